This design comes from an exercise in tuning for small area, a short achievable clock period and few clock cycles on the open sky130 flow, not from production work. In this exercise RTL edits were held to simulation tests only and were not proved equivalent to the original. The runs stand in the order in which they began. Some may have run side by side, so a run need not build on the results above it, and the first need not be the original design. Some runs may be left out. An edit can pass the tests and still lose a function that they never use. Power is estimated from default activity; no workload was simulated.

==> design/flow/design.v <==
module saes_sbox (
    input  wire [3:0] x,
    output reg  [3:0] y
);
    always @(*) begin
        case (x)
            4'h0: y = 4'h9; 4'h1: y = 4'h4; 4'h2: y = 4'hA; 4'h3: y = 4'hB;
            4'h4: y = 4'hD; 4'h5: y = 4'h1; 4'h6: y = 4'h8; 4'h7: y = 4'h5;
            4'h8: y = 4'h6; 4'h9: y = 4'h2; 4'hA: y = 4'h0; 4'hB: y = 4'h3;
            4'hC: y = 4'hC; 4'hD: y = 4'hE; 4'hE: y = 4'hF; default: y = 4'h7;
        endcase
    end
endmodule
module saes_isbox (
    input  wire [3:0] x,
    output reg  [3:0] y
);
    always @(*) begin
        case (x)
            4'h0: y = 4'hA; 4'h1: y = 4'h5; 4'h2: y = 4'h9; 4'h3: y = 4'hB;
            4'h4: y = 4'h1; 4'h5: y = 4'h7; 4'h6: y = 4'h8; 4'h7: y = 4'hF;
            4'h8: y = 4'h6; 4'h9: y = 4'h0; 4'hA: y = 4'h2; 4'hB: y = 4'h3;
            4'hC: y = 4'hC; 4'hD: y = 4'h4; 4'hE: y = 4'hD; default: y = 4'hE;
        endcase
    end
endmodule
module saes_sub_nib (
    input  wire [15:0] x,
    output wire [15:0] y
);
    saes_sbox s3 (.x(x[15:12]), .y(y[15:12]));
    saes_sbox s2 (.x(x[11:8]),  .y(y[11:8]));
    saes_sbox s1 (.x(x[7:4]),   .y(y[7:4]));
    saes_sbox s0 (.x(x[3:0]),   .y(y[3:0]));
endmodule
module saes_inv_sub_nib (
    input  wire [15:0] x,
    output wire [15:0] y
);
    saes_isbox s3 (.x(x[15:12]), .y(y[15:12]));
    saes_isbox s2 (.x(x[11:8]),  .y(y[11:8]));
    saes_isbox s1 (.x(x[7:4]),   .y(y[7:4]));
    saes_isbox s0 (.x(x[3:0]),   .y(y[3:0]));
endmodule
module saes_gmul (
    input  wire [3:0] a,
    input  wire [3:0] b,
    output wire [3:0] p
);
    wire [3:0] a0 = a;
    wire [3:0] a1 = a0[3] ? ({a0[2:0], 1'b0} ^ 4'h3) : {a0[2:0], 1'b0};
    wire [3:0] a2 = a1[3] ? ({a1[2:0], 1'b0} ^ 4'h3) : {a1[2:0], 1'b0};
    wire [3:0] a3 = a2[3] ? ({a2[2:0], 1'b0} ^ 4'h3) : {a2[2:0], 1'b0};
    assign p = (b[0] ? a0 : 4'h0) ^ (b[1] ? a1 : 4'h0) ^
               (b[2] ? a2 : 4'h0) ^ (b[3] ? a3 : 4'h0);
endmodule
module saes_mix_col (
    input  wire [15:0] x,
    output wire [15:0] y
);
    wire [3:0] a4, b4, c4, d4;
    saes_gmul m_a (.a(x[15:12]), .b(4'h4), .p(a4));
    saes_gmul m_b (.a(x[11:8]),  .b(4'h4), .p(b4));
    saes_gmul m_c (.a(x[7:4]),   .b(4'h4), .p(c4));
    saes_gmul m_d (.a(x[3:0]),   .b(4'h4), .p(d4));
    assign y = {x[15:12] ^ c4, x[11:8] ^ d4, a4 ^ x[7:4], b4 ^ x[3:0]};
endmodule
module saes_inv_mix_col (
    input  wire [15:0] x,
    output wire [15:0] y
);
    wire [3:0] a9, b9, c9, d9, a2, b2, c2, d2;
    saes_gmul m_a9 (.a(x[15:12]), .b(4'h9), .p(a9));
    saes_gmul m_b9 (.a(x[11:8]),  .b(4'h9), .p(b9));
    saes_gmul m_c9 (.a(x[7:4]),   .b(4'h9), .p(c9));
    saes_gmul m_d9 (.a(x[3:0]),   .b(4'h9), .p(d9));
    saes_gmul m_a2 (.a(x[15:12]), .b(4'h2), .p(a2));
    saes_gmul m_b2 (.a(x[11:8]),  .b(4'h2), .p(b2));
    saes_gmul m_c2 (.a(x[7:4]),   .b(4'h2), .p(c2));
    saes_gmul m_d2 (.a(x[3:0]),   .b(4'h2), .p(d2));
    assign y = {a9 ^ c2, b9 ^ d2, a2 ^ c9, b2 ^ d9};
endmodule
module saes_keyexp (
    input  wire [15:0] key,
    output wire [15:0] rk0,
    output wire [15:0] rk1,
    output wire [15:0] rk2
);
    wire [7:0] w0 = key[15:8];
    wire [7:0] w1 = key[7:0];
    wire [7:0] t1, t2;
    wire [7:0] w2, w3, w4, w5;
    saes_sbox s1h (.x(w1[3:0]), .y(t1[7:4]));
    saes_sbox s1l (.x(w1[7:4]), .y(t1[3:0]));
    assign w2 = w0 ^ t1 ^ 8'h80;
    assign w3 = w1 ^ w2;
    saes_sbox s2h (.x(w3[3:0]), .y(t2[7:4]));
    saes_sbox s2l (.x(w3[7:4]), .y(t2[3:0]));
    assign w4 = w2 ^ t2 ^ 8'h30;
    assign w5 = w3 ^ w4;
    assign rk0 = {w0, w1};
    assign rk1 = {w2, w3};
    assign rk2 = {w4, w5};
endmodule
module saes_enc (
    input  wire [15:0] pt,
    input  wire [15:0] rk0,
    input  wire [15:0] rk1,
    input  wire [15:0] rk2,
    output wire [15:0] ct,
    output wire [15:0] r1i
);
    wire [15:0] s0 = pt ^ rk0;
    wire [15:0] sub1, mix1, sub2;
    saes_sub_nib u_sub1 (.x(s0), .y(sub1));
    saes_mix_col u_mix1 (.x({sub1[15:8], sub1[3:0], sub1[7:4]}), .y(mix1));
    assign r1i = mix1 ^ rk1;
    saes_sub_nib u_sub2 (.x(r1i), .y(sub2));
    assign ct = {sub2[15:8], sub2[3:0], sub2[7:4]} ^ rk2;
endmodule
module saes_dec (
    input  wire [15:0] ct,
    input  wire [15:0] rk0,
    input  wire [15:0] rk1,
    input  wire [15:0] rk2,
    output wire [15:0] pt
);
    wire [15:0] s0 = ct ^ rk2;
    wire [15:0] inv1, mix1, inv2;
    saes_inv_sub_nib u_isub1 (.x({s0[15:8], s0[3:0], s0[7:4]}), .y(inv1));
    saes_inv_mix_col u_imix1 (.x(inv1 ^ rk1), .y(mix1));
    saes_inv_sub_nib u_isub2 (.x({mix1[15:8], mix1[3:0], mix1[7:4]}), .y(inv2));
    assign pt = inv2 ^ rk0;
endmodule
module saes_core (
    input  wire        clk,
    input  wire        rst,      
    input  wire        req,
    input  wire        we,
    input  wire [3:0]  addr,
    input  wire [15:0] wdata,
    output reg         ack,
    output reg  [15:0] rdata
);
    localparam [3:0] A_DIN    = 4'h0;
    localparam [3:0] A_KEY1   = 4'h1;
    localparam [3:0] A_KEY2   = 4'h2;
    localparam [3:0] A_KEY3   = 4'h3;
    localparam [3:0] A_IV     = 4'h4;
    localparam [3:0] A_CMD    = 4'h5;
    localparam [3:0] A_STATUS = 4'h6;
    localparam [3:0] A_DOUT   = 4'h7;
    localparam [3:0] A_R1I    = 4'h8;
    localparam [3:0] A_CHAIN  = 4'h9;
    localparam [3:0] A_RK0    = 4'hA;
    localparam [3:0] A_RK1    = 4'hB;
    localparam [3:0] A_RK2    = 4'hC;
    localparam [3:0] OP_NOP   = 4'h0;
    localparam [3:0] OP_GMUL  = 4'h1;
    localparam [3:0] OP_SUBN  = 4'h2;
    localparam [3:0] OP_ISUBN = 4'h3;
    localparam [3:0] OP_SHROW = 4'h4;
    localparam [3:0] OP_MIXC  = 4'h5;
    localparam [3:0] OP_IMIXC = 4'h6;
    localparam [3:0] OP_KEXP  = 4'h7;
    localparam [3:0] OP_ENC   = 4'h8;
    localparam [3:0] OP_DEC   = 4'h9;
    localparam [3:0] OP_CBCI  = 4'hA;
    localparam [3:0] OP_CBCE  = 4'hB;
    localparam [3:0] OP_CBCD  = 4'hC;
    localparam [1:0] EC_OK      = 2'b00;
    localparam [1:0] EC_ILLEGAL = 2'b01;
    localparam [1:0] EC_NOCHAIN = 2'b10;
    reg [15:0] din, key1, key2, key3, iv;
    reg [7:0]  cmd_code;
    reg        cv;
    reg [1:0]  ecode;
    reg        eany;
    reg [15:0] dout, r1i, chain, rk0, rk1, rk2;
    wire [15:0] status = {12'h000, eany, ecode, cv};
    wire [7:0] code = wdata[7:0];
    wire [3:0] opc  = code[7:4];
    wire [1:0] var_sel = code[3:2];
    reg legal;
    always @(*) begin
        legal = 1'b0;
        if (code[1:0] == 2'b00) begin
            case (opc)
                OP_NOP, OP_GMUL, OP_SUBN, OP_ISUBN, OP_SHROW,
                OP_MIXC, OP_IMIXC, OP_KEXP, OP_CBCI:
                    legal = (var_sel == 2'b00);
                OP_ENC, OP_DEC, OP_CBCE, OP_CBCD:
                    legal = (var_sel != 2'b11);
                default:
                    legal = 1'b0;
            endcase
        end
    end
    wire needs_chain = (opc == OP_CBCE) || (opc == OP_CBCD);
    wire [15:0] k1_rk0, k1_rk1, k1_rk2;
    wire [15:0] k2_rk0, k2_rk1, k2_rk2;
    wire [15:0] k3_rk0, k3_rk1, k3_rk2;
    saes_keyexp u_kx1 (.key(key1), .rk0(k1_rk0), .rk1(k1_rk1), .rk2(k1_rk2));
    saes_keyexp u_kx2 (.key(key2), .rk0(k2_rk0), .rk1(k2_rk1), .rk2(k2_rk2));
    saes_keyexp u_kx3 (.key(key3), .rk0(k3_rk0), .rk1(k3_rk1), .rk2(k3_rk2));
    wire [15:0] enc_in = (opc == OP_CBCE) ? (din ^ chain) : din;
    wire [15:0] e1_out, e1_r1i, e2_out, t2_out, t3_out;
    saes_enc u_e1 (.pt(enc_in), .rk0(k1_rk0), .rk1(k1_rk1), .rk2(k1_rk2), .ct(e1_out), .r1i(e1_r1i));
    saes_enc u_e2 (.pt(e1_out), .rk0(k2_rk0), .rk1(k2_rk1), .rk2(k2_rk2), .ct(e2_out), .r1i());
    saes_dec u_t2 (.ct(e1_out), .rk0(k2_rk0), .rk1(k2_rk1), .rk2(k2_rk2), .pt(t2_out));
    saes_enc u_t3 (.pt(t2_out), .rk0(k3_rk0), .rk1(k3_rk1), .rk2(k3_rk2), .ct(t3_out), .r1i());
    wire [15:0] d1_out, dd2_out, dd1_out, dt3_out, dt2_out, dt1_out;
    saes_dec u_d1  (.ct(din),     .rk0(k1_rk0), .rk1(k1_rk1), .rk2(k1_rk2), .pt(d1_out));
    saes_dec u_dd2 (.ct(din),     .rk0(k2_rk0), .rk1(k2_rk1), .rk2(k2_rk2), .pt(dd2_out));
    saes_dec u_dd1 (.ct(dd2_out), .rk0(k1_rk0), .rk1(k1_rk1), .rk2(k1_rk2), .pt(dd1_out));
    saes_dec u_dt3 (.ct(din),     .rk0(k3_rk0), .rk1(k3_rk1), .rk2(k3_rk2), .pt(dt3_out));
    saes_enc u_dt2 (.pt(dt3_out), .rk0(k2_rk0), .rk1(k2_rk1), .rk2(k2_rk2), .ct(dt2_out), .r1i());
    saes_dec u_dt1 (.ct(dt2_out), .rk0(k1_rk0), .rk1(k1_rk1), .rk2(k1_rk2), .pt(dt1_out));
    reg [15:0] enc_res, dec_res;
    always @(*) begin
        case (var_sel)
            2'b00:   begin enc_res = e1_out; dec_res = d1_out;  end
            2'b01:   begin enc_res = e2_out; dec_res = dd1_out; end
            default: begin enc_res = t3_out; dec_res = dt1_out; end
        endcase
    end
    wire [3:0]  gmul_res;
    wire [15:0] subn_res, isubn_res, mixc_res, imixc_res;
    saes_gmul        u_gmul  (.a(din[7:4]), .b(din[3:0]), .p(gmul_res));
    saes_sub_nib     u_subn  (.x(din), .y(subn_res));
    saes_inv_sub_nib u_isubn (.x(din), .y(isubn_res));
    saes_mix_col     u_mixc  (.x(din), .y(mixc_res));
    saes_inv_mix_col u_imixc (.x(din), .y(imixc_res));
    always @(posedge clk) begin
        if (rst) begin
            din      <= 16'h0000;
            key1     <= 16'h0000;
            key2     <= 16'h0000;
            key3     <= 16'h0000;
            iv       <= 16'h0000;
            cmd_code <= 8'h00;
            cv       <= 1'b0;
            ecode    <= EC_OK;
            eany     <= 1'b0;
            dout     <= 16'h0000;
            r1i      <= 16'h0000;
            chain    <= 16'h0000;
            rk0      <= 16'h0000;
            rk1      <= 16'h0000;
            rk2      <= 16'h0000;
            ack      <= 1'b0;
            rdata    <= 16'h0000;
        end else begin
            ack <= 1'b0;
            if (req && !ack) begin
                ack <= 1'b1;
                if (we) begin
                    case (addr)
                        A_DIN:  din  <= wdata;
                        A_KEY1: key1 <= wdata;
                        A_KEY2: key2 <= wdata;
                        A_KEY3: key3 <= wdata;
                        A_IV:   iv   <= wdata;
                        A_CMD: begin
                            cmd_code <= code;
                            if (!legal) begin
                                ecode <= EC_ILLEGAL;
                                eany  <= 1'b1;
                            end else if (needs_chain && !cv) begin
                                ecode <= EC_NOCHAIN;
                                eany  <= 1'b1;
                            end else begin
                                ecode <= EC_OK;
                                case (opc)
                                    OP_GMUL:  dout <= {12'h000, gmul_res};
                                    OP_SUBN:  dout <= subn_res;
                                    OP_ISUBN: dout <= isubn_res;
                                    OP_SHROW: dout <= {din[15:8], din[3:0], din[7:4]};
                                    OP_MIXC:  dout <= mixc_res;
                                    OP_IMIXC: dout <= imixc_res;
                                    OP_KEXP: begin
                                        rk0 <= k1_rk0;
                                        rk1 <= k1_rk1;
                                        rk2 <= k1_rk2;
                                    end
                                    OP_ENC: begin
                                        dout <= enc_res;
                                        if (var_sel == 2'b00) r1i <= e1_r1i;
                                    end
                                    OP_DEC:   dout <= dec_res;
                                    OP_CBCI: begin
                                        chain <= iv;
                                        cv    <= 1'b1;
                                    end
                                    OP_CBCE: begin
                                        dout  <= enc_res;
                                        chain <= enc_res;
                                    end
                                    OP_CBCD: begin
                                        dout  <= dec_res ^ chain;
                                        chain <= din;
                                    end
                                    default: ;  
                                endcase
                            end
                        end
                        default: ;  
                    endcase
                end else begin
                    case (addr)
                        A_DIN:    rdata <= din;
                        A_KEY1:   rdata <= key1;
                        A_KEY2:   rdata <= key2;
                        A_KEY3:   rdata <= key3;
                        A_IV:     rdata <= iv;
                        A_CMD:    rdata <= {8'h00, cmd_code};
                        A_STATUS: rdata <= status;
                        A_DOUT:   rdata <= dout;
                        A_R1I:    rdata <= r1i;
                        A_CHAIN:  rdata <= chain;
                        A_RK0:    rdata <= rk0;
                        A_RK1:    rdata <= rk1;
                        A_RK2:    rdata <= rk2;
                        default:  rdata <= 16'h0000;
                    endcase
                end
            end
        end
    end
endmodule
==> design/flow/run.sh <==
#!/bin/bash
# synth_recipe.tcl (not shown) runs the flow's synth.tcl, then flattens the netlist and writes it again
# the make line also repeats each setting of config.mk as NAME=value (left out here)
make -C /OpenROAD-flow-scripts/flow DESIGN_CONFIG=/design/flow/config.mk WORK_HOME=/design/flow/orfs CLKGATE_MAP_FILE= SYNTH_SCRIPT=/design/flow/synth_recipe.tcl finish
==> design/flow/config.mk <==
export PLATFORM = sky130hd
export DESIGN_NAME = saes_core
export DESIGN_NICKNAME = saes_core
export VERILOG_FILES = /design/flow/design.v
export SDC_FILE = /design/flow/constraint.sdc
export NUM_CORES = 4
export LEC_CHECK = 0
export CAP_MARGIN = 20
export CORE_MARGIN = 2
export CORE_UTILIZATION = 40
export SLEW_MARGIN = 20
==> design/flow/constraint.sdc <==
create_clock -name core_clock -period 20.0 [get_ports {clk}]
set_input_delay 4.0000 -clock core_clock [delete_from_list [all_inputs] [get_ports {clk}]]
set_output_delay 4.0000 -clock core_clock [all_outputs]
set_load 0.01 [all_outputs]
==> flow_summary.yaml, run 1 <==
timing:
  max_freq_ghz: 0.0616
  fin_crit_sh_pct: 81.1
  setup_viol: 0
  finalClockSkew_ns: 0.0383
  rsz0062_at_grt: "no"
  finalCriticalPeriod_ns: 16.23
  tightest_slew_ns: 1.22
  tns_ns: 0
  fin_ws_ns: 3.77
  slew_viol_final: 0
  hold_viol_final: 0
  relSlewSlack_pct: 18.4
routing:
  route.vias.total: 37600
  first_pass_iters: 7
  wl_microns: 151000
  wl_per_cell_microns: 23.7
  post-route-drc-count: 0
  drt_iter0_drc: 4186
  via_per_inst: 5.92
  final_antenna_net_count: 0
cells_and_area:
  diodes: 0
  mostFrequentLayoutCell: "ha_1"
  layout_common_cells: "ha_1, nand2_1, xnor2_1, a21oi_1, nor2_1"
  final_cells: 6347
  nFillCells: 10300
  drive_above_1_share_pct: 9.08
  final_core_util_pct: 43.3
  nets: 5546
  synthToLayoutAreaGrowth_pct: 7.03
yosys:
  synth_area_leaders: "ha_1, dfxtp_1, xnor2_1, mux2i_1, xor2_1"
  yosys.cell_types.count: 133
  syn_area_sq_um: 41400
  syn_area_per_cell_sq_um: 8.24
  synth_nets: 5610
  synth_warnings: 3
  ys.flop_type: "dfxtp_1"
  synth_top_area_share_pct: 17.1
  synth_edf_count: 0
  ys_seq_elements: 261
  async_flop_share_pct: 0
  yosysSeqAreaShare_pct: 12.6
  yosys.area.top_type: "ha_1"
  synth_cells: 5022
worst_setup_path:
  worst-setup-path-type: "input pin to register"
  critical-path-top-delay-family: "XOR/XNOR gates"
  end_kind: "register"
  r2r_setup_slack_ns: 5.90
  cp_max_fo: 45
  crit_arrival_ns: 16.67
  slowest_delay_ns: 1.00
  crit_required_ns: 20.44
  cpMostUsedCell: "xnor2_1"
  cp-start-kind: "input pin"
  crit_buf_inv: 7
  cp_slowest_cell: "clkdlybuf4s50_1"
clock_network:
  root_buffer: "clkbuf_16"
  cts_tree: "done"
  clk_latency_ns: 0.59
  post-cts-setup-buffers: 0
  holdBufCountCts: 0
  cts_buffer_depth: 3
  h-tree-depth: 1
  path_clk_slew_ns: 0.07
  clkSinkCount: 261
  cts_resized: 0
  numCtsBuffers: 28
grt:
  gr-usage-all-layers_pct: 27.0
  grt_pass1_vias: 34000
  gr-total-overflow: 0
  grt_max_degree: 83
  antenna_found_initial: 1
  grt_pass1_wl_microns: 220000
floorplanning:
  dieArea_sq_um: 106000
  row_count: 117
  ios: 41
  die_h_microns: 326
  core_sq_um: 102000
  start_util_pct: 40.5
  die_w_microns: 326
place:
  dp_cells: 6295
  dp_hpwl_microns: 116000
  place_ws_ns: 3.49
  gp_congestion: 0.981
  io_buffer_count: 40
flow_run:
  drv_cap: 0
status:
  outcome: "no timing/DRC/antenna violations"
min_path:
  worstHoldPathType: "register to register"
path summary, 6_finish.rpt:
| path | startpoint | end | depth (start not counted) |
|---|---|---|---|
| worst max-delay path | wdata[5] | dout[4] | 42 |
| worst min-delay path | rk1[2] | rk1[2] | 2 |
| worst max register to register | key3[6] | dout[2] | 45 |
| worst min register to register | rk1[2] | rk1[2] | 2 |
synth_stat cells (19+ instances only):
| library cell | n |
|---|---|
| a211oi_1 | 96 |
| a21oi_1 | 356 |
| a221oi_1 | 42 |
| a22o_1 | 38 |
| a22oi_1 | 77 |
| a311oi_1 | 20 |
| a31oi_1 | 58 |
| and2_1 | 25 |
| and3_1 | 47 |
| buf_1 | 19 |
| buf_2 | 40 |
| clkbuf_1 | 166 |
| dfxtp_1 | 261 |
| ha_1 | 564 |
| inv_1 | 311 |
| mux2_2 | 37 |
| mux2i_1 | 181 |
| mux4_2 | 44 |
| nand2_1 | 465 |
| nand2b_1 | 40 |
| nand3_1 | 88 |
| nand4_1 | 35 |
| nor2_1 | 324 |
| nor2b_1 | 46 |
| nor3_1 | 114 |
| nor4_1 | 38 |
| o211ai_1 | 44 |
| o21ai_0 | 144 |
| o22ai_1 | 37 |
| o31ai_1 | 25 |
| or2_2 | 22 |
| or3_1 | 33 |
| xnor2_1 | 444 |
| xnor2_2 | 30 |
| xnor3_1 | 44 |
| xor2_1 | 206 |
| xor3_1 | 21 |
worst reg2reg max path: cells and delay by family (launching register included):
kind / cells / cell delay [ns]
adder cells (fa/ha/maj): 6 / 1.47
flip-flops: 1 / 1.03
AND/OR/NAND/NOR: 7 / 1.31
XOR/XNOR: 11 / 5.17
multiplexers: 4 / 1.56
AO/OA/AOI/OAI: 11 / 2.60
buffers and inverters: 6 / 0.95
logic make-up (layout without fill, tap and decap cells):
family                   Yosys count  in the layout  synth area share (%)
flip-flops                       261            261                  12.6
adder cells (fa/ha/maj)          564            564                  17.1
AND/OR/NAND/NOR                 1370           1370                  15.9
XOR/XNOR                         776            776                  20.3
AO/OA/AOI/OAI                   1200           1200                  20.2
multiplexers                     275            275                  8.29
buffers and inverters            576            533                  5.63
routing by layer:
layer / GRT usage [%] / part of all wire, % / up-vias / wire length [microns]
met3: 4.96 / 9.2 / 331 / 13800
met5: 0 / 0 / - / 0
li1: - / - / 17700 / -
met4: 10.2 / 4.7 / 0 / 7040
met1: 36.9 / 43 / 18000 / 64500
met2: 42.2 / 43 / 1592 / 65300
final cells by class:
| cell class | count | area [sq um] | share of cell area, % |
|---|---|---|---|
| Multi-Input combinational cell | 4185 | 33900 | 76.6 |
| Clock inverter | 11 | 119 | 0.268 |
| Tap cell | 1368 | 1710 | 3.87 |
| Timing Repair Buffer | 156 | 1260 | 2.85 |
| Inverter | 326 | 1230 | 2.78 |
| Clock buffer | 40 | 827 | 1.87 |
| Sequential cell | 261 | 5230 | 11.8 |
registers in the layout, indices dropped and copies added (netlist names), 8 cells and up:
signal,flops
key2,16
rk0,16
rk2,16
key1,16
dout,16
rdata,16
cmd_code,8
rk1,16
key3,16
iv,16
r1i,16
din,16
chain,16
through the flow:
stage	instance area, sq um	hold slack [ns]
2_1_floorplan	41400	0.436
3_3_place_gp	43300	0.441
3_5_place_dp	43300	0.448
4_1_cts	44300	0.456
5_1_grt	44300	0.473
6_report	44300	0.457
Testbench counts, summed over its fixed seeds: cycles 103,864.
Power of run 1 is not shown: default switching activity piles up to over one toggle a cycle in this logic, so the estimate is an artifact.
==> inputs of run 2 (changes only) <==
==> design/flow/design.v (replaced) <==
module saes_sbox (
    input  wire [3:0] x,
    output reg  [3:0] y
);
    always @(*) begin
        case (x)
            4'h0: y = 4'h9; 4'h1: y = 4'h4; 4'h2: y = 4'hA; 4'h3: y = 4'hB;
            4'h4: y = 4'hD; 4'h5: y = 4'h1; 4'h6: y = 4'h8; 4'h7: y = 4'h5;
            4'h8: y = 4'h6; 4'h9: y = 4'h2; 4'hA: y = 4'h0; 4'hB: y = 4'h3;
            4'hC: y = 4'hC; 4'hD: y = 4'hE; 4'hE: y = 4'hF; default: y = 4'h7;
        endcase
    end
endmodule
module saes_isbox (
    input  wire [3:0] x,
    output reg  [3:0] y
);
    always @(*) begin
        case (x)
            4'h0: y = 4'hA; 4'h1: y = 4'h5; 4'h2: y = 4'h9; 4'h3: y = 4'hB;
            4'h4: y = 4'h1; 4'h5: y = 4'h7; 4'h6: y = 4'h8; 4'h7: y = 4'hF;
            4'h8: y = 4'h6; 4'h9: y = 4'h0; 4'hA: y = 4'h2; 4'hB: y = 4'h3;
            4'hC: y = 4'hC; 4'hD: y = 4'h4; 4'hE: y = 4'hD; default: y = 4'hE;
        endcase
    end
endmodule
module saes_sbox1 (
    input  wire       m,
    input  wire [3:0] x,
    output reg  [3:0] y
);
    always @(*) begin
        case ({m, x})
            5'h00: y = 4'h9; 5'h01: y = 4'h4; 5'h02: y = 4'hA; 5'h03: y = 4'hB;
            5'h04: y = 4'hD; 5'h05: y = 4'h1; 5'h06: y = 4'h8; 5'h07: y = 4'h5;
            5'h08: y = 4'h6; 5'h09: y = 4'h2; 5'h0A: y = 4'h0; 5'h0B: y = 4'h3;
            5'h0C: y = 4'hC; 5'h0D: y = 4'hE; 5'h0E: y = 4'hF; 5'h0F: y = 4'h7;
            5'h10: y = 4'h5; 5'h11: y = 4'hB; 5'h12: y = 4'hD; 5'h13: y = 4'hC;
            5'h14: y = 4'h9; 5'h15: y = 4'hA; 5'h16: y = 4'h4; 5'h17: y = 4'hE;
            5'h18: y = 4'h3; 5'h19: y = 4'h0; 5'h1A: y = 4'h1; 5'h1B: y = 4'h8;
            5'h1C: y = 4'h6; 5'h1D: y = 4'h2; 5'h1E: y = 4'hF; default: y = 4'h7;
        endcase
    end
endmodule
module saes_sbox2 (
    input  wire       m,
    input  wire [3:0] x,
    output reg  [3:0] y
);
    always @(*) begin
        case ({m, x})
            5'h00: y = 4'h9; 5'h01: y = 4'h4; 5'h02: y = 4'hA; 5'h03: y = 4'hB;
            5'h04: y = 4'hD; 5'h05: y = 4'h1; 5'h06: y = 4'h8; 5'h07: y = 4'h5;
            5'h08: y = 4'h6; 5'h09: y = 4'h2; 5'h0A: y = 4'h0; 5'h0B: y = 4'h3;
            5'h0C: y = 4'hC; 5'h0D: y = 4'hE; 5'h0E: y = 4'hF; 5'h0F: y = 4'h7;
            5'h10: y = 4'hA; 5'h11: y = 4'h5; 5'h12: y = 4'h9; 5'h13: y = 4'hB;
            5'h14: y = 4'h1; 5'h15: y = 4'h7; 5'h16: y = 4'h8; 5'h17: y = 4'hF;
            5'h18: y = 4'h6; 5'h19: y = 4'h0; 5'h1A: y = 4'h2; 5'h1B: y = 4'h3;
            5'h1C: y = 4'hC; 5'h1D: y = 4'h4; 5'h1E: y = 4'hD; default: y = 4'hE;
        endcase
    end
endmodule
module saes_gmul (
    input  wire [3:0] a,
    input  wire [3:0] b,
    output wire [3:0] p
);
    wire [3:0] a0 = a;
    wire [3:0] a1 = {a0[2:0], 1'b0} ^ {2'b00, a0[3], a0[3]};
    wire [3:0] a2 = {a1[2:0], 1'b0} ^ {2'b00, a1[3], a1[3]};
    wire [3:0] a3 = {a2[2:0], 1'b0} ^ {2'b00, a2[3], a2[3]};
    assign p = ({4{b[0]}} & a0) ^ ({4{b[1]}} & a1) ^
               ({4{b[2]}} & a2) ^ ({4{b[3]}} & a3);
endmodule
module saes_mul4 (
    input  wire [3:0] a,
    output wire [3:0] p
);
    assign p = {a[1], a[0] ^ a[3], a[2] ^ a[3], a[2]};
endmodule
module saes_mul9 (
    input  wire [3:0] a,
    output wire [3:0] p
);
    assign p = {a[0], a[3], a[2], a[1] ^ a[0]};
endmodule
module saes_mix_col (
    input  wire [15:0] x,
    output wire [15:0] y
);
    wire [3:0] a4, b4, c4, d4;
    saes_mul4 m_a (.a(x[15:12]), .p(a4));
    saes_mul4 m_b (.a(x[11:8]),  .p(b4));
    saes_mul4 m_c (.a(x[7:4]),   .p(c4));
    saes_mul4 m_d (.a(x[3:0]),   .p(d4));
    assign y = {x[15:12] ^ c4, x[11:8] ^ d4, a4 ^ x[7:4], b4 ^ x[3:0]};
endmodule
module saes_mul9_16 (
    input  wire [15:0] x,
    output wire [15:0] y
);
    saes_mul9 m3 (.a(x[15:12]), .p(y[15:12]));
    saes_mul9 m2 (.a(x[11:8]),  .p(y[11:8]));
    saes_mul9 m1 (.a(x[7:4]),   .p(y[7:4]));
    saes_mul9 m0 (.a(x[3:0]),   .p(y[3:0]));
endmodule
module saes_keyexp (
    input  wire [15:0] key,
    output wire [15:0] rk0,
    output wire [15:0] rk1,
    output wire [15:0] rk2
);
    wire [7:0] w0 = key[15:8];
    wire [7:0] w1 = key[7:0];
    wire [7:0] t1, t2;
    wire [7:0] w2, w3, w4, w5;
    saes_sbox s1h (.x(w1[3:0]), .y(t1[7:4]));
    saes_sbox s1l (.x(w1[7:4]), .y(t1[3:0]));
    assign w2 = w0 ^ t1 ^ 8'h80;
    assign w3 = w1 ^ w2;
    saes_sbox s2h (.x(w3[3:0]), .y(t2[7:4]));
    saes_sbox s2l (.x(w3[7:4]), .y(t2[3:0]));
    assign w4 = w2 ^ t2 ^ 8'h30;
    assign w5 = w3 ^ w4;
    assign rk0 = {w0, w1};
    assign rk1 = {w2, w3};
    assign rk2 = {w4, w5};
endmodule
module saes_stage (
    input  wire        m,
    input  wire [15:0] x,
    input  wire [15:0] key,
    output wire [15:0] y,
    output wire [15:0] mid
);
    wire [15:0] r0, r1, r2, r1m, r1i;
    saes_keyexp u_kx (.key(key), .rk0(r0), .rk1(r1), .rk2(r2));
    saes_mix_col u_mk (.x(r1), .y(r1m));
    saes_mul9_16 u_m9 (.x(r1m), .y(r1i));
    wire [15:0] ka = m ? r2 : r0;
    wire [15:0] kb = m ? r1i : r1;
    wire [15:0] kc = m ? r0 : r2;
    wire [15:0] a  = x ^ ka;
    wire [15:0] as = {a[15:8], a[3:0], a[7:4]};
    wire [15:0] b, bm, c, cs, d;
    saes_sbox1 b3 (.m(m), .x(as[15:12]), .y(b[15:12]));
    saes_sbox1 b2 (.m(m), .x(as[11:8]),  .y(b[11:8]));
    saes_sbox1 b1 (.m(m), .x(as[7:4]),   .y(b[7:4]));
    saes_sbox1 b0 (.m(m), .x(as[3:0]),   .y(b[3:0]));
    saes_mix_col u_mc (.x(b), .y(bm));
    assign c  = bm ^ kb;
    assign cs = {c[15:8], c[3:0], c[7:4]};
    saes_sbox2 d3 (.m(m), .x(cs[15:12]), .y(d[15:12]));
    saes_sbox2 d2 (.m(m), .x(cs[11:8]),  .y(d[11:8]));
    saes_sbox2 d1 (.m(m), .x(cs[7:4]),   .y(d[7:4]));
    saes_sbox2 d0 (.m(m), .x(cs[3:0]),   .y(d[3:0]));
    assign y   = d ^ kc;
    assign mid = c;
endmodule
module saes_core (
    input  wire        clk,
    input  wire        rst,      
    input  wire        req,
    input  wire        we,
    input  wire [3:0]  addr,
    input  wire [15:0] wdata,
    output wire        ack,
    output reg  [15:0] rdata
);
    localparam [3:0] A_DIN    = 4'h0;
    localparam [3:0] A_KEY1   = 4'h1;
    localparam [3:0] A_KEY2   = 4'h2;
    localparam [3:0] A_KEY3   = 4'h3;
    localparam [3:0] A_IV     = 4'h4;
    localparam [3:0] A_CMD    = 4'h5;
    localparam [3:0] A_STATUS = 4'h6;
    localparam [3:0] A_DOUT   = 4'h7;
    localparam [3:0] A_R1I    = 4'h8;
    localparam [3:0] A_CHAIN  = 4'h9;
    localparam [3:0] A_RK0    = 4'hA;
    localparam [3:0] A_RK1    = 4'hB;
    localparam [3:0] A_RK2    = 4'hC;
    localparam [3:0] OP_NOP   = 4'h0;
    localparam [3:0] OP_GMUL  = 4'h1;
    localparam [3:0] OP_SUBN  = 4'h2;
    localparam [3:0] OP_ISUBN = 4'h3;
    localparam [3:0] OP_SHROW = 4'h4;
    localparam [3:0] OP_MIXC  = 4'h5;
    localparam [3:0] OP_IMIXC = 4'h6;
    localparam [3:0] OP_KEXP  = 4'h7;
    localparam [3:0] OP_ENC   = 4'h8;
    localparam [3:0] OP_DEC   = 4'h9;
    localparam [3:0] OP_CBCI  = 4'hA;
    localparam [3:0] OP_CBCE  = 4'hB;
    localparam [3:0] OP_CBCD  = 4'hC;
    reg [15:0] din, key1, key2, key3, iv;
    reg [7:0]  cmd_code;
    reg        cv;
    reg [1:0]  ecode;
    reg        eany;
    reg [15:0] dout, r1i, chain, rk0;
    reg        dv, rv, kv;           
    reg        md_dec, md_cbc;       
    reg [1:0]  md_v;
    reg [15:0] s1;                   
    reg        s1v;
    reg        pend;                 
    assign ack = req & ~pend;
    wire acc    = req & ~pend;
    wire acc_wr = acc & we;
    wire [7:0] code    = wdata[7:0];
    wire [3:0] opc     = code[7:4];
    wire [1:0] var_sel = code[3:2];
    reg legal;
    always @(*) begin
        legal = 1'b0;
        if (code[1:0] == 2'b00) begin
            case (opc)
                OP_NOP, OP_GMUL, OP_SUBN, OP_ISUBN, OP_SHROW,
                OP_MIXC, OP_IMIXC, OP_KEXP, OP_CBCI:
                    legal = (var_sel == 2'b00);
                OP_ENC, OP_DEC, OP_CBCE, OP_CBCD:
                    legal = (var_sel != 2'b11);
                default:
                    legal = 1'b0;
            endcase
        end
    end
    wire needs_chain = (opc == OP_CBCE) || (opc == OP_CBCD);
    wire is_cipher   = (opc == OP_ENC) || (opc == OP_DEC) || needs_chain;
    wire run_ok      = legal && !(needs_chain && !cv);
    wire c_dec       = (opc == OP_DEC) || (opc == OP_CBCD);
    wire [3:0] md_opc = md_dec ? (md_cbc ? OP_CBCD : OP_DEC) : (md_cbc ? OP_CBCE : OP_ENC);
    wire hit = (code[7:2] == {md_opc, md_v}) && ((md_v == 2'b00) || s1v);
    wire acc_cmd = acc_wr && (addr == A_CMD);
    wire cfg2 = s1v && (md_v != 2'b00);    
    reg        mP;
    reg [15:0] keyP;
    always @(*) begin
        if (cfg2) begin
            mP   = md_dec ? (md_v == 2'b01) : (md_v == 2'b10);
            keyP = (md_dec && md_v == 2'b01) ? key1 : key2;
        end else begin
            mP   = md_dec;
            case (md_v)
                2'b01:   keyP = md_dec ? key2 : key1;
                2'b10:   keyP = md_dec ? key3 : key1;
                default: keyP = key1;
            endcase
        end
    end
    wire [15:0] base = ((md_v == 2'b00) || pend) ? din : wdata;
    wire [15:0] xP   = cfg2 ? s1 : (base ^ ((md_cbc && !md_dec) ? chain : 16'h0000));
    wire [15:0] yP, midP, yQ;
    saes_stage u_p (.m(mP), .x(xP), .key(keyP), .y(yP), .mid(midP));
    saes_stage u_q (.m(md_dec), .x(yP), .key(md_dec ? key1 : key3), .y(yQ), .mid());
    wire [15:0] res = md_v[1] ? yQ : yP;
    wire commit = pend ? ((md_v == 2'b00) || s1v)
                       : (acc_cmd && run_ok && is_cipher && hit);
    wire [3:0]  gmul_res;
    wire [15:0] subn_res, isubn_res, mixc_res, imixc_res;
    saes_gmul    u_gmul  (.a(din[7:4]), .b(din[3:0]), .p(gmul_res));
    saes_sbox    u_s3 (.x(din[15:12]), .y(subn_res[15:12]));
    saes_sbox    u_s2 (.x(din[11:8]),  .y(subn_res[11:8]));
    saes_sbox    u_s1 (.x(din[7:4]),   .y(subn_res[7:4]));
    saes_sbox    u_s0 (.x(din[3:0]),   .y(subn_res[3:0]));
    saes_isbox   u_i3 (.x(din[15:12]), .y(isubn_res[15:12]));
    saes_isbox   u_i2 (.x(din[11:8]),  .y(isubn_res[11:8]));
    saes_isbox   u_i1 (.x(din[7:4]),   .y(isubn_res[7:4]));
    saes_isbox   u_i0 (.x(din[3:0]),   .y(isubn_res[3:0]));
    saes_mix_col u_mixc  (.x(din), .y(mixc_res));
    saes_mul9_16 u_imixc (.x(mixc_res), .y(imixc_res));
    reg [15:0] prim_res;
    always @(*) begin
        case (opc)
            OP_GMUL:  prim_res = {12'h000, gmul_res};
            OP_SUBN:  prim_res = subn_res;
            OP_ISUBN: prim_res = isubn_res;
            OP_SHROW: prim_res = {din[15:8], din[3:0], din[7:4]};
            OP_MIXC:  prim_res = mixc_res;
            default:  prim_res = imixc_res;
        endcase
    end
    wire is_prim = (opc >= OP_GMUL) && (opc <= OP_IMIXC);
    wire [15:0] rk1x, rk2x;
    saes_keyexp u_kr (.key(rk0), .rk0(), .rk1(rk1x), .rk2(rk2x));
    always @(posedge clk) begin
        if (rst) begin
            din      <= 16'h0000;
            key1     <= 16'h0000;
            key2     <= 16'h0000;
            key3     <= 16'h0000;
            iv       <= 16'h0000;
            cmd_code <= 8'h00;
            cv       <= 1'b0;
            ecode    <= 2'b00;
            eany     <= 1'b0;
            dv       <= 1'b0;
            rv       <= 1'b0;
            kv       <= 1'b0;
            md_dec   <= 1'b0;
            md_cbc   <= 1'b1;
            md_v     <= 2'b00;
            s1v      <= 1'b0;
            pend     <= 1'b0;
        end else begin
            if (acc_wr) begin
                case (addr)
                    A_DIN:  din  <= wdata;
                    A_KEY1: key1 <= wdata;
                    A_KEY2: key2 <= wdata;
                    A_KEY3: key3 <= wdata;
                    A_IV:   iv   <= wdata;
                    default: ;
                endcase
            end
            if (acc_cmd) begin
                cmd_code <= code;
                if (!legal) begin
                    ecode <= 2'b01;
                    eany  <= 1'b1;
                end else if (needs_chain && !cv) begin
                    ecode <= 2'b10;
                    eany  <= 1'b1;
                end else begin
                    ecode <= 2'b00;
                    if (is_prim)
                        dv <= 1'b1;
                    if (opc == OP_KEXP)
                        kv <= 1'b1;
                    if (opc == OP_CBCI) begin
                        cv <= 1'b1;
                        if (md_cbc && !md_dec)
                            md_dec <= 1'b1;
                    end
                    if (is_cipher && !hit) begin
                        md_dec <= c_dec;
                        md_cbc <= needs_chain;
                        md_v   <= var_sel;
                        pend   <= 1'b1;
                    end
                end
            end
            if (commit) begin
                dv <= 1'b1;
                if (!md_dec && !md_cbc && md_v == 2'b00)
                    rv <= 1'b1;
            end
            if (pend) begin
                s1v <= (md_v != 2'b00) && !s1v;
                if (commit)
                    pend <= 1'b0;
            end else if (acc_wr) begin
                s1v <= (addr == A_DIN) && (md_v != 2'b00) && !s1v;
            end
        end
    end
    always @(posedge clk) begin
        if (!s1v)
            s1 <= yP;
        if (commit) begin
            dout <= res ^ ((md_dec && md_cbc) ? chain : 16'h0000);
            if (md_cbc)
                chain <= md_dec ? din : res;
            if (!md_dec && !md_cbc && md_v == 2'b00)
                r1i <= midP;
        end else if (acc_cmd && run_ok && is_prim) begin
            dout <= prim_res;
        end
        if (acc_cmd && run_ok) begin
            if (opc == OP_KEXP)
                rk0 <= key1;
            if (opc == OP_CBCI)
                chain <= iv;
        end
    end
    always @(*) begin
        case (addr)
            A_DIN:    rdata = din;
            A_KEY1:   rdata = key1;
            A_KEY2:   rdata = key2;
            A_KEY3:   rdata = key3;
            A_IV:     rdata = iv;
            A_CMD:    rdata = {8'h00, cmd_code};
            A_STATUS: rdata = {12'h000, eany, ecode, cv};
            A_DOUT:   rdata = dv ? dout : 16'h0000;
            A_R1I:    rdata = rv ? r1i : 16'h0000;
            A_CHAIN:  rdata = cv ? chain : 16'h0000;
            A_RK0:    rdata = kv ? rk0 : 16'h0000;
            A_RK1:    rdata = kv ? rk1x : 16'h0000;
            A_RK2:    rdata = kv ? rk2x : 16'h0000;
            default:  rdata = 16'h0000;
        endcase
    end
endmodule
--- a/design/flow/config.mk
+++ b/design/flow/config.mk
@@ -5,6 +5,7 @@
 export SDC_FILE = /design/flow/constraint.sdc
 export NUM_CORES = 4
 export LEC_CHECK = 0
+export ABC_AREA = 1
 export CAP_MARGIN = 20
 export CORE_MARGIN = 2
 export CORE_UTILIZATION = 40
==> run 2 against run 1 <==
- still clean
- synthesized cell count is 15% lower
- maximum frequency up 42%
- first-iteration DRC count down 23%
- sequential cell count decreased by 40
- register-to-register slack gained 2.7 ns
- final area shrank 37%
==> flow_summary.yaml, run 2 <==
grt:
  grt_pass1_vias: 25400
  antenna_found_initial: 3
  grt_max_degree: 73
  grt_pass1_wl_microns: 156000
  gr-usage-all-layers_pct: 30.0
  gr-total-overflow: 0
timing:
  whs_ns: 0.470
  max_freq_ghz: 0.0875
  setup_viol: 0
  tns_ns: 0
  rsz0062_at_grt: "no"
  slew_viol_final: 0
  relSlewSlack_pct: 27.9
  hold_viol_final: 0
  tightest_slew_ns: 1.08
  finalCriticalPeriod_ns: 11.42
  finalClockSkew_ns: 0.0193
  fin_crit_sh_pct: 57.1
yosys:
  synth_edf_count: 64
  synth_comb_area_leader: "simple AND/OR/NAND/NOR gates"
  async_flop_share_pct: 0
  synth_cells: 4255
  synth_warnings: 5
  synth_xor_area_share_pct: 3.79
  yosysSeqAreaShare_pct: 19.6
  syn_area_per_cell_sq_um: 6.09
  yosys-mux-area-fraction_pct: 0
  ys_seq_elements: 221
  synth_compound_area_share_pct: 16.1
  ys.flop_type: "dfxtp_1"
  syn_area_sq_um: 25900
  yosys.cell_types.count: 59
  synthSimpleGateAreaFrac_pct: 41.5
  synth_area_leaders: "nand2_1, dfxtp_1, nand3_1, ha_1, edfxtp_1"
  synth_nets: 4472
  yosys.area.top_type: "nand2_1"
  ys_top_cells_by_count: "nand2_1, nand3_1, inv_1, o21ai_0, nor2_1"
  synth_top_area_share_pct: 18.6
  synth_most_common_cell: "nand2_1"
  synthAdderAreaFrac_pct: 9.32
pwr:
  p_comb_share_pct: 72.4
  p_int_mw: 1.57
  power.share.clock_pct: 13.4
  cellLeakagePower_nw: 13.3
  swShare_pct: 56.1
  p_sw_mw: 2.01
  power_frac_seq_pct: 14.2
  peakVddDrop_mv: 0.0993
  powerDensity_nw_per_um2: 129
min_path:
  holdPathStages: 1
  hp-start: "rv"
  worstHoldPathType: "register to register"
  hold_end: "rv"
place:
  io_buffer_count: 40
  gp_congestion: 1.08
  dp_hpwl_microns: 80900
status:
  outcome: "no timing/DRC/antenna violations"
worst_setup_path:
  cp_slowest_cell: "ha_1"
  slowest_delay_ns: 0.72
  cp-start-kind: "register"
  crit_arrival_ns: 11.75
  r2r_cells: 71
  r2r_start: "md_v[1]"
  crit_required_ns: 20.33
  r2r_setup_slack_ns: 8.58
  reg2reg_to: "dout[1]"
  critical-path-top-delay-family: "simple AND/OR/NAND/NOR gates"
  cpMostUsedCell: "nand2_1"
  cp_max_fo: 28
  worst-setup-path-type: "register to register"
  crit_buf_inv: 9
  end_kind: "register"
clock_network:
  cts_resized: 0
  cts_buffer_depth: 3
  clkSinkCount: 221
  holdBufCountCts: 0
  clk_latency_ns: 0.58
  numCtsBuffers: 26
  h-tree-depth: 1
  post-cts-setup-buffers: 0
  cts_tree: "done"
  path_clk_slew_ns: 0.06
  root_buffer: "clkbuf_16"
cells_and_area:
  layout_common_cells: "nand2_1, nand3_1, inv_1, o21ai_0, nor2_1"
  synthToLayoutAreaGrowth_pct: 7.09
  nets: 4430
  nFillCells: 7030
  drive_above_1_share_pct: 8.24
  mostFrequentLayoutCell: "nand2_1"
  diodes: 0
routing:
  drt_iter0_drc: 3227
  wl_per_cell_microns: 20.2
  final_antenna_net_count: 0
  wl_microns: 103000
  first_pass_iters: 6
  post-route-drc-count: 0
  route.vias.total: 28500
  via_per_inst: 5.59
floorplanning:
  dieArea_sq_um: 66800
  start_util_pct: 40.3
  ios: 41
  die_h_microns: 258
  row_count: 93
  core_sq_um: 64200
  die_w_microns: 258
flow_run:
  drv_cap: 0
-- run 2: cell count changes in the layout (fill, tap and decap cells not counted), sizes merged, moves of 76 or more --
cell	before	now
ha	564	193
buf	119	30
nand2	467	1430
dfxtp	261	157
a22oi	79	3
nand3	91	598
xor2	214	86
nor3	119	33
mux2i	190	0
inv	324	466
a211oi	105	5
xnor2	481	26
a21oi	361	249
o21ai	153	297
-- run 2: per-stage QoR --
step / power, mW / util (%) / cells / setup WS, ns / area (sq um)
after floorplan: 2.56 / - / 4255 / 10.20 / 25900
after global placement: 3.07 / 41.9 / 5040 / 8.53 / 26900
after detailed placement: 3.07 / 41.9 / 5040 / 8.42 / 26900
after CTS: 3.55 / 43.2 / 5088 / 8.75 / 27700
after global routing: 3.96 / 43.2 / 5088 / 7.66 / 27700
final: 3.58 / 43.2 / 5088 / 8.58 / 27700
-- run 2: cells by family after synthesis --
| family | after synthesis |
|---|---|
| buf+inv | 615 |
| fa+ha+maj | 193 |
| compound gates | 723 |
| simple gates | 2391 |
| xor+xnor | 112 |
| flops | 221 |
-- run 2: worst max-delay path by stage --
stage | startpoint | endpoint | slack, ns | cells past startpoint
4_1_cts | md_v[1] | dout[1] | 8.75 | 69
3_5_place_dp | wdata[4] | dout[4] | 8.42 | 53
6_report | md_v[1] | dout[1] | 8.58 | 71
2_1_floorplan | wdata[4] | dout[8] | 10.20 | 52
3_3_place_gp | wdata[1] | dout[1] | 8.53 | 52
5_1_grt | md_v[1] | dout[4] | 7.66 | 76
-- run 2: worst register-to-register path: cells and delay by family, from the launching register on --
kind / cells / cell delay [ns]
AOI/OAI and AO/OA: 3 / 0.50
adders and majority gates: 7 / 2.43
buffers and inverters: 9 / 1.71
DFF: 1 / 0.33
and+or+nand+nor: 52 / 6.19
-- run 2: area by class of cell --
cell class,instances,area [sq um],share of cell area (%)
multi-input combinational,3419,18300,66.1
clock inverter,10,70.1,0.253
inverter,475,1790,6.44
timing repair buffer,70,626,2.26
tap,855,1070,3.86
sequential,221,5070,18.3
clock buffer,38,778,2.81
-- run 2: power groups by stage --
stage	combinational, mW	sequential (mW)	clock [mW]
floorplan	2.05	0.511	0
global route	2.95	0.511	0.498
finish	2.59	0.509	0.480
CTS	2.56	0.509	0.480
detailed placement	2.55	0.519	0
global placement	2.56	0.518	0
-- run 2: metal layers --
metal / GRT usage, % / wire [microns] / vias up
met5: 0 / 40 / -
met4: 12.3 / 5010 / 6
met3: 5.06 / 8720 / 230
met2: 47.3 / 44800 / 1167
met1: 40.4 / 44300 / 13100
li1: - / - / 13900
Testbench counts for the RTL of run 2, summed over its fixed seeds: cycles 54,662.
==> inputs of run 3 (changes only) <==
--- a/design/flow/design.v
+++ b/design/flow/design.v
@@ -131,7 +131,9 @@
     input  wire [15:0] x,
     input  wire [15:0] key,
     output wire [15:0] y,
-    output wire [15:0] mid
+    output wire [15:0] mid,
+    output wire [15:0] rk1,
+    output wire [15:0] rk2
 );
     wire [15:0] r0, r1, r2, r1m, r1i;
     saes_keyexp u_kx (.key(key), .rk0(r0), .rk1(r1), .rk2(r2));
@@ -156,6 +158,8 @@
     saes_sbox2 d0 (.m(m), .x(cs[3:0]),   .y(d[3:0]));
     assign y   = d ^ kc;
     assign mid = c;
+    assign rk1 = r1;
+    assign rk2 = r2;
 endmodule
 module saes_core (
     input  wire        clk,
@@ -202,10 +206,12 @@
     reg        dv, rv, kv;           
     reg        md_dec, md_cbc;       
     reg [1:0]  md_v;
-    reg [15:0] s1;                   
-    reg        s1v;
+    reg [1:0]  stg;                  
+    reg [15:0] s;                    
     reg        pend;                 
-    assign ack = req & ~pend;
+    reg        kxr;                  
+    wire rd_rk12 = !we && (addr == A_RK1 || addr == A_RK2) && !kxr;
+    assign ack = req & ~pend & ~rd_rk12;
     wire acc    = req & ~pend;
     wire acc_wr = acc & we;
     wire [7:0] code    = wdata[7:0];
@@ -231,32 +237,43 @@
     wire run_ok      = legal && !(needs_chain && !cv);
     wire c_dec       = (opc == OP_DEC) || (opc == OP_CBCD);
     wire [3:0] md_opc = md_dec ? (md_cbc ? OP_CBCD : OP_DEC) : (md_cbc ? OP_CBCE : OP_ENC);
-    wire hit = (code[7:2] == {md_opc, md_v}) && ((md_v == 2'b00) || s1v);
+    wire hit = (code[7:2] == {md_opc, md_v}) && ((md_v == 2'b00) || (stg == 2'd2)) && !kxr;
     wire acc_cmd = acc_wr && (addr == A_CMD);
-    wire cfg2 = s1v && (md_v != 2'b00);    
-    reg        mP;
+    reg       mP;
+    reg [1:0] ksel;                  
+    always @(*) begin
+        case (stg)
+            2'd2: begin
+                mP   = md_dec ? (md_v == 2'b01) : (md_v == 2'b10);
+                ksel = (md_dec && md_v == 2'b01) ? 2'd0 : 2'd1;
+            end
+            2'd3: begin
+                mP   = md_dec;
+                ksel = md_dec ? 2'd0 : 2'd2;
+            end
+            default: begin
+                mP   = md_dec;
+                ksel = md_dec ? md_v : 2'd0;
+            end
+        endcase
+    end
     reg [15:0] keyP;
     always @(*) begin
-        if (cfg2) begin
-            mP   = md_dec ? (md_v == 2'b01) : (md_v == 2'b10);
-            keyP = (md_dec && md_v == 2'b01) ? key1 : key2;
-        end else begin
-            mP   = md_dec;
-            case (md_v)
-                2'b01:   keyP = md_dec ? key2 : key1;
-                2'b10:   keyP = md_dec ? key3 : key1;
-                default: keyP = key1;
-            endcase
-        end
+        if (kxr)
+            keyP = rk0;
+        else case (ksel)
+            2'd1:    keyP = key2;
+            2'd2:    keyP = key3;
+            default: keyP = key1;
+        endcase
     end
     wire [15:0] base = ((md_v == 2'b00) || pend) ? din : wdata;
-    wire [15:0] xP   = cfg2 ? s1 : (base ^ ((md_cbc && !md_dec) ? chain : 16'h0000));
-    wire [15:0] yP, midP, yQ;
-    saes_stage u_p (.m(mP), .x(xP), .key(keyP), .y(yP), .mid(midP));
-    saes_stage u_q (.m(md_dec), .x(yP), .key(md_dec ? key1 : key3), .y(yQ), .mid());
-    wire [15:0] res = md_v[1] ? yQ : yP;
-    wire commit = pend ? ((md_v == 2'b00) || s1v)
-                       : (acc_cmd && run_ok && is_cipher && hit);
+    wire [15:0] xP   = (stg != 2'd1) ? s : (base ^ ((md_cbc && !md_dec) ? chain : 16'h0000));
+    wire [15:0] yP, midP, rk1x, rk2x;
+    saes_stage u_p (.m(mP), .x(xP), .key(keyP), .y(yP), .mid(midP), .rk1(rk1x), .rk2(rk2x));
+    wire last   = (stg == {1'b0, md_v[1]} + {1'b0, md_v != 2'b00} + 2'd1);    
+    wire commit = pend ? last : (acc_cmd && run_ok && is_cipher && hit && !md_v[1]);
+    wire step   = pend ? !last : (acc_cmd && run_ok && is_cipher && hit && md_v[1]);
     wire [3:0]  gmul_res;
     wire [15:0] subn_res, isubn_res, mixc_res, imixc_res;
     saes_gmul    u_gmul  (.a(din[7:4]), .b(din[3:0]), .p(gmul_res));
@@ -282,8 +299,6 @@
         endcase
     end
     wire is_prim = (opc >= OP_GMUL) && (opc <= OP_IMIXC);
-    wire [15:0] rk1x, rk2x;
-    saes_keyexp u_kr (.key(rk0), .rk0(), .rk1(rk1x), .rk2(rk2x));
     always @(posedge clk) begin
         if (rst) begin
             din      <= 16'h0000;
@@ -301,8 +316,9 @@
             md_dec   <= 1'b0;
             md_cbc   <= 1'b1;
             md_v     <= 2'b00;
-            s1v      <= 1'b0;
+            stg      <= 2'd1;
             pend     <= 1'b0;
+            kxr      <= 1'b0;
         end else begin
             if (acc_wr) begin
                 case (addr)
@@ -314,6 +330,10 @@
                     default: ;
                 endcase
             end
+            if (req && !pend && rd_rk12)
+                kxr <= 1'b1;
+            else if (acc_wr)
+                kxr <= acc_cmd && run_ok && (opc == OP_KEXP);
             if (acc_cmd) begin
                 cmd_code <= code;
                 if (!legal) begin
@@ -339,6 +359,8 @@
                         md_v   <= var_sel;
                         pend   <= 1'b1;
                     end
+                    if (is_cipher && hit && md_v[1])
+                        pend   <= 1'b1;
                 end
             end
             if (commit) begin
@@ -347,21 +369,29 @@
                     rv <= 1'b1;
             end
             if (pend) begin
-                s1v <= (md_v != 2'b00) && !s1v;
-                if (commit)
+                if (last) begin
                     pend <= 1'b0;
+                    stg  <= 2'd1;
+                end else begin
+                    stg  <= stg + 2'd1;
+                end
             end else if (acc_wr) begin
-                s1v <= (addr == A_DIN) && (md_v != 2'b00) && !s1v;
+                if (step)
+                    stg <= 2'd3;
+                else if (addr == A_DIN && md_v != 2'b00 && stg == 2'd1 && !kxr)
+                    stg <= 2'd2;
+                else
+                    stg <= 2'd1;
             end
         end
     end
     always @(posedge clk) begin
-        if (!s1v)
-            s1 <= yP;
+        if (stg == 2'd1 || step)
+            s <= yP;
         if (commit) begin
-            dout <= res ^ ((md_dec && md_cbc) ? chain : 16'h0000);
+            dout <= yP ^ ((md_dec && md_cbc) ? chain : 16'h0000);
             if (md_cbc)
-                chain <= md_dec ? din : res;
+                chain <= md_dec ? din : yP;
             if (!md_dec && !md_cbc && md_v == 2'b00)
                 r1i <= midP;
         end else if (acc_cmd && run_ok && is_prim) begin
==> run 3 against run 2 <==
- clock-buffer cell count decreased by 7
- still clean
- register-to-register slack improved by 1.7 ns
- non-clock buffer count decreased by 1
- clock skew increased by 0.0049 ns
- power decreased by 23%
- hold slack got worse by 0.037 ns
- die area decreased by 26%
- synthesized cell count decreased by 31%
- critical path depth decreased by 40
- clock power decreased by 11%
- largest power group unchanged
- critical path type is now register to primary output
==> flow_summary.yaml, run 3 <==
yosys:
  ys.flop_type: "dfxtp_1"
  syn_area_per_cell_sq_um: 6.46
  syn_area_sq_um: 18900
  yosysSeqAreaShare_pct: 26.1
  yosys.area.top_type: "nand2_1"
  yosys.cell_types.count: 62
  synth_edf_count: 64
  synth_area_leaders: "nand2_1, dfxtp_1, edfxtp_1, nand3_1, ha_1"
  synth_most_common_cell: "nand2_1"
  synth_cells: 2932
  async_flop_share_pct: 0
  synth_top_area_share_pct: 16.4
  synth_nets: 3052
  synth_warnings: 5
  ys_top_cells_by_count: "nand2_1, nand3_1, inv_1, nor2_1, o21ai_0"
  ys_seq_elements: 215
floorplanning:
  row_count: 79
  ios: 41
  core_sq_um: 46700
  dieArea_sq_um: 49100
  die_w_microns: 222
  start_util_pct: 40.6
  die_h_microns: 222
routing:
  via_per_inst: 5.75
  final_antenna_net_count: 0
  first_pass_iters: 17
  post-route-drc-count: 0
  drt_iter0_drc: 2318
  wl_per_cell_microns: 21.8
  route.vias.total: 20300
  wl_microns: 77000
worst_setup_path:
  cp-start-kind: "register"
  slowest_delay_ns: 0.96
  crit_required_ns: 16.00
  r2r_start: "md_dec"
  cp_slowest_cell: "dfxtp_1"
  crit_arrival_ns: 8.22
  worst-setup-path-type: "register to primary output"
  critPathLaunch: "md_dec"
  cp_max_fo: 25
  end_kind: "primary output"
grt:
  grt_pass1_wl_microns: 115000
  grt_pass1_vias: 18400
  gr-usage-all-layers_pct: 30.3
  antenna_found_initial: 1
  gr-total-overflow: 0
  grt_max_degree: 65
timing:
  relSlewSlack_pct: 30.2
  tightest_slew_ns: 1.04
  fin_crit_sh_pct: 61.1
  max_freq_ghz: 0.0818
  finalClockSkew_ns: 0.0242
  fin_ws_ns: 7.78
  tns_ns: 0
  slew_viol_final: 0
  finalCriticalPeriod_ns: 12.22
  rsz0062_at_grt: "no"
  hold_viol_final: 0
  setup_viol: 0
clock_network:
  path_clk_slew_ns: 0.07
  holdBufCountCts: 0
  cts_buffer_depth: 3
  h-tree-depth: 1
  clkSinkCount: 215
  clk_latency_ns: 0.55
  root_buffer: "clkbuf_16"
  numCtsBuffers: 23
  cts_resized: 0
  cts_tree: "done"
  post-cts-setup-buffers: 0
place:
  io_buffer_count: 40
  dp_hpwl_microns: 60800
  gp_congestion: 1.01
  place_ws_ns: 8.62
cells_and_area:
  layout_common_cells: "nand2_1, nand3_1, inv_1, nor2_1, o21ai_0"
  diodes: 0
  drive_above_1_share_pct: 10.0
  mostFrequentLayoutCell: "nand2_1"
  nets: 3032
  synthToLayoutAreaGrowth_pct: 8.31
min_path:
  hp-start: "key1[14]"
  worstHoldPathType: "register to register"
pwr:
  totalPowerFinal_mw: 2.76
  peakVddDrop_mv: 0.0734
  powerDensity_nw_per_um2: 134
  cellLeakagePower_nw: 9.02
status:
  outcome: "no timing/DRC/antenna violations"
flow_run:
  drv_cap: 0
[run 3: changes by cell type in the layout (fill, tap and decap cells not counted), sizes merged, moves of 12 or more]
cell	before	now
o22ai	28	9
nand3	598	373
o21a	14	1
ha	193	96
nand3b	28	16
inv	466	285
nand2	1430	948
xor2	86	31
a21oi	249	154
nor2	255	218
o21ai	297	222
[run 3: area by class of cell]
class,count,area [sq um]
fill,4935,26100
inverter,295,1130
clock inverter,10,87.6
clock buffer,31,647
timing repair buffer,69,626
tap,607,759
sequential,215,4940
multi-input combinational,2308,12300
[run 3: routing by layer]
| layer | GRT usage, % | vias to the layer above | routed length [microns] |
|---|---|---|---|
| met3 | 3.41 | 175 | 5680 |
| met1 | 40.0 | 9486 | 32600 |
| met2 | 49.9 | 930 | 35000 |
| li1 | - | 9733 | - |
| met5 | 0 | - | 12 |
| met4 | 13.6 | 2 | 3770 |
[run 3: worst max-delay path, delay by kind of cell, from the launching register on]
family | cells | cell delay [ns]
compound gates | 6 | 1.94
fa+ha+maj | 3 | 1.13
buf+inv | 8 | 2.07
flops | 1 | 0.96
simple gates | 14 | 1.54
[run 3: per-stage QoR]
step | hold WS (ns) | area [sq um] | instances | util (%)
6_report | 0.433 | 20500 | 3535 | 44.0
5_1_grt | 0.459 | 20500 | 3535 | 44.0
4_1_cts | 0.433 | 20500 | 3534 | 43.9
3_5_place_dp | 0.418 | 19800 | 3493 | 42.4
3_3_place_gp | 0.415 | 19800 | 3493 | 42.4
2_1_floorplan | 0.408 | 18900 | 2932 | -
[run 3: logic make-up (layout without fill, tap and decap cells)]
logic type | after synthesis | after routing | share of synthesized area (%)
and+or+nand+nor | 1628 | 1628 | 39.1
AOI/OAI and AO/OA | 524 | 524 | 16.7
buffers and inverters | 409 | 405 | 8.95
DFF | 215 | 215 | 26.1
adders and majority gates | 96 | 96 | 6.34
xor gates and xnor gates | 60 | 60 | 2.85
[run 3: path summary, 6_finish.rpt]
| path | slack [ns] | endpoint | depth (start not counted) |
|---|---|---|---|
| hold reg to reg | 0.43 | rk0[14] | 0 |
| hold / removal | 0.43 | rk0[14] | 0 |
| setup reg to reg | 10.23 | dout[10] | 50 |
| setup / recovery | 7.78 | rdata[6] | 31 |
[run 3: where the power goes]
part           internal, mW  leakage, nW  switching (mW)
clock                 0.241        0.354           0.188
combinational         0.517         6.87            1.27
sequential            0.517         1.80          0.0250
total                  1.27         9.02            1.49
Testbench counts for the RTL of run 3, summed over its fixed seeds: cycles 59,011.
==> inputs of run 4 (changes only) <==
==> design/flow/flow/run.sh (new file) <==
#!/bin/bash
set -euo pipefail
bash standard.sh synth > synth.log 2>&1
bash standard.sh \
  BUFFER_PORTS_ARGS="-buffer_cell sky130_fd_sc_hd__buf_2" \
  SETUP_SLACK_MARGIN=11 \
  finish > layout.log 2>&1
==> design/flow/standard.sh (new file) <==
#!/bin/bash
# synth_recipe.tcl (not shown) runs the flow's synth.tcl, then flattens the netlist and writes it again
# the make line also repeats each setting of config.mk as NAME=value (left out here)
make -C /OpenROAD-flow-scripts/flow DESIGN_CONFIG=/design/flow/config.mk WORK_HOME=/design/flow/orfs CLKGATE_MAP_FILE= SYNTH_SCRIPT=/design/flow/synth_recipe.tcl "${@:-finish}"
removed: design/flow/run.sh
==> run 4 against run 3 <==
- still clean
- final cell count grew 1.6%
- synthesized cell count unchanged
- final area rose by 5.6%
- die area stayed put
- critical path type is now input pin to primary output
- largest cell class unchanged
==> flow_summary.yaml, run 4 <==
status:
  outcome: "no timing/DRC/antenna violations"
cells_and_area:
  nets: 3088
  final_cells: 3593
  layout_common_cells: "nand2_1, nand3_1, inv_1, nor2_1, o21ai_0"
  synthToLayoutAreaGrowth_pct: 14.4
  seq_area_sq_um: 4950
  multiInputGateArea_sq_um: 12900
  nFillCells: 4831
  final_core_util_pct: 46.5
  drive_above_1_share_pct: 16.4
  mostFrequentLayoutCell: "nand2_1"
  diodes: 0
yosys:
  yosys.area.top_type: "nand2_1"
  yosys.cell_types.count: 62
  synth_area_leaders: "nand2_1, dfxtp_1, edfxtp_1, nand3_1, ha_1"
  syn_area_per_cell_sq_um: 6.46
  synth_warnings: 5
  synth_edf_count: 64
  synth_top_area_share_pct: 16.4
  syn_area_sq_um: 18900
  yosysSeqAreaShare_pct: 26.1
  ys.flop_type: "dfxtp_1"
  synth_cells: 2932
  synth_nets: 3052
  async_flop_share_pct: 0
  ys_top_cells_by_count: "nand2_1, nand3_1, inv_1, nor2_1, o21ai_0"
  ys_seq_elements: 215
  synth_most_common_cell: "nand2_1"
worst_setup_path:
  r2r_setup_slack_ns: 12.22
  crit_buf_inv: 6
  critical-path-top-delay-family: "compound AO/OA/AOI/OAI gates"
  worst-setup-path-type: "input pin to primary output"
  cp_max_fo: 4
  crit_arrival_ns: 5.84
  end_kind: "primary output"
  cp-start-kind: "input pin"
  cpMostUsedCell: "nor2_4"
  cp_cell_sequence: "buf_12, nor2_4, inv_4, nor2_4, inv_2, buf_4, buf_6, o22ai_4, a221oi_2, nand4_1, a2111oi_4, nand3_1, buf_2"
  crit_required_ns: 16.00
  cp_slowest_cell: "a2111oi_4"
  slowest_delay_ns: 0.50
timing:
  finalCriticalPeriod_ns: 9.84
  hold_viol_final: 0
  tightest_slew_ns: 0.919
  whs_ns: 0.425
  setup_viol: 0
  finalClockSkew_ns: 0.0140
  max_freq_ghz: 0.102
  tns_ns: 0
  relSlewSlack_pct: 38.6
  slew_viol_final: 0
  fin_crit_sh_pct: 49.2
  rsz0062_at_grt: "yes"
pwr:
  cellLeakagePower_nw: 9.67
  powerDensity_nw_per_um2: 129
  peakVddDrop_mv: 0.104
  totalPowerFinal_mw: 2.80
floorplanning:
  row_count: 79
  core_sq_um: 46700
  start_util_pct: 40.6
  ios: 41
  die_w_microns: 222
  die_h_microns: 222
  dieArea_sq_um: 49100
grt:
  gr-usage-all-layers_pct: 30.1
  grt_max_degree: 76
  antenna_found_initial: 1
  grt_pass1_vias: 18500
  gr-total-overflow: 0
  grt_pass1_wl_microns: 114000
routing:
  first_pass_iters: 17
  route.vias.total: 20700
  drt_iter0_drc: 2232
  wl_per_cell_microns: 21.4
  wl_microns: 76900
  final_antenna_net_count: 0
  via_per_inst: 5.77
  post-route-drc-count: 0
clock_network:
  h-tree-depth: 1
  cts_buffer_depth: 3
  path_clk_slew_ns: 0.06
  cts_tree: "done"
  root_buffer: "clkbuf_16"
  clk_latency_ns: 0.55
  clkSinkCount: 215
  numCtsBuffers: 24
min_path:
  worstHoldPathType: "register to register"
place:
  io_buffer_count: 40
  dp_cells: 3483
  dp_hpwl_microns: 59700
  gp_congestion: 1.02
flow_run:
  drv_cap: 0
[run 4: changes by cell type in the layout (fill, tap and decap cells not counted), sizes merged]
cell / previous run / this run
clkdlybuf4s50: 40 / 0
buf: 29 / 123
clkinvlp: 2 / 6
bufinv: 2 / 3
clkinv: 16 / 20
inv: 285 / 280
clkbuf: 31 / 30
nor2: 218 / 219
[run 4: cells by family (layout without fill, tap and decap cells)]
family	count (synthesis)	count (layout)	synth area share, %
and+or+nand+nor	1628	1629	39.1
buffers and inverters	409	462	8.95
xor gates and xnor gates	60	60	2.85
AOI/OAI and AO/OA	524	524	16.7
adders and majority gates	96	96	6.34
DFF	215	215	26.1
[run 4: worst reg2reg max path: cells and delay by family, from the launching register on]
family                     cells  cell delay (ns)
AOI/OAI and AO/OA              2             0.53
adders and majority gates      6             1.75
buffers and inverters          9             1.12
DFF                            1             0.39
and+or+nand+nor               34             3.74
[run 4: path summary, 6_finish.rpt]
check / end / cells past startpoint / from
hold reg to reg: rk0[10] / 0 / key1[10]
setup reg to reg: dout[10] / 51 / stg[0]
hold / removal: rk0[10] / 0 / key1[10]
setup / recovery: rdata[3] / 13 / addr[0]
[run 4: area by class of cell]
class | instances | area share [%]
multi-input combinational | 2309 | 59.5
clock inverter | 14 | 0.652
tap | 607 | 3.50
timing repair buffer | 123 | 4.79
sequential | 215 | 22.8
inverter | 295 | 5.54
clock buffer | 30 | 3.21
[run 4: per-layer routing]
metal | GRT usage [%] | vias to the layer above | part of all wire (%)
met5 | 0 | - | 0.013
met1 | 39.6 | 9739 | 42
met3 | 3.76 | 209 | 7.7
met2 | 48.9 | 951 | 45
li1 | - | 9843 | -
met4 | 14.4 | 2 | 5.6
[run 4: report_power, final]
group | internal [mW] | switching (mW)
combinational | 0.523 | 1.26
sequential | 0.517 | 0.0250
clock | 0.275 | 0.197
[run 4: metrics by stage]
| step | setup WS, ns | area (sq um) |
|---|---|---|
| final | 10.16 | 21700 |
| after global routing | 10.15 | 21700 |
| after global placement | 9.36 | 19600 |
| after CTS | 10.26 | 21200 |
| after detailed placement | 9.13 | 19600 |
| after floorplan | 10.75 | 19000 |
[run 4: repair_timing]
item                       in CTS  in global routing
cloned                          0                  1
setup endpoints to repair      40                 16
hold buffers                    0                  0
hold endpoints to repair        0                  0
setup buffers                  36                 26
gates resized for setup       103                 55
pin swaps                      34                 31
==> inputs of run 5 (changes only) <==
--- a/design/flow/design.v
+++ b/design/flow/design.v
@@ -1,64 +1,113 @@
 module saes_sbox (
     input  wire [3:0] x,
-    output reg  [3:0] y
+    output wire [3:0] y
 );
-    always @(*) begin
-        case (x)
-            4'h0: y = 4'h9; 4'h1: y = 4'h4; 4'h2: y = 4'hA; 4'h3: y = 4'hB;
-            4'h4: y = 4'hD; 4'h5: y = 4'h1; 4'h6: y = 4'h8; 4'h7: y = 4'h5;
-            4'h8: y = 4'h6; 4'h9: y = 4'h2; 4'hA: y = 4'h0; 4'hB: y = 4'h3;
-            4'hC: y = 4'hC; 4'hD: y = 4'hE; 4'hE: y = 4'hF; default: y = 4'h7;
-        endcase
-    end
-endmodule
-module saes_isbox (
-    input  wire [3:0] x,
-    output reg  [3:0] y
-);
-    always @(*) begin
-        case (x)
-            4'h0: y = 4'hA; 4'h1: y = 4'h5; 4'h2: y = 4'h9; 4'h3: y = 4'hB;
-            4'h4: y = 4'h1; 4'h5: y = 4'h7; 4'h6: y = 4'h8; 4'h7: y = 4'hF;
-            4'h8: y = 4'h6; 4'h9: y = 4'h0; 4'hA: y = 4'h2; 4'hB: y = 4'h3;
-            4'hC: y = 4'hC; 4'hD: y = 4'h4; 4'hE: y = 4'hD; default: y = 4'hE;
-        endcase
-    end
+wire new_n9, new_n10, new_n11, new_n12, new_n13, new_n14, new_n15, new_n16,
+    new_n17, new_n18, new_n19, new_n20, new_n21, new_n23, new_n24, new_n25,
+    new_n26, new_n27, new_n29, new_n30, new_n32;
+    assign new_n9 = (~(x[1]));
+    assign new_n10 = (~(new_n9)) | (~(x[2]));
+    assign new_n11 = (~(new_n10)) | (~(x[0]));
+    assign new_n12 = (~(x[3]));
+    assign new_n13 = (~(new_n11)) | (~(new_n12));
+    assign new_n14 = (~(new_n13)) | (~(new_n9));
+    assign new_n15 = (~(new_n12)) | (~(x[1]));
+    assign new_n16 = (~(x[2]));
+    assign new_n17 = (~(new_n16)) | (~(x[3]));
+    assign new_n18 = (~(new_n15)) | (~(new_n17));
+    assign new_n19 = (~(x[0]));
+    assign new_n20 = (~(new_n18)) | (~(new_n19));
+    assign new_n21 = (~(new_n14)) | (~(new_n20));
+    assign y[0]= (~(new_n21));
+    assign new_n23 = (~(x[0])&~(new_n10));
+    assign new_n24 = (~(new_n20)) | (~(x[3]));
+    assign new_n25 = (~(x[1])&~(new_n12));
+    assign new_n26 = (~(new_n15));
+    assign new_n27 = (~(new_n25)&~(new_n26)) | (~(new_n16));
+    assign y[1]= (~(new_n23)&~(new_n24)) | (~(new_n27));
+    assign new_n29 = (~(new_n24)) | (~(new_n9));
+    assign new_n30 = (~(new_n23)&~(new_n13));
+    assign y[2]= (~(new_n29)&~(new_n30)) | (~(new_n16)&~(new_n30));
+    assign new_n32 = (~(new_n19)&~(new_n25));
+    assign y[3]= (~(new_n27)&(new_n17)) | (~(new_n32)&(new_n17));
 endmodule
 module saes_sbox1 (
     input  wire       m,
     input  wire [3:0] x,
-    output reg  [3:0] y
+    output wire [3:0] y
 );
-    always @(*) begin
-        case ({m, x})
-            5'h00: y = 4'h9; 5'h01: y = 4'h4; 5'h02: y = 4'hA; 5'h03: y = 4'hB;
-            5'h04: y = 4'hD; 5'h05: y = 4'h1; 5'h06: y = 4'h8; 5'h07: y = 4'h5;
-            5'h08: y = 4'h6; 5'h09: y = 4'h2; 5'h0A: y = 4'h0; 5'h0B: y = 4'h3;
-            5'h0C: y = 4'hC; 5'h0D: y = 4'hE; 5'h0E: y = 4'hF; 5'h0F: y = 4'h7;
-            5'h10: y = 4'h5; 5'h11: y = 4'hB; 5'h12: y = 4'hD; 5'h13: y = 4'hC;
-            5'h14: y = 4'h9; 5'h15: y = 4'hA; 5'h16: y = 4'h4; 5'h17: y = 4'hE;
-            5'h18: y = 4'h3; 5'h19: y = 4'h0; 5'h1A: y = 4'h1; 5'h1B: y = 4'h8;
-            5'h1C: y = 4'h6; 5'h1D: y = 4'h2; 5'h1E: y = 4'hF; default: y = 4'h7;
-        endcase
-    end
+    wire [4:0] xm = {m, x};
+wire new_n10, new_n11, new_n12, new_n13, new_n14, new_n15, new_n16,
+    new_n17, new_n18, new_n19, new_n21, new_n22, new_n23, new_n24, new_n25,
+    new_n26, new_n27, new_n28, new_n30, new_n31, new_n32, new_n34, new_n35;
+    assign new_n10 = (~(xm[1]));
+    assign new_n11 = (~(xm[3]));
+    assign new_n12 = (~(xm[2]));
+    assign new_n13 = (~(new_n12)) | (~(xm[4]));
+    assign new_n14 = (~(new_n12)&~(xm[4])) | (~(xm[0])) | (~(new_n13));
+    assign new_n15 = (~(xm[4]));
+    assign new_n16 = (~(new_n12)&~(new_n11));
+    assign new_n17 = (~(xm[0])&~(new_n16)) | (~(new_n15)&~(new_n16));
+    assign new_n18 = (~(new_n10)&~(new_n17));
+    assign new_n19 = (~(xm[0])&~(new_n13));
+    assign y[0]= ((new_n10)&(new_n11)&(new_n14)) | ((new_n18)) | ((new_n19));
+    assign new_n21 = (~(xm[1])&~(new_n12));
+    assign new_n22 = (~(xm[0])&~(xm[4]));
+    assign new_n23 = (~(new_n10)&~(xm[2]));
+    assign new_n24 = (~(xm[0])&~(new_n23)) | (~(xm[4])&~(new_n23));
+    assign new_n25 = ((new_n24)) | (~(new_n11));
+    assign new_n26 = (~(xm[0])) | (~(new_n12));
+    assign new_n27 = (~(new_n15)&~(new_n26)) | (~(xm[3]));
+    assign new_n28 = (~(new_n11)&~(new_n18)) | (~(new_n15)&~(new_n18));
+    assign y[1]= (~(new_n21)&~(new_n25)&~(new_n23)) | (~(new_n21)&~(new_n25)&~(new_n28)) | (~(new_n21)&~(new_n27)&~(new_n23)) | (~(new_n22)&~(new_n25)&~(new_n23)) | (~(new_n21)&~(new_n27)&~(new_n28)) | (~(new_n22)&~(new_n25)&~(new_n28)) | (~(new_n22)&~(new_n27)&~(new_n23)) | (~(new_n22)&~(new_n27)&~(new_n28));
+    assign new_n30 = (~(xm[3])&~(new_n21));
+    assign new_n31 = (~(new_n16)&~(new_n30)&~(new_n22));
+    assign new_n32 = (~(xm[1])&~(new_n24)) | (~(xm[4])&~(new_n24));
+    assign y[2]= (~(new_n22)&~(new_n31)&~(new_n32)) | (~(new_n30)&~(new_n31)&~(new_n32));
+    assign new_n34 = (~(xm[0])) | (~(xm[4])) | (~(new_n23));
+    assign new_n35 = (~(new_n11)&~(new_n15)) | (~(xm[3])&~(xm[4])) | (~(new_n21));
+    assign y[3]= (~(xm[0])&~(new_n28)) | (~(new_n25)) | (~(new_n34)) | (~(new_n35));
 endmodule
 module saes_sbox2 (
     input  wire       m,
     input  wire [3:0] x,
-    output reg  [3:0] y
+    output wire [3:0] y
 );
-    always @(*) begin
-        case ({m, x})
-            5'h00: y = 4'h9; 5'h01: y = 4'h4; 5'h02: y = 4'hA; 5'h03: y = 4'hB;
-            5'h04: y = 4'hD; 5'h05: y = 4'h1; 5'h06: y = 4'h8; 5'h07: y = 4'h5;
-            5'h08: y = 4'h6; 5'h09: y = 4'h2; 5'h0A: y = 4'h0; 5'h0B: y = 4'h3;
-            5'h0C: y = 4'hC; 5'h0D: y = 4'hE; 5'h0E: y = 4'hF; 5'h0F: y = 4'h7;
-            5'h10: y = 4'hA; 5'h11: y = 4'h5; 5'h12: y = 4'h9; 5'h13: y = 4'hB;
-            5'h14: y = 4'h1; 5'h15: y = 4'h7; 5'h16: y = 4'h8; 5'h17: y = 4'hF;
-            5'h18: y = 4'h6; 5'h19: y = 4'h0; 5'h1A: y = 4'h2; 5'h1B: y = 4'h3;
-            5'h1C: y = 4'hC; 5'h1D: y = 4'h4; 5'h1E: y = 4'hD; default: y = 4'hE;
-        endcase
-    end
+    wire [4:0] xm = {m, x};
+wire new_n10, new_n11, new_n12, new_n13, new_n14, new_n15, new_n16,
+    new_n17, new_n18, new_n19, new_n20, new_n21, new_n22, new_n23, new_n25,
+    new_n26, new_n27, new_n28, new_n29, new_n31, new_n32, new_n33, new_n34,
+    new_n35, new_n37, new_n38;
+    assign new_n10 = (~(xm[0]));
+    assign new_n11 = (~(xm[2]));
+    assign new_n12 = (~(xm[3]));
+    assign new_n13 = (~(xm[4]));
+    assign new_n14 = (~(new_n11)&~(new_n13));
+    assign new_n15 = (~(new_n11)&~(new_n14)) | (~(new_n12)&~(new_n14));
+    assign new_n16 = (~(new_n10)&~(new_n15)) | (~(xm[1]));
+    assign new_n17 = (~(xm[2])&~(new_n13));
+    assign new_n18 = (~(xm[1])&~(xm[2])) | (~(xm[0])&~(xm[3]));
+    assign new_n19 = (~(xm[0])&~(xm[1])) | (~(new_n18));
+    assign new_n20 = (~(new_n10)) | (~(new_n11)) | (~(xm[1])) | (~(xm[3]));
+    assign new_n21 = (~(xm[0])&~(xm[1]));
+    assign new_n22 = (~(new_n17)) | (~(new_n21));
+    assign new_n23 = (~(new_n17)&~(new_n19)) | (~(new_n20)) | (~(new_n22));
+    assign y[0]= (~(new_n16)&~(new_n23)) | (~(xm[3])&~(new_n23));
+    assign new_n25 = (~(xm[1]));
+    assign new_n26 = (~(new_n10)&~(new_n25)) | (~(xm[2])) | (~(xm[3]));
+    assign new_n27 = (~(new_n26)) | (~(new_n19));
+    assign new_n28 = (~(xm[2])&~(new_n25)) | (~(new_n12));
+    assign new_n29 = (~(new_n28)&~(xm[4])) | (~(new_n20)&~(xm[4]));
+    assign y[1]= (~(xm[2])&~(new_n27)&~(new_n29)) | (~(xm[2])&~(xm[4])&~(new_n29)) | (~(new_n21)&~(new_n27)&~(new_n29)) | (~(new_n21)&~(xm[4])&~(new_n29));
+    assign new_n31 = (~(xm[0])&~(xm[3])) | (~(xm[1])&~(xm[3]));
+    assign new_n32 = (~(new_n10)&~(new_n15));
+    assign new_n33 = (~(new_n15));
+    assign new_n34 = (~(xm[0])&~(new_n33));
+    assign new_n35 = (~(new_n32)&~(new_n34)) | (~(new_n25));
+    assign y[2]= (~(new_n11)&~(new_n31)) | (~(new_n35));
+    assign new_n37 = (~(xm[0])&~(xm[3])&~(new_n14));
+    assign new_n38 = (~(new_n33)&~(new_n37)) | (~(xm[1])&~(new_n37));
+    assign y[3]= (~(new_n26)&~(new_n32)) | (~(new_n38));
 endmodule
 module saes_gmul (
     input  wire [3:0] a,
@@ -108,7 +157,8 @@
     input  wire [15:0] key,
     output wire [15:0] rk0,
     output wire [15:0] rk1,
-    output wire [15:0] rk2
+    output wire [15:0] rk2,
+    output wire [15:0] sb            
 );
     wire [7:0] w0 = key[15:8];
     wire [7:0] w1 = key[7:0];
@@ -128,18 +178,20 @@
 endmodule
 module saes_stage (
     input  wire        m,
+    input  wire        kz,           
     input  wire [15:0] x,
     input  wire [15:0] key,
     output wire [15:0] y,
     output wire [15:0] mid,
     output wire [15:0] rk1,
-    output wire [15:0] rk2
+    output wire [15:0] rk2,
+    output wire [15:0] sb            
 );
     wire [15:0] r0, r1, r2, r1m, r1i;
     saes_keyexp u_kx (.key(key), .rk0(r0), .rk1(r1), .rk2(r2));
     saes_mix_col u_mk (.x(r1), .y(r1m));
     saes_mul9_16 u_m9 (.x(r1m), .y(r1i));
-    wire [15:0] ka = m ? r2 : r0;
+    wire [15:0] ka = kz ? 16'h0000 : (m ? r2 : r0);
     wire [15:0] kb = m ? r1i : r1;
     wire [15:0] kc = m ? r0 : r2;
     wire [15:0] a  = x ^ ka;
@@ -158,6 +210,7 @@
     saes_sbox2 d0 (.m(m), .x(cs[3:0]),   .y(d[3:0]));
     assign y   = d ^ kc;
     assign mid = c;
+    assign sb  = b;
     assign rk1 = r1;
     assign rk2 = r2;
 endmodule
@@ -209,8 +262,10 @@
     reg [1:0]  stg;                  
     reg [15:0] s;                    
     reg        pend;                 
-    reg        kxr;                  
-    wire rd_rk12 = !we && (addr == A_RK1 || addr == A_RK2) && !kxr;
+    reg        rkv;                  
+    reg        pm;                   
+    wire rd_rk12 = !we && (addr == A_RK1 || addr == A_RK2) && !rkv;
+    wire rkx     = req && !pend && rd_rk12;
     assign ack = req & ~pend & ~rd_rk12;
     wire acc    = req & ~pend;
     wire acc_wr = acc & we;
@@ -237,7 +292,7 @@
     wire run_ok      = legal && !(needs_chain && !cv);
     wire c_dec       = (opc == OP_DEC) || (opc == OP_CBCD);
     wire [3:0] md_opc = md_dec ? (md_cbc ? OP_CBCD : OP_DEC) : (md_cbc ? OP_CBCE : OP_ENC);
-    wire hit = (code[7:2] == {md_opc, md_v}) && ((md_v == 2'b00) || (stg == 2'd2)) && !kxr;
+    wire hit = (code[7:2] == {md_opc, md_v}) && ((md_v == 2'b00) || (stg == 2'd2));
     wire acc_cmd = acc_wr && (addr == A_CMD);
     reg       mP;
     reg [1:0] ksel;                  
@@ -252,14 +307,14 @@
                 ksel = md_dec ? 2'd0 : 2'd2;
             end
             default: begin
-                mP   = md_dec;
+                mP   = pm ? cmd_code[4] : md_dec;
                 ksel = md_dec ? md_v : 2'd0;
             end
         endcase
     end
     reg [15:0] keyP;
     always @(*) begin
-        if (kxr)
+        if (rkx)
             keyP = rk0;
         else case (ksel)
             2'd1:    keyP = key2;
@@ -268,37 +323,32 @@
         endcase
     end
     wire [15:0] base = ((md_v == 2'b00) || pend) ? din : wdata;
-    wire [15:0] xP   = (stg != 2'd1) ? s : (base ^ ((md_cbc && !md_dec) ? chain : 16'h0000));
-    wire [15:0] yP, midP, rk1x, rk2x;
-    saes_stage u_p (.m(mP), .x(xP), .key(keyP), .y(yP), .mid(midP), .rk1(rk1x), .rk2(rk2x));
+    wire [15:0] xP   = (stg != 2'd1) ? s : (base ^ ((md_cbc && !md_dec && !pm) ? chain : 16'h0000));
+    wire [15:0] yP, midP, rk1x, rk2x, sbP;
+    saes_stage u_p (.m(mP), .kz(pm), .x(xP), .key(keyP), .y(yP), .mid(midP), .rk1(rk1x), .rk2(rk2x), .sb(sbP));
+    wire [15:0] sb2P = {sbP[14:12], sbP[15], sbP[10:8], sbP[11], sbP[6:4], sbP[7], sbP[2:0], sbP[3]}
+                     ^ {2'b00, sbP[15], 1'b0, 2'b00, sbP[11], 1'b0, 2'b00, sbP[7], 1'b0, 2'b00, sbP[3], 1'b0};
+    wire [15:0] sbsel = cmd_code[4] ? sb2P : sbP;
+    wire [15:0] subn_res = {sbsel[15:8], sbsel[3:0], sbsel[7:4]};
     wire last   = (stg == {1'b0, md_v[1]} + {1'b0, md_v != 2'b00} + 2'd1);    
-    wire commit = pend ? last : (acc_cmd && run_ok && is_cipher && hit && !md_v[1]);
+    wire commit = pend ? (last && !pm) : (acc_cmd && run_ok && is_cipher && hit && !md_v[1]);
     wire step   = pend ? !last : (acc_cmd && run_ok && is_cipher && hit && md_v[1]);
     wire [3:0]  gmul_res;
-    wire [15:0] subn_res, isubn_res, mixc_res, imixc_res;
+    wire [15:0] mixc_res, imixc_res;
     saes_gmul    u_gmul  (.a(din[7:4]), .b(din[3:0]), .p(gmul_res));
-    saes_sbox    u_s3 (.x(din[15:12]), .y(subn_res[15:12]));
-    saes_sbox    u_s2 (.x(din[11:8]),  .y(subn_res[11:8]));
-    saes_sbox    u_s1 (.x(din[7:4]),   .y(subn_res[7:4]));
-    saes_sbox    u_s0 (.x(din[3:0]),   .y(subn_res[3:0]));
-    saes_isbox   u_i3 (.x(din[15:12]), .y(isubn_res[15:12]));
-    saes_isbox   u_i2 (.x(din[11:8]),  .y(isubn_res[11:8]));
-    saes_isbox   u_i1 (.x(din[7:4]),   .y(isubn_res[7:4]));
-    saes_isbox   u_i0 (.x(din[3:0]),   .y(isubn_res[3:0]));
     saes_mix_col u_mixc  (.x(din), .y(mixc_res));
     saes_mul9_16 u_imixc (.x(mixc_res), .y(imixc_res));
     reg [15:0] prim_res;
     always @(*) begin
         case (opc)
             OP_GMUL:  prim_res = {12'h000, gmul_res};
-            OP_SUBN:  prim_res = subn_res;
-            OP_ISUBN: prim_res = isubn_res;
             OP_SHROW: prim_res = {din[15:8], din[3:0], din[7:4]};
             OP_MIXC:  prim_res = mixc_res;
             default:  prim_res = imixc_res;
         endcase
     end
-    wire is_prim = (opc >= OP_GMUL) && (opc <= OP_IMIXC);
+    wire is_prim = (opc == OP_GMUL) || (opc == OP_SHROW) || (opc == OP_MIXC) || (opc == OP_IMIXC);
+    wire is_sub  = (opc == OP_SUBN) || (opc == OP_ISUBN);
     always @(posedge clk) begin
         if (rst) begin
             din      <= 16'h0000;
@@ -318,7 +368,8 @@
             md_v     <= 2'b00;
             stg      <= 2'd1;
             pend     <= 1'b0;
-            kxr      <= 1'b0;
+            rkv      <= 1'b0;
+            pm       <= 1'b0;
         end else begin
             if (acc_wr) begin
                 case (addr)
@@ -330,10 +381,7 @@
                     default: ;
                 endcase
             end
-            if (req && !pend && rd_rk12)
-                kxr <= 1'b1;
-            else if (acc_wr)
-                kxr <= acc_cmd && run_ok && (opc == OP_KEXP);
+            rkv <= rkx;
             if (acc_cmd) begin
                 cmd_code <= code;
                 if (!legal) begin
@@ -344,8 +392,12 @@
                     eany  <= 1'b1;
                 end else begin
                     ecode <= 2'b00;
-                    if (is_prim)
+                    if (is_prim || is_sub)
                         dv <= 1'b1;
+                    if (is_sub) begin
+                        pm   <= 1'b1;
+                        pend <= 1'b1;
+                    end
                     if (opc == OP_KEXP)
                         kv <= 1'b1;
                     if (opc == OP_CBCI) begin
@@ -369,7 +421,10 @@
                     rv <= 1'b1;
             end
             if (pend) begin
-                if (last) begin
+                if (pm) begin
+                    pend <= 1'b0;
+                    pm   <= 1'b0;
+                end else if (last) begin
                     pend <= 1'b0;
                     stg  <= 2'd1;
                 end else begin
@@ -378,15 +433,19 @@
             end else if (acc_wr) begin
                 if (step)
                     stg <= 2'd3;
-                else if (addr == A_DIN && md_v != 2'b00 && stg == 2'd1 && !kxr)
+                else if (addr == A_DIN && md_v != 2'b00 && stg == 2'd1)
                     stg <= 2'd2;
                 else
                     stg <= 2'd1;
+            end else if (rkx) begin
+                stg <= 2'd1;
             end
         end
     end
     always @(posedge clk) begin
-        if (stg == 2'd1 || step)
+        if (rkx)
+            s <= addr[2] ? rk2x : rk1x;
+        else if (stg == 2'd1 || step)
             s <= yP;
         if (commit) begin
             dout <= yP ^ ((md_dec && md_cbc) ? chain : 16'h0000);
@@ -394,6 +453,8 @@
                 chain <= md_dec ? din : yP;
             if (!md_dec && !md_cbc && md_v == 2'b00)
                 r1i <= midP;
+        end else if (pend && pm) begin
+            dout <= subn_res;
         end else if (acc_cmd && run_ok && is_prim) begin
             dout <= prim_res;
         end
@@ -417,8 +478,8 @@
             A_R1I:    rdata = rv ? r1i : 16'h0000;
             A_CHAIN:  rdata = cv ? chain : 16'h0000;
             A_RK0:    rdata = kv ? rk0 : 16'h0000;
-            A_RK1:    rdata = kv ? rk1x : 16'h0000;
-            A_RK2:    rdata = kv ? rk2x : 16'h0000;
+            A_RK1:    rdata = kv ? s : 16'h0000;
+            A_RK2:    rdata = kv ? s : 16'h0000;
             default:  rdata = 16'h0000;
         endcase
     end
==> design/flow/flow/run.sh (replaced) <==
#!/bin/bash
# Layout flow:
#  1. the standard synthesis, with only the ABC mapping script changed
#     (flow/synth_custom.tcl, flow/abc_custom.script);
set -euo pipefail
W=$PWD
export FLOW_ABC_SCRIPT=$W/flow/abc_custom.script
sed "s#SYNTH_SCRIPT=[^ ]*#SYNTH_SCRIPT=$W/flow/synth_custom.tcl#" standard.sh > custom.sh
grep -q "SYNTH_SCRIPT=$W/flow/synth_custom.tcl" custom.sh
bash custom.sh synth > synth.log 2>&1
bash custom.sh \
  BUFFER_PORTS_ARGS="-buffer_cell sky130_fd_sc_hd__buf_2" \
  SETUP_SLACK_MARGIN=10.5 \
  finish > layout.log 2>&1
==> design/flow/flow/abc_custom.script (new file) <==
strash
dch
amap
topo
stime -c
buffer -c
upsize -c
dnsize -c
==> design/flow/flow/synth_custom.tcl (new file) <==
# The standard synthesis script (synth_recipe.tcl), with one change: the
# ABC technology-mapping script is replaced by flow/abc_custom.script (area
# mapping with amap, which maps XOR logic to XOR cells). Everything else,
# including the flip-flop mapping, is the standard synthesis.
proc synth {args} { yosys synth -nofsm -noshare {*}$args }
proc my_swap_abc_script {name1 name2 op} {
  global abc_args
  set i [lsearch -exact $abc_args -script]
  if {$i >= 0} { lset abc_args [expr {$i + 1}] $::env(FLOW_ABC_SCRIPT) }
}
trace add variable ::abc_args write my_swap_abc_script
source $::env(SCRIPTS_DIR)/synth.tcl
# left out here: clear keep_hierarchy, flatten, clean up, hide names made inside functions, write 1_2_yosys.v
--- a/design/flow/config.mk
+++ b/design/flow/config.mk
@@ -5,7 +5,6 @@
 export SDC_FILE = /design/flow/constraint.sdc
 export NUM_CORES = 4
 export LEC_CHECK = 0
-export ABC_AREA = 1
 export CAP_MARGIN = 20
 export CORE_MARGIN = 2
 export CORE_UTILIZATION = 40
==> run 5 against run 4 <==
- still clean on timing, DRC and antenna
- critical path depth grew 37
- sequential share of layout area decreased by 1.8 points
- combinational power decreased by 12%
- clock skew up 0.0044 ns
- final cell count fell by 26%
- wire length shrank 1.8%
- final area shrank 5.0%
- utilization grew 15 points
- first-iteration DRC count grew 21%
- critical endpoint is now dout[0]
- largest power group unchanged
==> flow_summary.yaml, run 5 <==
status:
  outcome: "no timing/DRC/antenna violations"
clock_network:
  numCtsBuffers: 17
  clkSinkCount: 184
  cts_buffer_depth: 2
  root_buffer: "clkbuf_16"
  h-tree-depth: 4
  holdBufCountCts: 0
  cts_tree: "done"
  clk_latency_ns: 0.46
  path_clk_slew_ns: 0.08
grt:
  antenna_found_initial: 6
  gr-usage-all-layers_pct: 40.4
  grt_pass1_vias: 17000
  grt_pass1_wl_microns: 108000
  gr-total-overflow: 0
  grt_max_degree: 68
pwr:
  totalPowerFinal_mw: 2.37
  peakVddDrop_mv: 0.0801
  cellLeakagePower_nw: 7.31
  powerDensity_nw_per_um2: 115
yosys:
  yosys.cell_types.count: 77
  ys_top_cells_by_count: "nor2_1, o22ai_1, a21oi_1, inv_1, nand2_1"
  synthAdderAreaFrac_pct: 1.56
  synth_xor_area_share_pct: 0.183
  syn_area_per_cell_sq_um: 7.30
  ys_seq_elements: 184
  synth_most_common_cell: "nor2_1"
  synthSimpleGateAreaFrac_pct: 15.8
  synth_compound_area_share_pct: 41.4
  yosys.area.top_type: "dfxtp_1"
  synth_warnings: 1
  synth_cells: 1869
  yosysSeqAreaShare_pct: 31.7
  synth_nets: 1910
  synth_top_area_share_pct: 17.6
  synth_edf_count: 64
  synth_area_leaders: "dfxtp_1, edfxtp_1, o22ai_1, nor2_1, a21oi_1"
  ys.flop_type: "dfxtp_1"
  async_flop_share_pct: 0
  syn_area_sq_um: 13600
  yosys-mux-area-fraction_pct: 0
  synth_comb_area_leader: "compound AO/OA/AOI/OAI gates"
routing:
  drt_iter0_drc: 2696
  post-route-drc-count: 0
  wl_per_cell_microns: 28.5
  route.vias.total: 18100
  via_per_inst: 6.85
  final_antenna_net_count: 0
  first_pass_iters: 10
  wl_microns: 75500
worst_setup_path:
  cp_max_fo: 6
  cp_slowest_cell: "o32a_1"
  end_kind: "register"
  cp-start-kind: "input pin"
  crit_arrival_ns: 11.85
  crit_required_ns: 20.19
  worst-setup-path-type: "input pin to register"
  cpMostUsedCell: "nor2_1"
  slowest_delay_ns: 0.36
timing:
  whs_ns: 0.440
  rsz0062_at_grt: "yes"
  hold_viol_final: 0
  relSlewSlack_pct: 32.5
  fin_crit_sh_pct: 58.3
  fin_ws_ns: 8.34
  slew_viol_final: 0
  finalCriticalPeriod_ns: 11.66
  finalClockSkew_ns: 0.0184
  max_freq_ghz: 0.0857
  setup_viol: 0
  tightest_slew_ns: 1.00
  tns_ns: 0
place:
  gp_congestion: 1.03
  place_area_sq_um: 14600
  dp_hpwl_microns: 49000
  place_ws_ns: 5.11
  io_buffer_count: 40
floorplanning:
  row_count: 67
  start_util_pct: 40.7
  die_h_microns: 189
  ios: 41
  core_sq_um: 33500
  die_w_microns: 189
  dieArea_sq_um: 35600
cells_and_area:
  nFillCells: 2790
  mostFrequentLayoutCell: "buf_4"
  nets: 2222
  synthToLayoutAreaGrowth_pct: 50.8
  layout_common_cells: "buf_4, nor2_1, o22ai_1, inv_1, dfxtp_1"
  final_area_sq_um: 20600
  drive_above_1_share_pct: 41.1
flow_run:
  drv_cap: 0
min_path:
  worstHoldPathType: "register to register"
[run 5: changes by cell type after synthesis, sizes merged, moves of 35 or more]
| cell | delta |
|---|---|
| nand3 | -367 |
| o21ai | -75 |
| o221ai | +35 |
| a21oi | +38 |
| nor2 | +93 |
| o22ai | +201 |
| inv | -82 |
| a22oi | +42 |
| ha | -79 |
| nand2 | -818 |
[run 5: cell families (layout without fill, tap and decap cells)]
family | Yosys count | after routing
compound gates | 813 | 813
simple gates | 522 | 522
buf+inv | 331 | 656
flops | 184 | 184
fa+ha+maj | 17 | 17
xor+xnor | 2 | 2
other cells | 0 | 3
[run 5: cell type report]
| class | count | area (sq um) | area share (%) |
|---|---|---|---|
| antenna | 3 | 7.51 | 0.0365 |
| clock buffer | 19 | 454 | 2.21 |
| clock inverter | 13 | 143 | 0.693 |
| inverter | 221 | 920 | 4.47 |
| multi-input combinational | 1354 | 10600 | 51.6 |
| sequential | 184 | 4320 | 21.0 |
| tap | 448 | 561 | 2.72 |
| timing repair buffer | 400 | 3510 | 17.1 |
| timing repair inverter | 3 | 37.5 | 0.182 |
[run 5: timing repair]
item	CTS	global route
setup buffers	246	80
cloned	5	1
gates resized for setup	399	158
endpoints found under the setup margin	81	80
pin swaps	177	84
[run 5: critical path, delay by kind of cell]
family | cells | cell delay [ns]
compound gates | 20 | 3.96
simple gates | 16 | 1.94
buf+inv | 13 | 1.67
xor+xnor | 1 | 0.23
[run 5: metrics by stage]
| stage | utilization, % | instances |
|---|---|---|
| after global placement | 43.5 | 2278 |
| after CTS | 57.1 | 2561 |
| after floorplan | - | 1869 |
| after detailed placement | 43.5 | 2278 |
| after global routing | 61.4 | 2642 |
| final | 61.4 | 2645 |
[run 5: routing by layer]
layer  vias to the layer above  wire (microns)  GRT usage, %
li1                       7633               -             -
met1                      8560           27100          50.2
met2                      1502           31600          60.6
met3                       414           10300          12.2
met4                         8            6400          26.3
met5                         -              52             0
[run 5: path summary, 6_finish.rpt]
| kind | start | endpoint | slack, ns | cells after the start |
|---|---|---|---|---|
| max reg2reg | stg[0] | dout[0] | 9.73 | 49 |
| min | key1[14] | rk0[14] | 0.44 | 0 |
| min reg2reg | key1[14] | rk0[14] | 0.44 | 0 |
| max | addr[2] | dout[0] | 8.34 | 50 |
[run 5: where the power goes]
part / internal [mW] / total [mW] / switching (mW)
clock: 0.186 / 0.362 / 0.176
combinational: 0.715 / 1.56 / 0.843
sequential: 0.427 / 0.446 / 0.0191
total: 1.33 / 2.37 / 1.04
Testbench counts for the RTL of run 5, summed over its fixed seeds: cycles 59,491.
==> inputs of run 6 (changes only) <==
--- a/design/flow/flow/run.sh
+++ b/design/flow/flow/run.sh
@@ -10,5 +10,5 @@
 bash custom.sh synth > synth.log 2>&1
 bash custom.sh \
   BUFFER_PORTS_ARGS="-buffer_cell sky130_fd_sc_hd__buf_2" \
-  SETUP_SLACK_MARGIN=10.5 \
+  SETUP_SLACK_MARGIN=12 \
   finish > layout.log 2>&1
==> run 6 against run 5 <==
- worst setup slack worse by 0.056 ns
- via count is 0.35% higher
- sequential power hardly changed
- die area stayed put
- still clean
- final area is 0.15% higher
- synthesized cell count stayed put
- utilization is 0.089 points higher
- final cell count is 0.34% higher
- clock skew is 0.0049 ns higher
- critical path depth is 6 lower
- critical path type unchanged
- register-to-register slack hardly changed
==> flow_summary.yaml, run 6 <==
worst_setup_path:
  crit_required_ns: 20.20
  critical-path-top-delay-family: "compound AO/OA/AOI/OAI gates"
  crit_buf_inv: 14
  r2r_start: "stg[0]"
  worst-setup-path-type: "input pin to register"
  slowest_delay_ns: 0.80
  critPathLaunch: "addr[0]"
  r2r_setup_slack_ns: 9.73
  r2r_cells: 50
  end_kind: "register"
  endpoint: "dout[12]"
  crit_arrival_ns: 11.92
  cp-start-kind: "input pin"
  reg2reg_to: "dout[12]"
  worstSetupPathDepth: 44
  cp_slowest_cell: "o22ai_1"
  cp_max_fo: 6
cells_and_area:
  final_cells: 2654
  final_core_util_pct: 61.5
  synthToLayoutAreaGrowth_pct: 51.1
  drive_above_1_share_pct: 41.1
  seq_area_sq_um: 4320
  diodes: 0
  nFillCells: 2847
  multiInputGateArea_sq_um: 10600
  final_area_sq_um: 20600
  mostFrequentLayoutCell: "buf_4"
  nets: 2234
  layout_common_cells: "buf_4, nor2_1, o22ai_1, inv_1, dfxtp_1"
place:
  place_ws_ns: 5.23
  gp_congestion: 1.01
  place_area_sq_um: 14600
  io_buffer_count: 40
  dp_cells: 2277
  dp_hpwl_microns: 48600
yosys:
  ys_top_cells_by_count: "nor2_1, o22ai_1, a21oi_1, inv_1, nand2_1"
  synth_cells: 1869
  synth_edf_count: 64
  yosys.cell_types.count: 77
  ys_seq_elements: 184
  yosys.area.top_type: "dfxtp_1"
  synth_warnings: 1
  synth_top_area_share_pct: 17.6
  synth_area_leaders: "dfxtp_1, edfxtp_1, o22ai_1, nor2_1, a21oi_1"
  yosysSeqAreaShare_pct: 31.7
  async_flop_share_pct: 0
  synth_nets: 1910
  syn_area_per_cell_sq_um: 7.30
  synth_most_common_cell: "nor2_1"
  ys.flop_type: "dfxtp_1"
  syn_area_sq_um: 13600
timing:
  relSlewSlack_pct: 28.6
  max_freq_ghz: 0.0853
  tightest_slew_ns: 1.07
  tns_ns: 0
  rsz0062_at_grt: "yes"
  fin_crit_sh_pct: 58.6
  finalCriticalPeriod_ns: 11.72
  slew_viol_final: 0
  setup_viol: 0
  fin_ws_ns: 8.28
  whs_ns: 0.432
  finalClockSkew_ns: 0.0233
  hold_viol_final: 0
clock_network:
  holdBufCountCts: 0
  clkSinkCount: 184
  clk_latency_ns: 0.46
  h-tree-depth: 4
  numCtsBuffers: 17
  root_buffer: "clkbuf_16"
  cts_buffer_depth: 2
  path_clk_slew_ns: 0.09
  cts_tree: "done"
routing:
  route.vias.total: 18200
  post-route-drc-count: 0
  wl_per_cell_microns: 28.6
  wl_microns: 75900
  drt_iter0_drc: 2603
  final_antenna_net_count: 0
  via_per_inst: 6.85
  first_pass_iters: 6
grt:
  grt_pass1_vias: 16300
  grt_max_degree: 68
  gr-total-overflow: 0
  grt_pass1_wl_microns: 105000
  gr-usage-all-layers_pct: 39.3
  antenna_found_initial: 2
pwr:
  cellLeakagePower_nw: 7.35
  totalPowerFinal_mw: 2.31
  powerDensity_nw_per_um2: 112
  peakVddDrop_mv: 0.0597
floorplanning:
  start_util_pct: 40.7
  dieArea_sq_um: 35600
  die_w_microns: 189
  row_count: 67
  die_h_microns: 189
  ios: 41
  core_sq_um: 33500
min_path:
  worstHoldPathType: "register to register"
flow_run:
  drv_cap: 0
status:
  outcome: "no timing/DRC/antenna violations"
run 6: cell counts after synthesis:
No cell type changed its count.
run 6: what timing repair did:
item	CTS	global route
setup buffers	215	124
setup endpoints to repair	168	97
pin swaps	138	151
gates cloned	5	1
resized for setup	332	193
run 6: worst min path at each step:
stage,depth (start not counted),start,slack (ns),to
final,0,key1[11],0.43,rk0[11]
after global routing,0,key1[11],0.43,rk0[11]
after CTS,0,key1[11],0.42,rk0[11]
after detailed placement,0,key1[10],0.41,rk0[10]
after global placement,0,key1[6],0.41,rk0[6]
after floorplan,0,key1[10],0.41,rk0[10]
run 6: power by group:
group	total [mW]	internal (mW)	switching, mW
Combinational	1.50	0.671	0.824
Clock	0.372	0.183	0.190
Sequential	0.447	0.427	0.0202
run 6: per-layer routing:
metal	wire (microns)	track usage, %	vias up
met3	9630	7.97	426
met5	13	0	-
met1	27500	51.1	8611
li1	-	-	7641
met4	6450	23.3	2
met2	32300	60.4	1500
run 6: cell type report:
class,instances,share of cell area (%)
tap,448,2.72
clock buffer,17,2.06
sequential,184,21.0
clock inverter,15,1.01
timing repair inverter,2,0.103
multi-input combinational,1355,51.5
inverter,221,4.53
timing repair buffer,412,17.1
run 6: logic make-up after synthesis:
logic type	synth area share (%)
AO/OA/AOI/OAI	41.4
buffers and inverters	9.39
XOR/XNOR	0.183
adder cells (fa/ha/maj)	1.56
AND/OR/NAND/NOR	15.8
flip-flops	31.7
run 6: worst reg2reg max path: cells and delay by family (launching register included):
family          cells  cell delay (ns)
buf+inv            15             2.47
fa+ha+maj           2             1.03
flops               1             0.41
compound gates     22             4.76
simple gates       11             1.37
==> inputs of run 7 (changes only) <==
--- a/design/flow/design.v
+++ b/design/flow/design.v
@@ -262,11 +262,11 @@
     reg [1:0]  stg;                  
     reg [15:0] s;                    
     reg        pend;                 
-    reg        rkv;                  
+    reg [3:0]  pa;                   
     reg        pm;                   
-    wire rd_rk12 = !we && (addr == A_RK1 || addr == A_RK2) && !rkv;
-    wire rkx     = req && !pend && rd_rk12;
-    assign ack = req & ~pend & ~rd_rk12;
+    wire parr = (pa == A_RK1) || (pa == A_RK2);
+    wire rd_hit = (addr == pa);
+    assign ack = req & ~pend & (we | rd_hit);
     wire acc    = req & ~pend;
     wire acc_wr = acc & we;
     wire [7:0] code    = wdata[7:0];
@@ -292,7 +292,7 @@
     wire run_ok      = legal && !(needs_chain && !cv);
     wire c_dec       = (opc == OP_DEC) || (opc == OP_CBCD);
     wire [3:0] md_opc = md_dec ? (md_cbc ? OP_CBCD : OP_DEC) : (md_cbc ? OP_CBCE : OP_ENC);
-    wire hit = (code[7:2] == {md_opc, md_v}) && ((md_v == 2'b00) || (stg == 2'd2));
+    wire hit = (code[7:2] == {md_opc, md_v}) && ((md_v == 2'b00) || (stg == 2'd2)) && !parr;
     wire acc_cmd = acc_wr && (addr == A_CMD);
     reg       mP;
     reg [1:0] ksel;                  
@@ -314,7 +314,7 @@
     end
     reg [15:0] keyP;
     always @(*) begin
-        if (rkx)
+        if (parr)
             keyP = rk0;
         else case (ksel)
             2'd1:    keyP = key2;
@@ -368,7 +368,7 @@
             md_v     <= 2'b00;
             stg      <= 2'd1;
             pend     <= 1'b0;
-            rkv      <= 1'b0;
+            pa       <= A_DOUT;
             pm       <= 1'b0;
         end else begin
             if (acc_wr) begin
@@ -381,7 +381,28 @@
                     default: ;
                 endcase
             end
-            rkv <= rkx;
+            if (req && !pend && !we) begin
+                if (!rd_hit)
+                    pa <= addr;
+                else case (addr)
+                    A_DOUT:  pa <= (cmd_code == 8'h80) ? A_R1I : A_CHAIN;
+                    A_R1I:   pa <= A_STATUS;
+                    A_CHAIN: pa <= A_STATUS;
+                    A_STATUS: pa <= A_DOUT;
+                    A_RK0:   pa <= A_RK1;
+                    A_RK1:   pa <= A_RK2;
+                    default: ;
+                endcase
+            end else if (acc_cmd) begin
+                if (!run_ok)
+                    pa <= A_STATUS;
+                else if (is_prim || is_sub || is_cipher)
+                    pa <= A_DOUT;
+                else if (opc == OP_KEXP)
+                    pa <= A_RK0;
+                else
+                    pa <= A_STATUS;
+            end
             if (acc_cmd) begin
                 cmd_code <= code;
                 if (!legal) begin
@@ -433,19 +454,15 @@
             end else if (acc_wr) begin
                 if (step)
                     stg <= 2'd3;
-                else if (addr == A_DIN && md_v != 2'b00 && stg == 2'd1)
+                else if (addr == A_DIN && md_v != 2'b00 && stg == 2'd1 && !parr)
                     stg <= 2'd2;
                 else
                     stg <= 2'd1;
-            end else if (rkx) begin
-                stg <= 2'd1;
             end
         end
     end
     always @(posedge clk) begin
-        if (rkx)
-            s <= addr[2] ? rk2x : rk1x;
-        else if (stg == 2'd1 || step)
+        if (stg == 2'd1 || step)
             s <= yP;
         if (commit) begin
             dout <= yP ^ ((md_dec && md_cbc) ? chain : 16'h0000);
@@ -466,7 +483,7 @@
         end
     end
     always @(*) begin
-        case (addr)
+        case (pa)
             A_DIN:    rdata = din;
             A_KEY1:   rdata = key1;
             A_KEY2:   rdata = key2;
@@ -478,8 +495,8 @@
             A_R1I:    rdata = rv ? r1i : 16'h0000;
             A_CHAIN:  rdata = cv ? chain : 16'h0000;
             A_RK0:    rdata = kv ? rk0 : 16'h0000;
-            A_RK1:    rdata = kv ? s : 16'h0000;
-            A_RK2:    rdata = kv ? s : 16'h0000;
+            A_RK1:    rdata = kv ? rk1x : 16'h0000;
+            A_RK2:    rdata = kv ? rk2x : 16'h0000;
             default:  rdata = 16'h0000;
         endcase
     end
--- a/design/flow/flow/run.sh
+++ b/design/flow/flow/run.sh
@@ -10,5 +10,5 @@
 bash custom.sh synth > synth.log 2>&1
 bash custom.sh \
   BUFFER_PORTS_ARGS="-buffer_cell sky130_fd_sc_hd__buf_2" \
-  SETUP_SLACK_MARGIN=12 \
+  SETUP_SLACK_MARGIN=10.5 \
   finish > layout.log 2>&1
==> run 7 against run 6 <==
- clock-buffer cell count increased by 1
- hold slack improved by 0.047 ns
- final area is 18% lower
- wire length fell by 13%
- synthesized cell count rose by 0.54%
- power is 13% lower
- sequential cell count up 3
- sequential share of layout area increased by 5.0 points
- critical path depth shrank 12
- non-clock buffer count is 245 lower
- clock power shrank 2%
==> flow_summary.yaml, run 7 <==
place:
  io_buffer_count: 40
  gp_congestion: 1.07
  place_area_sq_um: 14300
  dp_hpwl_microns: 46700
  place_ws_ns: 8.24
cells_and_area:
  final_area_sq_um: 16900
  final_core_util_pct: 50.2
  layout_common_cells: "nor2_1, inv_1, o22ai_1, a21oi_1, dfxtp_1"
  synthToLayoutAreaGrowth_pct: 23.3
  drive_above_1_share_pct: 24.8
  nets: 2013
  nFillCells: 3271
  mostFrequentLayoutCell: "nor2_1"
worst_setup_path:
  r2r_setup_slack_ns: 10.77
  cp_max_fo: 8
  worst-setup-path-type: "register to primary output"
  crit_required_ns: 16.00
  crit_arrival_ns: 5.72
  r2r_start: "stg[0]"
  reg2reg_to: "dout[6]"
  r2r_cells: 57
  slowest_delay_ns: 0.39
  cp-start-kind: "register"
  cp_slowest_cell: "dfxtp_4"
  end_kind: "primary output"
pwr:
  powerDensity_nw_per_um2: 119
  cellLeakagePower_nw: 5.95
  peakVddDrop_mv: 0.0773
status:
  outcome: "no timing/DRC/antenna violations"
min_path:
  hp-start: "cmd_code[1]"
  holdPathStages: 2
  hold_end: "cmd_code[1]"
  worstHoldPathType: "register to register"
clock_network:
  h-tree-depth: 4
  numCtsBuffers: 17
  path_clk_slew_ns: 0.08
  cts_buffer_depth: 2
  root_buffer: "clkbuf_16"
  clkSinkCount: 187
  cts_tree: "done"
  clk_latency_ns: 0.48
grt:
  gr-usage-all-layers_pct: 35.0
  grt_pass1_vias: 14200
  grt_max_degree: 68
  grt_pass1_wl_microns: 93000
  antenna_found_initial: 1
  gr-total-overflow: 0
timing:
  tns_ns: 0
  setup_viol: 0
  max_freq_ghz: 0.103
  relSlewSlack_pct: 28.8
  hold_viol_final: 0
  slew_viol_final: 0
  fin_crit_sh_pct: 48.6
  fin_ws_ns: 10.28
  finalClockSkew_ns: 0.0161
  tightest_slew_ns: 1.06
  finalCriticalPeriod_ns: 9.72
  rsz0062_at_grt: "yes"
yosys:
  ys.flop_type: "dfxtp_1"
  syn_area_sq_um: 13700
  synth_most_common_cell: "nor2_1"
  synth_edf_count: 64
  synth_area_leaders: "dfxtp_1, edfxtp_1, nor2_1, o22ai_1, a21oi_1"
  synth_cells: 1879
  yosysSeqAreaShare_pct: 31.9
  yosys.cell_types.count: 72
  synth_top_area_share_pct: 17.9
  synth_nets: 1920
  ys_top_cells_by_count: "nor2_1, inv_1, a21oi_1, o22ai_1, dfxtp_1"
  syn_area_per_cell_sq_um: 7.31
  async_flop_share_pct: 0
  synth_warnings: 1
  yosys.area.top_type: "dfxtp_1"
  ys_seq_elements: 187
floorplanning:
  die_h_microns: 189
  die_w_microns: 189
  row_count: 67
  core_sq_um: 33700
  start_util_pct: 40.7
  ios: 41
  dieArea_sq_um: 35800
routing:
  via_per_inst: 6.72
  post-route-drc-count: 0
  first_pass_iters: 8
  wl_microns: 65900
  final_antenna_net_count: 0
  route.vias.total: 16400
  wl_per_cell_microns: 27.1
  drt_iter0_drc: 2783
flow_run:
  drv_cap: 0
-- run 7: cell count changes in the layout (fill, tap and decap cells not counted), sizes merged, moves of 7 or more --
| cell | delta |
|---|---|
| a221oi | -15 |
| inv | +65 |
| a222oi | +12 |
| nand2 | -39 |
| o221a | +10 |
| o22ai | -34 |
| nor2 | +28 |
| nor3 | -14 |
| clkinv | -14 |
| o32ai | +7 |
| buf | -243 |
| o21ai | +8 |
| a22oi | -13 |
-- run 7: power by group --
group	internal (mW)	switching (mW)	total [mW]
logic	0.386	0.791	1.18
clock network	0.181	0.183	0.364
registers	0.455	0.0124	0.467
-- run 7: worst max-delay path by stage --
| stage | start | to | slack, ns | cells past startpoint |
|---|---|---|---|---|
| after floorplan | md_dec | rdata[1] | 10.58 | 28 |
| after global placement | md_dec | rdata[1] | 8.43 | 27 |
| after detailed placement | md_dec | rdata[1] | 8.24 | 27 |
| after CTS | stg[0] | rdata[1] | 10.40 | 29 |
| after global routing | stg[0] | rdata[1] | 10.13 | 29 |
| final | stg[0] | rdata[7] | 10.28 | 32 |
-- run 7: critical path: cells and delay by family (launching register included) --
kind	cells	cell delay, ns
buffers and inverters	10	1.30
flip-flops	1	0.39
AO/OA/AOI/OAI	12	2.04
adder cells (fa/ha/maj)	2	0.54
AND/OR/NAND/NOR	8	0.97
-- run 7: per-stage QoR --
| step | total power [mW] | std cells | hold WS [ns] |
|---|---|---|---|
| after floorplan | 1.20 | 1879 | 0.431 |
| after global placement | 1.44 | 2295 | 0.456 |
| after detailed placement | 1.46 | 2295 | 0.467 |
| after CTS | 1.83 | 2401 | 0.477 |
| after global routing | 2.11 | 2433 | 0.508 |
| final | 2.01 | 2434 | 0.479 |
-- run 7: cell families after synthesis --
kind of cell,count (synthesis),synth area share [%]
AOI/OAI and AO/OA,808,41.2
xor gates and xnor gates,3,0.191
adders and majority gates,17,1.55
buffers and inverters,367,10.1
DFF,187,31.9
and+or+nand+nor,497,15.0
-- run 7: cell type report --
cell class              instances  area [sq um]  share of cell area [%]
diodes                          1          2.50                  0.0148
clock buffers                  18           439                    2.60
clock inverters                14           151                   0.895
inverters                     272          1070                    6.31
multi-input cells            1325          9050                    53.5
flip-flops and latches        187          4400                    26.0
well taps                     448           561                    3.31
repair buffers                167          1240                    7.33
repair inverters                2          12.5                  0.0739
-- run 7: timing repair --
item,in CTS,in global routing
gates cloned,2,0
hold buffers,0,0
setup endpoints to repair,81,55
pin swaps,43,48
gates resized for setup,109,119
endpoints found under the hold margin,0,0
setup buffers,72,32
-- run 7: routing by layer --
layer / vias up / global-route usage, % / part of all wire, %
li1: 7190 / - / -
met1: 7705 / 47.9 / 39
met2: 1238 / 51.9 / 43
met3: 225 / 8.88 / 13
met4: 0 / 15.5 / 5.4
met5: - / 0 / 0
Testbench counts for the RTL of run 7, summed over its fixed seeds: cycles 59,713.
==> inputs of run 8 (changes only) <==
==> design/flow/flow/run.sh (replaced) <==
#!/bin/bash
# Layout flow: the standard synthesis unchanged, then the standard ORFS
# layout with buf_2 port buffers instead of delay cells, and timing repair
# asked for extra setup margin. Constraints and clock are the standard flow's.
set -euo pipefail
bash standard.sh synth > synth.log 2>&1
bash standard.sh \
  BUFFER_PORTS_ARGS="-buffer_cell sky130_fd_sc_hd__buf_2" \
  SETUP_SLACK_MARGIN=10.5 \
  finish > layout.log 2>&1
--- a/design/flow/config.mk
+++ b/design/flow/config.mk
@@ -5,6 +5,7 @@
 export SDC_FILE = /design/flow/constraint.sdc
 export NUM_CORES = 4
 export LEC_CHECK = 0
+export ABC_AREA = 1
 export CAP_MARGIN = 20
 export CORE_MARGIN = 2
 export CORE_UTILIZATION = 40
removed: design/flow/flow/abc_custom.script
removed: design/flow/flow/synth_custom.tcl
==> run 8 against run 7 <==
- still clean on timing, DRC and antenna
- die area rose by 18%
- sequential power barely moved
- combinational power rose by 13%
- largest power group unchanged
- highest routed layer unchanged
==> flow_summary.yaml, run 8 <==
status:
  outcome: "no timing/DRC/antenna violations"
routing:
  wl_per_cell_microns: 23.1
  post-route-drc-count: 0
  route.vias.total: 18000
  via_per_inst: 5.82
  final_antenna_net_count: 0
  wl_microns: 71500
  drt_iter0_drc: 2176
  first_pass_iters: 6
floorplanning:
  ios: 41
  dieArea_sq_um: 42100
  die_w_microns: 205
  row_count: 73
  start_util_pct: 40.6
  die_h_microns: 205
  core_sq_um: 39800
clock_network:
  cts_buffer_depth: 2
  clkSinkCount: 187
  clk_latency_ns: 0.47
  cts_tree: "done"
  numCtsBuffers: 17
  h-tree-depth: 4
  holdBufCountCts: 0
  path_clk_slew_ns: 0.08
  root_buffer: "clkbuf_16"
grt:
  gr-usage-all-layers_pct: 33.8
  grt_pass1_vias: 16200
  antenna_found_initial: 0
  grt_max_degree: 99
  gr-total-overflow: 0
  grt_pass1_wl_microns: 104000
yosys:
  synth_nets: 2588
  synth_compound_area_share_pct: 20.6
  synth_cells: 2547
  ys.flop_type: "dfxtp_1"
  yosys.cell_types.count: 62
  synthAdderAreaFrac_pct: 1.31
  synth_comb_area_leader: "simple AND/OR/NAND/NOR gates"
  synth_most_common_cell: "nand2_1"
  yosysSeqAreaShare_pct: 27.1
  synth_xor_area_share_pct: 4.92
  synth_edf_count: 64
  yosys.area.top_type: "nand2_1"
  synth_warnings: 1
  ys_top_cells_by_count: "nand2_1, inv_1, a21oi_1, nand3_1, o21ai_0"
  yosys-mux-area-fraction_pct: 0
  synth_top_area_share_pct: 17.0
  synthSimpleGateAreaFrac_pct: 37.1
  synth_area_leaders: "nand2_1, dfxtp_1, edfxtp_1, a21oi_1, nand3_1"
  syn_area_per_cell_sq_um: 6.36
  ys_seq_elements: 187
  async_flop_share_pct: 0
  syn_area_sq_um: 16200
worst_setup_path:
  cp-start-kind: "register"
  crit_required_ns: 16.00
  end_kind: "primary output"
  slowest_delay_ns: 0.38
  crit_arrival_ns: 5.29
  worst-setup-path-type: "register to primary output"
  cp_max_fo: 9
  cp_slowest_cell: "dfxtp_4"
timing:
  hold_viol_final: 0
  finalClockSkew_ns: 0.0139
  tns_ns: 0
  tightest_slew_ns: 1.24
  finalCriticalPeriod_ns: 9.29
  fin_crit_sh_pct: 46.4
  max_freq_ghz: 0.108
  rsz0062_at_grt: "yes"
  setup_viol: 0
  relSlewSlack_pct: 17.3
  slew_viol_final: 0
cells_and_area:
  nets: 2601
  mostFrequentLayoutCell: "nand2_1"
  synthToLayoutAreaGrowth_pct: 10.3
  drive_above_1_share_pct: 14.4
  final_area_sq_um: 17900
  diodes: 0
  layout_common_cells: "nand2_1, inv_1, a21oi_1, o21ai_0, nand3_1"
place:
  io_buffer_count: 40
  gp_congestion: 0.999
  dp_hpwl_microns: 55100
  place_area_sq_um: 16900
pwr:
  cellLeakagePower_nw: 7.96
  peakVddDrop_mv: 0.0618
  totalPowerFinal_mw: 2.16
  powerDensity_nw_per_um2: 121
flow_run:
  drv_cap: 0
min_path:
  worstHoldPathType: "register to register"
run 8: metrics by stage:
step / setup slack [ns] / cells / hold slack [ns] / util [%]
finish: 10.71 / 3098 / 0.476 / 44.8
global route: 10.46 / 3098 / 0.491 / 44.8
CTS: 10.47 / 3082 / 0.474 / 44.2
detailed placement: 10.03 / 3043 / 0.462 / 42.4
global placement: 10.14 / 3043 / 0.447 / 42.4
floorplan: 11.34 / 2547 / 0.425 / -
run 8: cell type report:
cell class	instances	area [sq um]
fillers	4245	22000
multi-input cells	1984	10500
flip-flops and latches	187	4390
inverters	277	1050
well taps	525	657
repair buffers	93	609
clock buffers	18	450
clock inverters	14	166
run 8: cell families (layout without fill, tap and decap cells):
kind of cell               Yosys count  after routing
adders and majority gates           17             17
AOI/OAI and AO/OA                  574            574
and+or+nand+nor                   1315           1315
DFF                                187            187
xor gates and xnor gates            78             78
buffers and inverters              376            402
run 8: final timing paths:
check,start,endpoint,slack (ns),cells past startpoint
min,ecode[1],ecode[1],0.48,2
max,stg[0],rdata[11],10.71,31
min reg2reg,ecode[1],ecode[1],0.48,2
max reg2reg,stg[0],dout[10],12.82,48
run 8: power breakdown:
group | internal, mW | switching (mW) | leakage, nW
clock | 0.177 | 0.185 | 0.304
sequential | 0.456 | 0.0145 | 1.64
combinational | 0.402 | 0.929 | 6.02
total | 1.03 | 1.13 | 7.96
run 8: layer usage:
metal	global-route usage [%]	wire (microns)	share of wire, %
met5	0	0	0
met4	15.5	3520	4.9
met3	4.53	6290	8.8
met2	52.1	31000	43
met1	46.8	30700	43
run 8: worst max-delay path: cells and delay by family (launching register included):
family	cells	cell delay, ns
AND/OR/NAND/NOR	15	1.68
adder cells (fa/ha/maj)	4	1.00
AO/OA/AOI/OAI	5	1.04
buffers and inverters	7	0.68
flip-flops	1	0.38
run 8: what timing repair did:
| action | in CTS | in global routing |
|---|---|---|
| pin swaps | 3 | 10 |
| endpoints found under the setup margin | 16 | 8 |
| setup buffers | 7 | 16 |
| gates resized for setup | 12 | 28 |
==> inputs of run 9 (changes only) <==
--- a/design/flow/design.v
+++ b/design/flow/design.v
@@ -263,9 +263,14 @@
     reg [15:0] s;                    
     reg        pend;                 
     reg [3:0]  pa;                   
+    reg        pav;                  
     reg        pm;                   
-    wire parr = (pa == A_RK1) || (pa == A_RK2);
-    wire rd_hit = (addr == pa);
+    wire ld1  = (pa == A_RK0 && pav) || (pa == A_RK1 && !pav);
+    wire ld2  = (pa == A_RK1 && pav) || (pa == A_RK2 && !pav);
+    wire parr = ld1 || ld2;
+    wire hold = (pa == A_RK1 || pa == A_RK2) && pav;    
+    wire rd_hit = (addr == pa) && pav;
+    wire ldrk   = pav ? (req && !pend && !we && rd_hit) : 1'b1;
     assign ack = req & ~pend & (we | rd_hit);
     wire acc    = req & ~pend;
     wire acc_wr = acc & we;
@@ -369,6 +374,7 @@
             stg      <= 2'd1;
             pend     <= 1'b0;
             pa       <= A_DOUT;
+            pav      <= 1'b1;
             pm       <= 1'b0;
         end else begin
             if (acc_wr) begin
@@ -381,10 +387,12 @@
                     default: ;
                 endcase
             end
+            pav <= 1'b1;
             if (req && !pend && !we) begin
-                if (!rd_hit)
-                    pa <= addr;
-                else case (addr)
+                if (!rd_hit) begin
+                    pa  <= addr;
+                    pav <= !(addr == A_RK1 || addr == A_RK2) || (addr == pa && !pav);
+                end else case (addr)
                     A_DOUT:  pa <= (cmd_code == 8'h80) ? A_R1I : A_CHAIN;
                     A_R1I:   pa <= A_STATUS;
                     A_CHAIN: pa <= A_STATUS;
@@ -393,6 +401,11 @@
                     A_RK1:   pa <= A_RK2;
                     default: ;
                 endcase
+            end else if (acc_wr && !acc_cmd) begin
+                if (pa == A_RK0 || pa == A_RK1 || pa == A_RK2) begin
+                    pa  <= A_DOUT;
+                    pav <= 1'b1;
+                end
             end else if (acc_cmd) begin
                 if (!run_ok)
                     pa <= A_STATUS;
@@ -462,7 +475,11 @@
         end
     end
     always @(posedge clk) begin
-        if (stg == 2'd1 || step)
+        if (parr) begin
+            if (ldrk)
+                s <= ld1 ? rk1x : rk2x;
+        end else if (hold && !acc_wr) begin
+        end else if (stg == 2'd1 || step)
             s <= yP;
         if (commit) begin
             dout <= yP ^ ((md_dec && md_cbc) ? chain : 16'h0000);
@@ -495,8 +512,8 @@
             A_R1I:    rdata = rv ? r1i : 16'h0000;
             A_CHAIN:  rdata = cv ? chain : 16'h0000;
             A_RK0:    rdata = kv ? rk0 : 16'h0000;
-            A_RK1:    rdata = kv ? rk1x : 16'h0000;
-            A_RK2:    rdata = kv ? rk2x : 16'h0000;
+            A_RK1:    rdata = kv ? s : 16'h0000;
+            A_RK2:    rdata = kv ? s : 16'h0000;
             default:  rdata = 16'h0000;
         endcase
     end
==> design/flow/flow/run.sh (replaced) <==
#!/bin/bash
# Layout flow:
#  1. the standard synthesis, with only the ABC mapping script changed
#     (flow/synth_custom.tcl, flow/abc_custom.script);
set -euo pipefail
W=$PWD
export FLOW_ABC_SCRIPT=$W/flow/abc_custom.script
sed "s#SYNTH_SCRIPT=[^ ]*#SYNTH_SCRIPT=$W/flow/synth_custom.tcl#" standard.sh > custom.sh
grep -q "SYNTH_SCRIPT=$W/flow/synth_custom.tcl" custom.sh
bash custom.sh synth > synth.log 2>&1
bash custom.sh \
  BUFFER_PORTS_ARGS="-buffer_cell sky130_fd_sc_hd__buf_2" \
  SETUP_SLACK_MARGIN=11 \
  finish > layout.log 2>&1
==> design/flow/flow/abc_custom.script (new file) <==
strash
dch
amap
topo
stime -c
buffer -c
upsize -c
dnsize -c
==> design/flow/flow/synth_custom.tcl (new file) <==
# The standard synthesis script (synth_recipe.tcl), with one change: the
# ABC technology-mapping script is replaced by flow/abc_custom.script (area
# mapping with amap, which maps XOR logic to XOR cells). Everything else,
# including the flip-flop mapping, is the standard synthesis.
proc synth {args} { yosys synth -nofsm -noshare {*}$args }
proc my_swap_abc_script {name1 name2 op} {
  global abc_args
  set i [lsearch -exact $abc_args -script]
  if {$i >= 0} { lset abc_args [expr {$i + 1}] $::env(FLOW_ABC_SCRIPT) }
}
trace add variable ::abc_args write my_swap_abc_script
source $::env(SCRIPTS_DIR)/synth.tcl
# left out here: clear keep_hierarchy, flatten, clean up, hide names made inside functions, write 1_2_yosys.v
--- a/design/flow/config.mk
+++ b/design/flow/config.mk
@@ -5,8 +5,7 @@
 export SDC_FILE = /design/flow/constraint.sdc
 export NUM_CORES = 4
 export LEC_CHECK = 0
-export ABC_AREA = 1
 export CAP_MARGIN = 20
 export CORE_MARGIN = 2
-export CORE_UTILIZATION = 40
+export CORE_UTILIZATION = 55
 export SLEW_MARGIN = 20
==> run 9 against run 8 <==
- still clean
- hold slack worse by 0.040 ns
- clock power down 5%
- clock-buffer cell count stayed put
- wire length decreased by 4.4%
- maximum frequency increased by 3.1%
- final cell count is 22% lower
- worst setup slack better by 0.28 ns
- sequential cell count grew 1
- power rose by 22%
- critical path type is now register to register
- largest cell class unchanged
==> flow_summary.yaml, run 9 <==
grt:
  gr-usage-all-layers_pct: 47.5
  grt_max_degree: 61
  grt_pass1_wl_microns: 94000
  antenna_found_initial: 0
  grt_pass1_vias: 14800
  gr-total-overflow: 0
routing:
  via_per_inst: 7.39
  final_antenna_net_count: 0
  wl_microns: 68400
  first_pass_iters: 9
  route.vias.total: 17900
  drt_iter0_drc: 3495
  post-route-drc-count: 0
  wl_per_cell_microns: 28.3
floorplanning:
  ios: 41
  die_h_microns: 163
  start_util_pct: 55.6
  dieArea_sq_um: 26500
  row_count: 58
  die_w_microns: 163
  core_sq_um: 25000
cells_and_area:
  nFillCells: 2027
  nets: 2114
  synthToLayoutAreaGrowth_pct: 28.0
  layout_common_cells: "nor2_1, buf_4, o22ai_1, a21oi_1, inv_1"
  final_cells: 2416
  mostFrequentLayoutCell: "nor2_1"
  diodes: 0
  final_area_sq_um: 17800
  drive_above_1_share_pct: 28.3
worst_setup_path:
  cp_slowest_cell: "dfxtp_4"
  r2r_setup_slack_ns: 10.99
  end_kind: "register"
  cp_max_fo: 6
  cpMostUsedCell: "inv_2"
  reg2reg_to: "dout[15]"
  cp-start-kind: "register"
  crit_required_ns: 20.17
  worst-setup-path-type: "register to register"
  slowest_delay_ns: 0.39
  crit_arrival_ns: 9.19
  r2r_cells: 51
  r2r_start: "stg[0]"
yosys:
  synth_edf_count: 64
  ys_seq_elements: 188
  ys_top_cells_by_count: "nor2_1, a21oi_1, o22ai_1, inv_1, o21ai_0"
  synth_warnings: 1
  syn_area_per_cell_sq_um: 7.26
  synth_area_leaders: "dfxtp_1, edfxtp_1, nor2_1, o22ai_1, a21oi_1"
  yosysSeqAreaShare_pct: 31.7
  syn_area_sq_um: 13900
  ys.flop_type: "dfxtp_1"
  synth_nets: 1954
  synth_most_common_cell: "nor2_1"
  synth_top_area_share_pct: 17.9
  yosys.cell_types.count: 75
  synth_cells: 1913
  async_flop_share_pct: 0
  yosys.area.top_type: "dfxtp_1"
pwr:
  p_sw_mw: 1.32
  p_comb_share_pct: 68.1
  peakVddDrop_mv: 0.228
  cellLeakagePower_nw: 6.39
  totalPowerFinal_mw: 2.63
  swShare_pct: 50.2
  powerDensity_nw_per_um2: 148
  power_frac_seq_pct: 18.8
  power.share.clock_pct: 13.1
  p_int_mw: 1.31
clock_network:
  numCtsBuffers: 17
  root_buffer: "clkbuf_16"
  cts_tree: "done"
  cts_buffer_depth: 2
  h-tree-depth: 4
  holdBufCountCts: 0
  clkSinkCount: 188
  clk_latency_ns: 0.46
  path_clk_slew_ns: 0.09
place:
  place_area_sq_um: 14400
  dp_hpwl_microns: 46300
  gp_congestion: 1.05
  place_ws_ns: 8.05
  dp_cells: 2217
  io_buffer_count: 40
min_path:
  hp-start: "key1[14]"
  holdPathStages: 0
  worstHoldPathType: "register to register"
  hold_end: "rk0[14]"
timing:
  max_freq_ghz: 0.111
  relSlewSlack_pct: 10.4
  fin_ws_ns: 10.99
  fin_crit_sh_pct: 45.1
  hold_viol_final: 0
  setup_viol: 0
  finalCriticalPeriod_ns: 9.01
  tightest_slew_ns: 1.33
  tns_ns: 0
  finalClockSkew_ns: 0.0158
  rsz0062_at_grt: "yes"
  slew_viol_final: 0
status:
  outcome: "no timing/DRC/antenna violations"
flow_run:
  drv_cap: 0
[run 9: worst max-delay path by stage]
stage                        from  endpoint  slack (ns)  depth (start not counted)
final                      stg[0]  dout[15]       10.99                         51
after global routing       stg[0]  dout[15]       10.76                         53
after CTS                  stg[0]   dout[5]       10.96                         53
after detailed placement   md_dec   dout[6]        8.05                         41
after global placement     md_dec  dout[10]        8.08                         42
after floorplan           addr[3]       ack       11.04                          5
[run 9: cell type report]
class	instances	area (sq um)	share of cell area, %
clock buffers	18	429	2.42
clock inverters	14	144	0.810
inverters	222	926	5.21
multi-input cells	1403	9590	54.0
flip-flops and latches	188	4410	24.8
well taps	330	413	2.32
repair buffers	241	1850	10.4
[run 9: cell families (layout without fill, tap and decap cells)]
logic type | after synthesis | after routing | synth area share [%]
AO/OA/AOI/OAI | 852 | 852 | 41.9
XOR/XNOR | 1 | 1 | 0.0631
flip-flops | 188 | 188 | 31.7
AND/OR/NAND/NOR | 533 | 533 | 16.0
adder cells (fa/ha/maj) | 17 | 17 | 1.53
buffers and inverters | 322 | 495 | 8.85
[run 9: worst max-delay path, delay by kind of cell (launching register included)]
kind / cells / cell delay [ns]
fa+ha+maj: 4 / 0.97
flops: 1 / 0.39
compound gates: 23 / 4.22
buf+inv: 13 / 1.82
simple gates: 11 / 1.27
[run 9: routing by layer]
| layer | vias up | share of wire [%] | track usage [%] |
|---|---|---|---|
| met3 | 428 | 16 | 17.4 |
| li1 | 7514 | - | - |
| met2 | 1711 | 40 | 68.3 |
| met4 | 0 | 7.9 | 23.4 |
| met1 | 8198 | 36 | 62.7 |
| met5 | - | 0 | 0 |
[run 9: what timing repair did]
action                                  in CTS  in global routing
resized for setup                          115                223
setup buffers                               78                 88
cloned                                       0                  1
pin swaps                                   21                 75
endpoints found under the setup margin      65                 69
[run 9: power by group through the flow]
stage	logic (mW)	registers (mW)	clock network, mW
finish	1.79	0.495	0.344
global route	1.88	0.494	0.355
CTS	1.43	0.490	0.341
detailed placement	1.20	0.499	0
global placement	1.18	0.498	0
floorplan	0.866	0.482	0
[run 9: per-stage QoR]
stage | utilization (%) | hold WS [ns]
floorplan | - | 0.408
global placement | 57.7 | 0.415
detailed placement | 57.7 | 0.427
CTS | 64.4 | 0.435
global route | 71.2 | 0.451
finish | 71.2 | 0.436
Testbench counts for the RTL of run 9, summed over its fixed seeds: cycles 59,727.
==> inputs of run 10 (changes only) <==
--- a/design/flow/design.v
+++ b/design/flow/design.v
@@ -181,6 +181,8 @@
     input  wire        kz,           
     input  wire [15:0] x,
     input  wire [15:0] key,
+    input  wire [15:0] xa,           
+    input  wire [15:0] xc,           
     output wire [15:0] y,
     output wire [15:0] mid,
     output wire [15:0] rk1,
@@ -191,9 +193,9 @@
     saes_keyexp u_kx (.key(key), .rk0(r0), .rk1(r1), .rk2(r2));
     saes_mix_col u_mk (.x(r1), .y(r1m));
     saes_mul9_16 u_m9 (.x(r1m), .y(r1i));
-    wire [15:0] ka = kz ? 16'h0000 : (m ? r2 : r0);
+    wire [15:0] ka = (kz ? 16'h0000 : (m ? r2 : r0)) ^ xa;
     wire [15:0] kb = m ? r1i : r1;
-    wire [15:0] kc = m ? r0 : r2;
+    wire [15:0] kc = (m ? r0 : r2) ^ xc;
     wire [15:0] a  = x ^ ka;
     wire [15:0] as = {a[15:8], a[3:0], a[7:4]};
     wire [15:0] b, bm, c, cs, d;
@@ -257,6 +259,7 @@
     reg        eany;
     reg [15:0] dout, r1i, chain, rk0;
     reg        dv, rv, kv;           
+    reg        fin, fin_ce;
     reg        md_dec, md_cbc;       
     reg [1:0]  md_v;
     reg [1:0]  stg;                  
@@ -328,14 +331,19 @@
         endcase
     end
     wire [15:0] base = ((md_v == 2'b00) || pend) ? din : wdata;
-    wire [15:0] xP   = (stg != 2'd1) ? s : (base ^ ((md_cbc && !md_dec && !pm) ? chain : 16'h0000));
+    wire last   = (stg == {1'b0, md_v[1]} + {1'b0, md_v != 2'b00} + 2'd1);    
+    wire [15:0] chain_eff = fin_ce ? s : chain;
+    wire [15:0] dout_eff  = fin ? s : dout;
+    wire [15:0] xP   = (stg != 2'd1) ? s : base;
+    wire [15:0] xaP  = (stg == 2'd1 && md_cbc && !md_dec && !pm) ? chain_eff : 16'h0000;
+    wire [15:0] xcP  = (last && md_cbc && md_dec) ? chain_eff : 16'h0000;
     wire [15:0] yP, midP, rk1x, rk2x, sbP;
-    saes_stage u_p (.m(mP), .kz(pm), .x(xP), .key(keyP), .y(yP), .mid(midP), .rk1(rk1x), .rk2(rk2x), .sb(sbP));
+    saes_stage u_p (.m(mP), .kz(pm), .x(xP), .key(keyP), .xa(xaP), .xc(xcP),
+                    .y(yP), .mid(midP), .rk1(rk1x), .rk2(rk2x), .sb(sbP));
     wire [15:0] sb2P = {sbP[14:12], sbP[15], sbP[10:8], sbP[11], sbP[6:4], sbP[7], sbP[2:0], sbP[3]}
                      ^ {2'b00, sbP[15], 1'b0, 2'b00, sbP[11], 1'b0, 2'b00, sbP[7], 1'b0, 2'b00, sbP[3], 1'b0};
     wire [15:0] sbsel = cmd_code[4] ? sb2P : sbP;
     wire [15:0] subn_res = {sbsel[15:8], sbsel[3:0], sbsel[7:4]};
-    wire last   = (stg == {1'b0, md_v[1]} + {1'b0, md_v != 2'b00} + 2'd1);    
     wire commit = pend ? (last && !pm) : (acc_cmd && run_ok && is_cipher && hit && !md_v[1]);
     wire step   = pend ? !last : (acc_cmd && run_ok && is_cipher && hit && md_v[1]);
     wire [3:0]  gmul_res;
@@ -376,7 +384,11 @@
             pa       <= A_DOUT;
             pav      <= 1'b1;
             pm       <= 1'b0;
+            fin      <= 1'b0;
+            fin_ce   <= 1'b0;
         end else begin
+            fin    <= commit;
+            fin_ce <= commit && md_cbc && !md_dec;
             if (acc_wr) begin
                 case (addr)
                     A_DIN:  din  <= wdata;
@@ -471,6 +483,8 @@
                     stg <= 2'd2;
                 else
                     stg <= 2'd1;
+            end else if (parr && ldrk) begin
+                stg <= 2'd1;             
             end
         end
     end
@@ -479,15 +493,20 @@
             if (ldrk)
                 s <= ld1 ? rk1x : rk2x;
         end else if (hold && !acc_wr) begin
-        end else if (stg == 2'd1 || step)
+        end else if (stg == 2'd1 || step || commit)
             s <= yP;
+        if (fin) begin
+            dout <= s;
+            if (fin_ce)
+                chain <= s;
+        end
         if (commit) begin
-            dout <= yP ^ ((md_dec && md_cbc) ? chain : 16'h0000);
-            if (md_cbc)
-                chain <= md_dec ? din : yP;
+            if (md_cbc && md_dec)
+                chain <= din;
             if (!md_dec && !md_cbc && md_v == 2'b00)
                 r1i <= midP;
-        end else if (pend && pm) begin
+        end
+        if (pend && pm) begin
             dout <= subn_res;
         end else if (acc_cmd && run_ok && is_prim) begin
             dout <= prim_res;
@@ -508,9 +527,9 @@
             A_IV:     rdata = iv;
             A_CMD:    rdata = {8'h00, cmd_code};
             A_STATUS: rdata = {12'h000, eany, ecode, cv};
-            A_DOUT:   rdata = dv ? dout : 16'h0000;
+            A_DOUT:   rdata = dv ? dout_eff : 16'h0000;
             A_R1I:    rdata = rv ? r1i : 16'h0000;
-            A_CHAIN:  rdata = cv ? chain : 16'h0000;
+            A_CHAIN:  rdata = cv ? chain_eff : 16'h0000;
             A_RK0:    rdata = kv ? rk0 : 16'h0000;
             A_RK1:    rdata = kv ? s : 16'h0000;
             A_RK2:    rdata = kv ? s : 16'h0000;
==> design/flow/flow/run.sh (replaced) <==
#!/bin/bash
# Layout flow: the standard synthesis unchanged, then the standard ORFS
# layout with buf_2 port buffers instead of delay cells, and timing repair
# asked for extra setup margin. Constraints and clock are the standard flow's.
set -euo pipefail
bash standard.sh synth > synth.log 2>&1
bash standard.sh \
  BUFFER_PORTS_ARGS="-buffer_cell sky130_fd_sc_hd__buf_2" \
  SETUP_SLACK_MARGIN=11 \
  finish > layout.log 2>&1
--- a/design/flow/config.mk
+++ b/design/flow/config.mk
@@ -5,7 +5,8 @@
 export SDC_FILE = /design/flow/constraint.sdc
 export NUM_CORES = 4
 export LEC_CHECK = 0
+export ABC_AREA = 1
 export CAP_MARGIN = 20
 export CORE_MARGIN = 2
-export CORE_UTILIZATION = 55
+export CORE_UTILIZATION = 40
 export SLEW_MARGIN = 20
removed: design/flow/flow/abc_custom.script
removed: design/flow/flow/synth_custom.tcl
==> run 10 against run 9 <==
- hold slack got worse by 0.012 ns
- still clean
- sequential share of layout area decreased by 0.57 points
- synthesized cell count increased by 35%
- critical path depth is 43 lower
- highest routed layer unchanged
- worst setup slack improved by 0.084 ns
- sequential cell count is 2 higher
- non-clock buffer count decreased by 167
- first-iteration DRC count is 37% lower
- via count is 2.1% higher
- final cell count rose by 28%
==> flow_summary.yaml, run 10 <==
status:
  outcome: "no timing/DRC/antenna violations"
yosys:
  synth_area_leaders: "dfxtp_1, nand2_1, edfxtp_1, o21ai_0, nand3_1"
  syn_area_per_cell_sq_um: 6.32
  synth_compound_area_share_pct: 23.6
  synth_most_common_cell: "nand2_1"
  async_flop_share_pct: 0
  yosys-mux-area-fraction_pct: 0.0614
  synthSimpleGateAreaFrac_pct: 33.3
  ys_top_cells_by_count: "nand2_1, inv_1, o21ai_0, nand3_1, nor2_1"
  synth_warnings: 1
  yosys.area.top_type: "dfxtp_1"
  synthAdderAreaFrac_pct: 1.31
  synth_edf_count: 48
  synth_xor_area_share_pct: 5.21
  ys_seq_elements: 190
  synth_top_area_share_pct: 17.4
  yosysSeqAreaShare_pct: 26.3
  synth_nets: 2618
  yosys.cell_types.count: 64
  ys.flop_type: "dfxtp_1"
  synth_cells: 2577
  synth_comb_area_leader: "simple AND/OR/NAND/NOR gates"
  syn_area_sq_um: 16300
place:
  io_buffer_count: 40
  gp_congestion: 1.01
  dp_hpwl_microns: 52600
  dp_cells: 3061
timing:
  slew_viol_final: 0
  fin_crit_sh_pct: 44.6
  whs_ns: 0.424
  setup_viol: 0
  tns_ns: 0
  hold_viol_final: 0
  finalClockSkew_ns: 0.0221
  rsz0062_at_grt: "yes"
  relSlewSlack_pct: 28.1
  tightest_slew_ns: 1.07
  max_freq_ghz: 0.112
  finalCriticalPeriod_ns: 8.93
floorplanning:
  row_count: 73
  die_w_microns: 206
  dieArea_sq_um: 42400
  die_h_microns: 206
  start_util_pct: 40.7
  ios: 41
  core_sq_um: 40000
pwr:
  powerDensity_nw_per_um2: 117
  peakVddDrop_mv: 0.0681
  cellLeakagePower_nw: 7.71
clock_network:
  h-tree-depth: 4
  cts_tree: "done"
  root_buffer: "clkbuf_16"
  cts_buffer_depth: 2
  path_clk_slew_ns: 0.08
  clkSinkCount: 190
  holdBufCountCts: 0
  clk_latency_ns: 0.47
  numCtsBuffers: 17
cells_and_area:
  synthToLayoutAreaGrowth_pct: 8.29
  layout_common_cells: "nand2_1, inv_1, o21ai_0, nand3_1, nor2_1"
  final_cells: 3101
  final_core_util_pct: 44.1
  drive_above_1_share_pct: 11.2
  nets: 2602
  mostFrequentLayoutCell: "nand2_1"
grt:
  grt_pass1_vias: 16100
  use_met2_pct: 49.9
  grt_pass1_wl_microns: 101000
  use_met1_pct: 44.8
  gr-total-overflow: 0
  gr-usage-all-layers_pct: 32.2
  grt_max_degree: 99
  antenna_found_initial: 1
  grt_use_met3_pct: 7.51
  grt-busiest-layer: "met2"
worst_setup_path:
  cp-start-kind: "input pin"
  crit_arrival_ns: 4.93
  reg2reg_to: "s[12]"
  slowest_delay_ns: 0.14
  end_kind: "primary output"
  r2r_start: "stg[0]"
  cp_cell_sequence: "buf_8, xor2_2, a21oi_2, nand3_2, nor2_4, inv_2, o21ai_2, buf_2"
  r2r_setup_slack_ns: 11.89
  r2r_cells: 50
  cp_max_fo: 5
  worst-setup-path-type: "input pin to primary output"
  crit_required_ns: 16.00
  endpoint: "ack"
  critPathLaunch: "addr[0]"
  cp_slowest_cell: "xor2_2"
flow_run:
  drv_cap: 0
routing:
  post-route-drc-count: 0
  first_pass_iters: 6
  wl_per_cell_microns: 22.0
  drt_iter0_drc: 2195
  final_antenna_net_count: 0
  wl_microns: 68200
  route.vias.total: 18200
  via_per_inst: 5.88
min_path:
  hp-start: "key1[8]"
  worstHoldPathType: "register to register"
## run 10: cell types whose count changed after synthesis, sizes merged, moves of 66 or more
| cell | delta |
|---|---|
| nand2 | +590 |
| nor2 | -132 |
| nand3 | +236 |
| inv | +99 |
| o21ai | +112 |
| o22ai | -126 |
| xor2 | +66 |
## run 10: final cells by class
cell class	count	area, sq um
multi-input cells	1964	10400
well taps	525	657
inverters	314	1190
clock inverters	13	151
flip-flops and latches	190	4280
diodes	2	5.00
fillers	4270	22400
clock buffers	19	475
repair buffers	74	472
## run 10: repair_timing
item,4_1_cts,5_1_grt
pin swaps,2,3
resized for setup,4,14
endpoints found under the setup margin,1,17
endpoints found under the hold margin,0,0
setup buffers,1,5
## run 10: worst min-delay path by stage
stage                     cells past startpoint       to
after floorplan                               0  rk0[10]
after global placement                        0  rk0[14]
after detailed placement                      0   rk0[8]
after CTS                                     0   rk0[8]
after global routing                          0   rk0[8]
final                                         0   rk0[8]
## run 10: metrics by stage
| stage | area [sq um] | worst slack (ns) | total power [mW] |
|---|---|---|---|
| 3_3_place_gp | 16900 | 10.78 | 1.66 |
| 6_report | 17600 | 11.07 | 2.07 |
| 2_1_floorplan | 16300 | 11.00 | 1.38 |
| 4_1_cts | 17600 | 11.01 | 2.05 |
| 5_1_grt | 17600 | 10.99 | 2.24 |
| 3_5_place_dp | 16900 | 10.80 | 1.68 |
## run 10: worst max-delay path: cells and delay by family
| kind | cells | cell delay, ns |
|---|---|---|
| XOR/XNOR | 1 | 0.14 |
| AND/OR/NAND/NOR | 2 | 0.24 |
| AO/OA/AOI/OAI | 2 | 0.25 |
| buffers and inverters | 3 | 0.30 |
## run 10: report_power, final
part | leakage [nW] | switching, mW | internal (mW)
registers | 1.60 | 0.0222 | 0.458
clock network | 0.306 | 0.170 | 0.202
logic | 5.81 | 0.847 | 0.372
total | 7.71 | 1.04 | 1.03
## run 10: logic make-up (layout without fill, tap and decap cells)
family / Yosys count / in the layout
and+or+nand+nor: 1204 / 1204
AOI/OAI and AO/OA: 652 / 652
buffers and inverters: 423 / 420
DFF: 190 / 190
xor gates and xnor gates: 90 / 90
adders and majority gates: 17 / 17
muxes: 1 / 1
other: 0 / 2
## run 10: per-layer routing
metal	share of wire (%)	vias up
li1	-	8676
met1	43	8551
met2	44	916
met3	10	91
met4	2.3	0
met5	0	-
Testbench counts for the RTL of run 10, summed over its fixed seeds: cycles 59,727.
==> inputs of run 11 (changes only) <==
==> design/flow/flow/run.sh (replaced) <==
#!/bin/bash
# Layout flow:
#  1. the standard synthesis, with only the ABC mapping script changed
#     (flow/synth_custom.tcl, flow/abc_custom.script);
set -euo pipefail
W=$PWD
export FLOW_ABC_SCRIPT=$W/flow/abc_custom.script
sed "s#SYNTH_SCRIPT=[^ ]*#SYNTH_SCRIPT=$W/flow/synth_custom.tcl#" standard.sh > custom.sh
grep -q "SYNTH_SCRIPT=$W/flow/synth_custom.tcl" custom.sh
bash custom.sh synth > synth.log 2>&1
bash custom.sh \
  BUFFER_PORTS_ARGS="-buffer_cell sky130_fd_sc_hd__buf_2" \
  SETUP_SLACK_MARGIN=11 \
  finish > layout.log 2>&1
==> design/flow/flow/abc_custom.script (new file) <==
strash
dch
amap
topo
stime -c
buffer -c
upsize -c
dnsize -c
==> design/flow/flow/synth_custom.tcl (new file) <==
# The standard synthesis script (synth_recipe.tcl), with one change: the
# ABC technology-mapping script is replaced by flow/abc_custom.script (area
# mapping with amap, which maps XOR logic to XOR cells). Everything else,
# including the flip-flop mapping, is the standard synthesis.
proc synth {args} { yosys synth -nofsm -noshare {*}$args }
proc my_swap_abc_script {name1 name2 op} {
  global abc_args
  set i [lsearch -exact $abc_args -script]
  if {$i >= 0} { lset abc_args [expr {$i + 1}] $::env(FLOW_ABC_SCRIPT) }
}
trace add variable ::abc_args write my_swap_abc_script
source $::env(SCRIPTS_DIR)/synth.tcl
# left out here: clear keep_hierarchy, flatten, clean up, hide names made inside functions, write 1_2_yosys.v
--- a/design/flow/config.mk
+++ b/design/flow/config.mk
@@ -5,7 +5,6 @@
 export SDC_FILE = /design/flow/constraint.sdc
 export NUM_CORES = 4
 export LEC_CHECK = 0
-export ABC_AREA = 1
 export CAP_MARGIN = 20
 export CORE_MARGIN = 2
 export CORE_UTILIZATION = 40
==> run 11 against run 10 <==
- via count decreased by 4.9%
- utilization grew 4.6 points
- clock-buffer cell count did not move
- critical path type unchanged
- largest power group unchanged
- first-iteration DRC count rose by 22%
- critical endpoint unchanged
- still clean on timing, DRC and antenna
- highest routed layer is now met5
- sequential share of layout area up 0.65 points
==> flow_summary.yaml, run 11 <==
timing:
  hold_viol_final: 0
  fin_ws_ns: 10.93
  setup_viol: 0
  slew_viol_final: 0
  whs_ns: 0.432
  finalCriticalPeriod_ns: 9.07
  rsz0062_at_grt: "no"
  relSlewSlack_pct: 20.8
  finalClockSkew_ns: 0.0134
  tns_ns: 0
  max_freq_ghz: 0.110
  fin_crit_sh_pct: 45.4
  tightest_slew_ns: 1.17
clock_network:
  cts_buffer_depth: 2
  root_buffer: "clkbuf_16"
  clkSinkCount: 190
  path_clk_slew_ns: 0.08
  h-tree-depth: 4
  clk_latency_ns: 0.46
  numCtsBuffers: 17
  cts_tree: "done"
routing:
  final_antenna_net_count: 0
  drt_iter0_drc: 2676
  first_pass_iters: 12
  wl_per_cell_microns: 27.4
  via_per_inst: 6.82
  post-route-drc-count: 0
  wl_microns: 69600
  route.vias.total: 17300
yosys:
  syn_area_sq_um: 14200
  syn_area_per_cell_sq_um: 7.25
  ys_top_cells_by_count: "nor2_1, o22ai_1, a21oi_1, inv_1, dfxtp_1"
  synth_edf_count: 48
  async_flop_share_pct: 0
  yosys.cell_types.count: 79
  yosys.area.top_type: "dfxtp_1"
  synth_nets: 2001
  synth_warnings: 1
  ys_seq_elements: 190
  yosysSeqAreaShare_pct: 30.1
  synth_top_area_share_pct: 20.0
  synth_most_common_cell: "nor2_1"
  ys.flop_type: "dfxtp_1"
  synth_cells: 1960
  synth_area_leaders: "dfxtp_1, edfxtp_1, o22ai_1, nor2_1, a21oi_1"
cells_and_area:
  synthToLayoutAreaGrowth_pct: 20.9
  layout_common_cells: "nor2_1, o22ai_1, a21oi_1, buf_4, inv_1"
  mostFrequentLayoutCell: "nor2_1"
  nFillCells: 3439
  seq_area_sq_um: 4290
  nets: 2107
  final_cells: 2541
  multiInputGateArea_sq_um: 9440
  drive_above_1_share_pct: 22.8
worst_setup_path:
  r2r_cells: 43
  r2r_setup_slack_ns: 11.32
  r2r_start: "pa[0]"
  crit_arrival_ns: 5.07
  reg2reg_to: "s[8]"
  worst-setup-path-type: "input pin to primary output"
  cp_max_fo: 9
  cp-start-kind: "input pin"
  end_kind: "primary output"
  crit_required_ns: 16.00
pwr:
  powerDensity_nw_per_um2: 98.3
  totalPowerFinal_mw: 1.69
  peakVddDrop_mv: 0.0603
  cellLeakagePower_nw: 6.21
floorplanning:
  die_h_microns: 193
  ios: 41
  die_w_microns: 193
  dieArea_sq_um: 37100
  row_count: 69
  start_util_pct: 40.3
  core_sq_um: 35300
grt:
  gr-usage-all-layers_pct: 35.8
  grt_pass1_wl_microns: 97800
  grt_pass1_vias: 15000
  use_met2_pct: 55.7
  grt-busiest-layer: "met2"
  grt_max_degree: 63
  antenna_found_initial: 2
  gr-total-overflow: 0
  use_met1_pct: 47.8
  grt_use_met3_pct: 8.17
min_path:
  hp-start: "key1[1]"
  hold_end: "rk0[1]"
  holdPathStages: 0
  worstHoldPathType: "register to register"
place:
  place_ws_ns: 9.47
  dp_cells: 2377
  dp_hpwl_microns: 49000
  gp_congestion: 1.03
  io_buffer_count: 40
status:
  outcome: "no timing/DRC/antenna violations"
flow_run:
  drv_cap: 0
-- run 11: cell count changes in the layout (fill, tap and decap cells not counted), moves of 59 or more --
cell	before	now
nand2_1	607	85
o211ai_1	75	12
buf_4	34	149
nand2_2	73	3
a22oi_1	4	77
o21ai_0	254	113
nand3_1	221	11
inv_1	270	148
nor2_1	198	324
o22ai_1	62	210
xor2_1	62	3
-- run 11: worst max-delay path by stage --
stage | start | to | slack, ns | depth (start not counted)
global route | stg[0] | s[4] | 10.85 | 47
global placement | stg[0] | s[8] | 9.55 | 46
CTS | addr[0] | ack | 11.00 | 7
floorplan | addr[1] | ack | 11.03 | 6
finish | addr[0] | ack | 10.93 | 7
detailed placement | stg[0] | s[8] | 9.47 | 46
-- run 11: layout make-up --
type / count / area share (%)
Multi-Input combinational cell: 1445 / 54.9
Sequential cell: 190 / 24.9
Timing Repair Buffer: 199 / 8.60
Inverter: 213 / 4.83
Tap cell: 461 / 3.35
Clock buffer: 19 / 2.53
Clock inverter: 13 / 0.851
Antenna cell: 1 / 0.0146
-- run 11: logic make-up after synthesis --
group | after synthesis | share of synthesized area [%]
AOI/OAI and AO/OA | 903 | 43.3
xor gates and xnor gates | 9 | 0.713
adders and majority gates | 17 | 1.50
buffers and inverters | 325 | 8.76
DFF | 190 | 30.1
and+or+nand+nor | 516 | 15.6
-- run 11: layer usage --
layer,wire length [microns],vias to the layer above
met5,12,-
met4,3950,2
met3,8590,274
met2,30200,1298
met1,26900,8217
li1,-,7551
-- run 11: where the power goes --
part,switching [mW],internal (mW)
registers,0.0503,0.438
logic,0.525,0.324
clock network,0.184,0.169
total,0.759,0.931
-- run 11: timing repair --
action	in CTS	in global routing
pin swaps	13	47
endpoints found under the setup margin	28	39
hold buffers	0	0
setup buffers	53	76
gates cloned	0	1
resized for setup	41	132
hold endpoints to repair	0	0
-- run 11: through the flow --
step / util [%] / instance area, sq um
2_1_floorplan: - / 14200
3_3_place_gp: 41.9 / 14800
3_5_place_dp: 41.9 / 14800
4_1_cts: 45.3 / 16000
5_1_grt: 48.7 / 17200
6_report: 48.7 / 17200
-- run 11: critical path, cell delays in order --
cell	delay, ns
buf_12	0.12
clkinv_4	0.05
o22ai_2	0.07
nor4_4	0.35
nand2_2	0.13
o21ai_1	0.18
buf_2	0.17
==> inputs of run 12 (changes only) <==
--- a/design/flow/design.v
+++ b/design/flow/design.v
@@ -405,10 +405,11 @@
                     pa  <= addr;
                     pav <= !(addr == A_RK1 || addr == A_RK2) || (addr == pa && !pav);
                 end else case (addr)
-                    A_DOUT:  pa <= (cmd_code == 8'h80) ? A_R1I : A_CHAIN;
+                    A_DOUT:  pa <= (cmd_code == 8'h80) ? A_R1I :
+                                   (cmd_code[7:4] == OP_CBCE || cmd_code[7:4] == OP_CBCD) ? A_CHAIN : A_STATUS;
                     A_R1I:   pa <= A_STATUS;
                     A_CHAIN: pa <= A_STATUS;
-                    A_STATUS: pa <= A_DOUT;
+                    A_STATUS: pa <= (ecode == 2'b01) ? A_CMD : A_DOUT;
                     A_RK0:   pa <= A_RK1;
                     A_RK1:   pa <= A_RK2;
                     default: ;
==> run 12 against run 11 <==
- synthesized area rose by 0.41%
- first-iteration DRC count fell by 24%
- non-clock buffer count fell by 37
- critical path type unchanged
- via count fell by 2.1%
- combinational power rose by 18%
- clock-buffer cell count did not move
- sequential share of layout area rose by 0.45 points
- sequential power rose by 3%
==> flow_summary.yaml, run 12 <==
status:
  outcome: "no timing/DRC/antenna violations"
timing:
  finalCriticalPeriod_ns: 8.95
  tightest_slew_ns: 1.13
  finalClockSkew_ns: 0.0150
  tns_ns: 0
  slew_viol_final: 0
  hold_viol_final: 0
  whs_ns: 0.436
  max_freq_ghz: 0.112
  setup_viol: 0
  fin_crit_sh_pct: 44.8
  rsz0062_at_grt: "yes"
  relSlewSlack_pct: 24.7
flow_run:
  drv_cap: 0
routing:
  wl_per_cell_microns: 27.2
  route.vias.total: 17000
  drt_iter0_drc: 2035
  wl_microns: 68600
  first_pass_iters: 7
  via_per_inst: 6.74
  post-route-drc-count: 0
  final_antenna_net_count: 0
floorplanning:
  start_util_pct: 40.3
  die_h_microns: 193
  ios: 41
  core_sq_um: 35400
  dieArea_sq_um: 37200
  die_w_microns: 193
  row_count: 69
grt:
  grt_pass1_wl_microns: 98400
  gr-usage-all-layers_pct: 35.7
  grt_max_degree: 66
  antenna_found_initial: 1
  gr-total-overflow: 0
  grt_pass1_vias: 15300
clock_network:
  path_clk_slew_ns: 0.08
  numCtsBuffers: 17
  cts_buffer_depth: 2
  clkSinkCount: 190
  h-tree-depth: 4
  root_buffer: "clkbuf_16"
  cts_tree: "done"
  clk_latency_ns: 0.47
worst_setup_path:
  crit_required_ns: 16.00
  r2r_start: "stg[0]"
  cp-start-kind: "input pin"
  cp_max_fo: 4
  crit_arrival_ns: 4.95
  r2r_setup_slack_ns: 11.21
  worst-setup-path-type: "input pin to primary output"
  reg2reg_to: "s[8]"
  end_kind: "primary output"
  r2r_cells: 46
yosys:
  synth_xor_area_share_pct: 0.368
  synth_edf_count: 48
  synth_top_area_share_pct: 19.9
  ys_seq_elements: 190
  yosys-mux-area-fraction_pct: 0
  syn_area_per_cell_sq_um: 7.24
  synth_nets: 2012
  yosys.cell_types.count: 75
  synth_cells: 1971
  synth_comb_area_leader: "compound AO/OA/AOI/OAI gates"
  ys.flop_type: "dfxtp_1"
  synthAdderAreaFrac_pct: 1.49
  synth_area_leaders: "dfxtp_1, edfxtp_1, o22ai_1, nor2_1, a21oi_1"
  synth_warnings: 1
  synthSimpleGateAreaFrac_pct: 15.4
  synth_compound_area_share_pct: 43.6
  ys_top_cells_by_count: "nor2_1, o22ai_1, a21oi_1, inv_1, dfxtp_1"
  yosys.area.top_type: "dfxtp_1"
  async_flop_share_pct: 0
  synth_most_common_cell: "nor2_1"
  yosysSeqAreaShare_pct: 30.0
  syn_area_sq_um: 14300
pwr:
  cellLeakagePower_nw: 5.94
  totalPowerFinal_mw: 1.84
  peakVddDrop_mv: 0.108
  powerDensity_nw_per_um2: 109
cells_and_area:
  nets: 2086
  layout_common_cells: "nor2_1, o22ai_1, a21oi_1, inv_1, dfxtp_1"
  diodes: 0
  synthToLayoutAreaGrowth_pct: 18.3
  drive_above_1_share_pct: 21.4
  mostFrequentLayoutCell: "nor2_1"
place:
  dp_hpwl_microns: 49700
  gp_congestion: 1.01
  io_buffer_count: 40
min_path:
  worstHoldPathType: "register to register"
  hold_end: "rk0[8]"
  holdPathStages: 0
  hp-start: "key1[8]"
-- run 12: changes by cell type after synthesis, sizes merged, moves of 4 or more --
cell,change
a221oi,+6
clkbuf,-14
o22ai,-4
nand2,+6
o221ai,+7
a31oi,+4
buf,+7
nor2,+5
a22oi,-8
inv,+8
-- run 12: timing repair --
action,in CTS,in global routing
setup endpoints to repair,41,17
setup buffers,24,68
hold buffers,0,0
gates resized for setup,56,91
pin swaps,16,40
-- run 12: critical path, stage by stage --
cell	delay, ns
buf_6	0.11
inv_4	0.05
o22ai_2	0.06
nor4_2	0.31
nand2_1	0.14
o21ai_1	0.12
buf_2	0.15
-- run 12: power by group --
group	internal, mW	switching, mW
Clock	0.165	0.179
Combinational	0.367	0.634
Sequential	0.449	0.0516
-- run 12: cell type report --
cell class / instances / area (sq um)
tap: 461 / 577
fill: 3564 / 18500
clock inverter: 13 / 124
inverter: 224 / 872
sequential: 190 / 4290
multi-input combinational: 1450 / 9460
clock buffer: 19 / 433
timing repair buffer: 162 / 1140
-- run 12: kinds of logic (layout without fill, tap and decap cells) --
group | count (synthesis) | count (layout)
compound gates | 904 | 904
xor+xnor | 6 | 6
fa+ha+maj | 17 | 17
buf+inv | 331 | 418
flops | 190 | 190
simple gates | 523 | 523
-- run 12: worst max-delay path by stage --
| stage | startpoint | to | cells past startpoint | slack (ns) |
|---|---|---|---|---|
| after floorplan | addr[3] | ack | 5 | 11.05 |
| after global routing | stg[0] | s[8] | 51 | 10.76 |
| after detailed placement | stg[0] | s[8] | 46 | 9.02 |
| after global placement | stg[0] | s[8] | 46 | 9.27 |
| after CTS | stg[0] | s[12] | 48 | 10.97 |
| final | addr[0] | ack | 7 | 11.05 |
-- run 12: metal layers --
metal	up-vias	share of wire, %	GRT usage, %
met5	-	0.013	0
met4	2	7.2	21.1
met2	1100	44	55.9
li1	7514	-	-
met1	8100	39	46.2
met3	270	9.5	6.31
-- run 12: metrics by stage --
stage	utilization, %	worst slack (ns)	instances	instance area [sq um]
after floorplan	-	11.05	1971	14300
after global placement	42.0	9.27	2395	14900
after detailed placement	42.0	9.02	2395	14900
after CTS	45.0	10.97	2451	15900
after global routing	47.7	10.76	2519	16900
final	47.7	11.05	2519	16900
Testbench counts for the RTL of run 12, summed over its fixed seeds: cycles 59,570.
==> inputs of run 13 (changes only) <==
--- a/design/flow/flow/run.sh
+++ b/design/flow/flow/run.sh
@@ -10,5 +10,5 @@
 bash custom.sh synth > synth.log 2>&1
 bash custom.sh \
   BUFFER_PORTS_ARGS="-buffer_cell sky130_fd_sc_hd__buf_2" \
-  SETUP_SLACK_MARGIN=11 \
+  SETUP_SLACK_MARGIN=10.6 \
   finish > layout.log 2>&1
==> run 13 against run 12 <==
- final area fell by 3.6%
- register-to-register slack worse by 0.33 ns
- first-iteration DRC count increased by 7.3%
- final cell count down 1.5%
- non-clock buffer count shrank 38
- largest power group unchanged
- synthesized area stayed put
- synthesized cell count is the same
==> flow_summary.yaml, run 13 <==
status:
  outcome: "no timing/DRC/antenna violations"
floorplanning:
  die_w_microns: 193
  start_util_pct: 40.3
  die_h_microns: 193
  dieArea_sq_um: 37200
  core_sq_um: 35400
  ios: 41
  row_count: 69
yosys:
  synth_cells: 1971
  synth_warnings: 1
  async_flop_share_pct: 0
  yosysSeqAreaShare_pct: 30.0
  synth_area_leaders: "dfxtp_1, edfxtp_1, o22ai_1, nor2_1, a21oi_1"
  synth_edf_count: 48
  synth_nets: 2012
  yosys.cell_types.count: 75
  syn_area_per_cell_sq_um: 7.24
  ys_top_cells_by_count: "nor2_1, o22ai_1, a21oi_1, inv_1, dfxtp_1"
  yosys.area.top_type: "dfxtp_1"
  ys.flop_type: "dfxtp_1"
  synth_top_area_share_pct: 19.9
  syn_area_sq_um: 14300
  synth_most_common_cell: "nor2_1"
  ys_seq_elements: 190
clock_network:
  root_buffer: "clkbuf_16"
  holdBufCountCts: 0
  cts_buffer_depth: 2
  numCtsBuffers: 17
  clkSinkCount: 190
  path_clk_slew_ns: 0.08
  cts_tree: "done"
  clk_latency_ns: 0.48
  h-tree-depth: 4
min_path:
  hp-start: "key1[10]"
  hold_end: "rk0[10]"
  holdPathStages: 0
  worstHoldPathType: "register to register"
worst_setup_path:
  worst-setup-path-type: "input pin to primary output"
  crit_arrival_ns: 5.22
  r2r_setup_slack_ns: 10.88
  reg2reg_to: "s[12]"
  crit_required_ns: 16.00
  cp_max_fo: 7
  r2r_cells: 42
  end_kind: "primary output"
  cp-start-kind: "input pin"
  r2r_start: "stg[0]"
grt:
  grt_pass1_vias: 15000
  grt_max_degree: 66
  grt_pass1_wl_microns: 97500
  antenna_found_initial: 1
  gr-usage-all-layers_pct: 35.5
  gr-total-overflow: 0
timing:
  tightest_slew_ns: 1.15
  tns_ns: 0
  hold_viol_final: 0
  fin_crit_sh_pct: 46.1
  slew_viol_final: 0
  relSlewSlack_pct: 23.4
  max_freq_ghz: 0.108
  setup_viol: 0
  whs_ns: 0.436
  finalClockSkew_ns: 0.0141
  rsz0062_at_grt: "yes"
  finalCriticalPeriod_ns: 9.22
cells_and_area:
  nets: 2048
  drive_above_1_share_pct: 18.2
  final_core_util_pct: 46.0
  layout_common_cells: "nor2_1, o22ai_1, a21oi_1, inv_1, dfxtp_1"
  synthToLayoutAreaGrowth_pct: 14.1
  diodes: 0
  mostFrequentLayoutCell: "nor2_1"
routing:
  drt_iter0_drc: 2183
  route.vias.total: 16700
  via_per_inst: 6.71
  wl_microns: 67300
  first_pass_iters: 6
  final_antenna_net_count: 0
  post-route-drc-count: 0
  wl_per_cell_microns: 27.1
pwr:
  cellLeakagePower_nw: 5.71
  peakVddDrop_mv: 0.100
  powerDensity_nw_per_um2: 110
place:
  io_buffer_count: 40
  dp_hpwl_microns: 49700
  gp_congestion: 1.01
flow_run:
  drv_cap: 0
[run 13: worst max path at each step]
stage / startpoint / to / slack (ns) / cells after the start
2_1_floorplan: addr[3] / ack / 11.05 / 5
3_3_place_gp: stg[0] / s[8] / 9.27 / 46
3_5_place_dp: stg[0] / s[8] / 9.02 / 46
4_1_cts: stg[0] / s[8] / 10.55 / 46
5_1_grt: stg[0] / s[7] / 10.44 / 48
6_report: addr[3] / ack / 10.78 / 7
[run 13: logic make-up (layout without fill, tap and decap cells)]
group / count (synthesis) / in the layout / share of synthesized area (%)
simple gates: 523 / 523 / 15.4
flops: 190 / 190 / 30.0
compound gates: 904 / 904 / 43.6
buf+inv: 331 / 380 / 9.11
xor+xnor: 6 / 6 / 0.368
fa+ha+maj: 17 / 17 / 1.49
[run 13: final cells by class]
class,instances,area [sq um]
Fill cell,3608,19100
Inverter,224,852
Multi-Input combinational cell,1450,9180
Clock inverter,13,124
Sequential cell,190,4290
Tap cell,461,577
Clock buffer,19,433
Timing Repair Buffer,124,831
[run 13: critical path, cell delays in order]
cell     delay [ns]
buf_2          0.13
inv_1          0.14
o22ai_1        0.11
nor4_2         0.30
nand2_1        0.21
o21ai_0        0.18
buf_2          0.15
[run 13: power by group]
part	total, mW	internal [mW]	switching (mW)
combinational	0.941	0.335	0.606
clock	0.345	0.165	0.181
sequential	0.501	0.449	0.0520
[run 13: stage by stage]
step	instances	setup WS, ns	power (mW)	area (sq um)
6_report	2481	10.78	1.79	16300
2_1_floorplan	1971	11.05	1.08	14300
3_5_place_dp	2395	9.02	1.32	14900
3_3_place_gp	2395	9.27	1.30	14900
5_1_grt	2481	10.44	1.88	16300
4_1_cts	2434	10.55	1.67	15600
[run 13: layer usage]
layer	global-route usage (%)	vias up	share of wire (%)
met5	0	-	0.019
met1	46.1	7912	40
met2	55.1	1051	44
met3	6.84	240	9.7
met4	20.2	2	6.6
li1	-	7449	-
[run 13: what timing repair did]
action	CTS	global route
gates resized for setup	18	59
pin swaps	6	27
setup buffers	7	47
cloned	0	0
setup endpoints to repair	33	17
==> inputs of run 14 (changes only) <==
--- a/design/flow/flow/run.sh
+++ b/design/flow/flow/run.sh
@@ -10,5 +10,5 @@
 bash custom.sh synth > synth.log 2>&1
 bash custom.sh \
   BUFFER_PORTS_ARGS="-buffer_cell sky130_fd_sc_hd__buf_2" \
-  SETUP_SLACK_MARGIN=10.6 \
+  SETUP_SLACK_MARGIN=10.8 \
   finish > layout.log 2>&1
--- a/design/flow/config.mk
+++ b/design/flow/config.mk
@@ -7,5 +7,5 @@
 export LEC_CHECK = 0
 export CAP_MARGIN = 20
 export CORE_MARGIN = 2
-export CORE_UTILIZATION = 40
+export CORE_UTILIZATION = 50
 export SLEW_MARGIN = 20
==> run 14 against run 13 <==
- highest routed layer unchanged
- via count is 1.4% higher
- first-iteration DRC count is 20% higher
- final cell count is 2.1% lower
- wire length down 3.0%
- sequential share of layout area decreased by 0.67 points
- combinational power rose by 4.8%
- register-to-register slack better by 0.08 ns
- critical path depth unchanged
==> flow_summary.yaml, run 14 <==
cells_and_area:
  synthToLayoutAreaGrowth_pct: 17.0
  layout_common_cells: "nor2_1, o22ai_1, a21oi_1, inv_1, dfxtp_1"
  final_core_util_pct: 59.8
  nets: 2078
  drive_above_1_share_pct: 21.1
  mostFrequentLayoutCell: "nor2_1"
  diodes: 0
clock_network:
  clkSinkCount: 190
  clk_latency_ns: 0.46
  root_buffer: "clkbuf_16"
  path_clk_slew_ns: 0.07
  numCtsBuffers: 17
  cts_buffer_depth: 2
  holdBufCountCts: 0
  cts_tree: "done"
  h-tree-depth: 4
worst_setup_path:
  cp_cell_sequence: "buf_2, inv_1, o22ai_1, nor4_2, nand2_1, o21ai_0, buf_2"
  critical-path-top-delay-family: "simple AND/OR/NAND/NOR gates"
  worst-setup-path-type: "input pin to primary output"
  end_kind: "primary output"
  cp_max_fo: 5
  crit_required_ns: 16.00
  cpMostUsedCell: "buf_2"
  crit_buf_inv: 3
  slowest_delay_ns: 0.28
  cp_slowest_cell: "nor4_2"
  cp-start-kind: "input pin"
  crit_arrival_ns: 5.10
timing:
  finalClockSkew_ns: 0.0124
  slew_viol_final: 0
  hold_viol_final: 0
  tns_ns: 0
  max_freq_ghz: 0.110
  finalCriticalPeriod_ns: 9.10
  rsz0062_at_grt: "yes"
  relSlewSlack_pct: 18.2
  tightest_slew_ns: 1.23
  fin_crit_sh_pct: 45.5
  setup_viol: 0
yosys:
  ys_top_cells_by_count: "nor2_1, o22ai_1, a21oi_1, inv_1, dfxtp_1"
  synth_nets: 2012
  yosysSeqAreaShare_pct: 30.0
  synth_cells: 1971
  synth_edf_count: 48
  yosys.cell_types.count: 75
  syn_area_per_cell_sq_um: 7.24
  synth_area_leaders: "dfxtp_1, edfxtp_1, o22ai_1, nor2_1, a21oi_1"
  syn_area_sq_um: 14300
  synth_top_area_share_pct: 19.9
  synth_warnings: 1
  ys_seq_elements: 190
  ys.flop_type: "dfxtp_1"
  yosys.area.top_type: "dfxtp_1"
  synth_most_common_cell: "nor2_1"
  async_flop_share_pct: 0
floorplanning:
  start_util_pct: 51.1
  core_sq_um: 27900
  row_count: 61
  die_h_microns: 173
  ios: 41
  die_w_microns: 173
  dieArea_sq_um: 29900
place:
  io_buffer_count: 40
  dp_hpwl_microns: 48100
  gp_congestion: 1.08
grt:
  grt_pass1_vias: 14900
  grt_pass1_wl_microns: 94700
  gr-total-overflow: 0
  grt_max_degree: 62
  gr-usage-all-layers_pct: 41.3
  antenna_found_initial: 2
pwr:
  peakVddDrop_mv: 0.0733
  totalPowerFinal_mw: 1.85
  powerDensity_nw_per_um2: 111
  cellLeakagePower_nw: 5.93
routing:
  final_antenna_net_count: 0
  route.vias.total: 16900
  drt_iter0_drc: 2615
  first_pass_iters: 8
  via_per_inst: 6.96
  wl_microns: 65300
  wl_per_cell_microns: 26.9
  post-route-drc-count: 0
flow_run:
  drv_cap: 0
status:
  outcome: "no timing/DRC/antenna violations"
min_path:
  worstHoldPathType: "register to register"
## run 14: what timing repair did
action	in CTS	in global routing
endpoints found under the setup margin	24	17
pin swaps	7	36
setup buffers	13	67
gates resized for setup	31	100
## run 14: routing by layer
layer  GRT usage, %  part of all wire, %
met4           18.4                  5.6
met2           60.7                   42
met5              0                0.020
met1           55.7                   39
met3           12.5                   14
## run 14: layout make-up
type	instances	area, sq um
multi-input cells	1450	9420
inverters	224	855
well taps	378	473
clock inverters	12	149
repair buffers	154	1080
fillers	2614	11200
clock buffers	20	447
flip-flops and latches	190	4290
## run 14: final timing paths
| kind | start | slack, ns | endpoint | depth (start not counted) |
|---|---|---|---|---|
| worst min register to register | key1[1] | 0.43 | rk0[1] | 0 |
| worst max register to register | stg[0] | 10.96 | s[8] | 48 |
| worst min-delay path | key1[1] | 0.43 | rk0[1] | 0 |
| worst max-delay path | addr[3] | 10.90 | ack | 7 |
## run 14: power by group
| part | switching, mW | internal [mW] |
|---|---|---|
| Sequential | 0.0531 | 0.449 |
| Clock | 0.173 | 0.191 |
| Combinational | 0.624 | 0.362 |
## run 14: kinds of logic (layout without fill, tap and decap cells)
logic type,count (synthesis),count (layout),share of synthesized area (%)
and+or+nand+nor,523,523,15.4
DFF,190,190,30.0
adders and majority gates,17,17,1.49
buffers and inverters,331,410,9.11
AOI/OAI and AO/OA,904,904,43.6
xor gates and xnor gates,6,6,0.368
## run 14: per-stage QoR
stage	setup slack, ns	cell area, sq um	instances	hold slack (ns)
2_1_floorplan	11.05	14300	1971	0.408
3_3_place_gp	9.58	14800	2315	0.409
3_5_place_dp	9.44	14800	2315	0.416
4_1_cts	10.83	15600	2360	0.432
5_1_grt	10.57	16700	2428	0.434
6_report	10.90	16700	2428	0.433
==> inputs of run 15 (changes only) <==
--- a/design/flow/config.mk
+++ b/design/flow/config.mk
@@ -7,5 +7,5 @@
 export LEC_CHECK = 0
 export CAP_MARGIN = 20
 export CORE_MARGIN = 2
-export CORE_UTILIZATION = 50
+export CORE_UTILIZATION = 30
 export SLEW_MARGIN = 20
==> run 15 against run 14 <==
- utilization shrank 24 points
- register-to-register slack improved by 0.15 ns
- via count is 0.49% lower
- global-route usage shrank 15 points
- still clean on timing, DRC and antenna
- sequential power down 0.8%
- final cell count grew 8.8%
- clock-buffer cell count unchanged
==> flow_summary.yaml, run 15 <==
cells_and_area:
  mostFrequentLayoutCell: "nor2_1"
  multiInputGateArea_sq_um: 9260
  final_area_sq_um: 16700
  seq_area_sq_um: 4290
  diodes: 0
  nFillCells: 4919
  layout_common_cells: "nor2_1, o22ai_1, a21oi_1, inv_1, dfxtp_1"
  nets: 2062
  drive_above_1_share_pct: 19.8
  synthToLayoutAreaGrowth_pct: 17.1
  final_core_util_pct: 35.8
pwr:
  totalPowerFinal_mw: 1.78
  swShare_pct: 46.4
  cellLeakagePower_nw: 5.81
  peakVddDrop_mv: 0.0780
  power_frac_seq_pct: 27.9
  powerDensity_nw_per_um2: 107
  power.share.clock_pct: 20.2
  p_comb_share_pct: 51.9
  p_int_mw: 0.956
  p_sw_mw: 0.827
worst_setup_path:
  worst-setup-path-type: "input pin to primary output"
  crit_buf_inv: 3
  critPathLaunch: "addr[2]"
  cp_cell_sequence: "buf_2, inv_1, o22ai_1, nor4_2, nand2_1, o21ai_1, buf_2"
  cpMostUsedCell: "buf_2"
  crit_required_ns: 16.00
  cp_max_fo: 6
  cp_slowest_cell: "nor4_2"
  end_kind: "primary output"
  crit_arrival_ns: 5.07
  slowest_delay_ns: 0.31
  critical-path-top-delay-family: "simple AND/OR/NAND/NOR gates"
  r2r_start: "stg[0]"
  cp-start-kind: "input pin"
routing:
  wl_microns: 68500
  final_antenna_net_count: 0
  wl_met1_microns: 27800
  route.vias.total: 16800
  met3WireLength_microns: 6300
  via_per_inst: 6.36
  routed.top_layer: "met5"
  wl_per_cell_microns: 26.0
  first_pass_iters: 8
  drt_iter0_drc: 2128
  post-route-drc-count: 0
  met2_length_microns: 31000
clock_network:
  path_clk_slew_ns: 0.08
  numCtsBuffers: 17
  root_buffer: "clkbuf_16"
  cts_buffer_depth: 2
  clkSinkCount: 190
  cts_tree: "done"
  h-tree-depth: 4
  clk_latency_ns: 0.46
timing:
  fin_crit_sh_pct: 45.4
  tns_ns: 0
  finalClockSkew_ns: 0.0226
  hold_viol_final: 0
  tightest_slew_ns: 1.09
  fin_ws_ns: 10.93
  slew_viol_final: 0
  finalCriticalPeriod_ns: 9.07
  rsz0062_at_grt: "no"
  max_freq_ghz: 0.110
  relSlewSlack_pct: 27.2
  setup_viol: 0
yosys:
  synth_edf_count: 48
  yosys.cell_types.count: 75
  synth_nets: 2012
  yosysSeqAreaShare_pct: 30.0
  ys_top_cells_by_count: "nor2_1, o22ai_1, a21oi_1, inv_1, dfxtp_1"
  syn_area_per_cell_sq_um: 7.24
  ys.flop_type: "dfxtp_1"
  synth_top_area_share_pct: 19.9
  synth_most_common_cell: "nor2_1"
  ys_seq_elements: 190
  yosys.area.top_type: "dfxtp_1"
  synth_cells: 1971
  syn_area_sq_um: 14300
  async_flop_share_pct: 0
  synth_area_leaders: "dfxtp_1, edfxtp_1, o22ai_1, nor2_1, a21oi_1"
  synth_warnings: 1
grt:
  grt_pass1_vias: 15200
  grt_max_degree: 72
  antenna_found_initial: 1
  gr-usage-all-layers_pct: 26.6
  gr-total-overflow: 0
  grt_pass1_wl_microns: 99500
place:
  place_area_sq_um: 15100
  io_buffer_count: 40
  gp_congestion: 0.993
  dp_hpwl_microns: 50500
  place_ws_ns: 9.60
flow_run:
  drv_cap: 0
floorplanning:
  die_h_microns: 222
  dieArea_sq_um: 49300
  start_util_pct: 30.5
  die_w_microns: 222
  core_sq_um: 46800
  row_count: 79
  ios: 41
status:
  outcome: "no timing/DRC/antenna violations"
min_path:
  hp-start: "key1[14]"
  worstHoldPathType: "register to register"
==> run 15: cell counts after synthesis <==
No cell type changed its count.
==> run 15: what timing repair did <==
action | 4_1_cts | 5_1_grt
resized for setup | 23 | 80
hold buffers | 0 | 0
setup buffers | 7 | 58
pin swaps | 4 | 25
hold endpoints to repair | 0 | 0
endpoints found under the setup margin | 20 | 17
==> run 15: per-stage QoR <==
stage,instances,hold slack (ns)
floorplan,1971,0.408
global placement,2544,0.410
detailed placement,2544,0.415
CTS,2583,0.434
global route,2641,0.438
finish,2641,0.433
==> run 15: final timing paths <==
| kind | end | slack, ns | cells past startpoint |
|---|---|---|---|
| max | ack | 10.93 | 7 |
| min | rk0[14] | 0.43 | 0 |
| max reg2reg | s[2] | 11.11 | 46 |
| min reg2reg | rk0[14] | 0.43 | 0 |
==> run 15: cell families (layout without fill, tap and decap cells) <==
kind of cell	Yosys count	after routing	share of synthesized area, %
compound gates	904	904	43.6
xor+xnor	6	6	0.368
fa+ha+maj	17	17	1.49
buf+inv	331	394	9.11
flops	190	190	30.0
simple gates	523	523	15.4
==> run 15: layout make-up <==
type | count | share of cell area [%]
Clock inverter | 12 | 0.868
Timing Repair Buffer | 138 | 5.70
Sequential cell | 190 | 25.7
Multi-Input combinational cell | 1450 | 55.4
Tap cell | 607 | 4.54
Clock buffer | 20 | 2.75
Inverter | 224 | 5.12
==> run 15: worst register-to-register path: cells and delay by family (launching register included) <==
kind                     cells  cell delay [ns]
buffers and inverters       13             1.49
flip-flops                   1             0.37
adder cells (fa/ha/maj)      4             1.10
XOR/XNOR                     1             0.11
AO/OA/AOI/OAI               19             4.31
AND/OR/NAND/NOR              9             1.29
==> run 15: power by group through the flow <==
stage / clock (mW) / sequential [mW] / combinational (mW)
detailed placement: 0 / 0.502 / 0.811
floorplan: 0 / 0.474 / 0.609
global placement: 0 / 0.503 / 0.793
finish: 0.359 / 0.498 / 0.926
global route: 0.374 / 0.496 / 1.01
CTS: 0.360 / 0.493 / 0.824
==> run 15: routing by layer <==
layer	vias up	GRT usage, %
met1	8084	35.5
met4	2	12.1
li1	7478	-
met2	1045	42.1
met5	-	0
met3	195	4.17
==> inputs of run 16 (changes only) <==
--- a/design/flow/config.mk
+++ b/design/flow/config.mk
@@ -7,5 +7,5 @@
 export LEC_CHECK = 0
 export CAP_MARGIN = 20
 export CORE_MARGIN = 2
-export CORE_UTILIZATION = 30
+export CORE_UTILIZATION = 20
 export SLEW_MARGIN = 20
==> run 16 against run 15 <==
- combinational power rose by 19%
- non-clock buffer count rose by 31
- sequential share of layout area fell by 1.5 points
- synthesized area did not move
- final area rose by 6.1%
- global-route usage fell by 9.6 points
- sequential cell count did not move
- hold slack improved by 0.00061 ns
- first-iteration DRC count rose by 52%
- critical path depth did not move
- largest cell class unchanged
==> flow_summary.yaml, run 16 <==
grt:
  gr-usage-all-layers_pct: 17.0
  grt_max_degree: 62
  gr-total-overflow: 0
  antenna_found_initial: 2
  grt_pass1_vias: 14600
  grt_pass1_wl_microns: 96000
floorplanning:
  die_w_microns: 271
  die_h_microns: 271
  core_sq_um: 70400
  ios: 41
  row_count: 97
  start_util_pct: 20.3
  dieArea_sq_um: 73500
flow_run:
  drv_cap: 0
place:
  io_buffer_count: 40
  dp_hpwl_microns: 48200
  gp_congestion: 0.988
  dp_cells: 2878
  place_ws_ns: 9.47
yosys:
  ys.flop_type: "dfxtp_1"
  syn_area_sq_um: 14300
  synth_warnings: 1
  synth_edf_count: 48
  yosysSeqAreaShare_pct: 30.0
  yosys.area.top_type: "dfxtp_1"
  synthAdderAreaFrac_pct: 1.49
  synth_cells: 1971
  ys_top_cells_by_count: "nor2_1, o22ai_1, a21oi_1, inv_1, dfxtp_1"
  syn_area_per_cell_sq_um: 7.24
  async_flop_share_pct: 0
  yosys.cell_types.count: 75
  synth_comb_area_leader: "compound AO/OA/AOI/OAI gates"
  synth_area_leaders: "dfxtp_1, edfxtp_1, o22ai_1, nor2_1, a21oi_1"
  ys_seq_elements: 190
  synthSimpleGateAreaFrac_pct: 15.4
  synth_most_common_cell: "nor2_1"
  synth_nets: 2012
  synth_top_area_share_pct: 19.9
  yosys-mux-area-fraction_pct: 0
  synth_compound_area_share_pct: 43.6
  synth_xor_area_share_pct: 0.368
routing:
  wl_microns: 67400
  drt_iter0_drc: 3224
  first_pass_iters: 9
  final_antenna_net_count: 0
  post-route-drc-count: 0
  via_per_inst: 5.64
  wl_per_cell_microns: 22.5
  route.vias.total: 16900
clock_network:
  cts_buffer_depth: 2
  clkSinkCount: 190
  h-tree-depth: 4
  path_clk_slew_ns: 0.07
  numCtsBuffers: 17
  cts_tree: "done"
  root_buffer: "clkbuf_16"
  clk_latency_ns: 0.46
  holdBufCountCts: 0
worst_setup_path:
  worst-setup-path-type: "input pin to primary output"
  cp_slowest_cell: "nor4_2"
  r2r_setup_slack_ns: 11.01
  crit_arrival_ns: 5.08
  reg2reg_to: "s[11]"
  end_kind: "primary output"
  r2r_cells: 49
  slowest_delay_ns: 0.33
  cp_max_fo: 6
  r2r_start: "stg[0]"
  crit_required_ns: 16.00
  cp_cell_sequence: "buf_2, inv_1, o22ai_1, nor4_2, nand2_1, o21ai_1, buf_2"
  cp-start-kind: "input pin"
  cpMostUsedCell: "buf_2"
timing:
  whs_ns: 0.434
  tightest_slew_ns: 1.08
  rsz0062_at_grt: "yes"
  hold_viol_final: 0
  finalCriticalPeriod_ns: 9.08
  max_freq_ghz: 0.110
  slew_viol_final: 0
  finalClockSkew_ns: 0.0125
  fin_ws_ns: 10.92
  setup_viol: 0
  relSlewSlack_pct: 27.6
  fin_crit_sh_pct: 45.4
  tns_ns: 0
cells_and_area:
  final_core_util_pct: 25.2
  nets: 2093
  diodes: 0
  synthToLayoutAreaGrowth_pct: 24.2
  layout_common_cells: "nor2_1, o22ai_1, a21oi_1, inv_1, dfxtp_1"
  final_cells: 3003
  drive_above_1_share_pct: 22.8
  mostFrequentLayoutCell: "nor2_1"
status:
  outcome: "no timing/DRC/antenna violations"
pwr:
  peakVddDrop_mv: 0.112
  power.share.clock_pct: 18.7
  cellLeakagePower_nw: 6.05
  p_sw_mw: 0.896
  swShare_pct: 45.6
  power_frac_seq_pct: 25.3
  p_comb_share_pct: 55.9
  p_int_mw: 1.07
  powerDensity_nw_per_um2: 111
min_path:
  hp-start: "key1[4]"
  holdPathStages: 0
  hold_end: "rk0[4]"
  worstHoldPathType: "register to register"
## run 16: worst max path at each step
stage,startpoint,endpoint
3_5_place_dp,stg[0],s[6]
5_1_grt,stg[0],s[11]
4_1_cts,stg[0],s[7]
2_1_floorplan,addr[3],ack
3_3_place_gp,stg[0],s[6]
6_report,addr[2],ack
## run 16: worst max-delay path, delay by kind of cell
family	cells	cell delay [ns]
AND/OR/NAND/NOR	2	0.47
buffers and inverters	3	0.39
AO/OA/AOI/OAI	2	0.22
## run 16: cells by family (layout without fill, tap and decap cells)
| group | Yosys count | after routing |
|---|---|---|
| adders and majority gates | 17 | 17 |
| xor gates and xnor gates | 6 | 6 |
| and+or+nand+nor | 523 | 523 |
| DFF | 190 | 190 |
| buffers and inverters | 331 | 423 |
| AOI/OAI and AO/OA | 904 | 904 |
## run 16: final cells by class
class | count | area [sq um]
Fill cell | 7777 | 52700
Multi-Input combinational cell | 1450 | 9610
Sequential cell | 190 | 4290
Timing Repair Buffer | 169 | 1210
Tap cell | 940 | 1180
Inverter | 224 | 856
Clock buffer | 23 | 504
Clock inverter | 7 | 100
## run 16: metrics by stage
| step | cell area, sq um | power [mW] |
|---|---|---|
| after floorplan | 14300 | 1.08 |
| after global placement | 15500 | 1.33 |
| after detailed placement | 15500 | 1.33 |
| after CTS | 16500 | 1.73 |
| after global routing | 17700 | 2.05 |
| final | 17700 | 1.96 |
## run 16: power groups by stage
| stage | combinational, mW | sequential, mW | clock, mW |
|---|---|---|---|
| floorplan | 0.609 | 0.474 | 0 |
| global placement | 0.825 | 0.502 | 0 |
| detailed placement | 0.827 | 0.500 | 0 |
| CTS | 0.874 | 0.491 | 0.367 |
| global route | 1.17 | 0.496 | 0.383 |
| finish | 1.10 | 0.498 | 0.368 |
## run 16: repair_timing
action / 4_1_cts / 5_1_grt
pin swaps: 11 / 57
setup endpoints to repair: 20 / 17
setup buffers: 18 / 77
hold endpoints to repair: 0 / 0
resized for setup: 33 / 141
## run 16: routing by layer
| layer | global-route usage [%] | wire [microns] | vias to the layer above |
|---|---|---|---|
| met3 | 5.28 | 9010 | 260 |
| met5 | 0 | 0 | - |
| met1 | 23.1 | 27000 | 7900 |
| li1 | - | - | 7545 |
| met4 | 6.52 | 3490 | 0 |
| met2 | 24.9 | 27900 | 1241 |
==> inputs of run 17 (changes only) <==
--- a/design/flow/config.mk
+++ b/design/flow/config.mk
@@ -7,5 +7,5 @@
 export LEC_CHECK = 0
 export CAP_MARGIN = 20
 export CORE_MARGIN = 2
-export CORE_UTILIZATION = 20
+export CORE_UTILIZATION = 25
 export SLEW_MARGIN = 20
==> run 17 against run 16 <==
- critical endpoint is now s[8]
- critical path type is now register to register
- first-iteration DRC count down 17%
- final cell count down 6.4%
- critical path depth up 38
- via count up 0.75%
==> flow_summary.yaml, run 17 <==
timing:
  slew_viol_final: 0
  rsz0062_at_grt: "yes"
  setup_viol: 0
  tns_ns: 0
  relSlewSlack_pct: 22.3
  hold_viol_final: 0
  fin_ws_ns: 10.91
  finalClockSkew_ns: 0.0192
  finalCriticalPeriod_ns: 9.09
  max_freq_ghz: 0.110
  tightest_slew_ns: 1.16
  fin_crit_sh_pct: 45.5
place:
  io_buffer_count: 40
  dp_cells: 2693
  gp_congestion: 1.02
  dp_hpwl_microns: 51200
  place_ws_ns: 8.74
worst_setup_path:
  endpoint: "s[8]"
  cp-start-kind: "register"
  reg2reg_to: "s[8]"
  critPathLaunch: "pa[2]"
  r2r_start: "pa[2]"
  slowest_delay_ns: 0.48
  r2r_setup_slack_ns: 10.91
  cp_max_fo: 40
  r2r_cells: 45
  worst-setup-path-type: "register to register"
  crit_arrival_ns: 9.29
  cpMostUsedCell: "a21oi_1"
  cp_slowest_cell: "dfxtp_1"
  crit_required_ns: 20.20
  end_kind: "register"
yosys:
  synth_area_leaders: "dfxtp_1, edfxtp_1, o22ai_1, nor2_1, a21oi_1"
  syn_area_sq_um: 14300
  synth_cells: 1971
  synth_most_common_cell: "nor2_1"
  synth_nets: 2012
  yosys.cell_types.count: 75
  ys_seq_elements: 190
  syn_area_per_cell_sq_um: 7.24
  yosys.area.top_type: "dfxtp_1"
  yosysSeqAreaShare_pct: 30.0
  ys.flop_type: "dfxtp_1"
  ys_top_cells_by_count: "nor2_1, o22ai_1, a21oi_1, inv_1, dfxtp_1"
  synth_top_area_share_pct: 19.9
  synth_warnings: 1
  async_flop_share_pct: 0
  synth_edf_count: 48
clock_network:
  numCtsBuffers: 17
  holdBufCountCts: 0
  h-tree-depth: 4
  path_clk_slew_ns: 0.08
  cts_tree: "done"
  clk_latency_ns: 0.47
  clkSinkCount: 190
  cts_buffer_depth: 2
  root_buffer: "clkbuf_16"
cells_and_area:
  final_cells: 2811
  drive_above_1_share_pct: 21.4
  diodes: 0
  mostFrequentLayoutCell: "nor2_1"
  synthToLayoutAreaGrowth_pct: 21.0
  nFillCells: 6095
  nets: 2083
  layout_common_cells: "nor2_1, o22ai_1, a21oi_1, inv_1, dfxtp_1"
pwr:
  p_int_mw: 1.03
  power.share.clock_pct: 19.8
  p_comb_share_pct: 54.1
  p_sw_mw: 0.869
  peakVddDrop_mv: 0.0621
  powerDensity_nw_per_um2: 110
  power_frac_seq_pct: 26.1
  cellLeakagePower_nw: 5.97
  swShare_pct: 45.9
routing:
  final_antenna_net_count: 0
  via_per_inst: 6.07
  post-route-drc-count: 0
  wl_microns: 70900
  wl_per_cell_microns: 25.2
  first_pass_iters: 6
  route.vias.total: 17100
  drt_iter0_drc: 2668
floorplanning:
  die_h_microns: 243
  row_count: 87
  dieArea_sq_um: 59000
  ios: 41
  core_sq_um: 56400
  die_w_microns: 243
  start_util_pct: 25.3
min_path:
  worstHoldPathType: "register to register"
grt:
  gr-usage-all-layers_pct: 22.8
  gr-total-overflow: 0
  antenna_found_initial: 0
  grt_max_degree: 62
  grt_pass1_vias: 15400
  grt_pass1_wl_microns: 102000
status:
  outcome: "no timing/DRC/antenna violations"
flow_run:
  drv_cap: 0
-- run 17: cells by family after synthesis --
logic type | after synthesis | synth area share (%)
and+or+nand+nor | 523 | 15.4
AOI/OAI and AO/OA | 904 | 43.6
adders and majority gates | 17 | 1.49
buffers and inverters | 331 | 9.11
xor gates and xnor gates | 6 | 0.368
DFF | 190 | 30.0
-- run 17: area by class of cell --
type / count / area, sq um / share of cell area, %
Timing Repair Buffer: 159 / 1130 / 6.52
Tap cell: 756 / 946 / 5.48
Clock buffer: 19 / 453 / 2.62
Inverter: 224 / 853 / 4.94
Sequential cell: 190 / 4290 / 24.8
Clock inverter: 13 / 169 / 0.978
Multi-Input combinational cell: 1450 / 9440 / 54.6
-- run 17: repair_timing --
item,in CTS,in global routing
gates resized for setup,45,86
pin swaps,9,32
setup buffers,20,66
setup endpoints to repair,37,17
-- run 17: per-layer routing --
layer / vias to the layer above / wire (microns) / global-route usage [%]
li1: 7513 / - / -
met1: 8161 / 28600 / 30.3
met2: 1166 / 30700 / 34.3
met3: 233 / 7370 / 4.12
met4: 0 / 4250 / 13.5
met5: - / 0 / 0
-- run 17: metrics by stage --
stage	hold WS [ns]	instance area, sq um	power [mW]	utilization, %
3_3_place_gp	0.409	15300	1.31	27.1
4_1_cts	0.433	16300	1.74	28.9
2_1_floorplan	0.408	14300	1.08	-
5_1_grt	0.448	17300	1.98	30.6
6_report	0.433	17300	1.90	30.6
3_5_place_dp	0.415	15300	1.32	27.1
-- run 17: worst min-delay path by stage --
stage	from	endpoint	slack (ns)	cells past startpoint
3_3_place_gp	key1[10]	rk0[10]	0.41	0
5_1_grt	key1[14]	rk0[14]	0.45	0
4_1_cts	key1[11]	rk0[11]	0.43	0
2_1_floorplan	key1[0]	rk0[0]	0.41	0
6_report	key1[12]	rk0[12]	0.43	0
3_5_place_dp	key1[12]	rk0[12]	0.41	0
-- run 17: power groups by stage --
| stage | Clock (mW) | Sequential [mW] | Combinational [mW] |
|---|---|---|---|
| after floorplan | 0 | 0.474 | 0.609 |
| after global placement | 0 | 0.499 | 0.808 |
| after detailed placement | 0 | 0.499 | 0.825 |
| after CTS | 0.377 | 0.491 | 0.870 |
| after global routing | 0.391 | 0.494 | 1.10 |
| final | 0.376 | 0.494 | 1.03 |
-- run 17: worst max-delay path: cells and delay by family (launching register included) --
family | cells | cell delay (ns)
AOI/OAI and AO/OA | 21 | 4.14
and+or+nand+nor | 10 | 1.45
adders and majority gates | 3 | 0.80
DFF | 1 | 0.48
buffers and inverters | 11 | 1.85

-- separate check: timing with driven ports --
In the flow no input, the clock included, has a driving cell. The finished layouts below were timed again as built, in two steps. Step 1 (the two cells are an assumption about what drives the block):
set clk [get_ports {clk}]
set_driving_cell -lib_cell sky130_fd_sc_hd__clkbuf_16 $clk
set_driving_cell -lib_cell sky130_fd_sc_hd__buf_2 [delete_from_list [all_inputs] $clk]
Step 2, shift: input delay + t, output delay - t, t = (earliest + latest rising clock arrival at the registers) / 2. This alone moves slack from input paths to output paths. Three values: ideal, step 1, step 2; two values: the first two.
run | shift t [ns] | setup WS [ns] | hold WS [ns] | worst setup path after step 2
run 1 | 0.623 | 3.774 / 3.796 / 3.172 | 0.457 / 0.457 / 0.457 | input to register
run 2 | 0.626 | 8.577 / 8.577 / 8.249 | 0.470 / 0.470 / 0.470 | input to register
run 3 | 0.587 | 7.775 / 7.725 / 8.312 | 0.433 / 0.433 / 0.433 | register to output
run 4 | 0.593 | 10.156 / 10.092 / 10.092 | 0.425 / 0.425 / 0.425 | input to output
run 5 | 0.495 | 8.336 / 8.198 / 7.703 | 0.440 / 0.440 / 0.440 | input to register
run 6 | 0.495 | 8.280 / 8.131 / 7.636 | 0.432 / 0.432 / 0.432 | input to register
run 7 | 0.516 | 10.282 / 10.233 / 10.328 | 0.479 / 0.479 / 0.479 | input to register
run 8 | 0.515 | 10.712 / 10.659 / 11.048 | 0.476 / 0.476 / 0.476 | input to output
run 9 | 0.498 | 10.989 / 10.989 / 10.547 | 0.436 / 0.436 / 0.436 | input to register
run 10 | 0.510 | 11.073 / 11.035 / 11.035 | 0.424 / 0.424 / 0.424 | input to output
run 11 | 0.500 | 10.926 / 10.880 / 10.507 | 0.432 / 0.432 / 0.432 | input to register
run 12 | 0.520 | 11.048 / 11.009 / 11.009 | 0.436 / 0.436 / 0.436 | input to output
run 13 | 0.520 | 10.782 / 10.759 / 10.759 | 0.436 / 0.436 / 0.436 | input to output
run 14 | 0.504 | 10.903 / 10.883 / 10.883 | 0.433 / 0.433 / 0.433 | input to output
run 15 | 0.498 | 10.928 / 10.899 / 10.899 | 0.433 / 0.433 / 0.433 | input to output
run 16 | 0.505 | 10.924 / 10.904 / 10.904 | 0.434 / 0.434 / 0.434 | input to output
run 17 | 0.512 | 10.905 / 10.905 / 10.699 | 0.433 / 0.433 / 0.433 | input to register
After both steps setup and hold are still met in every run listed. The setup slack of run 6, which loses most, moves by -0.149 ns with the drivers and by -0.644 ns with both steps.
